Background: an optimization exercise with open tools, aiming at small area and a short achievable clock period. Do not read the settings as production practice. At most, simulation tests tie the RTL to the original design; equivalence was not proved. Runs are listed by start time; runs that overlapped did not see each other's results, and the first one shown may already differ from the original design. Some runs may be left out. An edit can pass the tests and still lose a function that they never use. No functional check of the RTL was part of runs 5 to 7 and 11.

`flow/config.mk`:
```
export PLATFORM = sky130hd
export DESIGN_NAME = tap_core
export DESIGN_NICKNAME = tap_core
export VERILOG_FILES = /design/flow/design.v
export SDC_FILE = /design/flow/constraint.sdc
export NUM_CORES = 4
export LEC_CHECK = 0
export CAP_MARGIN = 20
export CORE_MARGIN = 2
export CORE_UTILIZATION = 40
export SLEW_MARGIN = 20
```
`flow/constraint.sdc`:
```
create_clock -name core_clock -period 5.0 [get_ports {clk}]
set_input_delay 1.0000 -clock core_clock [delete_from_list [all_inputs] [get_ports {clk}]]
set_output_delay 1.0000 -clock core_clock [all_outputs]
set_load 0.01 [all_outputs]
```
`flow/design.v`:
```
module tap_fsm (
    input  wire [3:0] state,
    input  wire       c,
    output reg  [3:0] next
);
    localparam TLR    = 4'd0,  RTI    = 4'd1,  SEL_DR = 4'd2,  CAP_DR = 4'd3,
               SH_DR  = 4'd4,  EX1_DR = 4'd5,  PAU_DR = 4'd6,  EX2_DR = 4'd7,
               UPD_DR = 4'd8,  SEL_IR = 4'd9,  CAP_IR = 4'd10, SH_IR  = 4'd11,
               EX1_IR = 4'd12, PAU_IR = 4'd13, EX2_IR = 4'd14, UPD_IR = 4'd15;
    always @(*) begin
        case (state)
            TLR:    next = c ? TLR    : RTI;
            RTI:    next = c ? SEL_DR : RTI;
            SEL_DR: next = c ? SEL_IR : CAP_DR;
            CAP_DR: next = c ? EX1_DR : SH_DR;
            SH_DR:  next = c ? EX1_DR : SH_DR;
            EX1_DR: next = c ? UPD_DR : PAU_DR;
            PAU_DR: next = c ? EX2_DR : PAU_DR;
            EX2_DR: next = c ? UPD_DR : SH_DR;
            UPD_DR: next = c ? SEL_DR : RTI;
            SEL_IR: next = c ? TLR    : CAP_IR;
            CAP_IR: next = c ? EX1_IR : SH_IR;
            SH_IR:  next = c ? EX1_IR : SH_IR;
            EX1_IR: next = c ? UPD_IR : PAU_IR;
            PAU_IR: next = c ? EX2_IR : PAU_IR;
            EX2_IR: next = c ? UPD_IR : SH_IR;
            UPD_IR: next = c ? SEL_DR : RTI;
            default: next = RTI;
        endcase
    end
endmodule
module ir_decode #(
    parameter W = 128
) (
    input  wire [W-1:0] value,
    output reg  [3:0]   code
);
    always @(*) begin
        case (value)
            'h83:    code = 4'd0;    
            'h84:    code = 4'd1;    
            'h85:    code = 4'd2;    
            'h41:    code = 4'd3;    
            'h43:    code = 4'd4;    
            'hFF:    code = 4'd5;    
            'h13:    code = 4'd6;    
            'h14:    code = 4'd7;    
            'h15:    code = 4'd8;    
            'h44:    code = 4'd9;    
            'h46:    code = 4'd10;   
            'h22:    code = 4'd11;   
            'h24:    code = 4'd12;   
            'h61:    code = 4'd13;   
            default: code = 4'd14;   
        endcase
    end
endmodule
module shift_field #(
    parameter W          = 128,
    parameter LW         = 8,
    parameter TT_PREPEND = 0
) (
    input  wire         clk,
    input  wire         rst,
    input  wire         clear,
    input  wire         shift,
    input  wire         t,
    input  wire         h,
    output reg  [W-1:0] tt,
    output reg  [W-1:0] th,
    output reg  [LW-1:0] len
);
    wire [W-1:0] t_at_len = {{(W-1){1'b0}}, t} << len;
    wire [W-1:0] h_at_len = {{(W-1){1'b0}}, h} << len;
    always @(posedge clk) begin
        if (rst) begin
            tt  <= {W{1'b0}};
            th  <= {W{1'b0}};
            len <= {LW{1'b0}};
        end else if (clear) begin
            tt  <= {W{1'b0}};
            th  <= {W{1'b0}};
            len <= {LW{1'b0}};
        end else if (shift) begin
            if (TT_PREPEND) begin
                tt <= tt | t_at_len;
                th <= {th[W-2:0], h};
            end else begin
                tt <= {tt[W-2:0], t};
                th <= th | h_at_len;
            end
            len <= len + 1'b1;
        end
    end
endmodule
module tap_core (
    input  wire         clk,
    input  wire         rst,
    input  wire         frame,
    input  wire         c,
    input  wire         t,
    input  wire         h,
    output wire         ev_valid,
    output wire         ev_kind,
    output wire [127:0] ev_to_target,
    output wire [127:0] ev_to_host,
    output wire [3:0]   ev_instr,
    output wire [1:0]   fault
);
    localparam BUF_MAX = 128;
    localparam LW      = 8;        
    localparam RTI    = 4'd1,  CAP_DR = 4'd3,  SH_DR  = 4'd4,  UPD_DR = 4'd8,
               CAP_IR = 4'd10, SH_IR  = 4'd11, UPD_IR = 4'd15;
    localparam F_NONE = 2'd0, F_CAPACITY = 2'd2;
    reg  [3:0] tap;
    reg  [1:0] fault_q;
    wire [3:0] tap_next;
    wire [BUF_MAX-1:0] dr_tt, dr_th, ir_tt, ir_th;
    wire [LW-1:0]      dr_len, ir_len;
    wire step = frame && (fault_q == F_NONE);
    wire dr_full = (dr_len == BUF_MAX);
    wire ir_full = (ir_len == BUF_MAX);
    wire overflow = step && ((tap == SH_DR && dr_full) || (tap == SH_IR && ir_full));
    wire commit = step && !overflow;
    tap_fsm u_fsm (
        .state (tap),
        .c     (c),
        .next  (tap_next)
    );
    always @(posedge clk) begin
        if (rst) begin
            tap     <= RTI;
            fault_q <= F_NONE;
        end else if (overflow) begin
            fault_q <= F_CAPACITY;
        end else if (commit) begin
            tap     <= tap_next;
        end
    end
    shift_field #(.W(BUF_MAX), .LW(LW), .TT_PREPEND(0)) u_dr (
        .clk   (clk),
        .rst   (rst),
        .clear (commit && tap == CAP_DR),
        .shift (commit && tap == SH_DR),
        .t     (t),
        .h     (h),
        .tt    (dr_tt),
        .th    (dr_th),
        .len   (dr_len)
    );
    shift_field #(.W(BUF_MAX), .LW(LW), .TT_PREPEND(1)) u_ir (
        .clk   (clk),
        .rst   (rst),
        .clear (commit && tap == CAP_IR),
        .shift (commit && tap == SH_IR),
        .t     (t),
        .h     (h),
        .tt    (ir_tt),
        .th    (ir_th),
        .len   (ir_len)
    );
    wire [3:0] ir_code;
    ir_decode #(.W(BUF_MAX)) u_dec (
        .value (ir_tt),
        .code  (ir_code)
    );
    assign ev_valid     = step && (tap == UPD_DR || tap == UPD_IR);
    assign ev_kind      = (tap == UPD_IR);
    assign ev_to_target = ev_kind ? ir_tt : dr_tt;
    assign ev_to_host   = ev_kind ? ir_th : dr_th;
    assign ev_instr     = ev_kind ? ir_code : 4'd0;
    assign fault        = fault_q;
endmodule
```
`flow/run.sh`:
```
#!/bin/bash
# synth_recipe.tcl (not shown) runs the flow's synth.tcl, then flattens the netlist and writes it again
# the make line also repeats each setting of config.mk as NAME=value (left out here)
make -C /OpenROAD-flow-scripts/flow DESIGN_CONFIG=/design/flow/config.mk WORK_HOME=/design/flow/orfs CLKGATE_MAP_FILE= SYNTH_SCRIPT=/design/flow/synth_recipe.tcl finish
```
==> results.txt, run 1 <==
* Largest stage delay, worst path at 0.65 ns
* Top post-synthesis cells by area: dfxtp_1 (49%), nand2_1 (22%), a21oi_1 (12%), nor2_1 (5.6%), buf_2 (2.1%)
* Async set-or-reset flop fraction in the synthesized netlist at 0%
* Post-Synthesis Cells at 3,115
* Cell breakdown of the critical path: inv_1 -> nor2_2 -> nand3_4 -> buf_16 -> buf_4 -> nand2_1 -> nand2_1 -> clkdlybuf4s50_1
* Antenna violations before repair at 0
* Worst Skew at 0.02835 ns
* Top-Level Pins at 270
* Cells on Worst Hold Path at 2
* Initial Utilization at about 40%
* Place WS at 0.8095 ns
* Req. time, crit path at ~4 ns
* Final net count at around 3,300
* Hold Violations, Final at 0
* Share of post-route cells with drive strength above 1 at 4.913%
* Distinct cells, synth at 51
* Relative slew slack at between 15 and 20%
* Syn Area/Cell at 7.007 sq um
* Area leader, netlist: dfxtp_1
* Pins Over Slew Limit at 0
* Clk pin slew, worst setup/hold paths at 0.06 ns
* Fill cells at approximately 5,300
* Worst EP arrival at about 3.7 ns
* Worst Max-Slew Pin Slew at around 1.3 ns
* CTS tree: done
* Vias at between 20,000 and 25,000
* P&R area growth vs syn at 23.84%
* RSZ-0062 raised after global routing: false
* Leading register cell type out of synthesis: dfxtp_1
* Footprint of the multi-input gates at about 10,000 sq um
* Commonest cells in the netlist: nand2_1 (1,300), dfxtp_1 (533), a21oi_1 (522), nor2_1 (323), clkbuf_1 (105)
* Die width at 237.6 um
* Largest net degree at the start of global routing at 194
* Initial DRC count at 2,086
* Number of antenna repair diodes at 0
* Latest clock arrival within the worst-skew pair at 0.64 ns
* Worst setup margin at 0.2837 ns
* Vias in the first global route at 19,300
* Number of max-cap violations at 0
* DP Area at 24,940 sq um
* R2R cell count at 7
* Cell mode on critical path: nand2_1
* Final non-filler cell total at 4,014
* Worst path bufs/invs at 4
* Final setup TNS at 0 ns
* Period utilization at 94.33%
* Design Area, Final at 27,030 sq um
* Total GRT Usage at 24.26%
* Root Buffer: clkbuf_16
* Core area at 53,920 sq um
* EDFF count, synth at 0
* Startpoint types: flip-flop
* Final wirelength at 70,890 um
* Post-CTS setup repair buffer count at 0
* Fmax achieved at 212.0 MHz
* Vias per cell at 5.232
* Proportion of netlist area held by the largest area contributor at 48.89%
* First-pass GRT wire length at 109,000 um
* DIE HEIGHT at 237.6 um
* Synth Cell Area at 21,830 sq um
* Routability-driven placement congestion ratio at 0.8274
* Hold/Removal Path Class: reg -> reg
* Mapped Nets at between 3,000 and 4,000
* Register area share after synthesis at 48.89%
* DR DRC count at 0
* Avg WL per Cell at between 15 and 20 um
* ANT nets after route at 0
* Row count at 85
* Max Buffers Root-to-Sink at 3
* Ys Warns at 5
* Minimum clock period at roughly 4.7 ns
* Most frequent cell after synthesis: nand2_1
* Delay-heaviest family, CP: buffers and inverters
* Final setup fails at 0
* Placed cells at 3,910
* Crit Path Category: reg -> out
* Status: complete, no violations
* FF+latch area at 10,670 sq um
* Global route total overflow at 0
* CTS sink count at roughly 530
* Crit Path Max Fanout at between 150 and 200
* CP Capture Type: output port
* CP max-delay cell: buf_4
* R2R Setup Slk at 1.67 ns
* Die area at between 50,000 and 60,000 sq um
* Post-detail-place hpwl at ~47,000 um
* First-pass DRT Iterations at 6
* Buffers added on ports at 268
* Synth Register Bits at approximately 530
* Cts bufs inserted at between 50 and 60
* Critical path depth in cells at 8
* Max H-tree Level at 2
cell type report:
cell class / instances / share of cell area, %
Timing Repair Buffer: 313 / 11.71
Inverter: 13 / 0.1990
Tap cell: 696 / 3.222
Clock inverter: 24 / 1.504
Clock buffer: 80 / 6.184
Multi-Input combinational cell: 2355 / 37.70
Sequential cell: 533 / 39.48
stage by stage:
stage | hold WS (ns) | util [%]
2_1_floorplan | 0.4264 | -
5_1_grt | 0.4746 | 50.13
3_5_place_dp | 0.4447 | 46.25
4_1_cts | 0.4534 | 50.11
3_3_place_gp | 0.4400 | 46.24
6_report | 0.4529 | 50.13
layer usage:
layer	global-route usage (%)	vias to the layer above	wire length, um
met4	8.691	0	2281
met5	0	-	0
met3	3.542	125	4532
met1	31.52	9784	30370
li1	-	10330	-
met2	41.04	762	33700
what timing repair did:
item                                    4_1_cts  5_1_grt
endpoints found under the setup margin        0       19
resized for setup                             0        2
hold buffers                                  0        0
sequential cells by signal, indices dropped and copies added, names as in the netlist:
register / flops
u_dr.tt: 128
tap: 4
u_dr.len: 8
u_ir.th: 128
u_ir.len: 8
u_ir.tt: 128
fault_q: 1
u_dr.th: 128
worst paths after layout:
kind                             from                        to
max               tap[3]$_SDFFE_PP0P_            ev_to_host[59]
min          u_dr.th[82]$_SDFFE_PP0P_  u_dr.th[82]$_SDFFE_PP0P_
max reg2reg       tap[3]$_SDFFE_PP0P_  u_ir.th[88]$_SDFFE_PP0P_
min reg2reg  u_dr.th[82]$_SDFFE_PP0P_  u_dr.th[82]$_SDFFE_PP0P_
layout by cell type, fill, tap and decap left out, types with 11 or more instances in the layout:
| cell type | netlist | layout |
|---|---|---|
| dfxtp_1 | 533 | 533 |
| nand2b_1 | 12 | 12 |
| clkbuf_16 | 0 | 56 |
| buf_4 | 16 | 34 |
| nor4_1 | 37 | 36 |
| nand3_1 | 22 | 21 |
| nor2_1 | 323 | 320 |
| nor3_1 | 29 | 29 |
| a21oi_1 | 522 | 522 |
| clkdlybuf4s50_1 | 0 | 268 |
| nand4_1 | 11 | 11 |
| o21ai_0 | 12 | 12 |
| nand2_1 | 1300 | 1299 |
| inv_1 | 12 | 12 |
| clkbuf_8 | 0 | 18 |
logic make-up (layout without fill, tap and decap cells):
kind of cell	after synthesis	count (layout)	synth area share, %
other	1	1	0.01718
AOI/OAI and AO/OA	555	555	13.02
and+or+nand+nor	1777	1777	32.41
xor gates and xnor gates	16	16	0.6420
muxes	2	2	0.1032
DFF	533	533	48.89
buffers and inverters	227	430	4.695
adders and majority gates	4	4	0.2293
worst reg2reg max path: stages, from the launching register on:
cell and delay [ns]:
dfxtp_1 0.64, nand4bb_1 0.49, nor4_2 0.61, nor4_4 0.17, nand2_4 0.41, buf_4 0.60, nand2_1 0.18, a21oi_1 0.17
Power of run 1 is not shown: the default activity estimate is doubtful for this run.
==> run 2, diff against run 1 <==
==> flow/design.v (replaced) <==
module tap_fsm (
    input  wire [3:0] state,
    input  wire       c,
    output reg  [3:0] next
);
    localparam RTI    = 4'b0000, SEL_DR = 4'b0001, CAP_DR = 4'b0010, SH_DR  = 4'b0011,
               EX1_DR = 4'b0100, PAU_DR = 4'b0101, EX2_DR = 4'b0110, UPD_DR = 4'b0111,
               TLR    = 4'b1000, SEL_IR = 4'b1001, CAP_IR = 4'b1010, SH_IR  = 4'b1011,
               EX1_IR = 4'b1100, PAU_IR = 4'b1101, EX2_IR = 4'b1110, UPD_IR = 4'b1111;
    always @(*) begin
        case (state)
            TLR:    next = c ? TLR    : RTI;
            RTI:    next = c ? SEL_DR : RTI;
            SEL_DR: next = c ? SEL_IR : CAP_DR;
            CAP_DR: next = c ? EX1_DR : SH_DR;
            SH_DR:  next = c ? EX1_DR : SH_DR;
            EX1_DR: next = c ? UPD_DR : PAU_DR;
            PAU_DR: next = c ? EX2_DR : PAU_DR;
            EX2_DR: next = c ? UPD_DR : SH_DR;
            UPD_DR: next = c ? SEL_DR : RTI;
            SEL_IR: next = c ? TLR    : CAP_IR;
            CAP_IR: next = c ? EX1_IR : SH_IR;
            SH_IR:  next = c ? EX1_IR : SH_IR;
            EX1_IR: next = c ? UPD_IR : PAU_IR;
            PAU_IR: next = c ? EX2_IR : PAU_IR;
            EX2_IR: next = c ? UPD_IR : SH_IR;
            default: next = c ? SEL_DR : RTI;    
        endcase
    end
endmodule
module ir_decode (
    input  wire [7:0] value,
    input  wire       hi_nz,
    output reg  [3:0] code
);
    always @(*) begin
        if (hi_nz) code = 4'd14;
        else begin
            case (value)
                8'h83:   code = 4'd0;    
                8'h84:   code = 4'd1;    
                8'h85:   code = 4'd2;    
                8'h41:   code = 4'd3;    
                8'h43:   code = 4'd4;    
                8'hFF:   code = 4'd5;    
                8'h13:   code = 4'd6;    
                8'h14:   code = 4'd7;    
                8'h15:   code = 4'd8;    
                8'h44:   code = 4'd9;    
                8'h46:   code = 4'd10;   
                8'h22:   code = 4'd11;   
                8'h24:   code = 4'd12;   
                8'h61:   code = 4'd13;   
                default: code = 4'd14;   
            endcase
        end
    end
endmodule
module shift_field #(
    parameter W = 128
) (
    input  wire         clk,
    input  wire         clr,
    input  wire         shl,
    input  wire         din,
    input  wire [7:0]   set_hi,
    input  wire [15:0]  set_lo,
    output reg  [W-1:0] q
);
    wire shl_k  = shl & ~clr;
    wire hold_k = ~shl & ~clr;
    wire [W-1:0] set_mask;
    genvar i;
    generate
        for (i = 0; i < W; i = i + 1) begin : g_set
            assign set_mask[i] = set_hi[i / 16] & set_lo[i % 16];
        end
    endgenerate
    always @(posedge clk)
        q <= ({q[W-2:0], din} & {W{shl_k}}) | (q & {W{hold_k}}) | set_mask;
endmodule
module tap_core (
    input  wire         clk,
    input  wire         rst,
    input  wire         frame,
    input  wire         c,
    input  wire         t,
    input  wire         h,
    output wire         ev_valid,
    output wire         ev_kind,
    output wire [127:0] ev_to_target,
    output wire [127:0] ev_to_host,
    output wire [3:0]   ev_instr,
    output wire [1:0]   fault
);
    localparam RTI = 4'b0000;
    reg  [3:0] tap;
    reg        flt;
    reg  [7:0] len;
    reg        hi_nz;      
    wire [3:0] tap_next;
    wire mode   = tap[3];                   
    wire is_cap = (tap[2:0] == 3'b010);
    wire is_sh  = (tap[2:0] == 3'b011);
    wire is_upd = (tap[2:0] == 3'b111);
    wire live = frame & ~flt;
    wire full = len[7];                     
    wire sh   = live & is_sh & ~full;
    wire clr  = live & is_cap;
    tap_fsm u_fsm (
        .state (tap),
        .c     (c),
        .next  (tap_next)
    );
    always @(posedge clk) begin
        if (rst) begin
            tap <= RTI;
            flt <= 1'b0;
        end else if (live) begin
            if (is_sh & full) flt <= 1'b1;
            else              tap <= tap_next;
        end
    end
    always @(posedge clk) begin
        if (clr)     len <= 8'd0;
        else if (sh) len <= len + 8'd1;
    end
    always @(posedge clk) begin
        if (clr)                                  hi_nz <= 1'b0;
        else if (sh & mode & t & (|len[6:3]))     hi_nz <= 1'b1;
    end
    wire [7:0]  dec_hi = 8'd1 << len[6:4];
    wire [15:0] dec_lo = 16'd1 << len[3:0];
    wire [127:0] tt, th;
    shift_field u_tt (
        .clk    (clk),
        .clr    (clr),
        .shl    (sh & ~mode),
        .din    (t),
        .set_hi (dec_hi & {8{sh & mode & t}}),
        .set_lo (dec_lo),
        .q      (tt)
    );
    shift_field u_th (
        .clk    (clk),
        .clr    (clr),
        .shl    (sh & mode),
        .din    (h),
        .set_hi (dec_hi & {8{sh & ~mode & h}}),
        .set_lo (dec_lo),
        .q      (th)
    );
    ir_decode u_dec (
        .value (tt[7:0]),
        .hi_nz (hi_nz),
        .code  (ev_instr)
    );
    assign ev_valid     = live & is_upd;
    assign ev_kind      = mode;
    assign ev_to_target = tt;
    assign ev_to_host   = th;
    assign fault        = {flt, 1'b0};
endmodule
==> run 2 against run 1 <==
Via count fell by 49%. Design area fell by 45%. Sequential share of layout area fell by 3.1 points. Register-to-register slack improved by 0.62 ns. Critical path type unchanged.
==> results.txt, run 2 <==
* Commonest cells in the netlist: dfxtp_1 (270), nor2_1 (199), a221o_1 (154), nand2_1 (74), nand3_1 (60) (was nand2_1 (1,300), dfxtp_1 (533), a21oi_1 (522), nor2_1 (323), clkbuf_1 (105))
* RSZ-0062 raised after global routing: false (unchanged)
* Fmax achieved at 257.8 MHz (was 212.0 MHz)
* Pins Over Slew Limit at 0 (unchanged)
* Hold Violations, Final at 0 (unchanged)
* First-pass GRT wire length at 60,730 um (was 109,000 um)
* Most frequent cell after synthesis: dfxtp_1 (was nand2_1)
* DR DRC count at 0 (unchanged)
* Final setup fails at 0 (unchanged)
* Initial DRC count at 1,352 (was 2,086)
* FF+latch area at 5405 sq um (was 10,670 sq um)
* Share of post-route cells with drive strength above 1 at 5.964% (was 4.913%)
* Crit Path Max Fanout at 17 (was 193)
* Mapped Nets at 1,246 (was 3,125)
* Hold/Removal Path Class: reg -> reg (unchanged)
* Number of max-cap violations at 0 (unchanged)
* Routability-driven placement congestion ratio at 0.8159 (was 0.8274)
* Latest clock arrival within the worst-skew pair at 0.55 ns (was 0.64 ns)
* Register area share after synthesis at 48.26% (was 48.89%)
* Commonest non-fill, non-tap cell in the layout: dfxtp_1 (was nand2_1)
* Syn Area/Cell at 9.077 sq um (was 7.007 sq um)
* CP Capture Type: output port (unchanged)
* Post-detail-place hpwl at 26,390 um (was 47,350 um)
* Die width at 171.3 um (was 237.6 um)
* Footprint of the multi-input gates at 5134 sq um (was 10,190 sq um)
* Antenna violations before repair at 0 (unchanged)
* Buffers added on ports at 268 (unchanged)
* Commonest non-fill, non-tap cells in the layout: dfxtp_1 (270), clkdlybuf4s50_1 (268), nor2_1 (199), a221o_1 (154), nand2_1 (72) (was nand2_1 (1,299), dfxtp_1 (533), a21oi_1 (522), nor2_1 (320), clkdlybuf4s50_1 (268))
* Leading register cell type out of synthesis: dfxtp_1 (unchanged)
* Avg WL per Cell at 22.61 um (was 17.66 um)
* Largest regs: u_th.q (128), u_tt.q (128), len (8)
* Cts repair resizes at 0 (unchanged)
* Minimum clock period at 3.880 ns (was 4.716 ns)
* ANT nets after route at 0 (unchanged)
* P&R area growth vs syn at 32.67% (was 23.84%)
* Max Buffers Root-to-Sink at 3 (unchanged)
* Vias per cell at 5.926 (was 5.232)
* Area leader, netlist: dfxtp_1 (unchanged)
* Crit Path Category: reg -> out (unchanged)
* Worst Max-Slew Pin Slew at 1.148 ns (was 1.262 ns)
* Fill cells at 2,536 (was 5,306)
* Proportion of netlist area held by the largest area contributor at 48.26% (was 48.89%)
* Synth Cell Area at 11,200 sq um (was 21,830 sq um)
* Period utilization at 77.59% (was 94.33%)
* Final setup TNS at 0 ns (unchanged)
* Startpoint types: flip-flop (unchanged)
* Worst Skew at 0.01399 ns (was 0.02835 ns)
* EDFF count, synth at 0 (unchanged)
* Req. time, crit path at 4.00 ns (about the same)
* Async set-or-reset flop fraction in the synthesized netlist at 0% (unchanged)
* Final net count at 1,432 (was 3,282)
* Status: complete, no violations (unchanged)
* Row count at 61 (was 85)
* Cts hold-fix bufs at 0 (unchanged)
* Number of antenna repair diodes at 0 (unchanged)
* Final wirelength at 41,160 um (was 70,890 um)
* First-pass DRT Iterations at 5 (was 6)
* Global route total overflow at 0 (unchanged)
* Largest net degree at the start of global routing at 129 (was 194)
* Clk pin slew, worst setup/hold paths at 0.06 ns (about the same)
* Top post-synthesis cells by area: dfxtp_1 (48%), a221o_1 (14%), nor2_1 (6.7%), o211ai_1 (3.5%), nand3_1 (2.7%) (was dfxtp_1 (49%), nand2_1 (22%), a21oi_1 (12%), nor2_1 (5.6%), buf_2 (2.1%))
* Relative slew slack at 23.31% (was 15.25%)
* Ys Warns at 4 (was 5)
* Die area at 29,360 sq um (was 56,450 sq um)
* Worst EP arrival at 2.88 ns (was 3.72 ns)
* Total GRT Usage at 26.74% (was 24.26%)
* Initial Utilization at 40.43% (was 40.48%)
* Top-Level Pins at 270 (unchanged)
* Post-Synthesis Cells at 1,234 (was 3,115)
* Vias in the first global route at 9,581 (was 19,300)
* Vias at 10,790 (was 21,000)
* Post-CTS setup repair buffer count at 0 (unchanged)
* Root Buffer: clkbuf_16 (unchanged)
* DIE HEIGHT at 171.3 um (was 237.6 um)
* Cts bufs inserted at 29 (was 56)
* Max H-tree Level at 1 (was 2)
* CTS tree: done (unchanged)
* Distinct cells, synth at 51 (unchanged)
* Synth Register Bits at 270 (was 533)
* Core area at 27,710 sq um (was 53,920 sq um)
* CTS sink count at 270 (was 533)
run 2: cell count changes in the layout (fill, tap and decap cells not counted), moves of 28 or more:
cell,before,now
nand3_1,21,59
a21oi_1,522,57
a221o_1,1,154
nor2_1,320,199
nand2_1,1299,72
o211ai_1,4,52
o22ai_1,3,31
nor4_1,36,5
dfxtp_1,533,270
run 2: layout make-up:
cell class,instances,share of cell area (%)
timing repair buffer,287,19.12
inverter,7,0.1768
sequential,270,36.37
clock inverter,17,1.137
tap,378,3.183
clock buffer,36,5.464
multi-input combinational,825,34.55
run 2: stage by stage:
step,hold WS (ns),area [sq um],std cells,worst slack [ns],util (%)
3_3_place_gp,0.4664,13870,1767,1.314,50.07
4_1_cts,0.4796,14850,1820,1.135,53.62
2_1_floorplan,0.4728,11200,1234,2.315,-
5_1_grt,0.5038,14860,1820,0.9457,53.64
6_report,0.4810,14860,1820,1.120,53.64
3_5_place_dp,0.4680,13870,1767,1.316,50.07
run 2: final timing paths:
kind | slack, ns | endpoint | startpoint | depth (start not counted)
setup / recovery | 1.12 | ev_instr[0] | u_tt.q[5]$_DFF_P_ | 5
hold / removal | 0.48 | u_th.q[76]$_DFF_P_ | u_th.q[75]$_DFF_P_ | 2
setup reg to reg | 2.29 | u_th.q[23]$_DFF_P_ | tap[2]$_SDFFE_PP0P_ | 6
hold reg to reg | 0.48 | u_th.q[76]$_DFF_P_ | u_th.q[75]$_DFF_P_ | 2
run 2: logic make-up (layout without fill, tap and decap cells):
kind of cell	count (synthesis)	after routing	share of synthesized area (%)
xor gates and xnor gates	5	5	0.3910
DFF	270	270	48.26
buffers and inverters	139	347	6.189
and+or+nand+nor	477	477	20.33
AOI/OAI and AO/OA	335	335	24.04
other	1	1	0.03348
adders and majority gates	6	6	0.6702
muxes	1	1	0.08937
run 2: critical path, stage by stage (launching register included):
cell and delay [ns]:
dfxtp_1 0.70, nor3b_1 0.33, a22oi_1 0.13, or4_1 0.43, a31oi_1 0.18, clkdlybuf4s50_1 0.57
run 2: per-layer routing:
layer,part of all wire (%),track usage [%],routed length (um)
met1,45,38.32,18620
met5,0,0,0
met2,45,41.36,18630
met4,3.4,9.543,1410
met3,6.1,3.313,2499
Power of run 2 is not shown: the default activity estimate is doubtful for this run.
==> run 3, diff against run 2 <==
--- a/flow/design.v
+++ b/flow/design.v
@@ -69,15 +69,35 @@
 );
     wire shl_k  = shl & ~clr;
     wire hold_k = ~shl & ~clr;
-    wire [W-1:0] set_mask;
+    wire [W-1:0] prev = {q[W-2:0], din};
+    wire [W-1:0] d;
     genvar i;
     generate
-        for (i = 0; i < W; i = i + 1) begin : g_set
-            assign set_mask[i] = set_hi[i / 16] & set_lo[i % 16];
+        for (i = 0; i < W; i = i + 1) begin : g_bit
+            field_bit u_bit (
+                .shl  (shl_k),
+                .hold (hold_k),
+                .prev (prev[i]),
+                .cur  (q[i]),
+                .sa   (set_hi[i / 16]),
+                .sb   (set_lo[i % 16]),
+                .d    (d[i])
+            );
         end
     endgenerate
     always @(posedge clk)
-        q <= ({q[W-2:0], din} & {W{shl_k}}) | (q & {W{hold_k}}) | set_mask;
+        q <= d;
+endmodule
+module field_bit (
+    input  wire shl,
+    input  wire hold,
+    input  wire prev,
+    input  wire cur,
+    input  wire sa,
+    input  wire sb,
+    output wire d
+);
+    assign d = (shl & prev) | (hold & cur) | (sa & sb);
 endmodule
 module tap_core (
     input  wire         clk,
@@ -150,13 +170,18 @@
         .set_lo (dec_lo),
         .q      (th)
     );
+    wire [3:0] code;
+    reg  [3:0] instr_q;
     ir_decode u_dec (
         .value (tt[7:0]),
         .hi_nz (hi_nz),
-        .code  (ev_instr)
+        .code  (code)
     );
+    always @(posedge clk)
+        instr_q <= code;
     assign ev_valid     = live & is_upd;
     assign ev_kind      = mode;
+    assign ev_instr     = instr_q;
     assign ev_to_target = tt;
     assign ev_to_host   = th;
     assign fault        = {flt, 1'b0};
--- a/flow/config.mk
+++ b/flow/config.mk
@@ -9,3 +9,4 @@
 export CORE_MARGIN = 2
 export CORE_UTILIZATION = 40
 export SLEW_MARGIN = 20
+export SYNTH_HIERARCHICAL = 1
==> run 3 against run 2 <==
Area after synthesis decreased by 7.9%. Via count decreased by 7.6%. Utilization increased by 4.6 points. Register-to-register slack got worse by 0.32 ns. Critical path type is now in -> out. Final cell count decreased by 9.0%. Die area decreased by 7.7%. Worst hold slack improved by 0.0024 ns. Wire length decreased by 11%. Clock skew decreased by 0.0041 ns. Largest cell class unchanged. Count of clock-buffer cells in the layout increased by 13.
==> results.txt, run 3 <==
* Status: complete, no violations (unchanged)
* Mux cell area share after synthesis at 0.2912% (was 0.08937%)
* Initial Utilization at 40.83% (was 40.43%)
* P&R area growth vs syn at 42.62% (was 32.67%)
* Register area share after synthesis at 53.19% (was 48.26%)
* Most frequent cell after synthesis: dfxtp_1 (unchanged)
* Placed cells at 1,600 (was 1,767)
* CP Capture Type: output port (unchanged)
* Mapped Nets at 1,001 (was 1,246)
* Crit Path Category: in -> out (was reg -> out)
* Final net count at 1,314 (was 1,432)
* Commonest non-fill, non-tap cells in the layout: dfxtp_1 (274), clkdlybuf4s50_1 (268), inv_1 (264), a222oi_1 (256), clkbuf_16 (31) (was dfxtp_1 (270), clkdlybuf4s50_1 (268), nor2_1 (199), a221o_1 (154), nand2_1 (72))
* Total GRT Usage at 25.77% (was 26.74%)
* Fill cells at 2,210 (was 2,536)
* Post-Synthesis Cells at 989 (was 1,234)
* Number of antenna repair diodes at 0 (unchanged)
* Antenna violations before repair at 0 (unchanged)
* Largest net degree at the start of global routing at 129 (unchanged)
* Ys Warns at 10 (was 4)
* Final wirelength at 36,770 um (was 41,160 um)
* Adder-Cell Fraction of Synth Area at 0.7280% (was 0.6702%)
* Commonest cells in the netlist: dfxtp_1 (274), inv_1 (264), a222oi_1 (256), nor2_1 (27), and2_1 (12) (was dfxtp_1 (270), nor2_1 (199), a221o_1 (154), nand2_1 (74), nand3_1 (60))
* Cell mode on critical path: clkdlybuf4s50_1
* Startpoint types: primary input (was flip-flop)
* Fmax achieved at 272.1 MHz (was 257.8 MHz)
* Req. time, crit path at 4.00 ns (about the same)
* Initial DRC count at 2,187 (was 1,352)
* Core area at 25,250 sq um (was 27,710 sq um)
* Distinct cells, synth at 58 (was 51)
* Worst EP arrival at 2.68 ns (was 2.88 ns)
* Cell breakdown of the critical path: clkdlybuf4s50_1 -> and4b_1 -> and2_1 -> clkdlybuf4s50_1 (was nor3b_1 -> a22oi_1 -> or4_1 -> a31oi_1 -> clkdlybuf4s50_1)
* Final setup TNS at 0 ns (unchanged)
* Worst Max-Slew Pin Slew at 1.224 ns (was 1.148 ns)
* Hold Violations, Final at 0 (unchanged)
* Post-detail-place hpwl at 22,620 um (was 26,390 um)
* Delay-heaviest family, CP: buffers and inverters (was simple AND/OR/NAND/NOR gates)
* First-pass DRT Iterations at 11 (was 5)
* Commonest non-fill, non-tap cell in the layout: dfxtp_1 (unchanged)
* Complex-gate fraction of the synthesized area at 27.82% (was 24.04%)
* Top post-synthesis cells by area: dfxtp_1 (53%), a222oi_1 (25%), inv_1 (9.6%), nor2_1 (0.98%), and2_1 (0.73%) (was dfxtp_1 (48%), a221o_1 (14%), nor2_1 (6.7%), o211ai_1 (3.5%), nand3_1 (2.7%))
* Worst Skew at 0.009914 ns (was 0.01399 ns)
* Cts hold-fix bufs at 0 (unchanged)
* Die area at 27,080 sq um (was 29,360 sq um)
* Period utilization at 73.51% (was 77.59%)
* Row count at 58 (was 61)
* Largest family of logic cells by synthesized area: compound AO/OA/AOI/OAI gates (unchanged)
* Relative slew slack at 18.39% (was 23.31%)
* Final setup fails at 0 (unchanged)
* ANT nets after route at 0 (unchanged)
* Top-Level Pins at 270 (unchanged)
* Vias at 9,963 (was 10,790)
* CTS sink count at 274 (was 270)
* EDFF count, synth at 0 (unchanged)
* Share of post-route cells with drive strength above 1 at 6.863% (was 5.964%)
* Synth Register Bits at 274 (was 270)
* Leading register cell type out of synthesis: dfxtp_1 (unchanged)
* Vias in the first global route at 8,784 (was 9,581)
* Pins Over Slew Limit at 0 (unchanged)
* Die width at 164.6 um (was 171.3 um)
* Proportion of netlist area held by the largest area contributor at 53.19% (was 48.26%)
* Cts repair resizes at 0 (unchanged)
* Vias per cell at 6.016 (was 5.926)
* Area leader, netlist: dfxtp_1 (unchanged)
* First-pass GRT wire length at 54,140 um (was 60,730 um)
* Max H-tree Level at 1 (unchanged)
* Simple-gate share of the synthesized area at 7.268% (was 20.33%)
* Root Buffer: clkbuf_16 (unchanged)
* CTS tree: done (unchanged)
* Critical path depth in cells at 4 (was 5)
* Hold/Removal Path Class: reg -> reg (unchanged)
* Number of max-cap violations at 0 (unchanged)
* Max Buffers Root-to-Sink at 3 (unchanged)
* Synth Cell Area at 10,310 sq um (was 11,200 sq um)
* Cells on Worst Hold Path at 2 (unchanged)
* Final non-filler cell total at 1,656 (was 1,820)
* Post-CTS setup repair buffer count at 0 (unchanged)
* Clk pin slew, worst setup/hold paths at 0.06 ns (about the same)
* Syn Area/Cell at 10.43 sq um (was 9.077 sq um)
* Crit Path Max Fanout at 8 (was 17)
* R2R cell count at 6 (unchanged)
* Buffers added on ports at 268 (unchanged)
* RSZ-0062 raised after global routing: false (unchanged)
* Minimum clock period at 3.676 ns (was 3.880 ns)
* DIE HEIGHT at 164.6 um (was 171.3 um)
* Worst path bufs/invs at 2 (was 1)
* DR DRC count at 0 (unchanged)
* Latest clock arrival within the worst-skew pair at 0.54 ns (was 0.55 ns)
* Largest regs: u_th.q (128), u_tt.q (128), len (8) (unchanged)
* Avg WL per Cell at 22.20 um (was 22.61 um)
* Largest stage delay, worst path at 0.57 ns (was 0.70 ns)
* CP max-delay cell: clkdlybuf4s50_1 (was dfxtp_1)
* Async set-or-reset flop fraction in the synthesized netlist at 0% (unchanged)
* Routability-driven placement congestion ratio at 0.8233 (was 0.8159)
* Cts bufs inserted at 30 (was 29)
* Global route total overflow at 0 (unchanged)
* Post-synthesis xor/xnor area fraction at 0.1699% (was 0.3910%)
[run 3: cell types whose count changed after synthesis, moves of 31 or more]
cell      before  now
nand2_1       74    9
nor2_1       199   27
buf_2         53    4
a21oi_1       57   11
a222oi_1       0  256
o22ai_1       31    0
inv_1          7  264
nand3_1       60   11
a221o_1      154    0
o211ai_1      52    2
clkbuf_1      51    3
[run 3: Yosys stat by module, one instance, submodules excluded]
module       area, sq um  flops+latches  copies in the design  cells inside
tap_fsm            105.1              0                     1            19
shift_field         2580            128                     2           130
field_bit          13.76              0                   256             2
tap_core            1107             18                     1           139
ir_decode          416.6              0                     1            59
[run 3: worst register-to-register path, cell delays in order (launching register included)]
cell	delay [ns]
dfxtp_1	0.51
or2_1	0.43
nor3_1	0.38
nor2b_4	0.93
buf_12	0.42
a222oi_1	0.18
inv_1	0.12
[run 3: cells by family (layout without fill, tap and decap cells)]
family,count (synthesis),in the layout
DFF,274,274
adders and majority gates,6,6
other,1,1
AOI/OAI and AO/OA,301,301
muxes,3,3
xor gates and xnor gates,2,2
buffers and inverters,278,615
and+or+nand+nor,124,124
[run 3: final timing paths]
path / start / endpoint / slack [ns]
worst max-delay path: frame / ev_valid / 1.32
worst min-delay path: u_th.q[127]$_DFF_P_ / u_th.q[127]$_DFF_P_ / 0.48
worst max register to register: tap[2]$_SDFFE_PP0P_ / u_tt.q[89]$_DFF_P_ / 1.97
worst min register to register: u_th.q[127]$_DFF_P_ / u_th.q[127]$_DFF_P_ / 0.48
[run 3: layer usage]
metal | global-route usage (%) | vias to the layer above | share of wire (%)
li1 | - | 4569 | -
met1 | 35.47 | 4829 | 41
met2 | 40.03 | 523 | 46
met3 | 7.835 | 42 | 11
met4 | 5.375 | 0 | 1.7
met5 | 0 | - | 0
[run 3: cell type report]
type                    instances  area, sq um  area share (%)
well taps                     330        412.9           2.807
flip-flops and latches        274         5485           37.29
clock inverters                 7        173.9           1.182
inverters                     264        991.0           6.738
multi-input cells             437         3766           25.61
clock buffers                  49        943.4           6.414
repair buffers                295         2935           19.96
[run 3: metrics by stage]
| step | utilization, % | area (sq um) | setup slack [ns] | hold slack (ns) |
|---|---|---|---|---|
| 2_1_floorplan | - | 10320 | 0.7054 | 0.4249 |
| 3_3_place_gp | 53.81 | 13590 | 1.102 | 0.4477 |
| 3_5_place_dp | 53.81 | 13590 | 1.067 | 0.4602 |
| 4_1_cts | 58.23 | 14710 | 1.310 | 0.4895 |
| 5_1_grt | 58.24 | 14710 | 1.222 | 0.5112 |
| 6_report | 58.24 | 14710 | 1.324 | 0.4834 |
Power of run 3 is not shown: the default activity estimate is doubtful for this run.
==> run 4, diff against run 3 <==
==> flow/flow/run.sh (new file) <==
#!/bin/bash
# The standard layout, with the ports buffered by the smallest buffer
# (buf_1) instead of the delay buffer buffer_ports picks by default.
set -euo pipefail
bash standard.sh BUFFER_PORTS_ARGS="-buffer_cell sky130_fd_sc_hd__buf_1" finish > make_finish.log 2>&1
==> flow/standard.sh (new file) <==
#!/bin/bash
# synth_recipe.tcl (not shown) runs the flow's synth.tcl, then flattens the netlist and writes it again
# the make line also repeats each setting of config.mk as NAME=value (left out here)
make -C /OpenROAD-flow-scripts/flow DESIGN_CONFIG=/design/flow/config.mk WORK_HOME=/design/flow/orfs CLKGATE_MAP_FILE= SYNTH_SCRIPT=/design/flow/synth_recipe.tcl "${@:-finish}"
removed: flow/run.sh
==> run 4 against run 3 <==
Area after synthesis unchanged. Register-to-register slack worse by 0.08 ns. Global-route usage down 0.95 points. Final cell count down 0.97%. Flip-flop and latch count unchanged. Critical endpoint is now u_tt.q[25]$_DFF_P_. Still clean. Critical path type is now in -> reg. Design area down 13%. Largest cell class unchanged. Maximum frequency up 16%. Non-clock buffer count down 8.
==> results.txt, run 4 <==
* Worst Skew at 0.02821 ns (was 0.009914 ns)
* Met2 GRT Util at 39.63% (was 40.03%)
* Crit Path Max Fanout at 41 (was 8)
* Final wirelength at 36,050 um (was 36,770 um)
* Number of max-cap violations at 0 (unchanged)
* Post-CTS setup repair buffer count at 0 (unchanged)
* Area leader, netlist: dfxtp_1 (unchanged)
* Cts hold-fix bufs at 0 (unchanged)
* Cts bufs inserted at 29 (was 30)
* Async set-or-reset flop fraction in the synthesized netlist at 0% (unchanged)
* Worst Max-Slew Pin Slew at 1.172 ns (was 1.224 ns)
* Cts repair resizes at 0 (unchanged)
* Avg WL per Cell at 21.98 um (was 22.20 um)
* DR DRC count at 0 (unchanged)
* Vias per cell at 6.066 (was 6.016)
* Final net count at 1,305 (was 1,314)
* Initial DRC count at 2,115 (was 2,187)
* Top-Level Pins at 270 (unchanged)
* Fill cells at 2,467 (was 2,210)
* EDFF count, synth at 0 (unchanged)
* Worst EP arrival at 3.65 ns (was 2.68 ns)
* Synth Register Bits at 274 (unchanged)
* Relative slew slack at 21.85% (was 18.39%)
* Final setup fails at 0 (unchanged)
* Commonest non-fill, non-tap cells in the layout: dfxtp_1 (274), buf_1 (268), inv_1 (264), a222oi_1 (256), clkbuf_16 (29) (was dfxtp_1 (274), clkdlybuf4s50_1 (268), inv_1 (264), a222oi_1 (256), clkbuf_16 (31))
* Routability-driven placement congestion ratio at 0.8030 (was 0.8233)
* GRT Max-Usage Layer: met2 (unchanged)
* Worst setup margin at 1.825 ns (was 1.324 ns)
* First-pass GRT wire length at 52,540 um (was 54,140 um)
* Global route total overflow at 0 (unchanged)
* Leading register cell type out of synthesis: dfxtp_1 (unchanged)
* Met3 GRT Util at 6.881% (was 7.835%)
* Total GRT Usage at 24.82% (was 25.77%)
* DP Area at 11,800 sq um (was 13,590 sq um)
* Hold/Removal Path Class: reg -> reg (unchanged)
* Ys Warns at 10 (unchanged)
* Hold Violations, Final at 0 (unchanged)
* M1 GR Usage at 33.65% (was 35.47%)
* Largest net degree at the start of global routing at 92 (was 129)
* Proportion of netlist area held by the largest area contributor at 53.19% (unchanged)
* Commonest non-fill, non-tap cell in the layout: dfxtp_1 (unchanged)
* Largest regs: u_th.q (128), u_tt.q (128), len (8) (unchanged)
* Core area at 25,250 sq um (unchanged)
* P&R area growth vs syn at 23.59% (was 42.62%)
* Syn Area/Cell at 10.43 sq um (unchanged)
* Startpoint types: primary input (unchanged)
* Die area at 27,080 sq um (unchanged)
* Vias at 9,949 (was 9,963)
* Place WS at 1.349 ns (was 1.067 ns)
* RSZ-0062 raised after global routing: false (unchanged)
* Post-Synthesis Cells at 989 (unchanged)
* Final setup TNS at 0 ns (unchanged)
* Final core occ at 50.47% (was 58.24%)
* Req. time, crit path at 5.47 ns (was 4.00 ns)
* Latest clock arrival within the worst-skew pair at 0.55 ns (was 0.54 ns)
* ANT nets after route at 0 (unchanged)
* Status: complete, no violations (unchanged)
* Root Buffer: clkbuf_16 (unchanged)
* Post-detail-place hpwl at 22,030 um (was 22,620 um)
* Fmax achieved at 314.9 MHz (was 272.1 MHz)
* Distinct cells, synth at 58 (unchanged)
* DIE HEIGHT at 164.6 um (unchanged)
* Buffers added on ports at 268 (unchanged)
* Share of post-route cells with drive strength above 1 at 6.031% (was 6.863%)
* Synth Cell Area at 10,310 sq um (unchanged)
* CTS tree: done (unchanged)
* Register area share after synthesis at 53.19% (unchanged)
* Period utilization at 63.51% (was 73.51%)
* Top post-synthesis cells by area: dfxtp_1 (53%), a222oi_1 (25%), inv_1 (9.6%), nor2_1 (0.98%), and2_1 (0.73%) (unchanged)
* FF+latch area at 5485 sq um (unchanged)
* Mapped Nets at 1,001 (unchanged)
* Max H-tree Level at 1 (unchanged)
* Minimum clock period at 3.175 ns (was 3.676 ns)
* Most frequent cell after synthesis: dfxtp_1 (unchanged)
* Initial Utilization at 40.83% (unchanged)
* R2R Setup Slk at 1.89 ns (was 1.97 ns)
* Max Buffers Root-to-Sink at 3 (unchanged)
* Vias in the first global route at 8,826 (was 8,784)
* Design Area, Final at 12,740 sq um (was 14,710 sq um)
* Commonest cells in the netlist: dfxtp_1 (274), inv_1 (264), a222oi_1 (256), nor2_1 (27), and2_1 (12) (unchanged)
* First-pass DRT Iterations at 12 (was 11)
* Die width at 164.6 um (unchanged)
* CP Capture Type: flip-flop (was output port)
* Row count at 58 (unchanged)
* Number of antenna repair diodes at 0 (unchanged)
* Footprint of the multi-input gates at 3780 sq um (was 3766 sq um)
* Clk pin slew, worst setup/hold paths at 0.06 ns (about the same)
* Pins Over Slew Limit at 0 (unchanged)
* CTS sink count at 274 (unchanged)
* Crit Path Category: in -> reg (was in -> out)
* Antenna violations before repair at 0 (unchanged)
-- run 4: cell counts after synthesis --
No cell type changed its count.
-- run 4: cells by family (layout without fill, tap and decap cells) --
kind of cell	Yosys count	after routing	share of synthesized area (%)
buffers and inverters	278	599	10.50
multiplexers	3	3	0.2912
flip-flops	274	274	53.19
XOR/XNOR	2	2	0.1699
AO/OA/AOI/OAI	301	301	27.82
AND/OR/NAND/NOR	124	124	7.268
adder cells (fa/ha/maj)	6	6	0.7280
other	1	1	0.03636
-- run 4: layout make-up --
type                            instances  area share [%]
Tap cell                              330           3.240
Inverter                              264           7.775
Sequential cell                       274           43.04
Timing Repair Buffer                  287           9.209
Clock inverter                          6          0.6872
Clock buffer                           42           6.391
Multi-Input combinational cell        437           29.66
-- run 4: layer usage --
layer / routed length (um) / part of all wire [%] / vias to the layer above
li1: - / - / 4536
met1: 15190 / 42 / 4823
met2: 16370 / 45 / 541
met3: 3899 / 11 / 49
met4: 602 / 1.7 / 0
met5: 0 / 0 / -
-- run 4: path summary, 6_finish.rpt --
| kind | start | to | depth (start not counted) |
|---|---|---|---|
| worst max register to register | tap[1]$_SDFFE_PP0P_ | u_tt.q[25]$_DFF_P_ | 6 |
| worst max-delay path | frame | u_tt.q[25]$_DFF_P_ | 7 |
| worst min-delay path | u_th.q[127]$_DFF_P_ | u_th.q[127]$_DFF_P_ | 2 |
| worst min register to register | u_th.q[127]$_DFF_P_ | u_th.q[127]$_DFF_P_ | 2 |
-- run 4: through the flow --
stage | hold WS [ns] | instances
after CTS | 0.4798 | 1636
after global placement | 0.4441 | 1587
after floorplan | 0.4249 | 989
after detailed placement | 0.4643 | 1588
after global routing | 0.5106 | 1640
final | 0.4724 | 1640
-- run 4: per-module statistics from Yosys (local to each module, per instance) --
module | area, sq um | cells inside | flip-flops and latches
field_bit | 13.76 | 2 | 0
ir_decode | 416.6 | 59 | 0
shift_field | 2580 | 130 | 128
tap_core | 1107 | 139 | 18
tap_fsm | 105.1 | 19 | 0
-- run 4: worst max-delay path, cell delays in order --
cell and delay (ns):
buf_1 0.21, nand4b_1 0.45, nor3_1 0.54, nor2b_4 0.64, buf_4 0.49, a222oi_1 0.18, inv_1 0.12
Power of run 4 is not shown: the default activity estimate is doubtful for this run.
==> run 5, diff against run 4 <==
--- a/flow/design.v
+++ b/flow/design.v
@@ -60,23 +60,21 @@
     parameter W = 128
 ) (
     input  wire         clk,
-    input  wire         clr,
     input  wire         shl,
+    input  wire         hold,
     input  wire         din,
     input  wire [7:0]   set_hi,
     input  wire [15:0]  set_lo,
     output reg  [W-1:0] q
 );
-    wire shl_k  = shl & ~clr;
-    wire hold_k = ~shl & ~clr;
     wire [W-1:0] prev = {q[W-2:0], din};
     wire [W-1:0] d;
     genvar i;
     generate
         for (i = 0; i < W; i = i + 1) begin : g_bit
             field_bit u_bit (
-                .shl  (shl_k),
-                .hold (hold_k),
+                .shl  (shl),
+                .hold (hold),
                 .prev (prev[i]),
                 .cur  (q[i]),
                 .sa   (set_hi[i / 16]),
@@ -123,10 +121,12 @@
     wire is_cap = (tap[2:0] == 3'b010);
     wire is_sh  = (tap[2:0] == 3'b011);
     wire is_upd = (tap[2:0] == 3'b111);
-    wire live = frame & ~flt;
-    wire full = len[7];                     
-    wire sh   = live & is_sh & ~full;
-    wire clr  = live & is_cap;
+    wire full   = len[7];                   
+    wire ok_sh  = ~flt & is_sh & ~full;
+    wire ok_cap = ~flt & is_cap;
+    wire live   = frame & ~flt;
+    wire sh     = frame & ok_sh;
+    wire clr    = frame & ok_cap;
     tap_fsm u_fsm (
         .state (tap),
         .c     (c),
@@ -151,22 +151,26 @@
     end
     wire [7:0]  dec_hi = 8'd1 << len[6:4];
     wire [15:0] dec_lo = 16'd1 << len[3:0];
+    wire ok_tt_shl = ok_sh & ~mode;         
+    wire ok_th_shl = ok_sh & mode;          
+    wire [7:0] ok_tt_set = dec_hi & {8{ok_sh & mode}};
+    wire [7:0] ok_th_set = dec_hi & {8{ok_sh & ~mode}};
     wire [127:0] tt, th;
     shift_field u_tt (
         .clk    (clk),
-        .clr    (clr),
-        .shl    (sh & ~mode),
+        .shl    (frame & ok_tt_shl),
+        .hold   (~(frame & (ok_tt_shl | ok_cap))),
         .din    (t),
-        .set_hi (dec_hi & {8{sh & mode & t}}),
+        .set_hi (ok_tt_set & {8{frame & t}}),
         .set_lo (dec_lo),
         .q      (tt)
     );
     shift_field u_th (
         .clk    (clk),
-        .clr    (clr),
-        .shl    (sh & mode),
+        .shl    (frame & ok_th_shl),
+        .hold   (~(frame & (ok_th_shl | ok_cap))),
         .din    (h),
-        .set_hi (dec_hi & {8{sh & ~mode & h}}),
+        .set_hi (ok_th_set & {8{frame & h}}),
         .set_lo (dec_lo),
         .q      (th)
     );
@@ -179,7 +183,7 @@
     );
     always @(posedge clk)
         instr_q <= code;
-    assign ev_valid     = live & is_upd;
+    assign ev_valid     = frame & ~flt & is_upd;
     assign ev_kind      = mode;
     assign ev_instr     = instr_q;
     assign ev_to_target = tt;
--- a/flow/config.mk
+++ b/flow/config.mk
@@ -8,5 +8,6 @@
 export CAP_MARGIN = 20
 export CORE_MARGIN = 2
 export CORE_UTILIZATION = 40
+export SETUP_SLACK_MARGIN = 2.4
 export SLEW_MARGIN = 20
 export SYNTH_HIERARCHICAL = 1
==> run 5 against run 4 <==
Sequential share of layout area shrank 0.74 points. Area after synthesis fell by 0.25%. Utilization is 1.1 points higher. Critical path depth fell by 3. Flip-flop and latch count unchanged. Via count grew 1.2%. Critical path type is now in -> out.
==> results.txt, run 5 <==
* Status: complete, no violations (unchanged)
* Die area at 27,010 sq um (was 27,080 sq um)
* Area leader, netlist: dfxtp_1 (unchanged)
* Mapped Nets at 999 (was 1,001)
* Design Area, Final at 12,980 sq um (was 12,740 sq um)
* Relative slew slack at 19.27% (was 21.85%)
* Initial DRC count at 2,311 (was 2,115)
* Synth Register Bits at 274 (unchanged)
* Worst path bufs/invs at 2 (was 3)
* Most frequent cell after synthesis: dfxtp_1 (unchanged)
* Commonest cells in the netlist: dfxtp_1 (274), inv_1 (268), a222oi_1 (256), nor2_1 (27), a21oi_1 (13) (was dfxtp_1 (274), inv_1 (264), a222oi_1 (256), nor2_1 (27), and2_1 (12))
* CP Capture Type: output port (was flip-flop)
* Total GRT Usage at 25.21% (was 24.82%)
* Share of post-route cells with drive strength above 1 at 7.792% (was 6.031%)
* Antenna violations before repair at 0 (unchanged)
* Worst reg2reg path endpoint: u_th.q[56]$_DFF_P_ (was u_tt.q[25]$_DFF_P_)
* HP Start: u_th.q[127]$_DFF_P_ (unchanged)
* Distinct cells, synth at 55 (was 58)
* Core area at 25,180 sq um (was 25,250 sq um)
* Delay-heaviest family, CP: simple AND/OR/NAND/NOR gates (unchanged)
* Final setup fails at 0 (unchanged)
* Post-detail-place hpwl at 22,080 um (was 22,030 um)
* DP Area at 11,770 sq um (was 11,800 sq um)
* Hold/Removal Path Class: reg -> reg (unchanged)
* R2R Setup Slk at 2.62 ns (was 1.89 ns)
* DIE HEIGHT at 164.4 um (was 164.6 um)
* Async set-or-reset flop fraction in the synthesized netlist at 0% (unchanged)
* Clk pin slew, worst setup/hold paths at 0.06 ns (about the same)
* Die width at 164.4 um (was 164.6 um)
* Cell breakdown of the critical path: buf_6 -> and4b_2 -> and2_4 -> buf_6 (was buf_1 -> nand4b_1 -> nor3_1 -> nor2b_4 -> buf_4 -> a222oi_1 -> inv_1)
* CP max-delay cell: and4b_2 (was nor2b_4)
* Commonest non-fill, non-tap cells in the layout: dfxtp_1 (271), inv_1 (268), buf_1 (266), a222oi_1 (256), clkbuf_16 (30) (was dfxtp_1 (274), buf_1 (268), inv_1 (264), a222oi_1 (256), clkbuf_16 (29))
* Cts bufs inserted at 30 (was 29)
* Latest clock arrival within the worst-skew pair at 0.58 ns (was 0.55 ns)
* Vias at 10,070 (was 9,949)
* Final net count at 1,299 (was 1,305)
* Largest net degree at the start of global routing at 129 (was 92)
* Fill cells at 2,381 (was 2,467)
* Hold Violations, Final at 0 (unchanged)
* Vias per cell at 6.142 (was 6.066)
* Proportion of netlist area held by the largest area contributor at 53.33% (was 53.19%)
* CTS sink count at 274 (unchanged)
* Place WS at 1.591 ns (was 1.349 ns)
* ANT nets after route at 0 (unchanged)
* Max H-tree Level at 1 (unchanged)
* First-pass DRT Iterations at 10 (was 12)
* EDFF count, synth at 0 (unchanged)
* Register area share after synthesis at 53.33% (was 53.19%)
* Ys Warns at 10 (unchanged)
* Reg-to-Reg Start: tap[3]$_SDFFE_PP0P_ (was tap[1]$_SDFFE_PP0P_)
* Largest stage delay, worst path at 0.21 ns (was 0.64 ns)
* Cell mode on critical path: buf_6
* Crit Path Max Fanout at 5 (was 41)
* Number of max-cap violations at 0 (unchanged)
* RSZ-0062 raised after global routing: false (unchanged)
* Crit Path Category: in -> out (was in -> reg)
* Pins Over Slew Limit at 0 (unchanged)
* Fmax achieved at 386.6 MHz (was 314.9 MHz)
* Worst EP arrival at 1.59 ns (was 3.65 ns)
* Initial Utilization at 40.85% (was 40.83%)
* Post-Synthesis Cells at 987 (was 989)
* Req. time, crit path at 4.00 ns (was 5.47 ns)
* R2R cell count at 7 (was 6)
* Cells on Worst Hold Path at 2 (unchanged)
* Vias in the first global route at 8,892 (was 8,826)
* Avg WL per Cell at 22.37 um (was 21.98 um)
* Number of antenna repair diodes at 0 (unchanged)
* Minimum clock period at 2.587 ns (was 3.175 ns)
* Max Buffers Root-to-Sink at 3 (unchanged)
* Global route total overflow at 0 (unchanged)
* Worst Skew at 0.02581 ns (was 0.02821 ns)
* Top-Level Pins at 270 (unchanged)
* Row count at 58 (unchanged)
* Commonest non-fill, non-tap cell in the layout: dfxtp_1 (unchanged)
* Leading register cell type out of synthesis: dfxtp_1 (unchanged)
* Period utilization at 51.74% (was 63.51%)
* Worst setup margin at 2.413 ns (was 1.825 ns)
* Startpoint types: primary input (unchanged)
* First-pass GRT wire length at 53,060 um (was 52,540 um)
* Buffers added on ports at 268 (unchanged)
* Hold EP: u_th.q[127]$_DFF_P_ (unchanged)
* Syn Area/Cell at 10.42 sq um (was 10.43 sq um)
* Routability-driven placement congestion ratio at 0.8195 (was 0.8030)
* Synth Cell Area at 10,290 sq um (was 10,310 sq um)
* Worst Max-Slew Pin Slew at 1.211 ns (was 1.172 ns)
* Top post-synthesis cells by area: dfxtp_1 (53%), a222oi_1 (25%), inv_1 (9.8%), nor2_1 (0.99%), ha_1 (0.73%) (was dfxtp_1 (53%), a222oi_1 (25%), inv_1 (9.6%), nor2_1 (0.98%), and2_1 (0.73%))
* P&R area growth vs syn at 26.21% (was 23.59%)
* Largest regs: u_th.q (128), u_tt.q (128), len (8) (unchanged)
* Root Buffer: clkbuf_16 (unchanged)
* Final wirelength at 36,660 um (was 36,050 um)
* DR DRC count at 0 (unchanged)
* CTS tree: done (unchanged)
-- run 5: cell count changes after synthesis, moves of 3 or more --
cell and delta:
or4_1 +3, inv_1 +4, o21ai_0 -3, and2_1 -5
and3_1 +5
-- run 5: worst max-delay path by stage --
| stage | from | endpoint | slack [ns] | depth (start not counted) |
|---|---|---|---|---|
| after CTS | frame | ev_valid | 2.22 | 4 |
| after global routing | frame | ev_valid | 2.40 | 4 |
| after global placement | frame | u_th.q[75]$_DFF_P_ | 1.63 | 6 |
| final | frame | ev_valid | 2.41 | 4 |
| after detailed placement | frame | u_th.q[78]$_DFF_P_ | 1.59 | 6 |
| after floorplan | frame | u_th.q[0]$_DFF_P_ | -2.27 | 6 |
-- run 5: what timing repair did --
item	in CTS	in global routing
resized for setup	15	13
hold buffers	0	0
setup buffers	1	1
pin swaps	1	1
setup endpoints to repair	217	226
gates cloned	2	0
endpoints found under the hold margin	0	0
-- run 5: layout make-up --
cell class / instances / area, sq um / area share, %
multi-input combinational: 431 / 3805 / 29.31
tap: 330 / 412.9 / 3.180
inverter: 268 / 1006 / 7.749
sequential: 274 / 5492 / 42.30
clock inverter: 8 / 165.2 / 1.272
timing repair buffer: 282 / 1201 / 9.252
clock buffer: 46 / 900.9 / 6.939
-- run 5: kinds of logic after synthesis --
kind of cell,count (synthesis),synth area share [%]
AND/OR/NAND/NOR,119,6.982
multiplexers,1,0.09732
flip-flops,274,53.33
AO/OA/AOI/OAI,302,28.00
buffers and inverters,282,10.66
other,1,0.03646
XOR/XNOR,2,0.1703
adder cells (fa/ha/maj),6,0.7298
-- run 5: through the flow --
step                      hold slack (ns)  instances  setup TNS (ns)  utilization [%]
after floorplan                    0.4248        987         -575.32                -
after global placement             0.4439       1581               0            46.73
after detailed placement           0.4525       1581               0            46.74
after CTS                          0.4744       1638               0            51.40
after global routing               0.5158       1639               0            51.56
final                              0.4797       1639               0            51.56
-- run 5: routing by layer --
| metal | vias to the layer above | part of all wire [%] | GRT usage [%] |
|---|---|---|---|
| met5 | - | 0 | 0 |
| met4 | 0 | 2.6 | 7.297 |
| met3 | 59 | 12 | 6.566 |
| met2 | 575 | 46 | 39.83 |
| met1 | 4888 | 40 | 33.92 |
| li1 | 4545 | - | - |
-- run 5: worst reg2reg max path, cell delays in order, from the launching register on --
cell	delay, ns
dfxtp_1	0.57
inv_1	0.18
nor3_4	0.39
buf_12	0.25
nor2_4	0.05
buf_4	0.37
a222oi_1	0.40
inv_1	0.09
-- run 5: per-module statistics from Yosys, one instance, submodules excluded --
module,cells,times used
ir_decode,59,1
tap_core,141,1
field_bit,2,256
tap_fsm,19,1
shift_field,128,2
Power of run 5 is not shown: the default activity estimate is doubtful for this run.
==> run 6, diff against run 5 <==
--- a/flow/config.mk
+++ b/flow/config.mk
@@ -8,6 +8,6 @@
 export CAP_MARGIN = 20
 export CORE_MARGIN = 2
 export CORE_UTILIZATION = 40
-export SETUP_SLACK_MARGIN = 2.4
+export SETUP_SLACK_MARGIN = 2.7
 export SLEW_MARGIN = 20
 export SYNTH_HIERARCHICAL = 1
==> run 6 against run 5 <==
Worst hold slack improved by 0.011 ns. Critical path depth did not move. Final cell count rose by 1.1%. Maximum frequency barely moved. Synthesized cell count did not move. Largest cell class unchanged. Utilization rose by 0.59 points. Sequential share of layout area fell by 0.37 points. Critical path type unchanged. Setup slack got worse by 0.0017 ns. Area after synthesis did not move. Clock skew fell by 0.0041 ns. Count of clock-buffer cells in the layout fell by 3.
==> results.txt, run 6 <==
* Reg-to-Reg Start: tap[2]$_SDFFE_PP0P_ (was tap[3]$_SDFFE_PP0P_)
* Worst Max-Slew Pin Slew at 1.140 ns (was 1.211 ns)
* Minimum clock period at 2.588 ns (was 2.587 ns)
* Routability-driven placement congestion ratio at 0.7873 (was 0.8195)
* FF+latch area at 5505 sq um (was 5492 sq um)
* Req. time, crit path at 4.00 ns (about the same)
* P&R area growth vs syn at 27.66% (was 26.21%)
* Fill cells at 2,392 (was 2,381)
* Die width at 164.4 um (unchanged)
* Commonest non-fill, non-tap cell in the layout: inv_1 (was dfxtp_1)
* Row count at 58 (unchanged)
* Post-detail-place hpwl at 22,390 um (was 22,080 um)
* Period utilization at 51.77% (was 51.74%)
* Hold/Removal Path Class: reg -> reg (unchanged)
* Number of max-cap violations at 0 (unchanged)
* Die area at 27,010 sq um (unchanged)
* Relative slew slack at 24.01% (was 19.27%)
* Synth Cell Area at 10,290 sq um (unchanged)
* Leading register cell type out of synthesis: dfxtp_1 (unchanged)
* HP Start: u_th.q[17]$_DFF_P_ (was u_th.q[127]$_DFF_P_)
* Area leader, netlist: dfxtp_1 (unchanged)
* Critical path launch point: frame (unchanged)
* DIE HEIGHT at 164.4 um (unchanged)
* Global route total overflow at 0 (unchanged)
* Largest net degree at the start of global routing at 87 (was 129)
* Vias per cell at 6.120 (was 6.142)
* Total GRT Usage at 25.65% (was 25.21%)
* Initial DRC count at 2,540 (was 2,311)
* CTS sink count at 274 (unchanged)
* Synth Register Bits at 274 (unchanged)
* Placed cells at 1,588 (was 1,581)
* Final setup fails at 0 (unchanged)
* Top-Level Pins at 270 (unchanged)
* Ys Warns at 10 (unchanged)
* Core area at 25,180 sq um (unchanged)
* Cell breakdown of the critical path: buf_8 -> and4b_2 -> and2_4 -> buf_6 (was buf_6 -> and4b_2 -> and2_4 -> buf_6)
* First-pass DRT Iterations at 10 (unchanged)
* Post-Synthesis Cells at 987 (unchanged)
* Max H-tree Level at 1 (unchanged)
* Place WS at 1.359 ns (was 1.591 ns)
* Critical path depth in cells at 4 (unchanged)
* Proportion of netlist area held by the largest area contributor at 53.33% (unchanged)
* Final net count at 1,316 (was 1,299)
* Most frequent cell after synthesis: dfxtp_1 (unchanged)
* Pins Over Slew Limit at 0 (unchanged)
* R2R cell count at 7 (unchanged)
* Largest stage delay, worst path at 0.22 ns (was 0.21 ns)
* Cts bufs inserted at 30 (unchanged)
* Cts hold-fix bufs at 0 (unchanged)
* Async set-or-reset flop fraction in the synthesized netlist at 0% (unchanged)
* Syn Area/Cell at 10.42 sq um (unchanged)
* Share of post-route cells with drive strength above 1 at 9.570% (was 7.792%)
* Antenna violations before repair at 0 (unchanged)
* Final core occ at 52.15% (was 51.56%)
* Number of antenna repair diodes at 0 (unchanged)
* Max Buffers Root-to-Sink at 3 (unchanged)
* DR DRC count at 0 (unchanged)
* Latest clock arrival within the worst-skew pair at 0.56 ns (was 0.58 ns)
* CP max-delay cell: and4b_2 (unchanged)
* Vias in the first global route at 8,947 (was 8,892)
* Delay-heaviest family, CP: simple AND/OR/NAND/NOR gates (unchanged)
* Distinct cells, synth at 55 (unchanged)
* Fmax achieved at 386.3 MHz (was 386.6 MHz)
* Hold Violations, Final at 0 (unchanged)
* RSZ-0062 raised after global routing: true (was false)
* Buffers added on ports at 268 (unchanged)
* Initial Utilization at 40.85% (unchanged)
* Final non-filler cell total at 1,657 (was 1,639)
* Root Buffer: clkbuf_16 (unchanged)
* Worst EP arrival at 1.59 ns (about the same)
* EDFF count, synth at 0 (unchanged)
* Top post-synthesis cells by area: dfxtp_1 (53%), a222oi_1 (25%), inv_1 (9.8%), nor2_1 (0.99%), ha_1 (0.73%) (unchanged)
* Cells on Worst Hold Path at 2 (unchanged)
* Worst path bufs/invs at 2 (unchanged)
* Crit Path Max Fanout at 3 (was 5)
* Status: complete, no violations (unchanged)
* Startpoint types: primary input (unchanged)
* Final wirelength at 37,130 um (was 36,660 um)
* Worst setup margin at 2.412 ns (was 2.413 ns)
* Worst Skew at 0.02175 ns (was 0.02581 ns)
* CP Capture Type: output port (unchanged)
* Crit Path Category: in -> out (unchanged)
* Register area share after synthesis at 53.33% (unchanged)
* Vias at 10,140 (was 10,070)
* Avg WL per Cell at 22.41 um (was 22.37 um)
* Footprint of the multi-input gates at 3865 sq um (was 3805 sq um)
* ANT nets after route at 0 (unchanged)
* CTS tree: done (unchanged)
* Clk pin slew, worst setup/hold paths at 0.06 ns (about the same)
* Commonest non-fill, non-tap cells in the layout: inv_1 (268), buf_1 (266), dfxtp_1 (262), a222oi_1 (256), clkbuf_16 (31) (was dfxtp_1 (271), inv_1 (268), buf_1 (266), a222oi_1 (256), clkbuf_16 (30))
* Largest regs: u_th.q (128), u_tt.q (128), len (8) (unchanged)
* Mapped Nets at 999 (unchanged)
* Commonest cells in the netlist: dfxtp_1 (274), inv_1 (268), a222oi_1 (256), nor2_1 (27), a21oi_1 (13) (unchanged)
* First-pass GRT wire length at 53,990 um (was 53,060 um)
-- run 6: cell counts after synthesis --
Identical to the previous run, type by type.
-- run 6: routing by layer --
layer  vias to the layer above  track usage, %  share of wire [%]
met5                         -               0                  0
met4                         0           5.542                1.9
met3                        54           7.121                 12
met2                       579           40.28                 46
met1                      4924           35.20                 41
li1                       4584               -                  -
-- run 6: worst paths after layout --
check                        to  slack [ns]
max                    ev_valid        2.41
min          u_th.q[17]$_DFF_P_        0.49
max reg2reg  u_tt.q[16]$_DFF_P_        2.76
min reg2reg  u_th.q[17]$_DFF_P_        0.49
-- run 6: layout make-up --
type / instances / area share [%]
well taps: 330 / 3.144
clock inverters: 12 / 0.9910
inverters: 268 / 7.661
flip-flops and latches: 274 / 41.92
repair buffers: 297 / 10.22
multi-input cells: 433 / 29.43
clock buffers: 43 / 6.622
-- run 6: what timing repair did --
item | CTS | global route
setup endpoints to repair | 261 | 221
cloned | 2 | 1
setup buffers | 5 | 6
gates resized for setup | 47 | 18
endpoints found under the hold margin | 0 | 0
pin swaps | 2 | 4
-- run 6: cell families (layout without fill, tap and decap cells) --
| group | Yosys count | after routing | synth area share (%) |
|---|---|---|---|
| other | 1 | 1 | 0.03646 |
| muxes | 1 | 1 | 0.09732 |
| and+or+nand+nor | 119 | 121 | 6.982 |
| AOI/OAI and AO/OA | 302 | 302 | 28.00 |
| DFF | 274 | 274 | 53.33 |
| buffers and inverters | 282 | 620 | 10.66 |
| adders and majority gates | 6 | 6 | 0.7298 |
| xor gates and xnor gates | 2 | 2 | 0.1703 |
-- run 6: tightest hold or removal path, stage by stage, from the launching register on --
cell	delay (ns)
dfxtp_1	0.34
a222oi_1	0.07
inv_1	0.05
-- run 6: per-module statistics from Yosys, one instance, submodules excluded --
module / copies in the design / flip-flops and latches / cells inside
tap_core: 1 / 18 / 141
field_bit: 256 / 0 / 2
tap_fsm: 1 / 0 / 19
shift_field: 2 / 128 / 128
ir_decode: 1 / 0 / 59
-- run 6: metrics by stage --
stage          hold slack, ns  TNS, ns  area (sq um)
6_report               0.4905        0         13130
5_1_grt                0.5127        0         13130
3_5_place_dp           0.4731        0         11800
3_3_place_gp           0.4731        0         11800
2_1_floorplan          0.4248  -575.32         10330
4_1_cts                0.4933        0         12980
Power of run 6 is not shown: the default activity estimate is doubtful for this run.
==> run 7, diff against run 6 <==
--- a/flow/design.v
+++ b/flow/design.v
@@ -183,10 +183,21 @@
     );
     always @(posedge clk)
         instr_q <= code;
-    assign ev_valid     = frame & ~flt & is_upd;
+    ev_gate u_ev (
+        .frame    (frame),
+        .ok       (~flt & is_upd),
+        .ev_valid (ev_valid)
+    );
     assign ev_kind      = mode;
     assign ev_instr     = instr_q;
     assign ev_to_target = tt;
     assign ev_to_host   = th;
     assign fault        = {flt, 1'b0};
 endmodule
+module ev_gate (
+    input  wire frame,
+    input  wire ok,
+    output wire ev_valid
+);
+    assign ev_valid = frame & ok;
+endmodule
--- a/flow/config.mk
+++ b/flow/config.mk
@@ -8,6 +8,7 @@
 export CAP_MARGIN = 20
 export CORE_MARGIN = 2
 export CORE_UTILIZATION = 40
+export CTS_BUF_LIST = sky130_fd_sc_hd__clkbuf_4 sky130_fd_sc_hd__clkbuf_8
 export SETUP_SLACK_MARGIN = 2.7
 export SLEW_MARGIN = 20
 export SYNTH_HIERARCHICAL = 1
==> run 7 against run 6 <==
Critical endpoint unchanged. Via count rose by 0.68%. Utilization rose by 0.49 points. Count of clock-buffer cells in the layout rose by 30.
==> results.txt, run 7 <==
* Fmax achieved at 402.2 MHz (was 386.3 MHz)
* Total GRT Usage at 26.35% (was 25.65%)
* Final setup TNS at 0 ns (unchanged)
* Number of antenna repair diodes at 0 (unchanged)
* Cell breakdown of the critical path: and3b_2 -> and2_4 -> and2_4 -> buf_6 (was buf_8 -> and4b_2 -> and2_4 -> buf_6)
* Proportion of netlist area held by the largest area contributor at 53.14% (was 53.33%)
* RSZ-0062 raised after global routing: true (unchanged)
* Crit Path Category: reg -> out (was in -> out)
* Mapped Nets at 1,000 (was 999)
* Cell mode on critical path: and2_4
* WL met2 at 17,210 um (was 16,980 um)
* Largest stage delay, worst path at 0.34 ns (was 0.22 ns)
* Relative slew slack at 28.26% (was 24.01%)
* Hold/Removal Path Class: reg -> reg (unchanged)
* Delay-heaviest family, CP: simple AND/OR/NAND/NOR gates (unchanged)
* Root Buffer: clkbuf_8 (was clkbuf_16)
* Minimum clock period at 2.486 ns (was 2.588 ns)
* Top routing layer used: met4 (unchanged)
* Status: complete, no violations (unchanged)
* Largest net degree at the start of global routing at 82 (was 87)
* Pins Over Slew Limit at 0 (unchanged)
* Final net count at 1,346 (was 1,316)
* Vias per cell at 6.031 (was 6.120)
* Cts hold-fix bufs at 0 (unchanged)
* P&R area growth vs syn at 28.79% (was 27.66%)
* EDFF count, synth at 0 (unchanged)
* Syn Area/Cell at 10.45 sq um (was 10.42 sq um)
* Global route total overflow at 0 (unchanged)
* Period utilization at 49.73% (was 51.77%)
* Worst path bufs/invs at 1 (was 2)
* Final wirelength at 37,770 um (was 37,130 um)
* Complex-gate fraction of the synthesized area at 27.64% (was 28.00%)
* Distinct cells, synth at 58 (was 55)
* Share of post-route cells with drive strength above 1 at 12.91% (was 9.570%)
* Leading register cell type out of synthesis: dfxtp_1 (unchanged)
* Number of max-cap violations at 0 (unchanged)
* Async set-or-reset flop fraction in the synthesized netlist at 0% (unchanged)
* Req. time, crit path at 4.00 ns (about the same)
* Latest clock arrival within the worst-skew pair at 0.55 ns (was 0.56 ns)
* Commonest non-fill, non-tap cell in the layout: inv_1 (unchanged)
* Max H-tree Level at 2 (was 1)
* DIE HEIGHT at 164.6 um (was 164.4 um)
* Row count at 58 (unchanged)
* Ys Warns at 10 (unchanged)
* Most frequent cell after synthesis: dfxtp_1 (unchanged)
* Top post-synthesis cells by area: dfxtp_1 (53%), a222oi_1 (25%), inv_1 (9.7%), and3_1 (0.79%), nor2_1 (0.76%) (was dfxtp_1 (53%), a222oi_1 (25%), inv_1 (9.8%), nor2_1 (0.99%), ha_1 (0.73%))
* CTS sink count at 274 (unchanged)
* Mux cell area share after synthesis at 0.5818% (was 0.09731%)
* Cts bufs inserted at 46 (was 30)
* Top-Level Pins at 270 (unchanged)
* Antenna violations before repair at 0 (unchanged)
* Buffers added on ports at 268 (unchanged)
* Final setup fails at 0 (unchanged)
* Largest family of logic cells by synthesized area: compound AO/OA/AOI/OAI gates (unchanged)
* Max Buffers Root-to-Sink at 3 (unchanged)
* Vias in the first global route at 9,131 (was 8,947)
* Vias at 10,210 (was 10,140)
* Synth Register Bits at 274 (unchanged)
* Met1 WL at 15,610 um (was 15,090 um)
* Avg WL per Cell at 22.31 um (was 22.41 um)
* Crit Path Max Fanout at 2 (was 3)
* Routability-driven placement congestion ratio at 0.8376 (was 0.7873)
* Commonest non-fill, non-tap cells in the layout: inv_1 (268), buf_1 (265), dfxtp_1 (261), a222oi_1 (256), clkbuf_8 (58) (was inv_1 (268), buf_1 (266), dfxtp_1 (262), a222oi_1 (256), clkbuf_16 (31))
* First-pass GRT wire length at 54,970 um (was 53,990 um)
* CP max-delay cell: dfxtp_4 (was and4b_2)
* CTS tree: done (unchanged)
* Adder-Cell Fraction of Synth Area at 0.7273% (was 0.7298%)
* Synth Cell Area at 10,320 sq um (was 10,290 sq um)
* Initial Utilization at 40.87% (was 40.85%)
* Post-synthesis xor/xnor area fraction at 0.1697% (was 0.1703%)
* Worst Max-Slew Pin Slew at 1.076 ns (was 1.140 ns)
* Worst EP arrival at 1.49 ns (was 1.59 ns)
* Fill cells at 2,376 (was 2,392)
* Area leader, netlist: dfxtp_1 (unchanged)
* Commonest cells in the netlist: dfxtp_1 (274), inv_1 (268), a222oi_1 (256), nor2_1 (21), and3_1 (13) (was dfxtp_1 (274), inv_1 (268), a222oi_1 (256), nor2_1 (27), a21oi_1 (13))
* WL met3 at 4129 um (was 4356 um)
* Register area share after synthesis at 53.14% (was 53.33%)
* Worst Skew at 0.02044 ns (was 0.02175 ns)
* Core area at 25,250 sq um (was 25,180 sq um)
* ANT nets after route at 0 (unchanged)
* Die width at 164.6 um (was 164.4 um)
* Largest regs: u_th.q (128), u_tt.q (128), len (8) (unchanged)
* First-pass DRT Iterations at 13 (was 10)
* Hold Violations, Final at 0 (unchanged)
* Initial DRC count at 2,614 (was 2,540)
* Post-Synthesis Cells at 988 (was 987)
* CP Capture Type: output port (unchanged)
* Simple-gate share of the synthesized area at 7.164% (was 6.982%)
* Clk pin slew, worst setup/hold paths at 0.07 ns (was 0.06 ns)
* DR DRC count at 0 (unchanged)
* Startpoint types: flip-flop (was primary input)
* Post-detail-place hpwl at 22,240 um (was 22,390 um)
* Die area at 27,110 sq um (was 27,010 sq um)
run 7: cell count changes in the layout (fill, tap and decap cells not counted), moves of 6 or more:
cell	change
clkbuf_1	-6
clkbuf_16	-31
nand2b_1	+8
clkbuf_8	+50
clkbuf_4	+15
buf_4	+9
run 7: worst min-delay path, cell delays in order (launching register included):
cell	delay, ns
dfxtp_1	0.32
a222oi_1	0.06
inv_1	0.05
run 7: final cells by class:
class	count	area, sq um	share of cell area (%)
tap	330	412.9	3.106
clock inverter	4	53.80	0.4047
inverter	268	1006	7.567
sequential	274	5514	41.48
multi-input combinational	437	3969	29.85
timing repair buffer	307	1428	10.74
clock buffer	73	910.9	6.852
run 7: per-stage QoR:
| step | hold WS [ns] | cells | worst slack [ns] | util (%) | cell area (sq um) |
|---|---|---|---|---|---|
| 2_1_floorplan | 0.4249 | 988 | 1.627 | - | 10350 |
| 5_1_grt | 0.4955 | 1693 | 2.475 | 52.64 | 13290 |
| 6_report | 0.4684 | 1693 | 2.514 | 52.64 | 13290 |
| 3_5_place_dp | 0.4523 | 1594 | 1.597 | 47.18 | 11910 |
| 4_1_cts | 0.4665 | 1684 | 2.489 | 51.90 | 13110 |
| 3_3_place_gp | 0.4440 | 1594 | 1.631 | 47.18 | 11910 |
run 7: per-module statistics from Yosys, one instance, submodules excluded:
module | times used | cells
ir_decode | 1 | 59
tap_core | 1 | 141
shift_field | 2 | 128
field_bit | 256 | 2
ev_gate | 1 | 1
tap_fsm | 1 | 19
run 7: repair_timing:
action / 4_1_cts / 5_1_grt
setup buffers: 8 / 9
cloned: 5 / 0
setup endpoints to repair: 264 / 177
endpoints found under the hold margin: 0 / 0
gates resized for setup: 45 / 18
pin swaps: 2 / 10
run 7: final timing paths:
kind	start	slack, ns	endpoint	cells after the start
setup reg to reg	flt$_SDFFE_PP0P_	2.83	u_tt.q[94]$_DFF_P_	6
setup / recovery	tap[1]$_SDFFE_PP0P_	2.51	ev_valid	4
hold reg to reg	u_tt.q[127]$_DFF_P_	0.47	u_tt.q[127]$_DFF_P_	2
hold / removal	u_tt.q[127]$_DFF_P_	0.47	u_tt.q[127]$_DFF_P_	2
run 7: logic make-up (layout without fill, tap and decap cells):
group	Yosys count	after routing
other cells	1	1
mux	6	6
compound gates	296	298
xor+xnor	2	2
buf+inv	282	652
fa+ha+maj	6	6
flops	274	274
simple gates	121	124
run 7: metal layers:
| metal | GRT usage [%] | up-vias |
|---|---|---|
| met5 | 0 | - |
| met4 | 8.024 | 0 |
| met3 | 7.333 | 60 |
| met2 | 41.16 | 568 |
| met1 | 35.49 | 4935 |
| li1 | - | 4647 |
Power of run 7 is not shown: the default activity estimate is doubtful for this run.
==> run 8, diff against run 7 <==
--- a/flow/design.v
+++ b/flow/design.v
@@ -116,11 +116,11 @@
     reg        flt;
     reg  [7:0] len;
     reg        hi_nz;      
+    reg        upd_q;      
     wire [3:0] tap_next;
     wire mode   = tap[3];                   
     wire is_cap = (tap[2:0] == 3'b010);
     wire is_sh  = (tap[2:0] == 3'b011);
-    wire is_upd = (tap[2:0] == 3'b111);
     wire full   = len[7];                   
     wire ok_sh  = ~flt & is_sh & ~full;
     wire ok_cap = ~flt & is_cap;
@@ -134,11 +134,16 @@
     );
     always @(posedge clk) begin
         if (rst) begin
-            tap <= RTI;
-            flt <= 1'b0;
+            tap   <= RTI;
+            flt   <= 1'b0;
+            upd_q <= 1'b0;
         end else if (live) begin
-            if (is_sh & full) flt <= 1'b1;
-            else              tap <= tap_next;
+            if (is_sh & full) begin
+                flt   <= 1'b1;
+            end else begin
+                tap   <= tap_next;
+                upd_q <= (tap_next[2:0] == 3'b111);
+            end
         end
     end
     always @(posedge clk) begin
@@ -185,7 +190,7 @@
         instr_q <= code;
     ev_gate u_ev (
         .frame    (frame),
-        .ok       (~flt & is_upd),
+        .ok       (upd_q),
         .ev_valid (ev_valid)
     );
     assign ev_kind      = mode;
--- a/flow/config.mk
+++ b/flow/config.mk
@@ -8,7 +8,6 @@
 export CAP_MARGIN = 20
 export CORE_MARGIN = 2
 export CORE_UTILIZATION = 40
-export CTS_BUF_LIST = sky130_fd_sc_hd__clkbuf_4 sky130_fd_sc_hd__clkbuf_8
-export SETUP_SLACK_MARGIN = 2.7
+export SETUP_SLACK_MARGIN = 2.65
 export SLEW_MARGIN = 20
 export SYNTH_HIERARCHICAL = 1
==> run 8 against run 7 <==
Worst hold slack gained 0.014 ns. Critical path type is now in -> out. Clock skew shrank 0.0078 ns. Critical path depth shrank 1. Via count down 0.80%. Register-to-register slack worse by 0.04 ns. Design area decreased by 0.71%. First-iteration DRC count is 15% lower. Still clean on timing, DRC and antenna. Setup slack improved by 0.14 ns. Maximum frequency grew 5.9%. Count of clock-buffer cells in the layout down 33. Area after synthesis barely moved.
==> results.txt, run 8 <==
* ANT nets after route at 0 (unchanged)
* Critical path launch point: frame (was tap[1]$_SDFFE_PP0P_)
* Vias per cell at 6.112 (was 6.031)
* DP Area at 11,790 sq um (was 11,910 sq um)
* Startpoint types: primary input (was flip-flop)
* Largest net degree at the start of global routing at 129 (was 82)
* Period utilization at 46.96% (was 49.73%)
* Core area at 25,250 sq um (unchanged)
* Final core occ at 52.27% (was 52.64%)
* DIE HEIGHT at 164.6 um (about the same)
* Top-Level Pins at 270 (unchanged)
* Post-Synthesis Cells at 993 (was 988)
* Clk pin slew, worst setup/hold paths at 0.06 ns (was 0.07 ns)
* Routability-driven placement congestion ratio at 0.7582 (was 0.8376)
* Status: complete, no violations (unchanged)
* Syn Area/Cell at 10.39 sq um (was 10.45 sq um)
* Number of max-cap violations at 0 (unchanged)
* Top post-synthesis cells by area: dfxtp_1 (53%), a222oi_1 (25%), inv_1 (9.6%), nor2_1 (1.0%), and2_1 (0.85%) (was dfxtp_1 (53%), a222oi_1 (25%), inv_1 (9.7%), and3_1 (0.79%), nor2_1 (0.76%))
* Register area share after synthesis at 53.37% (was 53.14%)
* Crit Path Category: in -> out (was reg -> out)
* First-pass GRT wire length at 53,590 um (was 54,970 um)
* Root Buffer: clkbuf_16 (was clkbuf_8)
* Vias in the first global route at 8,853 (was 9,131)
* Die width at 164.6 um (about the same)
* Largest regs: u_th.q (128), u_tt.q (128), len (8) (unchanged)
* Design Area, Final at 13,200 sq um (was 13,290 sq um)
* DR DRC count at 0 (unchanged)
* Worst Max-Slew Pin Slew at 1.213 ns (was 1.076 ns)
* Avg WL per Cell at 22.32 um (was 22.31 um)
* Share of post-route cells with drive strength above 1 at 9.495% (was 12.91%)
* Final setup TNS at 0 ns (unchanged)
* Worst EP arrival at 1.35 ns (was 1.49 ns)
* RSZ-0062 raised after global routing: false (was true)
* CTS sink count at 275 (was 274)
* Cts bufs inserted at 29 (was 46)
* Antenna violations before repair at 0 (unchanged)
* Cts hold-fix bufs at 0 (unchanged)
* Row count at 58 (unchanged)
* Die area at 27,090 sq um (was 27,110 sq um)
* Hold Violations, Final at 0 (unchanged)
* Final wirelength at 36,980 um (was 37,770 um)
* CP Capture Type: output port (unchanged)
* Initial Utilization at 40.85% (was 40.87%)
* Commonest non-fill, non-tap cell in the layout: buf_1 (was inv_1)
* Commonest cells in the netlist: dfxtp_1 (275), inv_1 (265), a222oi_1 (256), nor2_1 (28), and2_1 (14) (was dfxtp_1 (274), inv_1 (268), a222oi_1 (256), nor2_1 (21), and3_1 (13))
* R2R cell count at 6 (unchanged)
* CTS tree: done (unchanged)
* Proportion of netlist area held by the largest area contributor at 53.37% (was 53.14%)
* Req. time, crit path at 4.00 ns (about the same)
* Max H-tree Level at 1 (was 2)
* Final setup fails at 0 (unchanged)
* Initial DRC count at 2,231 (was 2,614)
* Leading register cell type out of synthesis: dfxtp_1 (unchanged)
* Mapped Nets at 1,005 (was 1,000)
* Latest clock arrival within the worst-skew pair at 0.55 ns (about the same)
* Crit Path Max Fanout at 6 (was 2)
* P&R area growth vs syn at 27.96% (was 28.79%)
* Number of antenna repair diodes at 0 (unchanged)
* Vias at 10,130 (was 10,210)
* Minimum clock period at 2.348 ns (was 2.486 ns)
* Relative slew slack at 19.13% (was 28.26%)
* Reg-to-Reg Start: tap[1]$_SDFFE_PP0P_ (was flt$_SDFFE_PP0P_)
* Max Buffers Root-to-Sink at 3 (unchanged)
* EDFF count, synth at 0 (unchanged)
* Buffers added on ports at 268 (unchanged)
* Fmax achieved at 425.9 MHz (was 402.2 MHz)
* Synth Cell Area at 10,320 sq um (about the same)
* Most frequent cell after synthesis: dfxtp_1 (unchanged)
* R2R Setup Slk at 2.79 ns (was 2.83 ns)
* Area leader, netlist: dfxtp_1 (unchanged)
* Final net count at 1,316 (was 1,346)
* Worst Skew at 0.01268 ns (was 0.02044 ns)
* Worst reg2reg path endpoint: u_th.q[109]$_DFF_P_ (was u_tt.q[94]$_DFF_P_)
* Synth Register Bits at 275 (was 274)
* Last element of the critical path: ev_valid (unchanged)
* Hold/Removal Path Class: reg -> reg (unchanged)
* Async set-or-reset flop fraction in the synthesized netlist at 0% (unchanged)
* Distinct cells, synth at 54 (was 58)
* Total GRT Usage at 25.35% (was 26.35%)
* Post-detail-place hpwl at 21,890 um (was 22,240 um)
* Pins Over Slew Limit at 0 (unchanged)
* Ys Warns at 10 (unchanged)
* Commonest non-fill, non-tap cells in the layout: buf_1 (266), inv_1 (265), dfxtp_1 (263), a222oi_1 (256), clkbuf_16 (30) (was inv_1 (268), buf_1 (265), dfxtp_1 (261), a222oi_1 (256), clkbuf_8 (58))
* First-pass DRT Iterations at 12 (was 13)
* Global route total overflow at 0 (unchanged)
[run 8: what timing repair did]
action / 4_1_cts / 5_1_grt
resized for setup: 47 / 9
gates cloned: 3 / 1
endpoints found under the setup margin: 263 / 220
pin swaps: 10 / 1
hold endpoints to repair: 0 / 0
setup buffers: 10 / 1
[run 8: stage by stage]
step	setup slack (ns)	std cells	hold slack (ns)
floorplan	-2.249	993	0.4385
global placement	1.451	1588	0.4617
detailed placement	1.421	1588	0.4545
CTS	2.648	1655	0.4766
global route	2.643	1657	0.5075
finish	2.652	1657	0.4824
[run 8: worst max-delay path, stage by stage]
cell,delay [ns]
buf_8,0.10
and2_4,0.13
buf_6,0.11
[run 8: modules after synthesis (local to each module, per instance)]
module / flip-flops and latches / area, sq um
ev_gate: 0 / 6.256
tap_fsm: 0 / 105.1
field_bit: 0 / 13.76
shift_field: 128 / 2562
tap_core: 19 / 1140
ir_decode: 0 / 416.6
[run 8: kinds of logic after synthesis]
family | after synthesis | share of synthesized area (%)
buffers and inverters | 279 | 10.50
AOI/OAI and AO/OA | 303 | 27.91
adders and majority gates | 6 | 0.7277
other | 1 | 0.03635
xor gates and xnor gates | 2 | 0.1698
DFF | 275 | 53.37
and+or+nand+nor | 125 | 7.095
muxes | 2 | 0.1941
[run 8: final cells by class]
type | count | area [sq um]
Fill cell | 2381 | 12050
Sequential cell | 275 | 5520
Multi-Input combinational cell | 440 | 3886
Timing Repair Buffer | 293 | 1346
Inverter | 265 | 994.7
Clock buffer | 40 | 867.1
Tap cell | 330 | 412.9
Clock inverter | 14 | 172.7
[run 8: worst min-delay path by stage]
stage,startpoint,to,slack (ns),cells past startpoint
after floorplan,upd_q$_SDFFE_PP0P_,upd_q$_SDFFE_PP0P_,0.44,2
after global placement,upd_q$_SDFFE_PP0P_,upd_q$_SDFFE_PP0P_,0.46,2
after detailed placement,u_th.q[127]$_DFF_P_,u_th.q[127]$_DFF_P_,0.45,2
after CTS,u_th.q[127]$_DFF_P_,u_th.q[127]$_DFF_P_,0.48,2
after global routing,u_th.q[127]$_DFF_P_,u_th.q[127]$_DFF_P_,0.51,2
final,u_th.q[127]$_DFF_P_,u_th.q[127]$_DFF_P_,0.48,2
[run 8: per-layer routing]
layer | vias up | part of all wire, % | GRT usage [%]
met5 | - | 0 | 0
met4 | 0 | 1.6 | 5.692
met3 | 39 | 11 | 6.529
met2 | 538 | 46 | 40.05
met1 | 4975 | 42 | 34.91
li1 | 4576 | - | -
Power of run 8 is not shown: the default activity estimate is doubtful for this run.
==> run 9, diff against run 8 <==
--- a/flow/config.mk
+++ b/flow/config.mk
@@ -8,6 +8,8 @@
 export CAP_MARGIN = 20
 export CORE_MARGIN = 2
 export CORE_UTILIZATION = 40
+export CTS_CLUSTER_DIAMETER = 120
+export CTS_CLUSTER_SIZE = 24
 export SETUP_SLACK_MARGIN = 2.65
 export SLEW_MARGIN = 20
 export SYNTH_HIERARCHICAL = 1
==> run 9 against run 8 <==
Setup slack worse by 0.0021 ns. Clock skew grew 0.028 ns. Worst hold slack better by 0.0065 ns. Synthesized cell count did not move. Die area stayed put. Maximum frequency hardly changed. Register-to-register slack barely moved. Count of clock-buffer cells in the layout is 25 lower. Design area decreased by 4.6%. Non-clock buffer count down 1. Critical path type unchanged.
==> results.txt, run 9 <==
* Status: complete, no violations (unchanged)
* Worst EP arrival at 1.35 ns (about the same)
* Mapped Nets at 1,005 (unchanged)
* Antenna violations before repair at 0 (unchanged)
* Number of antenna repair diodes at 0 (unchanged)
* Final non-filler cell total at 1,620 (was 1,657)
* Root Buffer: clkbuf_16 (unchanged)
* Req. time, crit path at 4.00 ns (about the same)
* Total GRT Usage at 24.73% (was 25.35%)
* EDFF count, synth at 0 (unchanged)
* Max H-tree Level at 1 (unchanged)
* Synth Register Bits at 275 (unchanged)
* Register area share after synthesis at 53.37% (unchanged)
* CTS sink count at 275 (unchanged)
* Final wirelength at 36,070 um (was 36,980 um)
* Startpoint types: primary input (unchanged)
* Ys Warns at 10 (unchanged)
* Cts hold-fix bufs at 0 (unchanged)
* Hold slack at 0.4889 ns (was 0.4824 ns)
* Core area at 25,250 sq um (unchanged)
* Initial Utilization at 40.85% (unchanged)
* CP Capture Type: output port (unchanged)
* Vias at 9,946 (was 10,130)
* Largest regs: u_th.q (128), u_tt.q (128), len (8) (unchanged)
* Global route total overflow at 0 (unchanged)
* First-pass GRT wire length at 52,320 um (was 53,590 um)
* Area leader, netlist: dfxtp_1 (unchanged)
* Clk pin slew, worst setup/hold paths at 0.10 ns (was 0.06 ns)
* RSZ-0062 raised after global routing: true (was false)
* Period utilization at 47.00% (was 46.96%)
* First-pass DRT Iterations at 14 (was 12)
* Distinct cells, synth at 54 (unchanged)
* Vias per cell at 6.140 (was 6.112)
* Latest clock arrival within the worst-skew pair at 0.51 ns (was 0.55 ns)
* Commonest non-fill, non-tap cell in the layout: buf_1 (unchanged)
* Relative slew slack at 22.78% (was 19.13%)
* Commonest cells in the netlist: dfxtp_1 (275), inv_1 (265), a222oi_1 (256), nor2_1 (28), and2_1 (14) (unchanged)
* Hold/Removal Path Class: reg -> reg (unchanged)
* ANT nets after route at 0 (unchanged)
* Proportion of netlist area held by the largest area contributor at 53.37% (unchanged)
* Most frequent cell after synthesis: dfxtp_1 (unchanged)
* Cts bufs inserted at 15 (was 29)
* Minimum clock period at 2.350 ns (was 2.348 ns)
* Crit Path Category: in -> out (unchanged)
* Final net count at 1,302 (was 1,316)
* R2R Setup Slk at 2.80 ns (was 2.79 ns)
* Crit Path Max Fanout at 5 (was 6)
* Post-Synthesis Cells at 993 (unchanged)
* Vias in the first global route at 8,587 (was 8,853)
* DIE HEIGHT at 164.6 um (unchanged)
* P&R area growth vs syn at 22.06% (was 27.96%)
* Worst Skew at 0.04044 ns (was 0.01268 ns)
* Top-Level Pins at 270 (unchanged)
* Synth Cell Area at 10,320 sq um (unchanged)
* Async set-or-reset flop fraction in the synthesized netlist at 0% (unchanged)
* Fmax achieved at 425.5 MHz (was 425.9 MHz)
* Post-detail-place hpwl at 21,890 um (unchanged)
* Commonest non-fill, non-tap cells in the layout: buf_1 (266), inv_1 (265), dfxtp_1 (265), a222oi_1 (256) (was buf_1 (266), inv_1 (265), dfxtp_1 (263), a222oi_1 (256), clkbuf_16 (30))
* Hold Violations, Final at 0 (unchanged)
* Final setup fails at 0 (unchanged)
* DR DRC count at 0 (unchanged)
* Top post-synthesis cells by area: dfxtp_1 (53%), a222oi_1 (25%), inv_1 (9.6%), nor2_1 (1.0%), and2_1 (0.85%) (unchanged)
* Die area at 27,090 sq um (unchanged)
* Max Buffers Root-to-Sink at 3 (unchanged)
* Row count at 58 (unchanged)
* Leading register cell type out of synthesis: dfxtp_1 (unchanged)
* CTS tree: done (unchanged)
* Share of post-route cells with drive strength above 1 at 6.899% (was 9.495%)
* Avg WL per Cell at 22.26 um (was 22.32 um)
* Routability-driven placement congestion ratio at 0.7582 (unchanged)
* Die width at 164.6 um (unchanged)
* Largest net degree at the start of global routing at 129 (unchanged)
* Number of max-cap violations at 0 (unchanged)
* Placed cells at 1,588 (unchanged)
* Buffers added on ports at 268 (unchanged)
* Worst Max-Slew Pin Slew at 1.158 ns (was 1.213 ns)
* Syn Area/Cell at 10.39 sq um (unchanged)
* Pins Over Slew Limit at 0 (unchanged)
* Initial DRC count at 2,166 (was 2,231)
run 9: layout make-up:
| class | instances | area, sq um |
|---|---|---|
| Clock buffer | 15 | 375.4 |
| Clock inverter | 2 | 25.02 |
| Inverter | 265 | 994.7 |
| Multi-Input combinational cell | 441 | 3920 |
| Tap cell | 330 | 412.9 |
| Sequential cell | 275 | 5518 |
| Fill cell | 2436 | 12660 |
| Timing Repair Buffer | 292 | 1346 |
run 9: critical path: stages:
cell and delay, ns:
buf_8 0.11, and2_4 0.13, buf_6 0.11
run 9: path summary, 6_finish.rpt:
path | end | start | cells after the start
setup reg to reg | u_tt.q[9]$_DFF_P_ | len[7]$_SDFFE_PP0P_ | 7
hold / removal | upd_q$_SDFFE_PP0P_ | upd_q$_SDFFE_PP0P_ | 2
hold reg to reg | upd_q$_SDFFE_PP0P_ | upd_q$_SDFFE_PP0P_ | 2
setup / recovery | ev_valid | frame | 3
run 9: cell families after synthesis:
group | after synthesis | synth area share, %
AO/OA/AOI/OAI | 303 | 27.91
XOR/XNOR | 2 | 0.1698
adder cells (fa/ha/maj) | 6 | 0.7277
buffers and inverters | 279 | 10.50
flip-flops | 275 | 53.37
multiplexers | 2 | 0.1941
other | 1 | 0.03635
AND/OR/NAND/NOR | 125 | 7.095
run 9: repair_timing:
item                       in CTS  in global routing
resized for setup              47                 13
setup endpoints to repair     261                258
setup buffers                   8                  3
pin swaps                      10                  3
gates cloned                    2                  2
run 9: modules after synthesis (local to each module, per instance):
module       flip-flops and latches  copies in the design
shift_field                     128                     2
tap_core                         19                     1
ir_decode                         0                     1
tap_fsm                           0                     1
field_bit                         0                   256
ev_gate                           0                     1
run 9: metrics by stage:
step	TNS [ns]	utilization, %	area, sq um	worst slack, ns
2_1_floorplan	-282.91	-	10340	-2.249
3_3_place_gp	0	46.69	11790	1.451
3_5_place_dp	0	46.69	11790	1.421
4_1_cts	0	49.50	12500	2.627
5_1_grt	0	49.86	12590	2.646
6_report	0	49.86	12590	2.650
run 9: routing by layer:
metal | routed length, um | vias to the layer above | global-route usage, %
li1 | - | 4531 | -
met1 | 15100 | 4857 | 34.37
met2 | 16640 | 530 | 39.22
met3 | 3838 | 28 | 6.554
met4 | 488 | 0 | 4.190
met5 | 0 | - | 0
Power of run 9 is not shown: the default activity estimate is doubtful for this run.
==> run 10, diff against run 9 <==
--- a/flow/config.mk
+++ b/flow/config.mk
@@ -10,6 +10,6 @@
 export CORE_UTILIZATION = 40
 export CTS_CLUSTER_DIAMETER = 120
 export CTS_CLUSTER_SIZE = 24
-export SETUP_SLACK_MARGIN = 2.65
+export SETUP_SLACK_MARGIN = 2.72
 export SLEW_MARGIN = 20
 export SYNTH_HIERARCHICAL = 1
==> run 10 against run 9 <==
Maximum frequency increased by 0.29%. Synthesized cell count unchanged. Global-route usage increased by 0.39 points. Register-to-register slack improved by 0.07 ns. Highest routed layer unchanged. Design area increased by 1.1%. Sequential share of layout area decreased by 0.44 points. Non-clock buffer count increased by 15. Flip-flop and latch count unchanged. Via count increased by 1.3%. Still clean on timing, DRC and antenna. Worst hold slack improved by 0.00060 ns. Clock skew about the same. Critical endpoint unchanged.
==> results.txt, run 10 <==
* Proportion of netlist area held by the largest area contributor at 53.37% (unchanged)
* Ys Warns at 10 (unchanged)
* CP Capture Type: output port (unchanged)
* First-pass GRT wire length at 53,050 um (was 52,320 um)
* Clk pin slew, worst setup/hold paths at 0.10 ns (about the same)
* Hold slack at 0.4895 ns (was 0.4889 ns)
* Root Buffer: clkbuf_16 (unchanged)
* CP max-delay cell: and2_4 (unchanged)
* Final net count at 1,317 (was 1,302)
* Latest clock arrival within the worst-skew pair at 0.51 ns (about the same)
* Total GRT Usage at 25.12% (was 24.73%)
* Area leader, netlist: dfxtp_1 (unchanged)
* Top post-synthesis cells by area: dfxtp_1 (53%), a222oi_1 (25%), inv_1 (9.6%), nor2_1 (1.0%), and2_1 (0.85%) (unchanged)
* Most frequent cell after synthesis: dfxtp_1 (unchanged)
* Routability-driven placement congestion ratio at 0.7582 (unchanged)
* Vias at 10,080 (was 9,946)
* Mapped Nets at 1,005 (unchanged)
* Hold/Removal Path Class: reg -> reg (unchanged)
* Worst EP arrival at 1.34 ns (was 1.35 ns)
* Distinct cells, synth at 54 (unchanged)
* Share of post-route cells with drive strength above 1 at 8.199% (was 6.899%)
* Status: complete, no violations (unchanged)
* Startpoint types: primary input (unchanged)
* Final setup fails at 0 (unchanged)
* Fmax achieved at 426.8 MHz (was 425.5 MHz)
* Largest stage delay, worst path at 0.13 ns (about the same)
* First-pass DRT Iterations at 13 (was 14)
* Commonest non-fill, non-tap cell in the layout: buf_1 (unchanged)
* Max H-tree Level at 1 (unchanged)
* Async set-or-reset flop fraction in the synthesized netlist at 0% (unchanged)
* Req. time, crit path at 4.00 ns (about the same)
* Antenna violations before repair at 0 (unchanged)
* CTS sink count at 275 (unchanged)
* Final wirelength at 37,510 um (was 36,070 um)
* DIE HEIGHT at 164.6 um (unchanged)
* Fill cells at 2,425 (was 2,436)
* ANT nets after route at 0 (unchanged)
* Pins Over Slew Limit at 0 (unchanged)
* Post-Synthesis Cells at 993 (unchanged)
* Cts bufs inserted at 15 (unchanged)
* Register area share after synthesis at 53.37% (unchanged)
* Largest net degree at the start of global routing at 129 (unchanged)
* Synth Register Bits at 275 (unchanged)
* Period utilization at 46.86% (was 47.00%)
* DR DRC count at 0 (unchanged)
* Crit Path Max Fanout at 5 (unchanged)
* Die area at 27,090 sq um (unchanged)
* Row count at 58 (unchanged)
* Synth Cell Area at 10,320 sq um (unchanged)
* EDFF count, synth at 0 (unchanged)
* Commonest non-fill, non-tap cells in the layout: buf_1 (266), inv_1 (265), dfxtp_1 (263), a222oi_1 (256), buf_4 (28) (was buf_1 (266), inv_1 (265), dfxtp_1 (265), a222oi_1 (256))
* Cts hold-fix bufs at 0 (unchanged)
* Relative slew slack at 20.51% (was 22.78%)
* Commonest cells in the netlist: dfxtp_1 (275), inv_1 (265), a222oi_1 (256), nor2_1 (28), and2_1 (14) (unchanged)
* P&R area growth vs syn at 23.36% (was 22.06%)
* Worst Max-Slew Pin Slew at 1.192 ns (was 1.158 ns)
* Hold Violations, Final at 0 (unchanged)
* Vias per cell at 6.165 (was 6.140)
* CTS tree: done (unchanged)
* Worst Skew at 0.04060 ns (was 0.04044 ns)
* Syn Area/Cell at 10.39 sq um (unchanged)
* Core area at 25,250 sq um (unchanged)
* Avg WL per Cell at 22.94 um (was 22.26 um)
* Number of max-cap violations at 0 (unchanged)
* Top-Level Pins at 270 (unchanged)
* Post-detail-place hpwl at 21,890 um (unchanged)
* Buffers added on ports at 268 (unchanged)
* Initial DRC count at 2,339 (was 2,166)
* Max Buffers Root-to-Sink at 3 (unchanged)
* RSZ-0062 raised after global routing: true (unchanged)
* Largest regs: u_th.q (128), u_tt.q (128), len (8) (unchanged)
* Vias in the first global route at 8,669 (was 8,587)
* Crit Path Category: in -> out (unchanged)
* Minimum clock period at 2.343 ns (was 2.350 ns)
* Cell breakdown of the critical path: buf_8 -> and2_4 -> buf_6 (unchanged)
* Number of antenna repair diodes at 0 (unchanged)
* Leading register cell type out of synthesis: dfxtp_1 (unchanged)
* Die width at 164.6 um (unchanged)
* Global route total overflow at 0 (unchanged)
* Initial Utilization at 40.85% (unchanged)
## run 10: cell counts after synthesis
Identical to the previous run, type by type.
## run 10: what timing repair did
| item | in CTS | in global routing |
|---|---|---|
| endpoints found under the setup margin | 263 | 255 |
| setup buffers | 11 | 11 |
| resized for setup | 49 | 14 |
| cloned | 4 | 4 |
| pin swaps | 8 | 6 |
## run 10: logic make-up after synthesis
group	count (synthesis)	share of synthesized area (%)
buf+inv	279	10.50
mux	2	0.1941
compound gates	303	27.91
fa+ha+maj	6	0.7277
flops	275	53.37
other cells	1	0.03635
simple gates	125	7.095
xor+xnor	2	0.1698
## run 10: final timing paths
path,startpoint,end,slack [ns],cells after the start
max,frame,ev_valid,2.66,3
min,upd_q$_SDFFE_PP0P_,upd_q$_SDFFE_PP0P_,0.49,2
max reg2reg,tap[0]$_SDFFE_PP0P_,u_th.q[39]$_DFF_P_,2.87,6
min reg2reg,upd_q$_SDFFE_PP0P_,upd_q$_SDFFE_PP0P_,0.49,2
## run 10: worst max-delay path: cells and delay by family
kind | cells | cell delay, ns
buffers and inverters | 2 | 0.21
AND/OR/NAND/NOR | 1 | 0.13
## run 10: final cells by class
| type | instances | area (sq um) | area share, % |
|---|---|---|---|
| sequential | 275 | 5520 | 43.38 |
| multi-input combinational | 441 | 3918 | 30.78 |
| inverter | 265 | 994.7 | 7.816 |
| clock buffer | 15 | 375.4 | 2.950 |
| tap | 330 | 412.9 | 3.245 |
| timing repair buffer | 307 | 1480 | 11.63 |
| clock inverter | 2 | 25.02 | 0.1966 |
## run 10: through the flow
stage / util (%) / area (sq um) / instances / worst slack (ns) / setup TNS, ns
4_1_cts: 49.71 / 12550 / 1620 / 2.648 / 0
3_3_place_gp: 46.69 / 11790 / 1588 / 1.451 / 0
6_report: 50.39 / 12730 / 1635 / 2.657 / 0
5_1_grt: 50.39 / 12730 / 1635 / 2.654 / 0
3_5_place_dp: 46.69 / 11790 / 1588 / 1.421 / 0
2_1_floorplan: - / 10340 / 993 / -2.249 / -282.91
## run 10: per-module statistics from Yosys, one instance, submodules excluded
module | flops+latches | cells
ev_gate | 0 | 1
field_bit | 0 | 2
shift_field | 128 | 128
tap_core | 19 | 146
ir_decode | 0 | 59
tap_fsm | 0 | 19
## run 10: per-layer routing
metal	track usage, %	routed length (um)	vias to the layer above
met4	4.387	579	0
li1	-	-	4563
met1	34.73	15750	4946
met3	6.554	3876	33
met2	40.07	17310	537
met5	0	0	-
Power of run 10 is not shown: the default activity estimate is doubtful for this run.
==> run 11, diff against run 10 <==
--- a/flow/design.v
+++ b/flow/design.v
@@ -117,38 +117,30 @@
     reg  [7:0] len;
     reg        hi_nz;      
     reg        upd_q;      
+    reg        ok_sh;      
+    reg        ok_cap;     
     wire [3:0] tap_next;
-    wire mode   = tap[3];                   
-    wire is_cap = (tap[2:0] == 3'b010);
-    wire is_sh  = (tap[2:0] == 3'b011);
-    wire full   = len[7];                   
-    wire ok_sh  = ~flt & is_sh & ~full;
-    wire ok_cap = ~flt & is_cap;
-    wire live   = frame & ~flt;
-    wire sh     = frame & ok_sh;
-    wire clr    = frame & ok_cap;
+    wire mode = tap[3];                     
+    wire full = len[7];                     
+    wire live = frame & ~flt;
+    wire sh   = frame & ok_sh;
+    wire clr  = frame & ok_cap;
     tap_fsm u_fsm (
         .state (tap),
         .c     (c),
         .next  (tap_next)
     );
+    wire       overflow = live & (tap[2:0] == 3'b011) & full;
+    wire [3:0] tap_d    = rst ? RTI  : (live & ~overflow) ? tap_next : tap;
+    wire       flt_d    = rst ? 1'b0 : (flt | overflow);
+    wire [7:0] len_d    = clr ? 8'd0 : sh ? len + 8'd1 : len;
     always @(posedge clk) begin
-        if (rst) begin
-            tap   <= RTI;
-            flt   <= 1'b0;
-            upd_q <= 1'b0;
-        end else if (live) begin
-            if (is_sh & full) begin
-                flt   <= 1'b1;
-            end else begin
-                tap   <= tap_next;
-                upd_q <= (tap_next[2:0] == 3'b111);
-            end
-        end
-    end
-    always @(posedge clk) begin
-        if (clr)     len <= 8'd0;
-        else if (sh) len <= len + 8'd1;
+        tap    <= tap_d;
+        flt    <= flt_d;
+        len    <= len_d;
+        upd_q  <= ~flt_d & (tap_d[2:0] == 3'b111);
+        ok_sh  <= ~flt_d & (tap_d[2:0] == 3'b011) & ~len_d[7];
+        ok_cap <= ~flt_d & (tap_d[2:0] == 3'b010);
     end
     always @(posedge clk) begin
         if (clr)                                  hi_nz <= 1'b0;
--- a/flow/config.mk
+++ b/flow/config.mk
@@ -10,6 +10,6 @@
 export CORE_UTILIZATION = 40
 export CTS_CLUSTER_DIAMETER = 120
 export CTS_CLUSTER_SIZE = 24
-export SETUP_SLACK_MARGIN = 2.72
+export SETUP_SLACK_MARGIN = 2.65
 export SLEW_MARGIN = 20
 export SYNTH_HIERARCHICAL = 1
==> run 11 against run 10 <==
Final cell count down 0.86%. Die area is 0.48% higher. Setup slack worse by 0.0078 ns. Wire length decreased by 3.4%. Register-to-register slack worse by 0.09 ns. Non-clock buffer count down 15. Maximum frequency down 0.33%. Largest cell class unchanged.
==> results.txt, run 11 <==
* CTS tree: done (unchanged)
* Vias in the first global route at 8,562 (was 8,669)
* Relative slew slack at 16.62% (was 20.51%)
* Die width at 165.0 um (was 164.6 um)
* Startpoint types: primary input (unchanged)
* Final net count at 1,303 (was 1,317)
* Fmax achieved at 425.4 MHz (was 426.8 MHz)
* CP Capture Type: output port (unchanged)
* Minimum clock period at 2.351 ns (was 2.343 ns)
* Commonest cells in the netlist: dfxtp_1 (277), inv_1 (269), a222oi_1 (256), nor2_1 (30), nand2_1 (16) (was dfxtp_1 (275), inv_1 (265), a222oi_1 (256), nor2_1 (28), and2_1 (14))
* Total GRT Usage at 24.98% (was 25.12%)
* Buffers added on ports at 268 (unchanged)
* Largest regs: u_th.q (128), u_tt.q (128), len (8) (unchanged)
* Antenna violations before repair at 1 (was 0)
* Commonest non-fill, non-tap cell in the layout: dfxtp_1 (was buf_1)
* Status: complete, no violations (unchanged)
* First-pass GRT wire length at 52,580 um (was 53,050 um)
* Max H-tree Level at 1 (unchanged)
* Leading register cell type out of synthesis: dfxtp_1 (unchanged)
* Top post-synthesis cells by area: dfxtp_1 (53%), a222oi_1 (25%), inv_1 (9.7%), nor2_1 (1.1%), and2_1 (0.84%) (was dfxtp_1 (53%), a222oi_1 (25%), inv_1 (9.6%), nor2_1 (1.0%), and2_1 (0.85%))
* Delay-heaviest family, CP: buffers and inverters (unchanged)
* Proportion of netlist area held by the largest area contributor at 53.49% (was 53.37%)
* Period utilization at 47.02% (was 46.86%)
* Worst Skew at 0.01288 ns (was 0.04060 ns)
* DR DRC count at 0 (unchanged)
* Hold/Removal Path Class: reg -> reg (unchanged)
* Vias per cell at 6.051 (was 6.165)
* P&R area growth vs syn at 21.65% (was 23.36%)
* Cts bufs inserted at 15 (unchanged)
* Routability-driven placement congestion ratio at 0.8051 (was 0.7582)
* Worst path bufs/invs at 2 (unchanged)
* Hold slack at 0.4303 ns (was 0.4895 ns)
* Post-detail-place hpwl at 21,450 um (was 21,890 um)
* Final wirelength at 36,250 um (was 37,510 um)
* Core area at 25,330 sq um (was 25,250 sq um)
* Syn Area/Cell at 10.47 sq um (was 10.39 sq um)
* Final setup TNS at 0 ns (unchanged)
* Register area share after synthesis at 53.49% (was 53.37%)
* CP max-delay cell: and2_4 (unchanged)
* Critical path launch point: frame (unchanged)
* Die area at 27,220 sq um (was 27,090 sq um)
* Hold Violations, Final at 0 (unchanged)
* Cell breakdown of the critical path: buf_12 -> and2_4 -> buf_6 (was buf_8 -> and2_4 -> buf_6)
* ANT nets after route at 0 (unchanged)
* Crit Path Category: in -> out (unchanged)
* Final setup fails at 0 (unchanged)
* First-pass DRT Iterations at 10 (was 13)
* Final non-filler cell total at 1,621 (was 1,635)
* CTS sink count at 277 (was 275)
* Pins Over Slew Limit at 0 (unchanged)
* Placed cells at 1,582 (was 1,588)
* Number of antenna repair diodes at 0 (unchanged)
* Mapped Nets at 1,002 (was 1,005)
* HP Start: ok_cap$_DFF_P_ (was upd_q$_SDFFE_PP0P_)
* Initial Utilization at 40.93% (was 40.85%)
* Vias at 9,808 (was 10,080)
* Latest clock arrival within the worst-skew pair at 0.50 ns (was 0.51 ns)
* Worst Max-Slew Pin Slew at 1.251 ns (was 1.192 ns)
* Initial DRC count at 2,082 (was 2,339)
* Largest net degree at the start of global routing at 96 (was 129)
* Synth Cell Area at 10,370 sq um (was 10,320 sq um)
* R2R Setup Slk at 2.78 ns (was 2.87 ns)
* Top-Level Pins at 270 (unchanged)
* Crit Path Max Fanout at 7 (was 5)
* Post-Synthesis Cells at 990 (was 993)
* Largest stage delay, worst path at 0.13 ns (about the same)
* Share of post-route cells with drive strength above 1 at 6.971% (was 8.199%)
* Max Buffers Root-to-Sink at 3 (unchanged)
* Avg WL per Cell at 22.36 um (was 22.94 um)
* RSZ-0062 raised after global routing: true (unchanged)
* Reg-to-Reg Start: len[3]$_SDFFE_PP0P_ (was tap[0]$_SDFFE_PP0P_)
* Worst EP arrival at 1.35 ns (was 1.34 ns)
* DIE HEIGHT at 165.0 um (was 164.6 um)
* Global route total overflow at 0 (unchanged)
* Distinct cells, synth at 56 (was 54)
* Clk pin slew, worst setup/hold paths at 0.10 ns (about the same)
* Req. time, crit path at 4.00 ns (about the same)
* Commonest non-fill, non-tap cells in the layout: dfxtp_1 (271), inv_1 (269), buf_1 (266), a222oi_1 (256), nor2_1 (19) (was buf_1 (266), inv_1 (265), dfxtp_1 (263), a222oi_1 (256), buf_4 (28))
* Ys Warns at 10 (unchanged)
* Most frequent cell after synthesis: dfxtp_1 (unchanged)
* Synth Register Bits at 277 (was 275)
* Area leader, netlist: dfxtp_1 (unchanged)
* EDFF count, synth at 0 (unchanged)
* Async set-or-reset flop fraction in the synthesized netlist at 0% (unchanged)
* Root Buffer: clkbuf_16 (unchanged)
* Row count at 58 (unchanged)
* Number of max-cap violations at 0 (unchanged)
run 11: modules after synthesis, one instance, submodules excluded:
module / cell area, sq um / cells inside / times used
ev_gate: 6.256 / 1 / 1
field_bit: 13.76 / 2 / 256
ir_decode: 416.6 / 59 / 1
shift_field: 2562 / 128 / 2
tap_core: 1191 / 143 / 1
tap_fsm: 105.1 / 19 / 1
run 11: through the flow:
step | setup WS [ns] | area (sq um) | utilization (%)
after CTS | 2.607 | 12410 | 49.01
after detailed placement | 1.318 | 11830 | 46.72
after global routing | 2.643 | 12610 | 49.80
after global placement | 1.357 | 11830 | 46.72
after floorplan | 1.615 | 10430 | -
final | 2.649 | 12610 | 49.80
run 11: path summary, 6_finish.rpt:
kind / end / cells after the start
setup / recovery: ev_valid / 3
setup reg to reg: u_tt.q[73]$_DFF_P_ / 4
hold reg to reg: hi_nz$_SDFFE_PP0P_ / 1
hold / removal: hi_nz$_SDFFE_PP0P_ / 1
run 11: cell type report:
cell class / instances / area (sq um)
clock inverter: 1 / 11.26
clock buffer: 16 / 389.1
inverter: 269 / 1010
timing repair buffer: 292 / 1314
sequential: 277 / 5553
multi-input combinational: 436 / 3923
tap: 330 / 412.9
fill: 2485 / 12710
run 11: what timing repair did:
action,4_1_cts,5_1_grt
cloned,4,1
setup buffers,3,14
setup endpoints to repair,261,238
hold buffers,0,0
resized for setup,32,6
pin swaps,7,8
run 11: cells by family after synthesis:
group                      share of synthesized area, %
buffers and inverters                             10.58
DFF                                               53.49
AOI/OAI and AO/OA                                 27.47
other                                           0.03617
xor gates and xnor gates                         0.6759
and+or+nand+nor                                   7.024
adders and majority gates                        0.7241
run 11: layer usage:
| layer | global-route usage, % | routed length [um] | up-vias |
|---|---|---|---|
| met4 | 3.281 | 374 | 0 |
| met2 | 39.91 | 16630 | 463 |
| met5 | 0 | 0 | - |
| li1 | - | - | 4497 |
| met1 | 34.90 | 15170 | 4819 |
| met3 | 6.429 | 4079 | 29 |
Power of run 11 is not shown: the default activity estimate is doubtful for this run.
==> run 12, diff against run 11 <==
--- a/flow/design.v
+++ b/flow/design.v
@@ -117,30 +117,38 @@
     reg  [7:0] len;
     reg        hi_nz;      
     reg        upd_q;      
-    reg        ok_sh;      
-    reg        ok_cap;     
     wire [3:0] tap_next;
-    wire mode = tap[3];                     
-    wire full = len[7];                     
-    wire live = frame & ~flt;
-    wire sh   = frame & ok_sh;
-    wire clr  = frame & ok_cap;
+    wire mode   = tap[3];                   
+    wire is_cap = (tap[2:0] == 3'b010);
+    wire is_sh  = (tap[2:0] == 3'b011);
+    wire full   = len[7];                   
+    wire ok_sh  = ~flt & is_sh & ~full;
+    wire ok_cap = ~flt & is_cap;
+    wire live   = frame & ~flt;
+    wire sh     = frame & ok_sh;
+    wire clr    = frame & ok_cap;
     tap_fsm u_fsm (
         .state (tap),
         .c     (c),
         .next  (tap_next)
     );
-    wire       overflow = live & (tap[2:0] == 3'b011) & full;
-    wire [3:0] tap_d    = rst ? RTI  : (live & ~overflow) ? tap_next : tap;
-    wire       flt_d    = rst ? 1'b0 : (flt | overflow);
-    wire [7:0] len_d    = clr ? 8'd0 : sh ? len + 8'd1 : len;
     always @(posedge clk) begin
-        tap    <= tap_d;
-        flt    <= flt_d;
-        len    <= len_d;
-        upd_q  <= ~flt_d & (tap_d[2:0] == 3'b111);
-        ok_sh  <= ~flt_d & (tap_d[2:0] == 3'b011) & ~len_d[7];
-        ok_cap <= ~flt_d & (tap_d[2:0] == 3'b010);
+        if (rst) begin
+            tap   <= RTI;
+            flt   <= 1'b0;
+            upd_q <= 1'b0;
+        end else if (live) begin
+            if (is_sh & full) begin
+                flt   <= 1'b1;
+            end else begin
+                tap   <= tap_next;
+                upd_q <= (tap_next[2:0] == 3'b111);
+            end
+        end
+    end
+    always @(posedge clk) begin
+        if (clr)     len <= 8'd0;
+        else if (sh) len <= len + 8'd1;
     end
     always @(posedge clk) begin
         if (clr)                                  hi_nz <= 1'b0;
--- a/flow/config.mk
+++ b/flow/config.mk
@@ -10,6 +10,7 @@
 export CORE_UTILIZATION = 40
 export CTS_CLUSTER_DIAMETER = 120
 export CTS_CLUSTER_SIZE = 24
+export PLACE_DENSITY = 0.75
 export SETUP_SLACK_MARGIN = 2.65
 export SLEW_MARGIN = 20
 export SYNTH_HIERARCHICAL = 1
==> run 12 against run 11 <==
Still clean. Die area is 0.48% lower. Global-route usage fell by 0.65 points. Wire length shrank 2.5%. Critical path depth stayed put. Final cell count is the same. Via count is 2.9% higher. First-iteration DRC count up 3.7%. Count of clock-buffer cells in the layout is 1 lower.
==> results.txt, run 12 <==
* Commonest non-fill, non-tap cells in the layout: dfxtp_1 (268), buf_1 (266), inv_1 (265), a222oi_1 (256) (was dfxtp_1 (271), inv_1 (269), buf_1 (266), a222oi_1 (256), nor2_1 (19))
* Initial Utilization at 40.85% (was 40.93%)
* Crit Path Category: in -> out (unchanged)
* HP Start: u_th.q[127]$_DFF_P_ (was ok_cap$_DFF_P_)
* Synth Register Bits at 275 (was 277)
* Register area share after synthesis at 53.37% (was 53.49%)
* Worst reg2reg path endpoint: u_tt.q[127]$_DFF_P_ (was u_tt.q[73]$_DFF_P_)
* CTS tree: done (unchanged)
* Top-Level Pins at 270 (unchanged)
* Cells on Worst Hold Path at 2 (was 1)
* Hold EP: u_th.q[127]$_DFF_P_ (was hi_nz$_SDFFE_PP0P_)
* Buffers added on ports at 268 (unchanged)
* Vias per cell at 6.226 (was 6.051)
* Largest net degree at the start of global routing at 117 (was 96)
* Final setup fails at 0 (unchanged)
* Post-detail-place hpwl at 21,640 um (was 21,450 um)
* Area leader, netlist: dfxtp_1 (unchanged)
* Startpoint types: primary input (unchanged)
* Most frequent cell after synthesis: dfxtp_1 (unchanged)
* Root Buffer: clkbuf_16 (unchanged)
* Core area at 25,250 sq um (was 25,330 sq um)
* Post-Synthesis Cells at 993 (was 990)
* Worst Skew at 0.03201 ns (was 0.01288 ns)
* Avg WL per Cell at 21.81 um (was 22.36 um)
* Commonest cells in the netlist: dfxtp_1 (275), inv_1 (265), a222oi_1 (256), nor2_1 (28), and2_1 (14) (was dfxtp_1 (277), inv_1 (269), a222oi_1 (256), nor2_1 (30), nand2_1 (16))
* First-pass GRT wire length at 51,740 um (was 52,580 um)
* Antenna violations before repair at 0 (was 1)
* Pins Over Slew Limit at 0 (unchanged)
* Number of max-cap violations at 0 (unchanged)
* DIE HEIGHT at 164.6 um (was 165.0 um)
* Die area at 27,090 sq um (was 27,220 sq um)
* Worst EP arrival at 1.35 ns (about the same)
* Async set-or-reset flop fraction in the synthesized netlist at 0% (unchanged)
* Worst Max-Slew Pin Slew at 1.218 ns (was 1.251 ns)
* Latest clock arrival within the worst-skew pair at 0.50 ns (about the same)
* Crit Path Max Fanout at 5 (was 7)
* Vias at 10,090 (was 9,808)
* DR DRC count at 0 (unchanged)
* Hold Violations, Final at 0 (unchanged)
* Clk pin slew, worst setup/hold paths at 0.09 ns (was 0.10 ns)
* Syn Area/Cell at 10.39 sq um (was 10.47 sq um)
* Minimum clock period at 2.348 ns (was 2.351 ns)
* Final setup TNS at 0 ns (unchanged)
* Share of post-route cells with drive strength above 1 at 7.049% (was 6.971%)
* M1 GR Usage at 33.41% (was 34.90%)
* Commonest non-fill, non-tap cell in the layout: dfxtp_1 (unchanged)
* Total GRT Usage at 24.33% (was 24.98%)
* ANT nets after route at 0 (unchanged)
* Mapped Nets at 1,005 (was 1,002)
* Hold/Removal Path Class: reg -> reg (unchanged)
* GRT Max-Usage Layer: met2 (unchanged)
* Fmax achieved at 425.9 MHz (was 425.4 MHz)
* CP max-delay cell: and2_4 (unchanged)
* Final wirelength at 35,350 um (was 36,250 um)
* Initial DRC count at 2,158 (was 2,082)
* Cts hold-fix bufs at 0 (unchanged)
* Row count at 58 (unchanged)
* CP Capture Type: output port (unchanged)
* P&R area growth vs syn at 21.83% (was 21.65%)
* Largest stage delay, worst path at 0.13 ns (about the same)
* Max H-tree Level at 1 (unchanged)
* Relative slew slack at 18.83% (was 16.62%)
* Number of antenna repair diodes at 0 (unchanged)
* Vias in the first global route at 8,722 (was 8,562)
* Ys Warns at 10 (unchanged)
* Synth Cell Area at 10,320 sq um (was 10,370 sq um)
* Req. time, crit path at 4.00 ns (about the same)
* R2R Setup Slk at 2.79 ns (was 2.78 ns)
* Routability-driven placement congestion ratio at 0.8433 (was 0.8051)
* Leading register cell type out of synthesis: dfxtp_1 (unchanged)
* Status: complete, no violations (unchanged)
* RSZ-0062 raised after global routing: true (unchanged)
* Period utilization at 46.96% (was 47.02%)
* Met3 GRT Util at 5.048% (was 6.429%)
* Global route total overflow at 0 (unchanged)
* EDFF count, synth at 0 (unchanged)
* Proportion of netlist area held by the largest area contributor at 53.37% (was 53.49%)
* Distinct cells, synth at 54 (was 56)
* Largest regs: u_th.q (128), u_tt.q (128), len (8) (unchanged)
* Final net count at 1,303 (unchanged)
* First-pass DRT Iterations at 13 (was 10)
* Max Buffers Root-to-Sink at 3 (unchanged)
* Die width at 164.6 um (was 165.0 um)
* Top post-synthesis cells by area: dfxtp_1 (53%), a222oi_1 (25%), inv_1 (9.6%), nor2_1 (1.0%), and2_1 (0.85%) (was dfxtp_1 (53%), a222oi_1 (25%), inv_1 (9.7%), nor2_1 (1.1%), and2_1 (0.84%))
* Cts bufs inserted at 15 (unchanged)
* CTS sink count at 275 (was 277)
* Reg-to-Reg Start: len[0]$_SDFFE_PP0P_ (was len[3]$_SDFFE_PP0P_)
* Cell breakdown of the critical path: buf_12 -> and2_4 -> buf_6 (unchanged)
* R2R cell count at 5 (was 4)
* Met2 GRT Util at 39.58% (was 39.91%)
==> run 12: final cells by class <==
cell class | count | area (sq um)
multi-input combinational | 439 | 3885
clock buffer | 15 | 375.4
timing repair buffer | 295 | 1361
fill | 2343 | 12690
sequential | 275 | 5514
inverter | 265 | 994.7
clock inverter | 2 | 25.02
tap | 330 | 412.9
==> run 12: metal layers <==
layer / wire (um) / vias up
met1: 14120 / 4892
met3: 4181 / 50
met4: 697 / 0
li1: - / 4533
met5: 0 / -
met2: 16350 / 618
==> run 12: stage by stage <==
step,cells,hold slack [ns],util (%),area [sq um],worst slack [ns]
floorplan,993,0.4385,-,10340,-2.249
global placement,1587,0.4467,46.56,11760,1.470
detailed placement,1587,0.4553,46.56,11760,1.374
CTS,1609,0.4814,48.95,12360,2.549
global route,1621,0.5059,49.77,12570,2.643
finish,1621,0.4801,49.77,12570,2.652
==> run 12: cells by family after synthesis <==
kind of cell    share of synthesized area [%]
compound gates                          27.91
xor+xnor                               0.1698
fa+ha+maj                              0.7277
buf+inv                                 10.50
flops                                   53.37
mux                                    0.1941
other cells                           0.03635
simple gates                            7.095
==> run 12: critical path: cells and delay by family <==
| kind | cells | cell delay (ns) |
|---|---|---|
| simple gates | 1 | 0.13 |
| buf+inv | 2 | 0.22 |
==> run 12: how the worst max path moves through the flow <==
stage / start / end / slack (ns) / depth (start not counted)
after CTS: tap[0]$_SDFFE_PP0P_ / u_tt.q[22]$_DFF_P_ / 2.55 / 5
after global placement: frame / u_tt.q[25]$_DFF_P_ / 1.47 / 7
after detailed placement: frame / u_th.q[104]$_DFF_P_ / 1.37 / 8
after global routing: frame / ev_valid / 2.64 / 3
after floorplan: frame / u_tt.q[0]$_DFF_P_ / -2.25 / 6
final: frame / ev_valid / 2.65 / 3
==> run 12: timing repair <==
action	CTS	global route
pin swaps	2	6
setup buffers	5	12
gates resized for setup	47	11
setup endpoints to repair	261	247
==> run 12: per-module statistics from Yosys, one instance, submodules excluded <==
module	cell area (sq um)	flip-flops and latches	copies in the design
ev_gate	6.256	0	1
tap_fsm	105.1	0	1
field_bit	13.76	0	256
tap_core	1140	19	1
shift_field	2562	128	2
ir_decode	416.6	0	1
Power of run 12 is not shown: the default activity estimate is doubtful for this run.
==> run 13, diff against run 12 <==
--- a/flow/config.mk
+++ b/flow/config.mk
@@ -10,7 +10,7 @@
 export CORE_UTILIZATION = 40
 export CTS_CLUSTER_DIAMETER = 120
 export CTS_CLUSTER_SIZE = 24
-export PLACE_DENSITY = 0.75
+export PLACE_DENSITY = 0.95
 export SETUP_SLACK_MARGIN = 2.65
 export SLEW_MARGIN = 20
 export SYNTH_HIERARCHICAL = 1
==> run 13 against run 12 <==
Via count is 4.1% higher. Final cell count is 0.31% higher. Setup slack worse by 0.0072 ns. Utilization hardly changed. Largest cell class unchanged. Worst hold slack better by 0.012 ns.
==> results.txt, run 13 <==
* Cell breakdown of the critical path: buf_8 -> and2_4 -> buf_6 (was buf_12 -> and2_4 -> buf_6)
* Avg WL per Cell at 23.54 um (was 21.81 um)
* CP Capture Type: output port (unchanged)
* Final wirelength at 38,270 um (was 35,350 um)
* CTS sink count at 275 (unchanged)
* Proportion of netlist area held by the largest area contributor at 53.37% (unchanged)
* Critical path launch point: frame (unchanged)
* Routability-driven placement congestion ratio at 0.8332 (was 0.8433)
* Worst Skew at 0.03046 ns (was 0.03201 ns)
* Area leader, netlist: dfxtp_1 (unchanged)
* Pins Over Slew Limit at 0 (unchanged)
* Hold Violations, Final at 0 (unchanged)
* CP max-delay cell: and2_4 (unchanged)
* Footprint of the multi-input gates at 3953 sq um (was 3885 sq um)
* Cells on Worst Hold Path at 2 (unchanged)
* Final setup fails at 0 (unchanged)
* Worst reg2reg path endpoint: u_th.q[88]$_DFF_P_ (was u_tt.q[127]$_DFF_P_)
* Top post-synthesis cells by area: dfxtp_1 (53%), a222oi_1 (25%), inv_1 (9.6%), nor2_1 (1.0%), and2_1 (0.85%) (unchanged)
* Top-Level Pins at 270 (unchanged)
* Die area at 27,090 sq um (unchanged)
* Number of antenna repair diodes at 0 (unchanged)
* Commonest cells in the netlist: dfxtp_1 (275), inv_1 (265), a222oi_1 (256), nor2_1 (28), and2_1 (14) (unchanged)
* Synth Register Bits at 275 (unchanged)
* Post-Synthesis Cells at 993 (unchanged)
* Vias in the first global route at 9,308 (was 8,722)
* Crit Path Max Fanout at 6 (was 5)
* Mapped Nets at 1,005 (unchanged)
* Fill cells at 2,258 (was 2,343)
* Cts bufs inserted at 15 (unchanged)
* Initial Utilization at 40.85% (unchanged)
* Global route total overflow at 0 (unchanged)
* Root Buffer: clkbuf_16 (unchanged)
* Minimum clock period at 2.355 ns (was 2.348 ns)
* Design Area, Final at 12,560 sq um (was 12,570 sq um)
* Worst EP arrival at 1.36 ns (was 1.35 ns)
* Most frequent cell after synthesis: dfxtp_1 (unchanged)
* CTS tree: done (unchanged)
* Die width at 164.6 um (unchanged)
* First-pass GRT wire length at 55,540 um (was 51,740 um)
* Vias at 10,500 (was 10,090)
* DR DRC count at 0 (unchanged)
* Distinct cells, synth at 54 (unchanged)
* Status: complete, no violations (unchanged)
* Register area share after synthesis at 53.37% (unchanged)
* Hold/Removal Path Class: reg -> reg (unchanged)
* Core area at 25,250 sq um (unchanged)
* ANT nets after route at 0 (unchanged)
* Post-detail-place hpwl at 23,960 um (was 21,640 um)
* Async set-or-reset flop fraction in the synthesized netlist at 0% (unchanged)
* Share of post-route cells with drive strength above 1 at 7.022% (was 7.049%)
* Clk pin slew, worst setup/hold paths at 0.09 ns (about the same)
* Last element of the critical path: ev_valid (unchanged)
* First-pass DRT Iterations at 12 (was 13)
* Largest stage delay, worst path at 0.13 ns (about the same)
* R2R cell count at 6 (was 5)
* Worst path bufs/invs at 2 (unchanged)
* Critical path depth in cells at 3 (unchanged)
* Max H-tree Level at 1 (unchanged)
* Number of max-cap violations at 0 (unchanged)
* Max Buffers Root-to-Sink at 3 (unchanged)
* DP Area at 11,820 sq um (was 11,760 sq um)
* Worst Max-Slew Pin Slew at 1.317 ns (was 1.218 ns)
* RSZ-0062 raised after global routing: true (unchanged)
* Req. time, crit path at 4.00 ns (about the same)
* Commonest non-fill, non-tap cells in the layout: dfxtp_1 (267), buf_1 (266), inv_1 (265), a222oi_1 (256) (was dfxtp_1 (268), buf_1 (266), inv_1 (265), a222oi_1 (256))
* Total GRT Usage at 26.46% (was 24.33%)
* Row count at 58 (unchanged)
* Ys Warns at 10 (unchanged)
* Syn Area/Cell at 10.39 sq um (unchanged)
* Reg-to-Reg Start: tap[2]$_SDFFE_PP0P_ (was len[0]$_SDFFE_PP0P_)
* Latest clock arrival within the worst-skew pair at 0.51 ns (was 0.50 ns)
* R2R Setup Slk at 2.69 ns (was 2.79 ns)
* EDFF count, synth at 0 (unchanged)
* Synth Cell Area at 10,320 sq um (unchanged)
* Antenna violations before repair at 0 (unchanged)
* Crit Path Category: in -> out (unchanged)
* Fmax achieved at 424.6 MHz (was 425.9 MHz)
* Initial DRC count at 2,778 (was 2,158)
* Commonest non-fill, non-tap cell in the layout: dfxtp_1 (unchanged)
* Largest regs: u_th.q (128), u_tt.q (128), len (8) (unchanged)
* Relative slew slack at 12.21% (was 18.83%)
* P&R area growth vs syn at 21.75% (was 21.83%)
* FF+latch area at 5515 sq um (was 5514 sq um)
* Largest net degree at the start of global routing at 129 (was 117)
* DIE HEIGHT at 164.6 um (unchanged)
* Startpoint types: primary input (unchanged)
* Buffers added on ports at 268 (unchanged)
* Leading register cell type out of synthesis: dfxtp_1 (unchanged)
* Delay-heaviest family, CP: buffers and inverters (unchanged)
* Period utilization at 47.11% (was 46.96%)
* Final net count at 1,307 (was 1,303)
* Vias per cell at 6.459 (was 6.226)
run 13: cell counts after synthesis:
Identical to the previous run, type by type.
run 13: stage by stage:
step           hold slack [ns]  instances  setup WS, ns  utilization (%)  setup TNS, ns
2_1_floorplan           0.4385        993        -2.249                -        -282.91
3_3_place_gp            0.4497       1593         1.536            46.78              0
3_5_place_dp            0.4565       1593         1.435            46.80              0
4_1_cts                 0.4868       1626         2.627            49.61              0
5_1_grt                 0.5221       1626         2.630            49.73              0
6_report                0.4921       1626         2.645            49.73              0
run 13: per-layer routing:
metal	global-route usage (%)	vias up	wire length (um)
met1	34.58	5044	14080
met5	0	-	0
li1	-	4533	-
met3	5.902	110	4906
met4	10.95	0	1560
met2	42.34	816	17720
run 13: tightest hold or removal path, stage by stage, from the launching register on:
cell and delay (ns):
dfxtp_1 0.35, a222oi_1 0.07, inv_1 0.05
run 13: how the worst min path moves through the flow:
stage	end	start
floorplan	upd_q$_SDFFE_PP0P_	upd_q$_SDFFE_PP0P_
global placement	u_th.q[127]$_DFF_P_	u_th.q[127]$_DFF_P_
detailed placement	u_th.q[127]$_DFF_P_	u_th.q[127]$_DFF_P_
CTS	u_th.q[127]$_DFF_P_	u_th.q[127]$_DFF_P_
global route	u_tt.q[119]$_DFF_P_	u_tt.q[119]$_DFF_P_
finish	u_th.q[127]$_DFF_P_	u_th.q[127]$_DFF_P_
run 13: cell type report:
type | count | share of cell area (%)
Tap cell | 330 | 3.288
Clock inverter | 2 | 0.1992
Clock buffer | 16 | 3.019
Multi-Input combinational cell | 443 | 31.47
Sequential cell | 275 | 43.91
Timing Repair Buffer | 295 | 10.19
Inverter | 265 | 7.920
run 13: kinds of logic after synthesis:
group	share of synthesized area [%]
other	0.03635
XOR/XNOR	0.1698
multiplexers	0.1941
buffers and inverters	10.50
flip-flops	53.37
adder cells (fa/ha/maj)	0.7277
AND/OR/NAND/NOR	7.095
AO/OA/AOI/OAI	27.91
run 13: modules after synthesis, one instance, submodules excluded:
module	times used	flip-flops and latches
ev_gate	1	0
shift_field	2	128
ir_decode	1	0
tap_fsm	1	0
field_bit	256	0
tap_core	1	19
run 13: repair_timing:
action,in CTS,in global routing
hold endpoints to repair,0,0
endpoints found under the setup margin,260,259
hold buffers,0,0
gates cloned,4,0
pin swaps,7,2
setup buffers,11,0
resized for setup,50,9
Power of run 13 is not shown: the default activity estimate is doubtful for this run.
==> run 14, diff against run 13 <==
--- a/flow/config.mk
+++ b/flow/config.mk
@@ -10,7 +10,7 @@
 export CORE_UTILIZATION = 40
 export CTS_CLUSTER_DIAMETER = 120
 export CTS_CLUSTER_SIZE = 24
-export PLACE_DENSITY = 0.95
+export PLACE_DENSITY = 0.85
 export SETUP_SLACK_MARGIN = 2.65
 export SLEW_MARGIN = 20
 export SYNTH_HIERARCHICAL = 1
==> run 14 against run 13 <==
Clock skew about the same. Highest routed layer unchanged. Area after synthesis unchanged. Synthesized cell count unchanged. Design area down 0.65%. Global-route usage down 1.5 points. Setup slack better by 0.0097 ns. Still clean on timing, DRC and antenna. Final cell count down 0.37%.
==> results.txt, run 14 <==
* Crit Path Category: in -> out (unchanged)
* Synth Cell Area at 10,320 sq um (unchanged)
* Syn Area/Cell at 10.39 sq um (unchanged)
* Crit Path Max Fanout at 5 (was 6)
* Most frequent cell after synthesis: dfxtp_1 (unchanged)
* Number of max-cap violations at 0 (unchanged)
* DIE HEIGHT at 164.6 um (unchanged)
* Design Area, Final at 12,480 sq um (was 12,560 sq um)
* FF+latch area at 5515 sq um (unchanged)
* Hold slack at 0.4916 ns (was 0.4921 ns)
* Relative slew slack at 18.93% (was 12.21%)
* Critical path launch point: frame (unchanged)
* Status: complete, no violations (unchanged)
* Initial Utilization at 40.85% (unchanged)
* Req. time, crit path at 4.00 ns (about the same)
* Final non-filler cell total at 1,620 (was 1,626)
* Worst Skew at 0.03056 ns (was 0.03046 ns)
* P&R area growth vs syn at 20.96% (was 21.75%)
* CTS sink count at 275 (unchanged)
* Buffers added on ports at 268 (unchanged)
* Latest clock arrival within the worst-skew pair at 0.51 ns (about the same)
* First-pass DRT Iterations at 14 (was 12)
* Vias in the first global route at 8,941 (was 9,308)
* R2R cell count at 5 (was 6)
* Synth Register Bits at 275 (unchanged)
* Core area at 25,250 sq um (unchanged)
* Final setup fails at 0 (unchanged)
* ANT nets after route at 0 (unchanged)
* Placed cells at 1,589 (was 1,593)
* Last element of the critical path: ev_valid (unchanged)
* Distinct cells, synth at 54 (unchanged)
* Commonest cells in the netlist: dfxtp_1 (275), inv_1 (265), a222oi_1 (256), nor2_1 (28), and2_1 (14) (unchanged)
* Final wirelength at 36,470 um (was 38,270 um)
* Async set-or-reset flop fraction in the synthesized netlist at 0% (unchanged)
* Commonest non-fill, non-tap cells in the layout: dfxtp_1 (267), buf_1 (266), inv_1 (265), a222oi_1 (256), buf_4 (20) (was dfxtp_1 (267), buf_1 (266), inv_1 (265), a222oi_1 (256))
* Total GRT Usage at 24.94% (was 26.46%)
* Period utilization at 46.91% (was 47.11%)
* Post-Synthesis Cells at 993 (unchanged)
* Footprint of the multi-input gates at 3885 sq um (was 3953 sq um)
* Final net count at 1,302 (was 1,307)
* Commonest non-fill, non-tap cell in the layout: dfxtp_1 (unchanged)
* R2R Setup Slk at 2.77 ns (was 2.69 ns)
* Vias at 10,270 (was 10,500)
* Startpoint types: primary input (unchanged)
* Vias per cell at 6.339 (was 6.459)
* Ys Warns at 10 (unchanged)
* Leading register cell type out of synthesis: dfxtp_1 (unchanged)
* DR DRC count at 0 (unchanged)
* Avg WL per Cell at 22.51 um (was 23.54 um)
* Initial DRC count at 2,697 (was 2,778)
* Worst EP arrival at 1.35 ns (was 1.36 ns)
* Max H-tree Level at 1 (unchanged)
* Fill cells at 2,301 (was 2,258)
* Hold Violations, Final at 0 (unchanged)
* Hold/Removal Path Class: reg -> reg (unchanged)
* Cts bufs inserted at 15 (unchanged)
* Share of post-route cells with drive strength above 1 at 6.589% (was 7.022%)
* Proportion of netlist area held by the largest area contributor at 53.37% (unchanged)
* Die area at 27,090 sq um (unchanged)
* Row count at 58 (unchanged)
* Global route total overflow at 0 (unchanged)
* EDFF count, synth at 0 (unchanged)
* Pins Over Slew Limit at 0 (unchanged)
* Top post-synthesis cells by area: dfxtp_1 (53%), a222oi_1 (25%), inv_1 (9.6%), nor2_1 (1.0%), and2_1 (0.85%) (unchanged)
* Worst Max-Slew Pin Slew at 1.216 ns (was 1.317 ns)
* Root Buffer: clkbuf_16 (unchanged)
* Die width at 164.6 um (unchanged)
* Fmax achieved at 426.3 MHz (was 424.6 MHz)
* CP Capture Type: output port (unchanged)
* Minimum clock period at 2.346 ns (was 2.355 ns)
* Post-detail-place hpwl at 22,770 um (was 23,960 um)
* Largest net degree at the start of global routing at 129 (unchanged)
* Number of antenna repair diodes at 0 (unchanged)
* DP Area at 11,800 sq um (was 11,820 sq um)
* Top-Level Pins at 270 (unchanged)
* Mapped Nets at 1,005 (unchanged)
* Antenna violations before repair at 0 (unchanged)
* Clk pin slew, worst setup/hold paths at 0.08 ns (was 0.09 ns)
* RSZ-0062 raised after global routing: true (unchanged)
* Max Buffers Root-to-Sink at 3 (unchanged)
* CTS tree: done (unchanged)
* Worst reg2reg path endpoint: u_tt.q[75]$_DFF_P_ (was u_th.q[88]$_DFF_P_)
* Cts hold-fix bufs at 0 (unchanged)
* Routability-driven placement congestion ratio at 0.8536 (was 0.8332)
* Reg-to-Reg Start: len[1]$_SDFFE_PP0P_ (was tap[2]$_SDFFE_PP0P_)
* Largest regs: u_th.q (128), u_tt.q (128), len (8) (unchanged)
* First-pass GRT wire length at 52,850 um (was 55,540 um)
* Area leader, netlist: dfxtp_1 (unchanged)
* Register area share after synthesis at 53.37% (unchanged)
[run 14: changes by cell type in the layout (fill, tap and decap cells not counted), sizes merged]
cell,delta
buf,-3
and3,-2
clkbuf,-1
[run 14: worst min path at each step]
stage                              startpoint             endpoint  cells after the start
after floorplan            upd_q$_SDFFE_PP0P_   upd_q$_SDFFE_PP0P_                      2
after global placement    u_th.q[127]$_DFF_P_  u_th.q[127]$_DFF_P_                      2
after detailed placement  u_th.q[127]$_DFF_P_  u_th.q[127]$_DFF_P_                      2
after CTS                  upd_q$_SDFFE_PP0P_   upd_q$_SDFFE_PP0P_                      2
after global routing      u_th.q[127]$_DFF_P_  u_th.q[127]$_DFF_P_                      2
final                      upd_q$_SDFFE_PP0P_   upd_q$_SDFFE_PP0P_                      2
[run 14: layout make-up]
type | count | area share (%)
clock buffer | 15 | 3.008
inverter | 265 | 7.972
clock inverter | 2 | 0.2005
multi-input combinational | 441 | 31.13
tap | 330 | 3.309
sequential | 275 | 44.20
timing repair buffer | 292 | 10.18
[run 14: cells by family after synthesis]
family,count (synthesis),synth area share [%]
xor gates and xnor gates,2,0.1698
and+or+nand+nor,125,7.095
adders and majority gates,6,0.7277
AOI/OAI and AO/OA,303,27.91
muxes,2,0.1941
DFF,275,53.37
other,1,0.03635
buffers and inverters,279,10.50
[run 14: per-stage QoR]
step	util [%]	setup slack, ns	TNS (ns)
3_5_place_dp	46.73	1.476	0
5_1_grt	49.41	2.646	0
6_report	49.41	2.654	0
2_1_floorplan	-	-2.249	-282.91
3_3_place_gp	46.72	1.564	0
4_1_cts	49.11	2.651	0
[run 14: metal layers]
| metal | vias up | GRT usage, % | wire length [um] | share of wire, % |
|---|---|---|---|---|
| met1 | 4992 | 33.29 | 14070 | 39 |
| met4 | 0 | 7.273 | 845 | 2.3 |
| li1 | 4515 | - | - | - |
| met5 | - | 0 | 0 | 0 |
| met3 | 52 | 5.475 | 4351 | 12 |
| met2 | 710 | 40.62 | 17200 | 47 |
[run 14: what timing repair did]
item | in CTS | in global routing
setup buffers | 5 | 7
gates resized for setup | 44 | 6
pin swaps | 6 | 4
gates cloned | 2 | 0
endpoints found under the setup margin | 260 | 236
[run 14: modules after synthesis (local to each module, per instance)]
module       copies in the design  cells
ev_gate                         1      1
shift_field                     2    128
tap_core                        1    146
field_bit                     256      2
tap_fsm                         1     19
ir_decode                       1     59
[run 14: critical path, cell delays in order]
cell and delay [ns]:
buf_8 0.11, and2_4 0.13, buf_6 0.11
Power of run 14 is not shown: the default activity estimate is doubtful for this run.
==> run 15, diff against run 14 <==
--- a/flow/config.mk
+++ b/flow/config.mk
@@ -7,7 +7,7 @@
 export LEC_CHECK = 0
 export CAP_MARGIN = 20
 export CORE_MARGIN = 2
-export CORE_UTILIZATION = 40
+export CORE_UTILIZATION = 45
 export CTS_CLUSTER_DIAMETER = 120
 export CTS_CLUSTER_SIZE = 24
 export PLACE_DENSITY = 0.85
==> run 15 against run 14 <==
Still clean. Clock skew shrank 0.010 ns. First-iteration DRC count fell by 3.9%. Synthesized cell count unchanged. Count of clock-buffer cells in the layout unchanged. Via count decreased by 0.75%. Critical path type unchanged. Critical endpoint unchanged. Highest routed layer unchanged.
==> results.txt, run 15 <==
* Syn Area/Cell at 10.39 sq um (unchanged)
* Leading register cell type out of synthesis: dfxtp_1 (unchanged)
* Area leader, netlist: dfxtp_1 (unchanged)
* Commonest cells in the netlist: dfxtp_1 (275), inv_1 (265), a222oi_1 (256), nor2_1 (28), and2_1 (14) (unchanged)
* Synth Register Bits at 275 (unchanged)
* Vias in the first global route at 8,744 (was 8,941)
* Max Buffers Root-to-Sink at 3 (unchanged)
* DIE HEIGHT at 155.4 um (was 164.6 um)
* Largest stage delay, worst path at 0.13 ns (about the same)
* Reg-to-Reg Start: len[0]$_SDFFE_PP0P_ (was len[1]$_SDFFE_PP0P_)
* CP max-delay cell: and2_4 (unchanged)
* Initial DRC count at 2,593 (was 2,697)
* Avg WL per Cell at 22.42 um (was 22.51 um)
* EDFF count, synth at 0 (unchanged)
* Clk pin slew, worst setup/hold paths at 0.08 ns (about the same)
* Final net count at 1,298 (was 1,302)
* Pins Over Slew Limit at 0 (unchanged)
* Minimum clock period at 2.342 ns (was 2.346 ns)
* First-pass GRT wire length at 51,490 um (was 52,850 um)
* Worst Max-Slew Pin Slew at 1.212 ns (was 1.216 ns)
* Final core occ at 55.06% (was 49.41%)
* Critical path launch point: frame (unchanged)
* Crit Path Category: in -> out (unchanged)
* ANT nets after route at 0 (unchanged)
* Row count at 55 (was 58)
* Async set-or-reset flop fraction in the synthesized netlist at 0% (unchanged)
* Synth Cell Area at 10,320 sq um (unchanged)
* Buffers added on ports at 268 (unchanged)
* Fill cells at 1,974 (was 2,301)
* Final setup fails at 0 (unchanged)
* Worst path bufs/invs at 2 (unchanged)
* Max H-tree Level at 1 (unchanged)
* Root Buffer: clkbuf_16 (unchanged)
* Initial Utilization at 45.70% (was 40.85%)
* Place WS at 1.394 ns (was 1.476 ns)
* DP Area at 11,710 sq um (was 11,800 sq um)
* Routability-driven placement congestion ratio at 0.8563 (was 0.8536)
* Worst Skew at 0.02053 ns (was 0.03056 ns)
* Die width at 155.4 um (was 164.6 um)
* First-pass DRT Iterations at 9 (was 14)
* P&R area growth vs syn at 20.47% (was 20.96%)
* Worst setup margin at 2.658 ns (was 2.654 ns)
* Core area at 22,570 sq um (was 25,250 sq um)
* Fmax achieved at 427.1 MHz (was 426.3 MHz)
* Startpoint types: primary input (unchanged)
* Cell breakdown of the critical path: buf_8 -> and2_4 -> buf_6 (unchanged)
* Proportion of netlist area held by the largest area contributor at 53.37% (unchanged)
* Crit Path Max Fanout at 4 (was 5)
* Top-Level Pins at 270 (unchanged)
* CP Capture Type: output port (unchanged)
* Top post-synthesis cells by area: dfxtp_1 (53%), a222oi_1 (25%), inv_1 (9.6%), nor2_1 (1.0%), and2_1 (0.85%) (unchanged)
* DR DRC count at 0 (unchanged)
* Distinct cells, synth at 54 (unchanged)
* Hold slack at 0.4905 ns (was 0.4916 ns)
* Cts hold-fix bufs at 0 (unchanged)
* Status: complete, no violations (unchanged)
* Register area share after synthesis at 53.37% (unchanged)
* Final wirelength at 35,210 um (was 36,470 um)
* Vias per cell at 6.492 (was 6.339)
* Req. time, crit path at 4.00 ns (about the same)
* Number of max-cap violations at 0 (unchanged)
* Latest clock arrival within the worst-skew pair at 0.49 ns (was 0.51 ns)
* Number of antenna repair diodes at 0 (unchanged)
* Period utilization at 46.83% (was 46.91%)
* RSZ-0062 raised after global routing: true (unchanged)
* CTS tree: done (unchanged)
* HP Start: upd_q$_SDFFE_PP0P_ (unchanged)
* CTS sink count at 275 (unchanged)
* Vias at 10,190 (was 10,270)
* Total GRT Usage at 26.86% (was 24.94%)
* Hold Violations, Final at 0 (unchanged)
* Share of post-route cells with drive strength above 1 at 6.304% (was 6.589%)
* Largest regs: u_th.q (128), u_tt.q (128), len (8) (unchanged)
* Antenna violations before repair at 0 (unchanged)
* Delay-heaviest family, CP: buffers and inverters (unchanged)
* Global route total overflow at 0 (unchanged)
* Die area at 24,150 sq um (was 27,090 sq um)
* Mapped Nets at 1,005 (unchanged)
* Cts bufs inserted at 15 (unchanged)
* Post-Synthesis Cells at 993 (unchanged)
* Post-detail-place hpwl at 21,100 um (was 22,770 um)
* Ys Warns at 10 (unchanged)
* Commonest non-fill, non-tap cell in the layout: dfxtp_1 (unchanged)
* Worst EP arrival at 1.34 ns (was 1.35 ns)
* Relative slew slack at 19.17% (was 18.93%)
* Most frequent cell after synthesis: dfxtp_1 (unchanged)
* Design Area, Final at 12,430 sq um (was 12,480 sq um)
* Largest net degree at the start of global routing at 129 (unchanged)
* Hold/Removal Path Class: reg -> reg (unchanged)
* Commonest non-fill, non-tap cells in the layout: dfxtp_1 (267), buf_1 (266), inv_1 (265), a222oi_1 (256), clkbuf_16 (16) (was dfxtp_1 (267), buf_1 (266), inv_1 (265), a222oi_1 (256), buf_4 (20))
-- run 15: cell counts after synthesis --
No cell type changed its count.
-- run 15: tightest hold or removal path, stage by stage, from the launching register on --
cell     delay, ns
dfxtp_1       0.32
o21ai_0       0.07
a21oi_1       0.06
-- run 15: worst paths after layout --
check,end,slack [ns],cells after the start
setup / recovery,ev_valid,2.66,3
hold / removal,upd_q$_SDFFE_PP0P_,0.49,2
setup reg to reg,u_tt.q[75]$_DFF_P_,2.72,5
hold reg to reg,upd_q$_SDFFE_PP0P_,0.49,2
-- run 15: timing repair --
action / 4_1_cts / 5_1_grt
endpoints found under the setup margin: 261 / 259
gates cloned: 2 / 1
pin swaps: 8 / 4
gates resized for setup: 44 / 8
setup buffers: 8 / 4
-- run 15: logic make-up after synthesis --
logic type	Yosys count	share of synthesized area [%]
simple gates	125	7.095
mux	2	0.1941
other cells	1	0.03635
compound gates	303	27.91
flops	275	53.37
buf+inv	279	10.50
fa+ha+maj	6	0.7277
xor+xnor	2	0.1698
-- run 15: metrics by stage --
step	TNS (ns)	cells
after floorplan	-282.91	993
after detailed placement	0	1539
after global placement	0	1538
final	0	1570
after global routing	0	1570
after CTS	0	1565
-- run 15: cell type report --
cell class / instances / area, sq um / share of cell area (%)
sequential: 275 / 5515 / 44.38
multi-input combinational: 440 / 3887 / 31.28
timing repair buffer: 289 / 1282 / 10.32
inverter: 265 / 994.7 / 8.004
clock buffer: 15 / 375.4 / 3.020
tap: 285 / 356.6 / 2.869
clock inverter: 1 / 16.27 / 0.1309
-- run 15: Yosys stat by module (local to each module, per instance) --
| module | cells inside | times used | flops+latches |
|---|---|---|---|
| ir_decode | 59 | 1 | 0 |
| field_bit | 2 | 256 | 0 |
| tap_fsm | 19 | 1 | 0 |
| tap_core | 146 | 1 | 19 |
| shift_field | 128 | 2 | 128 |
| ev_gate | 1 | 1 | 0 |
-- run 15: per-layer routing --
metal	up-vias	share of wire, %	routed length (um)	GRT usage (%)
li1	4523	-	-	-
met1	4905	38	13280	35.85
met2	709	46	16260	43.66
met3	55	13	4609	6.407
met4	0	3.0	1053	7.471
met5	-	0	0	0
Power of run 15 is not shown: the default activity estimate is doubtful for this run.

separate check: timing with driven ports:
Ports are ideal in the flow. The routed layouts listed here were re-timed in OpenROAD. Step 1 sets driving cells, clkbuf_16 on the clock port and buf_2 on the other inputs (assumed; they add their load-dependent delay and slew). Step 2 adds t to the input delays and takes it off the output delays; t is the mean of the earliest and latest rising clock arrival at the registers after step 1. Input paths then give back, and output paths get back, about the clock's delay inside the block. Slacks: no drivers / after step 1 / after step 2; pairs: no drivers / after step 1.
run | shift t [ns] | setup slack, ns | worst setup path after step 2 | worst slew at a driven data input, ns
run 1 | 0.680 | 0.284 / 0.225 / 0.905 | register to output | 0.09
run 2 | 0.595 | 1.120 / 1.072 / 1.285 | input to output | 0.04
run 3 | 0.589 | 1.324 / 1.300 / 0.995 | input to register | 0.04
run 4 | 0.587 | 1.825 / 1.845 / 1.258 | input to register | 0.03
run 5 | 0.613 | 2.413 / 2.377 / 1.986 | input to register | 0.05
run 6 | 0.597 | 2.412 / 2.350 / 2.142 | input to register | 0.07
run 7 | 0.586 | 2.514 / 2.470 / 2.134 | input to register | 0.03
run 8 | 0.595 | 2.652 / 2.612 / 2.128 | input to register | 0.05
run 9 | 0.540 | 2.650 / 2.611 / 2.220 | input to register | 0.05
run 10 | 0.540 | 2.657 / 2.617 / 2.222 | input to register | 0.05
run 11 | 0.538 | 2.649 / 2.599 / 2.275 | input to register | 0.06
run 12 | 0.535 | 2.652 / 2.605 / 2.218 | input to register | 0.06
run 13 | 0.542 | 2.645 / 2.603 / 2.098 | input to register | 0.05
run 14 | 0.538 | 2.654 / 2.616 / 2.215 | input to register | 0.05
run 15 | 0.526 | 2.658 / 2.612 / 2.138 | input to register | 0.06
After both steps setup and hold are still met in every run listed. The setup slack of run 4, which loses most, moves by +0.020 ns with the drivers and by -0.567 ns with both steps.
